What follows belongs to an exercise in optimizing a design on an open flow for small area; a production flow would make more cautious choices.
Where RTL was checked, it was by simulation tests only, not by an equivalence proof against the original.
The runs stand in the order in which they began. Some may have run side by side, so a run need not build on the results above it, and the first need not be the original design.
Some runs may be left out. An edit can pass the tests and still lose a function that they never use.
No functional check of the RTL was part of runs 1, 5 and 6.

==> flow/design.v <==
module pxar_softtbm_decoder (
    input  wire        clk,
    input  wire        rst,             
    input  wire        cfg_invert,      
    input  wire        cfg_readback,    
    input  wire [7:0]  cfg_chain_len,   
    input  wire [7:0]  cfg_chain_off,   
    input  wire        in_valid,
    input  wire [15:0] in_word,
    output reg         pix_valid,
    output reg  [7:0]  pix_roc,
    output reg  [5:0]  pix_col,
    output reg  [6:0]  pix_row,
    output reg  [7:0]  pix_value,
    output reg         evt_valid,
    output reg         evt_keep,
    output reg  [15:0] evt_header,
    output reg  [15:0] evt_trailer,
    output reg  [15:0] evt_errors,
    output reg         rb_valid,
    output reg  [3:0]  rb_slot,
    output reg  [15:0] rb_word,
    input  wire [4:0]  stat_sel,
    input  wire        stat_clear,
    output reg  [31:0] stat_data
);
    localparam [15:0] RAW_MAX  = 16'd40000;
    localparam        NROC_MAX = 16;
    localparam S_WORDS      = 0;
    localparam S_EMPTY      = 1;
    localparam S_VALID      = 2;
    localparam S_START      = 3;
    localparam S_STOP       = 4;
    localparam S_OVERFLOW   = 5;
    localparam S_PKAM       = 7;
    localparam S_TBMHDR     = 12;
    localparam S_TBMTRL     = 13;
    localparam S_ROCMISS    = 15;
    localparam S_NOTOKEN    = 16;
    localparam S_READBACK   = 17;
    localparam S_INCOMPLETE = 18;
    localparam S_ADDRESS    = 19;
    localparam S_PULSE      = 20;
    localparam S_CORRUPT    = 21;
    wire in_is_hdr = (in_word[15:13] == 3'b101);
    wire in_is_trl = (in_word[15:13] == 3'b110) && (in_word[11:8] == 4'd0);
    reg        in_frame;      
    reg        f_start_err;   
    reg        f_ovf;
    reg [15:0] f_n;           
    reg [15:0] f_h1, f_h2;    
    reg [15:0] f_d1, f_d2;    
    reg        e1_valid;
    reg [15:0] e1_n;
    reg        e1_start_err, e1_end_err, e1_ovf;
    reg [10:0] e1_h1, e1_h2, e1_t1, e1_t2;    
    reg        b_valid;
    reg [15:0] b_word;
    wire        app_room = (f_n < RAW_MAX);
    wire [15:0] app_n    = app_room ? f_n + 16'd1 : f_n;
    wire [15:0] app_d1   = app_room ? f_d2 : f_d1;
    wire [15:0] app_d2   = app_room ? in_word : f_d2;
    always @(posedge clk) begin
        if (rst) begin
            in_frame     <= 1'b0;
            f_start_err  <= 1'b0;
            f_ovf        <= 1'b0;
            f_n          <= 16'd0;
            f_h1         <= 16'd0;
            f_h2         <= 16'd0;
            f_d1         <= 16'd0;
            f_d2         <= 16'd0;
            e1_valid     <= 1'b0;
            e1_n         <= 16'd0;
            e1_start_err <= 1'b0;
            e1_end_err   <= 1'b0;
            e1_ovf       <= 1'b0;
            e1_h1        <= 11'd0;
            e1_h2        <= 11'd0;
            e1_t1        <= 11'd0;
            e1_t2        <= 11'd0;
            b_valid      <= 1'b0;
            b_word       <= 16'd0;
        end else begin
            e1_valid <= 1'b0;
            b_valid  <= 1'b0;
            if (in_valid) begin
                if (!in_frame) begin
                    if (in_is_hdr) begin
                        in_frame <= 1'b1;
                        f_n      <= 16'd1;
                        f_ovf    <= 1'b0;
                        f_h1     <= in_word;
                        f_d2     <= in_word;
                    end else begin
                        f_start_err <= 1'b1;
                    end
                end else if (in_is_hdr) begin
                    e1_valid     <= 1'b1;
                    e1_n         <= f_n;
                    e1_start_err <= f_start_err;
                    e1_end_err   <= 1'b1;
                    e1_ovf       <= f_ovf;
                    e1_h1        <= {f_h1[15:13], f_h1[7:0]};
                    e1_h2        <= {f_h2[15:13], f_h2[7:0]};
                    e1_t1        <= {f_d1[15:13], f_d1[7:0]};
                    e1_t2        <= {f_d2[15:13], f_d2[7:0]};
                    f_start_err  <= 1'b0;
                    f_n          <= 16'd1;
                    f_ovf        <= 1'b0;
                    f_h1         <= in_word;
                    f_d2         <= in_word;
                end else begin
                    f_n  <= app_n;
                    f_d1 <= app_d1;
                    f_d2 <= app_d2;
                    if (!app_room)
                        f_ovf <= 1'b1;
                    if (app_room && f_n == 16'd1)
                        f_h2 <= in_word;
                    if (app_room && f_n >= 16'd4) begin
                        b_valid <= 1'b1;
                        b_word  <= f_d1;
                    end
                    if (in_is_trl) begin
                        e1_valid     <= 1'b1;
                        e1_n         <= app_n;
                        e1_start_err <= f_start_err;
                        e1_end_err   <= 1'b0;
                        e1_ovf       <= f_ovf | ~app_room;
                        e1_h1        <= {f_h1[15:13], f_h1[7:0]};
                        e1_h2        <= (f_n == 16'd1) ? {in_word[15:13], in_word[7:0]} : {f_h2[15:13], f_h2[7:0]};
                        e1_t1        <= {app_d1[15:13], app_d1[7:0]};
                        e1_t2        <= {app_d2[15:13], app_d2[7:0]};
                        in_frame     <= 1'b0;
                        f_start_err  <= 1'b0;
                    end
                end
            end
        end
    end
    reg  [11:0] s_hit_a;                          
    wire [23:0] raw24 = {s_hit_a, b_word[11:0]};
    wire [2:0] dg_c1 = raw24[23:21];
    wire [2:0] dg_c0 = raw24[20:18];
    wire [2:0] dg_r2 = raw24[17:15] ^ {3{cfg_invert}};
    wire [2:0] dg_r1 = raw24[14:12] ^ {3{cfg_invert}};
    wire [2:0] dg_r0 = raw24[11:9]  ^ {3{cfg_invert}};
    wire [8:0] dec_r      = {6'd0, dg_r2} * 9'd36 + {6'd0, dg_r1} * 9'd6 + {6'd0, dg_r0};
    wire [5:0] dec_c      = {3'd0, dg_c1} * 6'd6 + {3'd0, dg_c0};
    wire [7:0] dec_row8   = 8'd80 - dec_r[8:1];
    wire [6:0] dec_column = {dec_c, dec_r[0]};
    wire [7:0] dec_value  = {raw24[8:5], raw24[3:0]};
    wire dec_pulse   = raw24[4];
    wire dec_corrupt = !dec_pulse && (dec_row8 == 8'd80);
    wire dec_address = !dec_pulse && !dec_corrupt &&
                       ((dec_row8 > 8'd80) || (dec_column >= 7'd52));
    reg        e1b_valid;              
    reg [15:0] e1b_n;
    reg        e1b_start_err, e1b_end_err, e1b_ovf;
    reg [10:0] e1b_h1, e1b_h2, e1b_t1, e1b_t2;
    reg        s_hit;                  
    reg [15:0] s_nroc;
    reg        s_incomplete;
    reg [15:0] s_address, s_pulse, s_corrupt;
    reg [15:0] s_errors;
    reg        s_anypix;
    reg        rb_reg   [0:NROC_MAX-1];
    reg        rb_dirty [0:NROC_MAX-1];
    reg [15:0] rb_shift [0:NROC_MAX-1];
    reg [7:0]  rb_count [0:NROC_MAX-1];
    reg [31:0] stat_rb;                
    reg        e2_valid;
    reg [15:0] e2_n;
    reg        e2_start_err, e2_end_err, e2_ovf;
    reg [10:0] e2_h1, e2_h2, e2_t1, e2_t2;
    reg [15:0] e2_nroc;
    reg        e2_incomplete;
    reg [15:0] e2_address, e2_pulse, e2_corrupt;
    reg [15:0] e2_errors;
    reg        e2_anypix;
    wire       b_is_roc = (b_word[11:2] == 10'b0111111110);
    wire [3:0] b_slot   = s_nroc[3:0];
    wire       b_rb_on  = cfg_readback && (s_nroc < NROC_MAX);
    wire        rbs_new   = !rb_reg[b_slot];
    wire        rbs_dirty = rbs_new ? 1'b1   : rb_dirty[b_slot];
    wire [15:0] rbs_shift = rbs_new ? 16'd0  : rb_shift[b_slot];
    wire [7:0]  rbs_count = rbs_new ? 8'd0   : rb_count[b_slot];
    wire        rbs_mark  = b_word[1];
    wire        rbs_emit  = rbs_mark && (rbs_count == 8'd16);
    wire        rbs_err   = rbs_mark && (rbs_count != 8'd16) && !rbs_dirty;
    wire [7:0]  rbs_cnt0  = rbs_mark ? 8'd0 : rbs_count;
    wire        mark_dirty_all;
    integer j;
    always @(posedge clk) begin
        if (rst) begin
            e1b_valid     <= 1'b0;
            e1b_n         <= 16'd0;
            e1b_start_err <= 1'b0;
            e1b_end_err   <= 1'b0;
            e1b_ovf       <= 1'b0;
            e1b_h1        <= 11'd0;
            e1b_h2        <= 11'd0;
            e1b_t1        <= 11'd0;
            e1b_t2        <= 11'd0;
            s_hit         <= 1'b0;
            s_hit_a       <= 12'd0;
            s_nroc        <= 16'd0;
            s_incomplete  <= 1'b0;
            s_address     <= 16'd0;
            s_pulse       <= 16'd0;
            s_corrupt     <= 16'd0;
            s_errors      <= 16'd0;
            s_anypix      <= 1'b0;
            for (j = 0; j < NROC_MAX; j = j + 1) begin
                rb_reg[j]   <= 1'b0;
                rb_dirty[j] <= 1'b0;
                rb_shift[j] <= 16'd0;
                rb_count[j] <= 8'd0;
            end
            stat_rb       <= 32'd0;
            rb_valid      <= 1'b0;
            rb_slot       <= 4'd0;
            rb_word       <= 16'd0;
            e2_valid      <= 1'b0;
            e2_n          <= 16'd0;
            e2_start_err  <= 1'b0;
            e2_end_err    <= 1'b0;
            e2_ovf        <= 1'b0;
            e2_h1         <= 11'd0;
            e2_h2         <= 11'd0;
            e2_t1         <= 11'd0;
            e2_t2         <= 11'd0;
            e2_nroc       <= 16'd0;
            e2_incomplete <= 1'b0;
            e2_address    <= 16'd0;
            e2_pulse      <= 16'd0;
            e2_corrupt    <= 16'd0;
            e2_errors     <= 16'd0;
            e2_anypix     <= 1'b0;
            pix_valid     <= 1'b0;
            pix_roc       <= 8'd0;
            pix_col       <= 6'd0;
            pix_row       <= 7'd0;
            pix_value     <= 8'd0;
        end else begin
            e1b_valid     <= e1_valid;
            e1b_n         <= e1_n;
            e1b_start_err <= e1_start_err;
            e1b_end_err   <= e1_end_err;
            e1b_ovf       <= e1_ovf;
            e1b_h1        <= e1_h1;
            e1b_h2        <= e1_h2;
            e1b_t1        <= e1_t1;
            e1b_t2        <= e1_t2;
            pix_valid <= 1'b0;
            rb_valid  <= 1'b0;
            e2_valid  <= 1'b0;
            if (mark_dirty_all) begin
                for (j = 0; j < NROC_MAX; j = j + 1)
                    rb_dirty[j] <= 1'b1;
            end
            if (b_valid) begin
                if (s_hit) begin
                    s_hit <= 1'b0;
                    if (dec_pulse) begin
                        s_pulse  <= s_pulse + 16'd1;
                        s_errors <= s_errors + 16'd1;
                    end else if (dec_corrupt) begin
                        s_corrupt <= s_corrupt + 16'd1;
                        s_errors  <= s_errors + 16'd1;
                    end else if (dec_address) begin
                        s_address <= s_address + 16'd1;
                        s_errors  <= s_errors + 16'd1;
                    end else begin
                        s_anypix  <= 1'b1;
                        pix_valid <= 1'b1;
                        pix_roc   <= cfg_chain_off + s_nroc[7:0] - 8'd1;
                        pix_col   <= dec_column[5:0];
                        pix_row   <= dec_row8[6:0];
                        pix_value <= dec_value;
                    end
                end else if (b_is_roc) begin
                    s_nroc <= s_nroc + 16'd1;
                    if (b_rb_on) begin
                        rb_reg[b_slot]   <= 1'b1;
                        rb_dirty[b_slot] <= rbs_mark ? 1'b0 : rbs_dirty;
                        rb_shift[b_slot] <= {rbs_shift[14:0], b_word[0]};
                        rb_count[b_slot] <= (rbs_cnt0 == 8'd255) ? 8'd255 : rbs_cnt0 + 8'd1;
                        if (rbs_emit) begin
                            rb_valid <= 1'b1;
                            rb_slot  <= b_slot;
                            rb_word  <= rbs_shift;
                        end
                        if (rbs_err)
                            stat_rb <= stat_rb + 32'd1;
                    end
                end else if (s_nroc != 16'd0) begin
                    s_hit   <= 1'b1;
                    s_hit_a <= b_word[11:0];
                end
            end
            if (e1b_valid) begin
                e2_valid      <= 1'b1;
                e2_n          <= e1b_n;
                e2_start_err  <= e1b_start_err;
                e2_end_err    <= e1b_end_err;
                e2_ovf        <= e1b_ovf;
                e2_h1         <= e1b_h1;
                e2_h2         <= e1b_h2;
                e2_t1         <= e1b_t1;
                e2_t2         <= e1b_t2;
                e2_nroc       <= s_nroc;
                e2_incomplete <= s_incomplete;
                e2_address    <= s_address;
                e2_pulse      <= s_pulse;
                e2_corrupt    <= s_corrupt;
                e2_errors     <= s_errors;
                e2_anypix     <= s_anypix;
                if (s_hit) begin
                    e2_incomplete <= 1'b1;
                    e2_errors     <= s_errors + 16'd1;
                end
                s_hit        <= 1'b0;
                s_nroc       <= 16'd0;
                s_incomplete <= 1'b0;
                s_address    <= 16'd0;
                s_pulse      <= 16'd0;
                s_corrupt    <= 16'd0;
                s_errors     <= 16'd0;
                s_anypix     <= 1'b0;
            end
            if (stat_clear) begin
                for (j = 0; j < NROC_MAX; j = j + 1) begin
                    rb_reg[j]   <= 1'b0;
                    rb_dirty[j] <= 1'b0;
                    rb_shift[j] <= 16'd0;
                    rb_count[j] <= 8'd0;
                end
                stat_rb <= 32'd0;
            end
        end
    end
    reg [31:0] stats [0:21];
    localparam [21:0] USED = (22'd1 << S_WORDS) | (22'd1 << S_EMPTY) | (22'd1 << S_VALID)
                           | (22'd1 << S_START) | (22'd1 << S_STOP) | (22'd1 << S_OVERFLOW)
                           | (22'd1 << S_PKAM) | (22'd1 << S_TBMHDR) | (22'd1 << S_TBMTRL)
                           | (22'd1 << S_ROCMISS) | (22'd1 << S_NOTOKEN) | (22'd1 << S_INCOMPLETE)
                           | (22'd1 << S_ADDRESS) | (22'd1 << S_PULSE) | (22'd1 << S_CORRUPT);
    wire        c_short   = (e2_n < 16'd4);
    wire        c_hdr_bad = (e2_h1[10:8] != 3'b101) || (e2_h2[10:8] != 3'b100);
    wire        c_trl_bad = (e2_t1[10:8] != 3'b111) || (e2_t2[10:8] != 3'b110);
    wire [15:0] c_header  = {e2_h1[7:0], e2_h2[7:0]};
    wire [15:0] c_trailer = {e2_t1[7:0], e2_t2[7:0]};
    wire        c_ntp     = c_trailer[15];
    wire        c_pkam    = c_trailer[6];
    wire        c_fail_pkam  = c_pkam && c_ntp;
    wire        c_fail_token = !c_fail_pkam && c_ntp && (e2_nroc != 16'd0);
    wire        c_fail_miss  = !c_ntp && (e2_nroc != {8'd0, cfg_chain_len});
    wire        c_fail       = c_fail_pkam || c_fail_token || c_fail_miss;
    assign mark_dirty_all = e2_valid && !c_short && c_fail;
    integer i;
    always @(posedge clk) begin
        if (rst) begin
            for (i = 0; i < 22; i = i + 1)
                if (USED[i]) stats[i] <= 32'd0;
            evt_valid   <= 1'b0;
            evt_keep    <= 1'b0;
            evt_header  <= 16'd0;
            evt_trailer <= 16'd0;
            evt_errors  <= 16'd0;
        end else begin
            evt_valid <= 1'b0;
            if (e2_valid) begin
                evt_valid   <= 1'b1;
                evt_keep    <= 1'b0;
                evt_header  <= 16'd0;
                evt_trailer <= 16'd0;
                evt_errors  <= 16'd0;
                stats[S_WORDS] <= stats[S_WORDS] + {16'd0, e2_n};
                if (e2_start_err) stats[S_START]    <= stats[S_START] + 32'd1;
                if (e2_end_err)   stats[S_STOP]     <= stats[S_STOP] + 32'd1;
                if (e2_ovf)       stats[S_OVERFLOW] <= stats[S_OVERFLOW] + 32'd1;
                if (c_short) begin
                    stats[S_TBMHDR] <= stats[S_TBMHDR] + 32'd1;
                    stats[S_TBMTRL] <= stats[S_TBMTRL] + 32'd1;
                end else begin
                    if (c_hdr_bad) stats[S_TBMHDR] <= stats[S_TBMHDR] + 32'd1;
                    if (c_trl_bad) stats[S_TBMTRL] <= stats[S_TBMTRL] + 32'd1;
                    if (e2_incomplete)
                        stats[S_INCOMPLETE] <= stats[S_INCOMPLETE] + 32'd1;
                    stats[S_ADDRESS] <= stats[S_ADDRESS] + {16'd0, e2_address};
                    stats[S_PULSE]   <= stats[S_PULSE] + {16'd0, e2_pulse};
                    stats[S_CORRUPT] <= stats[S_CORRUPT] + {16'd0, e2_corrupt};
                    if (c_fail_pkam) begin
                        stats[S_PKAM] <= stats[S_PKAM] + 32'd1;
                    end else if (c_fail_token) begin
                        stats[S_NOTOKEN] <= stats[S_NOTOKEN] + 32'd1;
                    end else if (c_fail_miss) begin
                        stats[S_ROCMISS] <= stats[S_ROCMISS] + 32'd1;
                    end else begin
                        if (e2_anypix)
                            stats[S_VALID] <= stats[S_VALID] + 32'd1;
                        else
                            stats[S_EMPTY] <= stats[S_EMPTY] + 32'd1;
                        evt_keep    <= 1'b1;
                        evt_header  <= c_header;
                        evt_trailer <= c_trailer;
                        evt_errors  <= e2_errors;
                    end
                end
            end
            if (stat_clear) begin
                for (i = 0; i < 22; i = i + 1)
                    if (USED[i]) stats[i] <= 32'd0;
            end
        end
    end
    always @(*) begin
        case (stat_sel)
            S_WORDS, S_EMPTY, S_VALID, S_START, S_STOP, S_OVERFLOW, S_PKAM,
            S_TBMHDR, S_TBMTRL, S_ROCMISS, S_NOTOKEN, S_INCOMPLETE,
            S_ADDRESS, S_PULSE, S_CORRUPT:
                stat_data = stats[stat_sel];
            S_READBACK:
                stat_data = stat_rb;
            default:
                stat_data = 32'd0;
        endcase
    end
endmodule
==> flow/run.sh <==
#!/bin/bash
# synth_recipe.tcl (not shown) runs the flow's synth.tcl, then flattens the netlist and writes it again
# the make line also repeats each setting of config.mk as NAME=value (left out here)
make -C /OpenROAD-flow-scripts/flow DESIGN_CONFIG=/design/flow/config.mk WORK_HOME=/design/flow/orfs CLKGATE_MAP_FILE= SYNTH_SCRIPT=/design/flow/synth_recipe.tcl finish
==> flow/config.mk <==
export PLATFORM = sky130hd
export DESIGN_NAME = pxar_softtbm_decoder
export DESIGN_NICKNAME = pxar_softtbm_decoder
export VERILOG_FILES = /design/flow/design.v
export SDC_FILE = /design/flow/constraint.sdc
export NUM_CORES = 4
export LEC_CHECK = 0
export CAP_MARGIN = 20
export CORE_MARGIN = 2
export CORE_UTILIZATION = 40
export SLEW_MARGIN = 20
==> flow/constraint.sdc <==
create_clock -name core_clock -period 10.0 [get_ports {clk}]
set_input_delay 2.0000 -clock core_clock [delete_from_list [all_inputs] [get_ports {clk}]]
set_output_delay 2.0000 -clock core_clock [all_outputs]
set_load 0.01 [all_outputs]
==> results.tsv, run 1 <==
stage	metric	value	unit
die	core-area	167600	sq um
setup_path	startpoint_type	input pin	
drt	drt-total-wl	204.7	mm
setup_path	arrival	5.56	ns
setup_path	crit_required	8.00	ns
sta	final-setup-viol-count	0	
layout	top_register	stats	
setup_path	reg2reg_slack	4.78	ns
cts	post_cts.repair.setup_buffers	0	
synth	syn_area	67690	sq um
grt	antenna_found_initial	0	
drt	wire_per_inst	21.86	um
synth	synth_edf_count	392	
sta	max_freq	132.4	MHz
layout	largest_reg_flops	480	
drt	drt_pre_antenna_iters	7	
worst_hold_path	min_path_cells	2	
layout	final_common_cell	nor2_1	
synth	synth_top_area_cell	dfxtp_1	
grt	grt_pass1_vias	50060	
layout	final.fill_count	15820	
die	ios	176	
flow_run	cap_violations	0	
cts	holdBufCountCts	0	
setup_path	path_max_fanout	17	
setup_path	reg2reg_depth	11	
sta	max_slew_margin	0.2337	
cts	clkSlewWorstSetupHoldPaths	0.06	ns
synth	syn_area_per_cell	9.658	sq um
grt	grt_start_max_net_pins	184	
synth	yosysUniqueCellTypes	92	
sta	period_minus_slack	7.555	ns
status	status	finished clean	
synth	seq_area_frac_synth	0.4972	
synth	synth_top_area_share	0.3233	
drt	drtIter0Drc	4979	
synth	synthFlopType	dfxtp_1	
drt	drc	0	
synth	synth_simple_gate_area_frac	0.1999	
cts	cts_max_level	4	
grt	grt_pass1_wl	308.5	mm
place	place_congestion	0.9241	
synth	async_flop_share	0	
grt	grt_util_all_layers	0.2302	
worst_hold_path	hp-start	rb_reg[12]	
worst_hold_path	min_to	rb_reg[12]	
cts	cts_sinks	1485	
setup_path	setup.worst_path.class	in2out	
cts	cts_root_buffer	clkbuf_16	
layout	layout_common_cells	nor2_1, dfxtp_1, nand2_1	
die	die_area	172500	sq um
sta	fin_setup_tns	0	ns
synth	synthAdderAreaFrac	0.02496	
sta	worst_pin_slew	1.148	ns
cts	cts_tree	done	
cts	worstSkewPairLatency	0.81	ns
layout	ff_latch_area	33670	sq um
grt	grt.overflow.total	0	
cts	cts_resized	0	
synth	ys_ff_latch	1485	
layout	multi_input_area	32090	sq um
cts	clockBufferDepth	3	
synth	synth_comb_area_leader	simple AND/OR/NAND/NOR gates	
layout	nets	7192	
synth	synth_compound_gate_area_share	0.1093	
layout	area_growth	13.65	%
drt	vias_per_cell	5.693	
sta	fin_worst_skew	0.03907	ns
place	detailed_place_hpwl	136.9	mm
synth	synthCells	7008	
synth	synth.area.top_cells	dfxtp_1, edfxtp_1, nor2_1, mux4_2, xor2_1	
synth	synthMuxAreaShare	0.07927	
layout	layout-drive-gt1-share	0.07990	
layout	reg_top3	stats: 480 flops, rb_shift: 256 flops, rb_count: 128 flops	
sta	drv_slew	0	
synth	synth_xor_area_frac	0.05797	
cts	numCtsBuffers	163	
drt	num_vias	53310	
setup_path	worstReg2RegEnd	rb_count[12][3]	
die	fp.dieH	415.4	um
sta	period_share	0.7555	
drt	antenna_left	0	
place	numPortBuffers	174	
synth	yosys_warnings	226	
die	placementRows	150	
setup_path	crit_start	stat_sel[0]	
sta	finalHoldViolCount	0	
sta	rsz0062_at_grt	false	
worst_hold_path	hold_class	reg2reg	
setup_path	endpoint_kind	primary output	
die	start_util	0.4039	
die	die_w	415.4	um
## cell usage after synthesis (151+ instances only)
library cell and number:
nand2_1 597, nand3_1 253, xnor2_1 159, o21ai_0 173
edfxtp_1 392, a21oi_1 258, nand4_1 151, xor2_1 289
clkbuf_1 360, mux2i_1 248, dfxtp_1 1093, nor2_1 1316
## worst max-delay path: stages
cell	delay [ns]
clkdlybuf4s50_1	0.58
or3b_2	0.55
nor2_2	0.91
buf_4	0.45
a22o_1	0.21
a221oi_1	0.08
nand4_1	0.20
clkdlybuf4s50_1	0.55
## layer usage
metal  GRT usage  vias up  wire length (um)
met5           0        -                 0
met2      0.3685     1827             94790
met1      0.3082    26010             87740
li1            -    25070                 -
met4      0.1066        0              9569
met3     0.03219      403             12590
## how the worst max path moves through the flow
stage	to	slack, ns	depth (start not counted)
3_3_place_gp	s_corrupt[10]	2.38	16
5_1_grt	stat_data[26]	2.47	8
2_1_floorplan	s_errors[7]	3.64	15
6_report	stat_data[26]	2.44	8
4_1_cts	stat_data[20]	2.53	8
3_5_place_dp	s_corrupt[6]	2.33	14
## cell type report
cell class / instances / area share
multi-input cells: 4973 / 0.4171
diodes: 1 / 0.00003253
flip-flops and latches: 1485 / 0.4377
repair buffers: 273 / 0.03279
inverters: 124 / 0.006051
well taps: 2204 / 0.03585
clock inverters: 58 / 0.008442
clock buffers: 246 / 0.06205
## per-stage QoR
| step | area (sq um) | hold WS, ns | utilization | instances | setup WS, ns |
|---|---|---|---|---|---|
| 2_1_floorplan | 67690 | 0.4102 | - | 7008 | 3.637 |
| 3_3_place_gp | 71440 | 0.4221 | 0.4262 | 9055 | 2.381 |
| 3_5_place_dp | 71450 | 0.4236 | 0.4263 | 9056 | 2.329 |
| 4_1_cts | 76880 | 0.4344 | 0.4587 | 9360 | 2.529 |
| 5_1_grt | 76920 | 0.4541 | 0.4590 | 9363 | 2.472 |
| 6_report | 76920 | 0.4345 | 0.4590 | 9364 | 2.445 |
## cell families (layout without fill, tap and decap cells)
logic type | after synthesis | count (layout)
buffers and inverters | 550 | 701
other | 0 | 1
muxes | 377 | 377
AOI/OAI and AO/OA | 1060 | 1060
DFF | 1485 | 1485
adders and majority gates | 129 | 129
and+or+nand+nor | 2959 | 2959
xor gates and xnor gates | 448 | 448
Power of run 1 is not shown: the default activity estimate is doubtful for this run.
==> run 2, diff against run 1 <==
==> flow/design.v (replaced) <==
module pxar_softtbm_decoder (
    input  wire        clk,
    input  wire        rst,             
    input  wire        cfg_invert,      
    input  wire        cfg_readback,    
    input  wire [7:0]  cfg_chain_len,   
    input  wire [7:0]  cfg_chain_off,   
    input  wire        in_valid,
    input  wire [15:0] in_word,
    output reg         pix_valid,
    output wire [7:0]  pix_roc,
    output wire [5:0]  pix_col,
    output wire [6:0]  pix_row,
    output wire [7:0]  pix_value,
    output reg         evt_valid,
    output reg         evt_keep,
    output reg  [15:0] evt_header,
    output reg  [15:0] evt_trailer,
    output reg  [15:0] evt_errors,
    output reg         rb_valid,
    output wire [3:0]  rb_slot,
    output wire [15:0] rb_word,
    input  wire [4:0]  stat_sel,
    input  wire        stat_clear,
    output reg  [31:0] stat_data
);
    localparam [15:0] RAW_MAX = 16'd40000;
    wire in_is_hdr = (in_word[15:13] == 3'b101);
    wire in_is_trl = (in_word[15:13] == 3'b110) && (in_word[11:8] == 4'd0);
    reg        in_frame;
    reg        f_start_err;
    reg        f_ovf;
    reg [15:0] f_n;            
    reg [7:0]  f_h1;           
    reg [7:0]  f_h2;           
    reg        f_h2_ok;        
    reg [11:0] f_d1;           
    reg        f_d1_111;       
    reg [11:0] f_d2;           
    reg        f_d2_111;       
    reg        f_d2_110;       
    reg        c_pend;         
    wire app      = in_valid && in_frame && !in_is_hdr;
    wire room     = (f_n != RAW_MAX);
    wire app_room = app && room;
    wire body     = app_room && (f_n[15:2] != 14'd0);    
    wire end_hdr  = in_valid && in_frame && in_is_hdr;
    wire commit   = end_hdr || c_pend;
    always @(posedge clk) begin
        if (rst) begin
            in_frame    <= 1'b0;
            f_start_err <= 1'b0;
            c_pend      <= 1'b0;
        end else begin
            c_pend <= app && in_is_trl;
            if (in_valid && !in_frame && !in_is_hdr)
                f_start_err <= 1'b1;
            else if (commit)
                f_start_err <= 1'b0;
            if (in_valid && in_is_hdr) begin
                in_frame <= 1'b1;
                f_n      <= 16'd1;
                f_ovf    <= 1'b0;
                f_h1     <= in_word[7:0];
                f_d2     <= in_word[11:0];
                f_d2_111 <= 1'b0;
                f_d2_110 <= 1'b0;
            end else if (app) begin
                if (room) begin
                    f_n      <= f_n + 16'd1;
                    f_d1     <= f_d2;
                    f_d1_111 <= f_d2_111;
                    f_d2     <= in_word[11:0];
                    f_d2_111 <= (in_word[15:13] == 3'b111);
                    f_d2_110 <= (in_word[15:13] == 3'b110);
                    if (f_n == 16'd1) begin
                        f_h2    <= in_word[7:0];
                        f_h2_ok <= (in_word[15:13] == 3'b100);
                    end
                end else begin
                    f_ovf <= 1'b1;
                end
                if (in_is_trl)
                    in_frame <= 1'b0;
            end
        end
    end
    reg        s_hit;          
    reg [11:0] s_hit_a;        
    reg [10:0] s_hit_b;        
    reg [7:0]  s_nroc;         
    reg        s_nroc_big;     
    reg [14:0] s_address, s_pulse, s_corrupt;
    reg        s_anypix;
    wire [23:0] raw24 = {s_hit_a, f_d1};
    wire [2:0]  k_r2  = raw24[17:15] ^ {3{cfg_invert}};
    wire [2:0]  k_r1  = raw24[14:12] ^ {3{cfg_invert}};
    wire [2:0]  k_r0  = raw24[11:9]  ^ {3{cfg_invert}};
    wire [8:0]  k_r   = {6'd0, k_r2} * 9'd36 + {6'd0, k_r1} * 9'd6 + {6'd0, k_r0};
    wire [5:0]  k_c   = {3'd0, raw24[23:21]} * 6'd6 + {3'd0, raw24[20:18]};
    wire        k_pulse   = raw24[4];
    wire        k_corrupt = !k_pulse && (k_r[8:1] == 8'd0);
    wire        k_address = !k_pulse && !k_corrupt && ((k_r[8:1] > 8'd80) || (k_c >= 6'd26));
    wire        b_is_roc = (f_d1[11:2] == 10'b0111111110);
    wire        nroc_nz  = s_nroc_big || (s_nroc != 8'd0);
    always @(posedge clk) begin
        if (rst) begin
            pix_valid  <= 1'b0;
            s_hit      <= 1'b0;
            s_nroc     <= 8'd0;
            s_nroc_big <= 1'b0;
            s_address  <= 15'd0;
            s_pulse    <= 15'd0;
            s_corrupt  <= 15'd0;
            s_anypix   <= 1'b0;
        end else begin
            pix_valid <= 1'b0;
            if (commit) begin
                s_hit      <= 1'b0;
                s_nroc     <= 8'd0;
                s_nroc_big <= 1'b0;
                s_address  <= 15'd0;
                s_pulse    <= 15'd0;
                s_corrupt  <= 15'd0;
                s_anypix   <= 1'b0;
            end else if (body) begin
                if (s_hit) begin
                    s_hit   <= 1'b0;
                    s_hit_b <= {f_d1[11:5], f_d1[3:0]};
                    if (k_pulse)
                        s_pulse <= s_pulse + 15'd1;
                    else if (k_corrupt)
                        s_corrupt <= s_corrupt + 15'd1;
                    else if (k_address)
                        s_address <= s_address + 15'd1;
                    else begin
                        s_anypix  <= 1'b1;
                        pix_valid <= 1'b1;
                    end
                end else if (b_is_roc) begin
                    s_nroc <= s_nroc + 8'd1;
                    if (s_nroc == 8'd255)
                        s_nroc_big <= 1'b1;
                end else if (nroc_nz) begin
                    s_hit   <= 1'b1;
                    s_hit_a <= f_d1;
                end
            end
        end
    end
    wire [2:0] p_r2  = s_hit_a[5:3] ^ {3{cfg_invert}};
    wire [2:0] p_r1  = s_hit_a[2:0] ^ {3{cfg_invert}};
    wire [2:0] p_r0  = s_hit_b[10:8] ^ {3{cfg_invert}};
    wire [8:0] p_r   = {6'd0, p_r2} * 9'd36 + {6'd0, p_r1} * 9'd6 + {6'd0, p_r0};
    wire [5:0] p_c   = {3'd0, s_hit_a[11:9]} * 6'd6 + {3'd0, s_hit_a[8:6]};
    wire [7:0] p_row = 8'd80 - p_r[8:1];
    assign pix_roc   = cfg_chain_off + s_nroc - 8'd1;
    assign pix_col   = {p_c[4:0], p_r[0]};
    assign pix_row   = p_row[6:0];
    assign pix_value = s_hit_b[7:0];
    reg        rb_dirty [0:15];
    reg [4:0]  rb_cnt   [0:15];    
    reg [15:0] rb_shift [0:15];
    reg        rb_msb;             
    reg [31:0] stat_rb;
    wire       rb_step  = body && !s_hit && b_is_roc && cfg_readback &&
                          !s_nroc_big && (s_nroc[7:4] == 4'd0);
    wire [3:0] rb_k     = s_nroc[3:0];
    wire       rbs_mark = f_d1[1];
    wire [4:0] rbs_cnt  = rb_cnt[rb_k];
    wire       rbs_emit = rbs_mark && (rbs_cnt == 5'd16);
    wire       rbs_err  = rbs_mark && (rbs_cnt != 5'd16) && !rb_dirty[rb_k];
    wire [4:0] rbs_cnt0 = rbs_mark ? 5'd0 : rbs_cnt;
    wire [4:0] rbs_next = (rbs_cnt0 == 5'd17) ? 5'd17 : rbs_cnt0 + 5'd1;
    wire       c_fail;             
    wire       clr = rst || stat_clear;
    integer j;
    always @(posedge clk) begin
        for (j = 0; j < 16; j = j + 1) begin
            if (clr) begin
                rb_dirty[j] <= 1'b1;
                rb_cnt[j]   <= 5'd0;
            end else if (commit && c_fail) begin
                rb_dirty[j] <= 1'b1;
            end else if (rb_step && rb_k == j) begin
                if (rbs_mark)
                    rb_dirty[j] <= 1'b0;
                rb_cnt[j] <= rbs_next;
            end
            if (rb_step && rb_k == j)
                rb_shift[j] <= {rb_shift[j][14:0], f_d1[0]};
        end
        if (rb_step)
            rb_msb <= rb_shift[rb_k][15];
        if (rst)
            rb_valid <= 1'b0;
        else
            rb_valid <= rb_step && rbs_emit;
        if (clr)
            stat_rb <= 32'd0;
        else if (rb_step && rbs_err)
            stat_rb <= stat_rb + 32'd1;
    end
    assign rb_slot = s_nroc[3:0] - 4'd1;
    wire [15:0] rb_cur = rb_shift[rb_slot];
    assign rb_word = {rb_msb, rb_cur[15:1]};
    reg [31:0] st_words, st_empty, st_valid, st_start, st_stop, st_ovf, st_pkam;
    reg [31:0] st_tbmhdr, st_tbmtrl, st_rocmiss, st_notoken, st_incomplete;
    reg [31:0] st_address, st_pulse, st_corrupt;
    wire c_short   = (f_n[15:2] == 14'd0);
    wire c_hdr_bad = !f_h2_ok;
    wire c_trl_bad = !f_d1_111 || !f_d2_110;
    wire c_ntp     = f_d1[7];
    wire c_pkam    = f_d2[6];
    wire c_fail_pkam  = c_pkam && c_ntp;
    wire c_fail_token = !c_pkam && c_ntp && nroc_nz;
    wire c_fail_miss  = !c_ntp && (s_nroc_big || (s_nroc != cfg_chain_len));
    assign c_fail     = !c_short && (c_fail_pkam || c_fail_token || c_fail_miss);
    wire c_keep       = !c_short && !(c_fail_pkam || c_fail_token || c_fail_miss);
    always @(posedge clk) begin
        if (rst) begin
            evt_valid <= 1'b0;
        end else begin
            evt_valid <= commit;
        end
        if (commit) begin
            evt_keep    <= c_keep;
            evt_header  <= c_keep ? {f_h1, f_h2} : 16'd0;
            evt_trailer <= c_keep ? {f_d1[7:0], f_d2[7:0]} : 16'd0;
            evt_errors  <= c_keep ? {1'b0, s_address + s_pulse + s_corrupt + {14'd0, s_hit}} : 16'd0;
        end
    end
    always @(posedge clk) begin
        if (clr) begin
            st_words <= 32'd0;  st_empty <= 32'd0;   st_valid <= 32'd0;
            st_start <= 32'd0;  st_stop <= 32'd0;    st_ovf <= 32'd0;
            st_pkam <= 32'd0;   st_tbmhdr <= 32'd0;  st_tbmtrl <= 32'd0;
            st_rocmiss <= 32'd0; st_notoken <= 32'd0; st_incomplete <= 32'd0;
            st_address <= 32'd0; st_pulse <= 32'd0;  st_corrupt <= 32'd0;
        end else if (commit) begin
            st_words <= st_words + {16'd0, f_n};
            if (f_start_err) st_start <= st_start + 32'd1;
            if (end_hdr)     st_stop  <= st_stop + 32'd1;
            if (f_ovf)       st_ovf   <= st_ovf + 32'd1;
            if (c_short || c_hdr_bad) st_tbmhdr <= st_tbmhdr + 32'd1;
            if (c_short || c_trl_bad) st_tbmtrl <= st_tbmtrl + 32'd1;
            if (s_hit) st_incomplete <= st_incomplete + 32'd1;
            st_address <= st_address + {17'd0, s_address};
            st_pulse   <= st_pulse + {17'd0, s_pulse};
            st_corrupt <= st_corrupt + {17'd0, s_corrupt};
            if (!c_short) begin
                if (c_fail_pkam)       st_pkam    <= st_pkam + 32'd1;
                else if (c_fail_token) st_notoken <= st_notoken + 32'd1;
                else if (c_fail_miss)  st_rocmiss <= st_rocmiss + 32'd1;
                else if (s_anypix)     st_valid   <= st_valid + 32'd1;
                else                   st_empty   <= st_empty + 32'd1;
            end
        end
    end
    always @(*) begin
        case (stat_sel)
            5'd0:  stat_data = st_words;
            5'd1:  stat_data = st_empty;
            5'd2:  stat_data = st_valid;
            5'd3:  stat_data = st_start;
            5'd4:  stat_data = st_stop;
            5'd5:  stat_data = st_ovf;
            5'd7:  stat_data = st_pkam;
            5'd12: stat_data = st_tbmhdr;
            5'd13: stat_data = st_tbmtrl;
            5'd15: stat_data = st_rocmiss;
            5'd16: stat_data = st_notoken;
            5'd17: stat_data = stat_rb;
            5'd18: stat_data = st_incomplete;
            5'd19: stat_data = st_address;
            5'd20: stat_data = st_pulse;
            5'd21: stat_data = st_corrupt;
            default: stat_data = 32'd0;
        endcase
    end
endmodule
==> results.tsv, run 2 <==
stage	metric	value	unit	change
place	dpl_worst_slack	1.462	ns	-0.8672 ns
drt	drt-total-wl	167.9	mm	-18%
setup_path	cpPeakStageDelay	0.71	ns	-0.20 ns
layout	layout-drive-gt1-share	0.06339		-0.01651
place	detailed_place_hpwl	119.1	mm	-13%
sta	fin_worst_skew	0.03751	ns	-0.001563 ns
synth	yosysMostFrequentCell	dfxtp_1		
cts	post_cts.repair.setup_buffers	0		unchanged
synth	yosysUniqueCellTypes	96		+4.3%
sta	fin_setup_tns	0	ns	unchanged
die	core-area	127700	sq um	-24%
synth	synth_edf_count	389		-0.77%
sta	worst_slack	1.437	ns	-1.008 ns
die	fp.dieH	363.0	um	-13%
setup_path	endpoint_kind	primary output		
synth	seq_area_frac_synth	0.4868		-0.01034
die	die_area	131700	sq um	-24%
layout	reg_top3	rb_shift: 256 flops, rb_cnt: 80 flops		
sta	period_share	0.8563		+0.1008
sta	worst_pin_slew	1.105	ns	-0.04283 ns
sta	max_freq	116.8	MHz	-12%
layout	nets	5668		-21%
cts	cts_root_buffer	clkbuf_16		
synth	syn_area_per_cell	9.574	sq um	-0.88%
setup_path	slowest_stage	clkdlybuf4s50_1		
cts	cts_sinks	1059		-29%
grt	grt_util_all_layers	0.2478		+0.01755
cts	numCtsBuffers	115		-29%
sta	final-setup-viol-count	0		unchanged
setup_path	critical_path.top_delay_family	buffers and inverters		
sta	period_minus_slack	8.563	ns	+1.008 ns
synth	synthCells	5384		-23%
layout	layout_common_cells	dfxtp_1, nor2_1, nand2_1		
drt	vias_per_cell	5.919		+4.0%
setup_path	crit_required	8.00	ns	about the same
die	die_w	363.0	um	-13%
sta	max_slew_margin	0.2623		+0.02859
grt	grt_pass1_vias	39800		-20%
synth	synth_top_area_share	0.2602		-0.06305
setup_path	arrival	6.56	ns	+1.00 ns
cts	clkSlewWorstSetupHoldPaths	0.06	ns	about the same
synth	async_flop_share	0		unchanged
cts	cts_tree	done		
worst_hold_path	hold_class	reg2reg		
place	place_congestion	0.9205		-0.39%
place	numPortBuffers	173		-0.57%
cts	clockBufferDepth	3		unchanged
layout	top_register	rb_shift		
drt	drtIter0Drc	4859		-2.4%
setup_path	crit_chain	clkdlybuf4s50_1, xnor2_1, inv_1, ha_1, inv_1, ha_1, o21ai_0, ha_1, and3_1, o21ai_0, nand2_1, nand2_1, o21ai_0, a221o_1, a32oi_1, xnor2_1, clkdlybuf4s50_1		
drt	wire_per_inst	23.22	um	+6.2%
cts	cts_max_level	3		-1
layout	area_growth	14.27	%	
synth	synthFlopType	dfxtp_1		
setup_path	critPathBufInv	4		+1
layout	ff_latch_area	25090	sq um	-25%
drt	num_vias	42800		-20%
cts	holdBufCountCts	0		unchanged
drt	antenna_left	0		unchanged
synth	synth.top_cells.by_count	dfxtp_1, nor2_1, nand2_1		
layout	diodes	0		-1
setup_path	path_max_fanout	11		-6
layout	multi_input_area	24870	sq um	-22%
cts	cts_resized	0		unchanged
synth	synth.area.top_cells	dfxtp_1, edfxtp_1, nor2_1, xor2_1, xnor2_1		
synth	synth_top_area_cell	dfxtp_1		
layout	final_common_cell	dfxtp_1		
drt	drt_pre_antenna_iters	7		unchanged
layout	largest_reg_flops	256		-47%
drt	drc	0		unchanged
flow_run	cap_violations	0		unchanged
setup_path	startpoint_type	input pin		
die	placementRows	131		-13%
synth	yosys_warnings	4		-98%
sta	finalHoldViolCount	0		unchanged
die	ios	176		unchanged
die	start_util	0.4037		about the same
setup_path	setup.worst_path.class	in2out		
cts	worstSkewPairLatency	0.76	ns	-0.05 ns
synth	ys_ff_latch	1059		-29%
status	status	finished clean		
sta	drv_slew	0		unchanged
sta	rsz0062_at_grt	false		
layout	final.fill_count	12020		-24%
grt	grt.overflow.total	0		unchanged
synth	syn_area	51540	sq um	-24%
grt	grt_start_max_net_pins	166		-9.8%
grt	grt_pass1_wl	250.7	mm	-19%
grt	antenna_found_initial	3		+3
==> run 2: changes by cell type in the layout (fill, tap and decap cells not counted), moves of 61 or more <==
cell | previous run | this run
dfxtp_1 | 1088 | 670
o21ai_0 | 173 | 234
nand2_1 | 585 | 421
mux2i_1 | 248 | 63
and3_1 | 112 | 189
mux4_2 | 127 | 3
nor2_1 | 1299 | 585
a22oi_1 | 76 | 148
==> run 2: path summary, 6_finish.rpt <==
| path | start | end | slack (ns) | depth (start not counted) |
|---|---|---|---|---|
| worst max-delay path | cfg_invert | pix_row[6] | 1.44 | 17 |
| worst min-delay path | rb_shift[4][0] | rb_shift[4][1] | 0.42 | 0 |
| worst max register to register | s_hit_a[2] | s_address[7] | 5.04 | 14 |
| worst min register to register | rb_shift[4][0] | rb_shift[4][1] | 0.42 | 0 |
==> run 2: kinds of logic after synthesis <==
group	after synthesis	synth area share
buffers and inverters	445	0.03437
adders and majority gates	156	0.04151
AOI/OAI and AO/OA	1113	0.1461
DFF	1059	0.4868
and+or+nand+nor	2098	0.2017
muxes	68	0.01398
other	1	0.00007275
xor gates and xnor gates	444	0.07544
==> run 2: worst register-to-register path, cell delays in order, from the launching register on <==
cell	delay (ns)
edfxtp_1	0.38
xnor2_1	0.23
inv_1	0.11
ha_1	0.30
inv_1	0.04
ha_1	0.29
inv_1	0.06
fa_1	0.46
xnor2_1	0.46
nand2b_1	0.18
or4_1	0.47
o41ai_2	0.66
o211ai_2	0.45
or4_1	0.62
a21oi_1	0.17
==> run 2: area by class of cell <==
class                      instances  area share
timing repair buffer             261     0.04087
tap                             1662     0.03531
clock inverter                    44    0.007350
clock buffer                     173     0.05840
inverter                         152    0.009729
sequential                      1059      0.4260
multi-input combinational       3880      0.4223
==> run 2: per-stage QoR <==
stage / instance area, sq um / cells / hold slack, ns / utilization
final: 58900 / 7231 / 0.4156 / 0.4613
after global routing: 58900 / 7231 / 0.4240 / 0.4613
after CTS: 58860 / 7230 / 0.4160 / 0.4610
after detailed placement: 54990 / 7013 / 0.4057 / 0.4307
after global placement: 54990 / 7013 / 0.4011 / 0.4307
after floorplan: 51540 / 5384 / 0.4003 / -
==> run 2: per-layer routing <==
layer | part of all wire | GRT usage | vias to the layer above
li1 | - | - | 19910
met1 | 0.43 | 0.3390 | 20940
met2 | 0.46 | 0.3971 | 1690
met3 | 0.086 | 0.04556 | 253
met4 | 0.030 | 0.07689 | 2
met5 | 0.000042 | 0 | -
Power of run 2 is not shown: the default activity estimate is doubtful for this run.
==> run 3, diff against run 2 <==
--- a/flow/design.v
+++ b/flow/design.v
@@ -16,5 +16,5 @@
     output reg         evt_keep,
-    output reg  [15:0] evt_header,
-    output reg  [15:0] evt_trailer,
-    output reg  [15:0] evt_errors,
+    output wire [15:0] evt_header,
+    output wire [15:0] evt_trailer,
+    output wire [15:0] evt_errors,
     output reg         rb_valid,
@@ -26,3 +26,35 @@
 );
-    localparam [15:0] RAW_MAX = 16'd40000;
+    function [31:0] add32(input [31:0] a, input [31:0] b, input ci);
+        integer i;
+        reg c;
+        begin
+            c = ci;
+            for (i = 0; i < 32; i = i + 1) begin
+                add32[i] = a[i] ^ b[i] ^ c;
+                c = (a[i] & b[i]) | (c & (a[i] ^ b[i]));
+            end
+        end
+    endfunction
+    function [31:0] inc32(input [31:0] a, input ci);
+        integer i;
+        reg c;
+        begin
+            c = ci;
+            for (i = 0; i < 32; i = i + 1) begin
+                inc32[i] = a[i] ^ c;
+                c = a[i] & c;
+            end
+        end
+    endfunction
+    function [31:0] dec32(input [31:0] a, input ci);
+        integer i;
+        reg c;
+        begin
+            c = ci;
+            for (i = 0; i < 32; i = i + 1) begin
+                dec32[i] = a[i] ^ c;
+                c = ~a[i] & c;
+            end
+        end
+    endfunction
     wire in_is_hdr = (in_word[15:13] == 3'b101);
@@ -43,3 +75,3 @@
     wire app      = in_valid && in_frame && !in_is_hdr;
-    wire room     = (f_n != RAW_MAX);
+    wire room     = (f_n != 16'd40000);
     wire app_room = app && room;
@@ -48,2 +80,3 @@
     wire commit   = end_hdr || c_pend;
+    wire [15:0] f_n_inc = inc32({16'd0, f_n}, 1'b1);
     always @(posedge clk) begin
@@ -64,8 +97,5 @@
                 f_h1     <= in_word[7:0];
-                f_d2     <= in_word[11:0];
-                f_d2_111 <= 1'b0;
-                f_d2_110 <= 1'b0;
             end else if (app) begin
                 if (room) begin
-                    f_n      <= f_n + 16'd1;
+                    f_n      <= f_n_inc;
                     f_d1     <= f_d2;
@@ -94,13 +124,23 @@
     reg        s_anypix;
-    wire [23:0] raw24 = {s_hit_a, f_d1};
-    wire [2:0]  k_r2  = raw24[17:15] ^ {3{cfg_invert}};
-    wire [2:0]  k_r1  = raw24[14:12] ^ {3{cfg_invert}};
-    wire [2:0]  k_r0  = raw24[11:9]  ^ {3{cfg_invert}};
-    wire [8:0]  k_r   = {6'd0, k_r2} * 9'd36 + {6'd0, k_r1} * 9'd6 + {6'd0, k_r0};
-    wire [5:0]  k_c   = {3'd0, raw24[23:21]} * 6'd6 + {3'd0, raw24[20:18]};
-    wire        k_pulse   = raw24[4];
-    wire        k_corrupt = !k_pulse && (k_r[8:1] == 8'd0);
-    wire        k_address = !k_pulse && !k_corrupt && ((k_r[8:1] > 8'd80) || (k_c >= 6'd26));
-    wire        b_is_roc = (f_d1[11:2] == 10'b0111111110);
-    wire        nroc_nz  = s_nroc_big || (s_nroc != 8'd0);
+    wire [2:0] k_c1 = s_hit_a[11:9];
+    wire [2:0] k_c0 = s_hit_a[8:6];
+    wire [2:0] k_r2 = s_hit_a[5:3] ^ {3{cfg_invert}};
+    wire [2:0] k_r1 = s_hit_a[2:0] ^ {3{cfg_invert}};
+    wire [2:0] k_r0 = f_d1[11:9]   ^ {3{cfg_invert}};
+    wire k_q_zero = (k_r2 == 3'd0) && (k_r1 == 3'd0) && !k_r0[2] && !k_r0[1];
+    wire k_q_big  = (k_r2[2] && (k_r2[1] || k_r2[0])) ||                   
+                    ((k_r2 == 3'd4) &&
+                     ((k_r1[2] || (k_r1[1] && k_r1[0])) ||                  
+                      ((k_r1 == 3'd2) && k_r0[2] && k_r0[1])));             
+    wire k_c_big  = (k_c1[2] && (k_c1[1] || k_c1[0])) ||                   
+                    ((k_c1 == 3'd4) && (k_c0[2] || k_c0[1]));              
+    wire k_pulse   = f_d1[4];
+    wire k_corrupt = !k_pulse && k_q_zero;
+    wire k_address = !k_pulse && !k_q_zero && (k_q_big || k_c_big);
+    wire b_is_roc = (f_d1[11:2] == 10'b0111111110);
+    wire nroc_nz  = s_nroc_big || (s_nroc != 8'd0);
+    wire [14:0] s_address_inc = inc32({17'd0, s_address}, 1'b1);
+    wire [14:0] s_pulse_inc   = inc32({17'd0, s_pulse}, 1'b1);
+    wire [14:0] s_corrupt_inc = inc32({17'd0, s_corrupt}, 1'b1);
+    wire [7:0]  s_nroc_inc    = inc32({24'd0, s_nroc}, 1'b1);
     always @(posedge clk) begin
@@ -117,3 +157,3 @@
             pix_valid <= 1'b0;
-            if (commit) begin
+            if (evt_valid) begin
                 s_hit      <= 1'b0;
@@ -130,7 +170,7 @@
                     if (k_pulse)
-                        s_pulse <= s_pulse + 15'd1;
+                        s_pulse <= s_pulse_inc;
                     else if (k_corrupt)
-                        s_corrupt <= s_corrupt + 15'd1;
+                        s_corrupt <= s_corrupt_inc;
                     else if (k_address)
-                        s_address <= s_address + 15'd1;
+                        s_address <= s_address_inc;
                     else begin
@@ -140,3 +180,3 @@
                 end else if (b_is_roc) begin
-                    s_nroc <= s_nroc + 8'd1;
+                    s_nroc <= s_nroc_inc;
                     if (s_nroc == 8'd255)
@@ -150,11 +190,18 @@
     end
-    wire [2:0] p_r2  = s_hit_a[5:3] ^ {3{cfg_invert}};
-    wire [2:0] p_r1  = s_hit_a[2:0] ^ {3{cfg_invert}};
-    wire [2:0] p_r0  = s_hit_b[10:8] ^ {3{cfg_invert}};
-    wire [8:0] p_r   = {6'd0, p_r2} * 9'd36 + {6'd0, p_r1} * 9'd6 + {6'd0, p_r0};
-    wire [5:0] p_c   = {3'd0, s_hit_a[11:9]} * 6'd6 + {3'd0, s_hit_a[8:6]};
-    wire [7:0] p_row = 8'd80 - p_r[8:1];
-    assign pix_roc   = cfg_chain_off + s_nroc - 8'd1;
-    assign pix_col   = {p_c[4:0], p_r[0]};
-    assign pix_row   = p_row[6:0];
+    wire [2:0] p_c1 = s_hit_a[11:9];
+    wire [2:0] p_c0 = s_hit_a[8:6];
+    wire [2:0] p_r2 = s_hit_a[5:3] ^ {3{cfg_invert}};
+    wire [2:0] p_r1 = s_hit_a[2:0] ^ {3{cfg_invert}};
+    wire [2:0] p_r0 = s_hit_b[10:8] ^ {3{cfg_invert}};
+    wire [6:0] p_q1 = add32({25'd0, p_r2, 4'd0}, {27'd0, p_r2, 1'b0}, 1'b0);
+    wire [6:0] p_q2 = add32({28'd0, p_r1, 1'b0}, {29'd0, p_r1}, 1'b0);
+    wire [6:0] p_q3 = add32({25'd0, p_q1}, {25'd0, p_q2}, 1'b0);
+    wire [6:0] p_q  = add32({25'd0, p_q3}, {30'd0, p_r0[2:1]}, 1'b0);
+    wire [6:0] p_row = add32({25'd0, 7'd80}, {25'd0, ~p_q}, 1'b1);
+    wire [4:0] p_c   = add32({27'd0, p_c1, 2'd0}, {28'd0, p_c1, 1'b0}, 1'b0);
+    wire [4:0] p_cc  = add32({27'd0, p_c}, {29'd0, p_c0}, 1'b0);
+    wire [7:0] nroc_m1 = dec32({24'd0, s_nroc}, 1'b1);
+    assign pix_roc   = add32({24'd0, cfg_chain_off}, {24'd0, nroc_m1}, 1'b0);
+    assign pix_col   = {p_cc, p_r0[0]};
+    assign pix_row   = p_row;
     assign pix_value = s_hit_b[7:0];
@@ -170,6 +217,7 @@
     wire [4:0] rbs_cnt  = rb_cnt[rb_k];
-    wire       rbs_emit = rbs_mark && (rbs_cnt == 5'd16);
-    wire       rbs_err  = rbs_mark && (rbs_cnt != 5'd16) && !rb_dirty[rb_k];
+    wire       rbs_is16 = (rbs_cnt == 5'd16);
+    wire       rbs_emit = rbs_mark && rbs_is16;
+    wire       rbs_err  = rbs_mark && !rbs_is16 && !rb_dirty[rb_k];
     wire [4:0] rbs_cnt0 = rbs_mark ? 5'd0 : rbs_cnt;
-    wire [4:0] rbs_next = (rbs_cnt0 == 5'd17) ? 5'd17 : rbs_cnt0 + 5'd1;
+    wire [4:0] rbs_next = (rbs_cnt0 == 5'd17) ? 5'd17 : inc32({27'd0, rbs_cnt0}, 1'b1);
     wire       c_fail;             
@@ -198,8 +246,5 @@
             rb_valid <= rb_step && rbs_emit;
-        if (clr)
-            stat_rb <= 32'd0;
-        else if (rb_step && rbs_err)
-            stat_rb <= stat_rb + 32'd1;
+        stat_rb <= {32{!clr}} & inc32(stat_rb, rb_step && rbs_err);
     end
-    assign rb_slot = s_nroc[3:0] - 4'd1;
+    assign rb_slot = nroc_m1[3:0];
     wire [15:0] rb_cur = rb_shift[rb_slot];
@@ -219,2 +264,4 @@
     wire c_keep       = !c_short && !(c_fail_pkam || c_fail_token || c_fail_miss);
+    wire c_long       = commit && !c_short;
+    reg [7:0] evt_h1;
     always @(posedge clk) begin
@@ -226,34 +273,29 @@
         if (commit) begin
-            evt_keep    <= c_keep;
-            evt_header  <= c_keep ? {f_h1, f_h2} : 16'd0;
-            evt_trailer <= c_keep ? {f_d1[7:0], f_d2[7:0]} : 16'd0;
-            evt_errors  <= c_keep ? {1'b0, s_address + s_pulse + s_corrupt + {14'd0, s_hit}} : 16'd0;
+            evt_keep <= c_keep;
+            evt_h1   <= f_h1;
         end
     end
+    wire [14:0] e_sum = s_address ^ s_pulse ^ s_corrupt;
+    wire [14:0] e_cry = (s_address & s_pulse) | (s_corrupt & (s_address ^ s_pulse));
+    wire [15:0] e_tot = add32({17'd0, e_sum}, {16'd0, e_cry, 1'b0}, s_hit);
+    assign evt_header  = evt_keep ? {evt_h1, f_h2} : 16'd0;
+    assign evt_trailer = evt_keep ? {f_d1[7:0], f_d2[7:0]} : 16'd0;
+    assign evt_errors  = evt_keep ? e_tot : 16'd0;
+    wire [31:0] nclr = {32{!clr}};
     always @(posedge clk) begin
-        if (clr) begin
-            st_words <= 32'd0;  st_empty <= 32'd0;   st_valid <= 32'd0;
-            st_start <= 32'd0;  st_stop <= 32'd0;    st_ovf <= 32'd0;
-            st_pkam <= 32'd0;   st_tbmhdr <= 32'd0;  st_tbmtrl <= 32'd0;
-            st_rocmiss <= 32'd0; st_notoken <= 32'd0; st_incomplete <= 32'd0;
-            st_address <= 32'd0; st_pulse <= 32'd0;  st_corrupt <= 32'd0;
-        end else if (commit) begin
-            st_words <= st_words + {16'd0, f_n};
-            if (f_start_err) st_start <= st_start + 32'd1;
-            if (end_hdr)     st_stop  <= st_stop + 32'd1;
-            if (f_ovf)       st_ovf   <= st_ovf + 32'd1;
-            if (c_short || c_hdr_bad) st_tbmhdr <= st_tbmhdr + 32'd1;
-            if (c_short || c_trl_bad) st_tbmtrl <= st_tbmtrl + 32'd1;
-            if (s_hit) st_incomplete <= st_incomplete + 32'd1;
-            st_address <= st_address + {17'd0, s_address};
-            st_pulse   <= st_pulse + {17'd0, s_pulse};
-            st_corrupt <= st_corrupt + {17'd0, s_corrupt};
-            if (!c_short) begin
-                if (c_fail_pkam)       st_pkam    <= st_pkam + 32'd1;
-                else if (c_fail_token) st_notoken <= st_notoken + 32'd1;
-                else if (c_fail_miss)  st_rocmiss <= st_rocmiss + 32'd1;
-                else if (s_anypix)     st_valid   <= st_valid + 32'd1;
-                else                   st_empty   <= st_empty + 32'd1;
-            end
-        end
+        st_words      <= nclr & add32(st_words, {16'd0, f_n & {16{commit}}}, 1'b0);
+        st_start      <= nclr & inc32(st_start, commit && f_start_err);
+        st_stop       <= nclr & inc32(st_stop, end_hdr);
+        st_ovf        <= nclr & inc32(st_ovf, commit && f_ovf);
+        st_tbmhdr     <= nclr & inc32(st_tbmhdr, commit && (c_short || c_hdr_bad));
+        st_tbmtrl     <= nclr & inc32(st_tbmtrl, commit && (c_short || c_trl_bad));
+        st_incomplete <= nclr & inc32(st_incomplete, c_long && s_hit);
+        st_address    <= nclr & add32(st_address, {17'd0, s_address & {15{c_long}}}, 1'b0);
+        st_pulse      <= nclr & add32(st_pulse, {17'd0, s_pulse & {15{c_long}}}, 1'b0);
+        st_corrupt    <= nclr & add32(st_corrupt, {17'd0, s_corrupt & {15{c_long}}}, 1'b0);
+        st_pkam       <= nclr & inc32(st_pkam, c_long && c_fail_pkam);
+        st_notoken    <= nclr & inc32(st_notoken, c_long && c_fail_token);
+        st_rocmiss    <= nclr & inc32(st_rocmiss, c_long && c_fail_miss);
+        st_valid      <= nclr & inc32(st_valid, c_long && c_keep && s_anypix);
+        st_empty      <= nclr & inc32(st_empty, c_long && c_keep && !s_anypix);
     end
==> results.tsv, run 3 <==
stage	metric	value	unit	change
status	status	finished clean		
cts	worstSkewPairLatency	0.73	ns	-0.03 ns
drt	antenna_left	0		unchanged
drt	drtIter0Drc	2459		-49%
die	die_w	343.9	um	-5.3%
worst_hold_path	min_to	rb_shift[3][14]		
setup_path	path_max_fanout	3		-8
synth	yosys_warnings	4		unchanged
synth	synth.top_cells.by_count	dfxtp_1, ha_1, and2_1		
cts	cts_max_level	3		unchanged
layout	top_register	rb_shift		
grt	grt_util_all_layers	0.2091		-0.03866
synth	seq_area_frac_synth	0.5177		+0.03085
place	detailed_place_hpwl	87.54	mm	-26%
die	core-area	114500	sq um	-10%
sta	fin_worst_skew	0.05317	ns	+0.01566 ns
drt	drc	0		unchanged
sta	drv_slew	0		unchanged
layout	largest_reg_flops	256		unchanged
setup_path	slowest_stage	fa_2		
setup_path	crit_required	10.61	ns	+2.61 ns
layout	layout-drive-gt1-share	0.1062		+0.04282
drt	num_vias	30700		-28%
layout	reg_top3	rb_shift: 256 flops, rb_cnt: 80 flops		
synth	synthCells	3998		-26%
setup_path	r2r-start	s_nroc[0]		
drt	drt_pre_antenna_iters	8		+1
sta	worst_pin_slew	1.103	ns	-0.002639 ns
setup_path	critPathBufInv	6		+2
layout	final_common_cell	dfxtp_1		
place	numPortBuffers	174		+0.58%
die	start_util	0.4036		about the same
sta	max_slew_margin	0.2621		about the same
grt	grt.overflow.total	0		unchanged
setup_path	reg2reg_slack	0.62	ns	-4.42 ns
setup_path	setup.worst_path.class	in2reg		
synth	ys_ff_latch	1020		-3.7%
layout	layout_common_cells	dfxtp_1, and2_1, ha_1		
sta	period_minus_slack	9.852	ns	+1.289 ns
die	placementRows	124		-5.3%
setup_path	reg2reg_depth	43		+29
layout	area_growth	17.65	%	
place	dpl_cell_area	50010	sq um	-9.1%
layout	nets	4825		-15%
cts	clkSlewWorstSetupHoldPaths	0.06	ns	about the same
setup_path	startpoint_type	input pin		
worst_hold_path	min_path_cells	0		unchanged
flow_run	cap_violations	0		unchanged
sta	final-setup-viol-count	0		unchanged
sta	max_freq	101.5	MHz	-13%
grt	grt_pass1_vias	30820		-23%
synth	synth_top_area_cell	dfxtp_1		
layout	post-route-util	0.4748		+0.01350
drt	met3_wirelength	5.763	mm	-60%
synth	synth.area.top_cells	dfxtp_1, edfxtp_1, ha_1, and2_1, fa_1		
drt	drt-total-wl	124.9	mm	-26%
setup_path	cpPeakStageDelay	0.38	ns	-0.33 ns
cts	clockBufferDepth	3		unchanged
setup_path	worstReg2RegEnd	stat_rb[31]		
grt	grt_pass1_wl	188.8	mm	-25%
synth	synth_edf_count	350		-10%
setup_path	critical_path.top_delay_family	adder cells		
synth	async_flop_share	0		unchanged
drt	top_layer_used	met4		
drt	vias_per_cell	5.339		-9.8%
cts	cts_sinks	1020		-3.7%
drt	wire_per_inst	21.72	um	-6.5%
setup_path	endpoint_kind	flip-flop		
setup_path	arrival	10.46	ns	+3.90 ns
cts	cts_tree	done		
die	fp.dieH	343.9	um	-5.3%
cts	cts_root_buffer	clkbuf_16		
worst_hold_path	hp-start	rb_shift[3][13]		
die	ios	176		unchanged
sta	rsz0062_at_grt	true		
cts	numCtsBuffers	110		-4.3%
grt	antenna_found_initial	0		-3
synth	yosysUniqueCellTypes	72		-25%
synth	synthFlopType	dfxtp_1		
worst_hold_path	hold_class	reg2reg		
drt	wl_met1	52.87	mm	-26%
synth	syn_area	46210	sq um	-10%
synth	synth_top_area_share	0.2903		+0.03004
synth	yosysMostFrequentCell	dfxtp_1		
die	die_area	118300	sq um	-10%
synth	syn_area_per_cell	11.56	sq um	+21%
grt	grt_start_max_net_pins	262		+58%
drt	wl_met2	63.28	mm	-17%
sta	period_share	0.9852		+0.1289
place	place_congestion	0.8528		-7.4%
layout	fin_area	54360	sq um	-7.7%
sta	finalHoldViolCount	0		unchanged
run 3: timing repair:
action | 4_1_cts | 5_1_grt
gates resized for setup | 97 | 37
setup buffers | 2 | 1
pin swaps | 18 | 7
hold endpoints to repair | 0 | 0
setup endpoints to repair | 16 | 12
hold buffers | 0 | 0
run 3: area by class of cell:
| cell class | count | area [sq um] |
|---|---|---|
| flip-flops and latches | 1020 | 23930 |
| well taps | 1512 | 1892 |
| multi-input cells | 2575 | 21660 |
| clock buffers | 150 | 3094 |
| inverters | 175 | 658.1 |
| clock inverters | 52 | 670.6 |
| fillers | 10320 | 60140 |
| repair buffers | 265 | 2464 |
| diodes | 1 | 2.502 |
run 3: worst max path at each step:
stage          slack [ns]  depth (start not counted)        endpoint        start
2_1_floorplan      -0.007                         38  st_corrupt[30]  in_word[14]
3_5_place_dp        -1.14                         40    st_pulse[31]  in_word[13]
3_3_place_gp        -1.06                         40    st_pulse[31]  in_word[13]
6_report             0.15                         41    st_pulse[30]  in_word[14]
5_1_grt             -0.04                         42    st_pulse[31]  in_word[14]
4_1_cts             0.002                         40  st_corrupt[31]  in_word[14]
run 3: cell families (layout without fill, tap and decap cells):
logic type / Yosys count / in the layout / share of synthesized area
XOR/XNOR: 49 / 49 / 0.009287
multiplexers: 77 / 77 / 0.01722
AND/OR/NAND/NOR: 1247 / 1247 / 0.1439
flip-flops: 1020 / 1020 / 0.5177
other: 0 / 1 / 0
buffers and inverters: 403 / 642 / 0.03479
AO/OA/AOI/OAI: 567 / 567 / 0.08905
adder cells (fa/ha/maj): 635 / 635 / 0.1880
run 3: through the flow:
step	cells	setup TNS [ns]	worst slack (ns)	hold WS, ns
after global placement	5544	-18.96	-1.059	0.4004
after detailed placement	5544	-22.35	-1.144	0.4045
final	5750	0	0.1484	0.4031
after global routing	5749	-0.1252	-0.03753	0.4162
after CTS	5748	0	0.001582	0.3934
after floorplan	3998	-0.006521	-0.006521	0.4003
run 3: routing by layer:
metal | track usage | vias to the layer above
met2 | 0.3704 | 784
met1 | 0.2662 | 15190
met5 | 0 | -
met4 | 0.05752 | 0
met3 | 0.02932 | 175
li1 | - | 14560
Power of run 3 is not shown: the default activity estimate is doubtful for this run.
==> run 4, diff against run 3 <==
==> flow/flow/run.sh (new file) <==
#!/bin/bash
# The standard layout (standard.sh, unchanged synthesis), with two changes
# to how cells are chosen:
#  - port buffers are the smallest buffer instead of a delay buffer;
#  - clock tree: small clock buffers and no dummy loads.
# The full make output goes to flow.log in this folder.
set -euo pipefail
export BUFFER_PORTS_ARGS="-buffer_cell sky130_fd_sc_hd__buf_1"
export CTS_ARGS="-sink_clustering_enable -repair_clock_nets -dont_use_dummy_load -buf_list {sky130_fd_sc_hd__clkbuf_4 sky130_fd_sc_hd__clkbuf_8}"
bash standard.sh finish > flow.log 2>&1
==> flow/standard.sh (new file) <==
#!/bin/bash
# synth_recipe.tcl (not shown) runs the flow's synth.tcl, then flattens the netlist and writes it again
# the make line also repeats each setting of config.mk as NAME=value (left out here)
make -C /OpenROAD-flow-scripts/flow DESIGN_CONFIG=/design/flow/config.mk WORK_HOME=/design/flow/orfs CLKGATE_MAP_FILE= SYNTH_SCRIPT=/design/flow/synth_recipe.tcl "${@:-finish}"
removed: flow/run.sh
==> results.tsv, run 4 <==
stage	metric	value	unit	change
status	status	finished clean		
sta	max_slew_margin	0.2035		-0.05859
grt	antenna_found_initial	4		+4
layout	final.fill_count	10670		+3.4%
sta	max_freq	102.4	MHz	+0.88%
setup_path	reg2reg_depth	43		unchanged
setup_path	critPathMostFrequentCell	fa_2		
sta	final-setup-viol-count	0		unchanged
grt	gr-usage-met1	0.2635		-0.002714
synth	synth_top_area_cell	dfxtp_1		
drt	wire_per_inst	21.52	um	-0.91%
cts	post_cts.repair.setup_buffers	0		-2
cts	cts_sinks	1020		unchanged
grt	grt_pass1_vias	30960		+0.47%
synth	synthCells	3998		unchanged
die	start_util	0.4036		unchanged
sta	period_minus_slack	9.766	ns	-0.08582 ns
die	ios	176		unchanged
drt	drtIter0Drc	2691		+9.4%
setup_path	r2r-start	s_nroc[1]		
layout	top_register	rb_shift		
layout	final_common_cell	dfxtp_1		
place	detailed_place_hpwl	85.38	mm	-2.5%
synth	synth_top_area_share	0.2903		unchanged
sta	worst_slack	0.2342	ns	+0.08582 ns
die	fp.dieH	343.9	um	unchanged
synth	async_flop_share	0		unchanged
die	die_area	118300	sq um	unchanged
cts	cts_root_buffer	clkbuf_8		
grt	grt_util_all_layers	0.2071		-0.002067
synth	seq_area_frac_synth	0.5177		unchanged
cts	cts_tree	done		
synth	synth.area.top_cells	dfxtp_1, edfxtp_1, ha_1, and2_1, fa_1		
setup_path	reg2reg_slack	0.76	ns	+0.14 ns
sta	worst_pin_slew	1.195	ns	+0.09196 ns
sta	period_share	0.9766		-0.008582
sta	rsz0062_at_grt	true		
flow_run	cap_violations	0		unchanged
synth	syn_area_per_cell	11.56	sq um	unchanged
setup_path	crit_required	10.68	ns	+0.07 ns
worst_hold_path	hold_class	reg2reg		
layout	ff_latch_area	23930	sq um	about the same
cts	clkSlewWorstSetupHoldPaths	0.06	ns	about the same
grt	grt_pass1_wl	186.9	mm	-1.0%
layout	layout_common_cells	dfxtp_1, ha_1, and2_1		
layout	largest_reg_flops	256		unchanged
drt	antenna_left	0		unchanged
place	place_congestion	0.8499		-0.34%
cts	numCtsBuffers	173		+57%
synth	syn_area	46210	sq um	unchanged
setup_path	startpoint_type	input pin		
drt	drt-total-wl	123.0	mm	-1.5%
cts	clockBufferDepth	3		unchanged
die	placementRows	124		unchanged
sta	drv_slew	0		unchanged
grt	grt.overflow.total	0		unchanged
worst_hold_path	min_to	rb_shift[4][1]		
setup_path	setup.worst_path.class	in2reg		
place	dpl_worst_slack	-0.7816	ns	+0.3621 ns
die	die_w	343.9	um	unchanged
layout	reg_top3	rb_shift: 256 flops, rb_cnt: 80 flops		
layout	layout-drive-gt1-share	0.09567		-0.01054
setup_path	slowest_stage	fa_2		
synth	yosysUniqueCellTypes	72		unchanged
synth	synth_edf_count	350		unchanged
drt	drt_pre_antenna_iters	8		unchanged
drt	num_vias	30730		+0.081%
grt	grt_use_met2	0.3601		-0.01031
setup_path	arrival	10.45	ns	about the same
sta	fin_worst_skew	0.1152	ns	+0.06198 ns
grt	top_usage_layer	met2		
synth	yosys_warnings	4		unchanged
worst_hold_path	min_path_cells	0		unchanged
setup_path	worstReg2RegEnd	stat_rb[31]		
layout	area_growth	11.25	%	
synth	synthFlopType	dfxtp_1		
cts	cts_max_level	4		+1
synth	yosysMostFrequentCell	dfxtp_1		
setup_path	path_max_fanout	23		+20
place	numPortBuffers	174		unchanged
layout	nets	4882		+1.2%
grt	grt_start_max_net_pins	278		+6.1%
cts	worstSkewPairLatency	0.85	ns	+0.12 ns
drt	vias_per_cell	5.374		+0.66%
layout	multi_input_area	21230	sq um	-2.0%
synth	synth.top_cells.by_count	dfxtp_1, ha_1, and2_1		
sta	finalHoldViolCount	0		unchanged
worst_hold_path	hp-start	rb_shift[4][0]		
synth	ys_ff_latch	1020		unchanged
setup_path	endpoint_kind	flip-flop		
drt	drc	0		unchanged
setup_path	cpPeakStageDelay	0.38	ns	about the same
die	core-area	114500	sq um	unchanged
grt	globalRouteMet3Util	0.03092		+0.001598
==> run 4: changes by cell type in the layout (fill, tap and decap cells not counted), sizes merged, moves of 2 or more <==
| cell | previous run | this run |
|---|---|---|
| bufinv | 10 | 0 |
| clkinv | 33 | 0 |
| clkbuf | 151 | 175 |
| diode | 1 | 3 |
| clkdlybuf4s50 | 167 | 0 |
| buf | 96 | 257 |
| clkinvlp | 7 | 0 |
| inv | 177 | 175 |
==> run 4: how the worst max path moves through the flow <==
stage | from | endpoint | slack, ns | depth (start not counted)
floorplan | in_word[14] | st_corrupt[30] | -0.007 | 38
global placement | in_word[14] | st_pulse[31] | -0.73 | 40
detailed placement | in_word[14] | st_pulse[31] | -0.78 | 40
CTS | s_corrupt[0] | evt_errors[14] | 0.02 | 19
global route | in_word[14] | st_pulse[31] | -0.02 | 40
finish | in_word[14] | st_words[30] | 0.23 | 38
==> run 4: what timing repair did <==
item	4_1_cts	5_1_grt
gates resized for setup	0	39
setup endpoints to repair	0	11
hold buffers	0	0
==> run 4: worst max-delay path: cells and delay by family <==
kind,cells,cell delay (ns)
buffers and inverters,4,0.51
adder cells (fa/ha/maj),30,7.16
AND/OR/NAND/NOR,3,0.64
AO/OA/AOI/OAI,1,0.11
==> run 4: logic make-up (layout without fill, tap and decap cells) <==
kind of cell / after synthesis / in the layout / synth area share
AOI/OAI and AO/OA: 567 / 567 / 0.08905
DFF: 1020 / 1020 / 0.5177
adders and majority gates: 635 / 635 / 0.1880
and+or+nand+nor: 1247 / 1247 / 0.1439
buffers and inverters: 403 / 607 / 0.03479
other: 0 / 3 / 0
xor gates and xnor gates: 49 / 49 / 0.009287
muxes: 77 / 77 / 0.01722
==> run 4: layer usage <==
layer / vias up / share of wire
li1: 14540 / -
met1: 15000 / 0.42
met2: 957 / 0.50
met3: 225 / 0.055
met4: 0 / 0.026
met5: - / 0
==> run 4: per-stage QoR <==
step	std cells	area (sq um)	hold slack (ns)	util	TNS, ns
floorplan	3998	46530	0.4003	-	-0.006521
global route	5717	51410	0.3968	0.4490	-0.03227
detailed placement	5540	48870	0.4045	0.4268	-11.85
CTS	5713	51250	0.3798	0.4476	0
global placement	5540	48870	0.4002	0.4268	-10.03
finish	5717	51410	0.3848	0.4490	0
==> run 4: layout make-up <==
cell class / count / share of cell area
Sequential cell: 1020 / 0.4655
Multi-Input combinational cell: 2575 / 0.4129
Clock buffer: 173 / 0.04631
Tap cell: 1512 / 0.03680
Timing Repair Buffer: 259 / 0.02555
Inverter: 175 / 0.01283
Antenna cell: 3 / 0.0001460
Power of run 4 is not shown: the default activity estimate is doubtful for this run.
==> run 5, diff against run 4 <==
--- a/flow/design.v
+++ b/flow/design.v
@@ -74,9 +74,11 @@
     reg        c_pend;         
+    reg        c_hend;         
     wire app      = in_valid && in_frame && !in_is_hdr;
-    wire room     = (f_n != 16'd40000);
-    wire app_room = app && room;
-    wire body     = app_room && (f_n[15:2] != 14'd0);    
+    wire n_is1    = c_hend || (f_n == 16'd1);
+    wire room     = c_hend || (f_n != 16'd40000);
+    wire n_ge4    = !c_hend && (f_n[15:2] != 14'd0);
+    wire body     = app && room && n_ge4;                
     wire end_hdr  = in_valid && in_frame && in_is_hdr;
-    wire commit   = end_hdr || c_pend;
-    wire [15:0] f_n_inc = inc32({16'd0, f_n}, 1'b1);
+    wire commit   = c_hend || c_pend;
+    wire [15:0] f_n_inc = c_hend ? 16'd2 : inc32({16'd0, f_n}, 1'b1);
     always @(posedge clk) begin
@@ -86,4 +88,6 @@
             c_pend      <= 1'b0;
+            c_hend      <= 1'b0;
         end else begin
             c_pend <= app && in_is_trl;
+            c_hend <= end_hdr;
             if (in_valid && !in_frame && !in_is_hdr)
@@ -92,16 +96,26 @@
                 f_start_err <= 1'b0;
+            if (c_hend) begin
+                f_n   <= 16'd1;
+                f_ovf <= 1'b0;
+            end
             if (in_valid && in_is_hdr) begin
                 in_frame <= 1'b1;
-                f_n      <= 16'd1;
-                f_ovf    <= 1'b0;
                 f_h1     <= in_word[7:0];
+                if (!in_frame) begin
+                    f_n   <= 16'd1;
+                    f_ovf <= 1'b0;
+                end else if (!c_hend) begin
+                    f_n   <= f_n;
+                    f_ovf <= f_ovf;
+                end
             end else if (app) begin
                 if (room) begin
-                    f_n      <= f_n_inc;
-                    f_d1     <= f_d2;
-                    f_d1_111 <= f_d2_111;
-                    f_d2     <= in_word[11:0];
-                    f_d2_111 <= (in_word[15:13] == 3'b111);
-                    f_d2_110 <= (in_word[15:13] == 3'b110);
-                    if (f_n == 16'd1) begin
+                    f_n <= f_n_inc;
+                    if (!n_is1) begin
+                        f_d1     <= f_d2;
+                        f_d1_111 <= f_d2_111;
+                        f_d2     <= in_word[11:0];
+                        f_d2_111 <= (in_word[15:13] == 3'b111);
+                        f_d2_110 <= (in_word[15:13] == 3'b110);
+                    end else begin
                         f_h2    <= in_word[7:0];
@@ -251,5 +265,2 @@
     assign rb_word = {rb_msb, rb_cur[15:1]};
-    reg [31:0] st_words, st_empty, st_valid, st_start, st_stop, st_ovf, st_pkam;
-    reg [31:0] st_tbmhdr, st_tbmtrl, st_rocmiss, st_notoken, st_incomplete;
-    reg [31:0] st_address, st_pulse, st_corrupt;
     wire c_short   = (f_n[15:2] == 14'd0);
@@ -265,3 +276,3 @@
     wire c_long       = commit && !c_short;
-    reg [7:0] evt_h1;
+    reg [7:0] evt_h1, evt_h2;
     always @(posedge clk) begin
@@ -274,4 +285,6 @@
             evt_keep <= c_keep;
-            evt_h1   <= f_h1;
+            evt_h2   <= f_h2;
         end
+        if ((end_hdr && n_ge4) || c_pend)
+            evt_h1 <= f_h1;
     end
@@ -280,44 +293,126 @@
     wire [15:0] e_tot = add32({17'd0, e_sum}, {16'd0, e_cry, 1'b0}, s_hit);
-    assign evt_header  = evt_keep ? {evt_h1, f_h2} : 16'd0;
+    assign evt_header  = evt_keep ? {evt_h1, evt_h2} : 16'd0;
     assign evt_trailer = evt_keep ? {f_d1[7:0], f_d2[7:0]} : 16'd0;
     assign evt_errors  = evt_keep ? e_tot : 16'd0;
-    wire [31:0] nclr = {32{!clr}};
+    localparam NA = 11;
+    localparam NB = 4;
+    wire [NA-1:0] a_inc;
+    assign a_inc[0]  = c_long && c_keep && !s_anypix;    
+    assign a_inc[1]  = c_long && c_keep && s_anypix;     
+    assign a_inc[2]  = commit && f_start_err;            
+    assign a_inc[3]  = c_hend;                           
+    assign a_inc[4]  = commit && f_ovf;                  
+    assign a_inc[5]  = c_long && c_fail_pkam;            
+    assign a_inc[6]  = commit && (c_short || c_hdr_bad);  
+    assign a_inc[7]  = commit && (c_short || c_trl_bad);  
+    assign a_inc[8]  = c_long && c_fail_miss;            
+    assign a_inc[9]  = c_long && c_fail_token;           
+    assign a_inc[10] = c_long && s_hit;                  
+    wire [15:0] b_add [0:NB-1];
+    assign b_add[0] = f_n & {16{commit}};                 
+    assign b_add[1] = {1'b0, s_address & {15{c_long}}};   
+    assign b_add[2] = {1'b0, s_pulse & {15{c_long}}};     
+    assign b_add[3] = {1'b0, s_corrupt & {15{c_long}}};   
+    reg [3:0]  a_lo   [0:NA-1];
+    reg        a_pend [0:NA-1];
+    reg [27:0] a_ring [0:NA-1];
+    reg [3:0]  a_ph;                   
+    reg [15:0] b_lo   [0:NB-1];
+    reg        b_pend [0:NB-1];
+    reg [15:0] b_ring [0:NB-1];
+    reg [1:0]  b_ph;                   
+    reg [3:0]  z_cnt;                  
+    wire       zeroing = (z_cnt != 4'd0);
+    wire [27:0] a_tail = zeroing ? 28'd0 : inc32({4'd0, a_ring[0]}, a_pend[a_ph]);
+    wire [15:0] b_tail = zeroing ? 16'd0 : inc32({16'd0, b_ring[0]}, b_pend[b_ph]);
+    genvar g;
+    generate
+        for (g = 0; g < NA; g = g + 1) begin : ga
+            wire [4:0] nx = inc32({28'd0, a_lo[g]}, a_inc[g]);
+            always @(posedge clk) begin
+                if (clr) begin
+                    a_lo[g]   <= 4'd0;
+                    a_pend[g] <= 1'b0;
+                end else begin
+                    a_lo[g]   <= nx[3:0];
+                    a_pend[g] <= nx[4] || (a_pend[g] && (a_ph != g));
+                end
+            end
+        end
+        for (g = 0; g < NB; g = g + 1) begin : gb
+            wire [16:0] nx = add32({16'd0, b_lo[g]}, {16'd0, b_add[g]}, 1'b0);
+            always @(posedge clk) begin
+                if (clr) begin
+                    b_lo[g]   <= 16'd0;
+                    b_pend[g] <= 1'b0;
+                end else begin
+                    b_lo[g]   <= nx[15:0];
+                    b_pend[g] <= nx[16] || (b_pend[g] && (b_ph != g));
+                end
+            end
+        end
+        for (g = 0; g < NA - 1; g = g + 1) begin : gra
+            always @(posedge clk) a_ring[g] <= a_ring[g+1];
+        end
+        for (g = 0; g < NB - 1; g = g + 1) begin : grb
+            always @(posedge clk) b_ring[g] <= b_ring[g+1];
+        end
+    endgenerate
     always @(posedge clk) begin
-        st_words      <= nclr & add32(st_words, {16'd0, f_n & {16{commit}}}, 1'b0);
-        st_start      <= nclr & inc32(st_start, commit && f_start_err);
-        st_stop       <= nclr & inc32(st_stop, end_hdr);
-        st_ovf        <= nclr & inc32(st_ovf, commit && f_ovf);
-        st_tbmhdr     <= nclr & inc32(st_tbmhdr, commit && (c_short || c_hdr_bad));
-        st_tbmtrl     <= nclr & inc32(st_tbmtrl, commit && (c_short || c_trl_bad));
-        st_incomplete <= nclr & inc32(st_incomplete, c_long && s_hit);
-        st_address    <= nclr & add32(st_address, {17'd0, s_address & {15{c_long}}}, 1'b0);
-        st_pulse      <= nclr & add32(st_pulse, {17'd0, s_pulse & {15{c_long}}}, 1'b0);
-        st_corrupt    <= nclr & add32(st_corrupt, {17'd0, s_corrupt & {15{c_long}}}, 1'b0);
-        st_pkam       <= nclr & inc32(st_pkam, c_long && c_fail_pkam);
-        st_notoken    <= nclr & inc32(st_notoken, c_long && c_fail_token);
-        st_rocmiss    <= nclr & inc32(st_rocmiss, c_long && c_fail_miss);
-        st_valid      <= nclr & inc32(st_valid, c_long && c_keep && s_anypix);
-        st_empty      <= nclr & inc32(st_empty, c_long && c_keep && !s_anypix);
+        a_ring[NA-1] <= a_tail;
+        b_ring[NB-1] <= b_tail;
+        if (clr)
+            z_cnt <= 4'd11;
+        else if (zeroing)
+            z_cnt <= dec32({28'd0, z_cnt}, 1'b1);
+        if (rst) begin
+            a_ph <= 4'd0;
+            b_ph <= 2'd0;
+        end else begin
+            a_ph <= (a_ph == 4'd10) ? 4'd0 : inc32({28'd0, a_ph}, 1'b1);
+            b_ph <= inc32({30'd0, b_ph}, 1'b1);
+        end
     end
+    reg       r_isa, r_isb;
+    reg [3:0] r_a;
+    reg [1:0] r_b;
     always @(*) begin
+        r_isa = 1'b1;
+        r_isb = 1'b0;
+        r_a   = 4'd0;
+        r_b   = 2'd0;
         case (stat_sel)
-            5'd0:  stat_data = st_words;
-            5'd1:  stat_data = st_empty;
-            5'd2:  stat_data = st_valid;
-            5'd3:  stat_data = st_start;
-            5'd4:  stat_data = st_stop;
-            5'd5:  stat_data = st_ovf;
-            5'd7:  stat_data = st_pkam;
-            5'd12: stat_data = st_tbmhdr;
-            5'd13: stat_data = st_tbmtrl;
-            5'd15: stat_data = st_rocmiss;
-            5'd16: stat_data = st_notoken;
-            5'd17: stat_data = stat_rb;
-            5'd18: stat_data = st_incomplete;
-            5'd19: stat_data = st_address;
-            5'd20: stat_data = st_pulse;
-            5'd21: stat_data = st_corrupt;
-            default: stat_data = 32'd0;
+            5'd1:  r_a = 4'd0;
+            5'd2:  r_a = 4'd1;
+            5'd3:  r_a = 4'd2;
+            5'd4:  r_a = 4'd3;
+            5'd5:  r_a = 4'd4;
+            5'd7:  r_a = 4'd5;
+            5'd12: r_a = 4'd6;
+            5'd13: r_a = 4'd7;
+            5'd15: r_a = 4'd8;
+            5'd16: r_a = 4'd9;
+            5'd18: r_a = 4'd10;
+            5'd0:  begin r_isa = 1'b0; r_isb = 1'b1; r_b = 2'd0; end
+            5'd19: begin r_isa = 1'b0; r_isb = 1'b1; r_b = 2'd1; end
+            5'd20: begin r_isa = 1'b0; r_isb = 1'b1; r_b = 2'd2; end
+            5'd21: begin r_isa = 1'b0; r_isb = 1'b1; r_b = 2'd3; end
+            default: r_isa = 1'b0;
         endcase
     end
+    wire [4:0]  r_ad   = {1'b0, r_a} + 5'd11 - {1'b0, a_ph};     
+    wire [3:0]  r_apos = (r_ad >= 5'd11) ? r_ad - 5'd11 : r_ad;
+    wire [1:0]  r_bpos = r_b - b_ph;
+    wire [27:0] r_ahi  = a_ring[r_apos];
+    wire [15:0] r_bhi  = b_ring[r_bpos];
+    always @(*) begin
+        if (r_isa)
+            stat_data = {zeroing ? 28'd0 : r_ahi, a_lo[r_a]};
+        else if (r_isb)
+            stat_data = {zeroing ? 16'd0 : r_bhi, b_lo[r_b]};
+        else if (stat_sel == 5'd17)
+            stat_data = stat_rb;
+        else
+            stat_data = 32'd0;
+    end
 endmodule
==> flow/flow/run.sh (replaced) <==
#!/bin/bash
# The standard layout (standard.sh, unchanged synthesis), with two changes
# to how cells are chosen:
#  - port buffers are the smallest buffer instead of a delay buffer;
#  - clock tree: small clock buffers, larger sink clusters, no dummy loads.
# The full make output goes to flow.log in this folder.
set -euo pipefail
export BUFFER_PORTS_ARGS="-buffer_cell sky130_fd_sc_hd__buf_1"
export CTS_ARGS="-sink_clustering_enable -repair_clock_nets -dont_use_dummy_load -sink_clustering_size 18 -sink_clustering_max_diameter 60 -buf_list {sky130_fd_sc_hd__clkbuf_4 sky130_fd_sc_hd__clkbuf_8}"
bash standard.sh finish > flow.log 2>&1
==> results.tsv, run 5 <==
stage	metric	value	unit	change
synth	yosysMostFrequentCell	dfxtp_1		
drt	wire_per_inst	21.57	um	+0.24%
layout	ff_latch_area	24690	sq um	+3.2%
layout	nets	4251		-13%
cts	worstSkewPairLatency	0.80	ns	-0.05 ns
grt	antenna_found_initial	2		-2
sta	finalHoldViolCount	0		unchanged
synth	syn_area_per_cell	11.80	sq um	+2.1%
synth	yosysUniqueCellTypes	104		+44%
die	ios	176		unchanged
synth	synth_edf_count	358		+2.3%
setup_path	slowest_stage	fa_1		
layout	layout_common_cells	dfxtp_1, edfxtp_1, and2_1		
layout	top_register	a_ring		
cts	clockBufferDepth	3		unchanged
cts	cts_max_level	3		-1
layout	multi_input_area	17670	sq um	-17%
sta	max_slew_margin	0.3044		+0.1009
die	core-area	108700	sq um	-5.1%
layout	reg_top3	a_ring: 308 flops, rb_shift: 256 flops, rb_cnt: 80 flops		
die	start_util	0.4032		about the same
layout	final.fill_count	10210		-4.3%
drt	antenna_left	0		unchanged
layout	largest_reg_flops	308		+20%
synth	async_flop_share	0		unchanged
setup_path	path_max_fanout	4		-83%
synth	seq_area_frac_synth	0.5632		+0.04546
synth	synth_top_area_cell	dfxtp_1		
layout	finalNonFillerCells	5276		-7.7%
die	placementRows	121		-2.4%
setup_path	arrival	7.69	ns	-2.76 ns
sta	fin_setup_tns	0	ns	unchanged
layout	fin_area	47560	sq um	-7.5%
cts	cts_root_buffer	clkbuf_8		
die	die_w	335.0	um	-2.6%
place	dp.cells	5183		-6.4%
grt	grt_start_max_net_pins	108		-61%
sta	final-setup-viol-count	0		unchanged
sta	fin_worst_skew	0.1195	ns	+0.004384 ns
status	status	finished clean		
place	detailed_place_hpwl	79.33	mm	-7.1%
synth	synth.top_cells.by_count	dfxtp_1, edfxtp_1, and2_1		
worst_hold_path	hold_class	reg2reg		
drt	drt_pre_antenna_iters	9		+1
setup_path	endpoint_kind	primary output		
drt	drc	0		unchanged
drt	drt-total-wl	113.8	mm	-7.5%
synth	synth.area.top_cells	dfxtp_1, edfxtp_1, ha_1, fa_1, and2_1		
layout	final_common_cell	dfxtp_1		
layout	layout-drive-gt1-share	0.07796		-0.01771
layout	post-route-util	0.4375		-0.01151
grt	grt_pass1_vias	28940		-6.5%
cts	cts_sinks	1054		+3.3%
cts	numCtsBuffers	92		-47%
sta	max_freq	103.1	MHz	+0.73%
drt	num_vias	28900		-5.9%
grt	grt_util_all_layers	0.2017		-0.005391
setup_path	crit_chain	inv_1, fa_1, inv_1, fa_1, fa_1, fa_1, fa_2, fa_1, fa_1, fa_1, fa_1, fa_1, fa_1, fa_1, fa_1, fa_1, inv_1, fa_2, nor2b_1, clkbuf_2		
setup_path	cpPeakStageDelay	0.54	ns	+0.16 ns
sta	period_minus_slack	9.695	ns	-0.07108 ns
synth	synthFlopType	dfxtp_1		
cts	holdBufCountCts	0		unchanged
cts	clkSlewWorstSetupHoldPaths	0.08	ns	+0.02 ns
synth	synthCells	3714		-7.1%
setup_path	critPathMostFrequentCell	fa_1		
setup_path	critPathBufInv	4		unchanged
drt	drtIter0Drc	2367		-12%
cts	cts_tree	done		
synth	yosys_warnings	10		+6
synth	syn_area	43830	sq um	-5.1%
synth	synth_top_area_share	0.3179		+0.02763
grt	grt.overflow.total	0		unchanged
drt	vias_per_cell	5.477		+1.9%
place	numPortBuffers	174		unchanged
sta	drv_slew	0		unchanged
setup_path	setup.worst_path.class	reg2out		
synth	ys_ff_latch	1054		+3.3%
flow_run	cap_violations	0		unchanged
grt	grt_pass1_wl	175.3	mm	-6.2%
setup_path	startpoint_type	flip-flop		
die	fp.dieH	335.0	um	-2.6%
die	die_area	112200	sq um	-5.1%
place	place_congestion	0.8425		-0.87%
place	dpl_cell_area	46250	sq um	-5.4%
sta	period_share	0.9695		-0.007108
sta	rsz0062_at_grt	false		
layout	area_growth	8.498	%	
setup_path	crit_required	8.00	ns	-2.68 ns
sta	worst_pin_slew	1.043	ns	-0.1513 ns
cts	post_cts.repair.setup_buffers	0		unchanged
setup_path	critical_path.top_delay_family	adder cells		
run 5: worst reg2reg max path, delay by kind of cell, from the launching register on:
kind	cells	cell delay, ns
buf+inv	2	0.44
fa+ha+maj	32	6.31
compound gates	2	0.87
simple gates	4	0.74
flops	1	0.42
mux	1	0.33
run 5: layout make-up:
class,instances,share of cell area
diodes,1,0.00005262
clock buffers,92,0.02663
inverters,179,0.01413
multi-input cells,2255,0.3716
flip-flops and latches,1054,0.5192
well taps,1414,0.03720
repair buffers,281,0.03120
run 5: cell families after synthesis:
logic type	share of synthesized area
simple gates	0.1098
flops	0.5632
compound gates	0.1508
fa+ha+maj	0.1156
xor+xnor	0.009135
buf+inv	0.03722
mux	0.01433
run 5: final timing paths:
check | from | to | slack, ns | depth (start not counted)
worst max-delay path | s_address[1] | evt_errors[14] | 0.31 | 20
worst min register to register | b_ring[3][15] | b_ring[2][15] | 0.30 | 0
worst min-delay path | b_ring[3][15] | b_ring[2][15] | 0.30 | 0
worst max register to register | s_nroc[1] | stat_rb[30] | 0.81 | 41
run 5: repair_timing:
action	in CTS	in global routing
gates resized for setup	1	10
setup endpoints to repair	1	7
pin swaps	0	1
run 5: metrics by stage:
step	hold WS, ns	setup WS, ns
finish	0.2954	0.3053
detailed placement	0.3296	0.2912
CTS	0.2848	0.02130
global route	0.2984	0.01169
floorplan	0.3230	1.230
global placement	0.3297	0.4138
run 5: routing by layer:
layer	track usage	vias to the layer above	part of all wire
li1	-	13700	-
met1	0.2709	14310	0.45
met2	0.3406	725	0.48
met3	0.02799	164	0.045
met4	0.05505	0	0.025
met5	0	-	0
Power of run 5 is not shown: the default activity estimate is doubtful for this run.
==> run 6, diff against run 5 <==
--- a/flow/flow/run.sh
+++ b/flow/flow/run.sh
@@ -8,3 +8,3 @@
 export BUFFER_PORTS_ARGS="-buffer_cell sky130_fd_sc_hd__buf_1"
-export CTS_ARGS="-sink_clustering_enable -repair_clock_nets -dont_use_dummy_load -sink_clustering_size 18 -sink_clustering_max_diameter 60 -buf_list {sky130_fd_sc_hd__clkbuf_4 sky130_fd_sc_hd__clkbuf_8}"
+export CTS_ARGS="-sink_clustering_enable -repair_clock_nets -dont_use_dummy_load -sink_clustering_size 14 -sink_clustering_max_diameter 50 -buf_list {sky130_fd_sc_hd__clkbuf_4 sky130_fd_sc_hd__clkbuf_8}"
 bash standard.sh finish > flow.log 2>&1
==> results.tsv, run 6 <==
stage	metric	value	unit	change
status	status	finished clean		
setup_path	startpoint_type	flip-flop		
synth	synth.area.top_cells	dfxtp_1, edfxtp_1, ha_1, fa_1, and2_1		
synth	ys_ff_latch	1054		unchanged
die	ios	176		unchanged
sta	drv_slew	0		unchanged
grt	grt.overflow.total	0		unchanged
layout	fin_area	47860	sq um	+0.64%
synth	async_flop_share	0		unchanged
synth	synth_edf_count	358		unchanged
cts	cts_tree	done		
setup_path	cpPeakStageDelay	0.54	ns	about the same
drt	num_vias	29020		+0.42%
setup_path	crit_end	evt_errors[14]		
setup_path	reg2reg_depth	42		+2.4%
setup_path	reg2reg_slack	0.82	ns	about the same
grt	antenna_found_initial	2		unchanged
layout	reg_top3	a_ring: 308 flops, rb_shift: 256 flops, rb_cnt: 80 flops		
layout	ff_latch_area	24690	sq um	unchanged
setup_path	slowest_stage	fa_1		
grt	grt_start_max_net_pins	108		unchanged
setup_path	worstReg2RegEnd	stat_rb[31]		
synth	synthCells	3714		unchanged
die	placementRows	121		unchanged
sta	final-setup-viol-count	0		unchanged
layout	area_growth	9.195	%	
worst_hold_path	hold_class	reg2reg		
drt	drtIter0Drc	2239		-5.4%
synth	synthFlopType	dfxtp_1		
sta	max_slew_margin	0.2798		-0.02465
drt	antenna_left	0		unchanged
layout	layout-drive-gt1-share	0.08344		+0.005482
place	numPortBuffers	174		unchanged
place	place_congestion	0.8425		unchanged
cts	post_cts.repair.setup_buffers	0		unchanged
synth	synth_top_area_cell	dfxtp_1		
synth	syn_area	43830	sq um	unchanged
synth	yosys_warnings	10		unchanged
die	fp.dieH	335.0	um	unchanged
layout	nets	4273		+0.52%
sta	max_freq	103.2	MHz	about the same
drt	drt-total-wl	114.2	mm	+0.31%
place	dpl_cell_area	46250	sq um	unchanged
sta	finalHoldViolCount	0		unchanged
setup_path	endpoint_kind	primary output		
cts	worstSkewPairLatency	0.82	ns	+0.02 ns
setup_path	path_max_fanout	4		unchanged
layout	final_common_cell	dfxtp_1		
flow_run	cap_violations	0		unchanged
die	core-area	108700	sq um	unchanged
grt	grt_pass1_vias	29170		+0.80%
setup_path	crit_required	8.00	ns	about the same
layout	finalNonFillerCells	5298		+0.42%
drt	drc	0		unchanged
place	dp.cells	5183		unchanged
cts	numCtsBuffers	114		+24%
sta	rsz0062_at_grt	false		
drt	vias_per_cell	5.477		about the same
die	die_w	335.0	um	unchanged
sta	hold-worst-slack	0.2907	ns	-0.004680 ns
layout	final.fill_count	10180		-0.29%
grt	grt_util_all_layers	0.2022		+0.0005631
synth	synth.top_cells.by_count	dfxtp_1, edfxtp_1, and2_1		
sta	fin_worst_skew	0.1107	ns	-0.008806 ns
setup_path	r2r-start	s_nroc[1]		
cts	cts_sinks	1054		unchanged
sta	worst_pin_slew	1.080	ns	+0.03697 ns
setup_path	crit_start	s_address[1]		
place	detailed_place_hpwl	79.33	mm	unchanged
setup_path	critical_path.top_delay_family	adder cells		
synth	synth_top_area_share	0.3179		unchanged
sta	fin_setup_tns	0	ns	unchanged
synth	yosysUniqueCellTypes	104		unchanged
layout	top_register	a_ring		
layout	largest_reg_flops	308		unchanged
synth	seq_area_frac_synth	0.5632		unchanged
setup_path	critPathBufInv	4		unchanged
layout	multi_input_area	17670	sq um	about the same
setup_path	critPathMostFrequentCell	fa_1		
grt	grt_pass1_wl	175.8	mm	+0.31%
sta	period_share	0.9691		about the same
cts	holdBufCountCts	0		unchanged
die	die_area	112200	sq um	unchanged
synth	yosysMostFrequentCell	dfxtp_1		
layout	layout_common_cells	dfxtp_1, edfxtp_1, and2_1		
setup_path	setup.worst_path.class	reg2out		
synth	syn_area_per_cell	11.80	sq um	unchanged
cts	clockBufferDepth	3		unchanged
die	start_util	0.4032		unchanged
drt	wire_per_inst	21.55	um	-0.10%
cts	cts_root_buffer	clkbuf_8		
drt	drt_pre_antenna_iters	8		-1
cts	cts_max_level	3		unchanged
setup_path	crit_cells	20		unchanged
sta	period_minus_slack	9.691	ns	-0.003816 ns
cts	clkSlewWorstSetupHoldPaths	0.07	ns	about the same
setup_path	arrival	7.69	ns	about the same
setup_path	crit_chain	inv_1, fa_1, inv_1, fa_1, fa_1, fa_1, fa_2, fa_1, fa_1, fa_1, fa_1, fa_1, fa_1, fa_1, fa_2, fa_1, inv_1, fa_2, nor2b_1, clkbuf_2		
run 6: cell counts after synthesis:
Identical to the previous run, type by type.
run 6: final cells by class:
cell class	instances	area share
timing repair buffer	281	0.03100
multi-input combinational	2255	0.3693
tap	1414	0.03697
clock buffer	114	0.03278
antenna	1	0.00005228
sequential	1054	0.5159
inverter	179	0.01404
run 6: metrics by stage:
step           utilization  setup WS (ns)
2_1_floorplan            -          1.230
3_3_place_gp        0.4254         0.4138
3_5_place_dp        0.4254         0.2912
4_1_cts             0.4400        0.02916
5_1_grt             0.4403        0.03450
6_report            0.4403         0.3091
run 6: what timing repair did:
item,in CTS,in global routing
setup endpoints to repair,2,7
cloned,0,0
pin swaps,0,1
gates resized for setup,2,10
run 6: routing by layer:
layer | part of all wire | vias up | GRT usage
li1 | - | 13740 | -
met1 | 0.44 | 14290 | 0.2687
met2 | 0.48 | 799 | 0.3411
met3 | 0.052 | 187 | 0.03001
met4 | 0.028 | 0 | 0.06049
met5 | 0 | - | 0
run 6: worst min-delay path by stage:
stage / cells past startpoint / slack (ns) / from / to
after floorplan: 0 / 0.32 / a_ring[3][17] / a_ring[2][17]
after global placement: 0 / 0.33 / a_ring[3][17] / a_ring[2][17]
after detailed placement: 0 / 0.33 / a_ring[3][17] / a_ring[2][17]
after CTS: 0 / 0.29 / a_ring[5][8] / a_ring[4][8]
after global routing: 0 / 0.29 / a_ring[5][8] / a_ring[4][8]
final: 0 / 0.29 / b_ring[3][15] / b_ring[2][15]
run 6: cells by family after synthesis:
family | after synthesis | share of synthesized area
flops | 1054 | 0.5632
simple gates | 943 | 0.1098
compound gates | 862 | 0.1508
buf+inv | 405 | 0.03722
fa+ha+maj | 345 | 0.1156
mux | 61 | 0.01433
xor+xnor | 44 | 0.009135
Power of run 6 is not shown: the default activity estimate is doubtful for this run.
==> run 7, diff against run 6 <==
--- a/flow/design.v
+++ b/flow/design.v
@@ -137,2 +137,3 @@
     reg [14:0] s_address, s_pulse, s_corrupt;
+    reg [14:0] s_err;          
     reg        s_anypix;
@@ -158,2 +159,4 @@
     wire [14:0] s_corrupt_inc = inc32({17'd0, s_corrupt}, 1'b1);
+    wire [14:0] s_err_inc     = inc32({17'd0, s_err}, 1'b1);
+    wire        sc_long       = (f_n[15:2] != 14'd0);
     wire [7:0]  s_nroc_inc    = inc32({24'd0, s_nroc}, 1'b1);
@@ -168,2 +171,3 @@
             s_corrupt  <= 15'd0;
+            s_err      <= 15'd0;
             s_anypix   <= 1'b0;
@@ -178,3 +182,7 @@
                 s_corrupt  <= 15'd0;
+                s_err      <= 15'd0;
                 s_anypix   <= 1'b0;
+            end else if (commit) begin
+                if (s_hit && sc_long)
+                    s_err <= s_err_inc;
             end else if (body) begin
@@ -183,2 +191,4 @@
                     s_hit_b <= {f_d1[11:5], f_d1[3:0]};
+                    if (k_pulse || k_corrupt || k_address)
+                        s_err <= s_err_inc;
                     if (k_pulse)
@@ -265,3 +275,3 @@
     assign rb_word = {rb_msb, rb_cur[15:1]};
-    wire c_short   = (f_n[15:2] == 14'd0);
+    wire c_short   = !sc_long;
     wire c_hdr_bad = !f_h2_ok;
@@ -290,8 +300,5 @@
     end
-    wire [14:0] e_sum = s_address ^ s_pulse ^ s_corrupt;
-    wire [14:0] e_cry = (s_address & s_pulse) | (s_corrupt & (s_address ^ s_pulse));
-    wire [15:0] e_tot = add32({17'd0, e_sum}, {16'd0, e_cry, 1'b0}, s_hit);
     assign evt_header  = evt_keep ? {evt_h1, evt_h2} : 16'd0;
     assign evt_trailer = evt_keep ? {f_d1[7:0], f_d2[7:0]} : 16'd0;
-    assign evt_errors  = evt_keep ? e_tot : 16'd0;
+    assign evt_errors  = evt_keep ? {1'b0, s_err} : 16'd0;
     localparam NA = 11;
--- a/flow/flow/run.sh
+++ b/flow/flow/run.sh
@@ -8,3 +8,3 @@
 export BUFFER_PORTS_ARGS="-buffer_cell sky130_fd_sc_hd__buf_1"
-export CTS_ARGS="-sink_clustering_enable -repair_clock_nets -dont_use_dummy_load -sink_clustering_size 14 -sink_clustering_max_diameter 50 -buf_list {sky130_fd_sc_hd__clkbuf_4 sky130_fd_sc_hd__clkbuf_8}"
+export CTS_ARGS="-sink_clustering_enable -repair_clock_nets -dont_use_dummy_load -sink_clustering_size 16 -sink_clustering_max_diameter 55 -buf_list {sky130_fd_sc_hd__clkbuf_4 sky130_fd_sc_hd__clkbuf_8}"
 bash standard.sh finish > flow.log 2>&1
==> results.tsv, run 7 <==
stage	metric	value	unit	change
cts	clockBufferDepth	3		unchanged
cts	clkSlewWorstSetupHoldPaths	0.10	ns	+0.03 ns
die	placementRows	119		-1.7%
setup_path	cpPeakStageDelay	0.73	ns	+0.19 ns
status	status	finished clean		
grt	grt_pass1_vias	27810		-4.7%
sta	final-setup-viol-count	0		unchanged
sta	worst_pin_slew	1.113	ns	+0.03271 ns
synth	synth_edf_count	358		unchanged
synth	yosysMostFrequentCell	dfxtp_1		
drt	vias_per_cell	5.492		+0.27%
die	core-area	105600	sq um	-2.9%
synth	synthFlopType	dfxtp_1		
cts	cts_max_level	3		unchanged
place	dp.cells	4981		-3.9%
setup_path	crit_chain	buf_1, inv_1, ha_1, nand2_1, nand3b_1, a22oi_1, buf_4, inv_1, buf_4, ha_1, ha_1, inv_1, fa_1, a21bo_4, o21ai_1, o211ai_2, a22oi_2, buf_4, a22oi_1, nand4_1, a221oi_1, a32oi_1, buf_1		
drt	drc	0		unchanged
setup_path	reg2reg_slack	0.82	ns	about the same
layout	nets	4057		-5.1%
worst_hold_path	min_to	a_ring[9][2]		
layout	final.fill_count	9829		-3.5%
grt	gr-usage-met1	0.2775		+0.008893
synth	synth.area.top_cells	dfxtp_1, edfxtp_1, ha_1, fa_1, and2_1		
die	start_util	0.4049		+0.001658
cts	cts_tree	done		
synth	yosys_warnings	10		unchanged
sta	drv_slew	0		unchanged
setup_path	reg2reg_depth	42		unchanged
sta	period_minus_slack	9.406	ns	-0.2853 ns
layout	multi_input_area	16510	sq um	-6.6%
setup_path	endpoint_kind	primary output		
setup_path	setup.worst_path.class	in2out		
place	place_congestion	0.8246		-2.1%
cts	post_cts.repair.setup_buffers	0		unchanged
die	fp.dieH	330.9	um	-1.2%
sta	finalHoldViolCount	0		unchanged
setup_path	startpoint_type	input pin		
setup_path	r2r-start	s_nroc[0]		
grt	grt_use_met2	0.3010		-0.04010
setup_path	slowest_stage	a22oi_2		
synth	seq_area_frac_synth	0.5845		+0.02138
cts	cts_sinks	1069		+1.4%
worst_hold_path	min_path_cells	0		unchanged
setup_path	worstReg2RegEnd	stat_rb[31]		
synth	synth_top_area_share	0.3330		+0.01513
sta	max_freq	106.3	MHz	+3.0%
drt	drt-total-wl	107.6	mm	-5.7%
synth	syn_area_per_cell	12.07	sq um	+2.3%
grt	antenna_found_initial	13		+11
synth	syn_area	42740	sq um	-2.5%
synth	synth_top_area_cell	dfxtp_1		
layout	ff_latch_area	24980	sq um	+1.2%
die	die_w	330.9	um	-1.2%
grt	grt.overflow.total	0		unchanged
synth	yosysUniqueCellTypes	84		-19%
cts	cts_resized	0		-2
setup_path	critical_path.top_delay_family	compound AO/OA/AOI/OAI gates		
drt	wire_per_inst	21.19	um	-1.7%
layout	layout-drive-gt1-share	0.07273		-0.01071
drt	drtIter0Drc	2600		+16%
cts	cts_root_buffer	clkbuf_8		
grt	globalRouteMet3Util	0.03911		+0.009094
layout	reg_top3	a_ring: 308 flops, rb_shift: 256 flops, rb_cnt: 80 flops		
layout	largest_reg_flops	308		unchanged
worst_hold_path	hp-start	a_ring[10][2]		
place	numPortBuffers	173		-0.57%
worst_hold_path	hold_class	reg2reg		
layout	layout_common_cells	dfxtp_1, edfxtp_1, ha_1		
layout	finalNonFillerCells	5079		-4.1%
sta	max_slew_margin	0.2580		-0.02181
cts	worstSkewPairLatency	0.77	ns	-0.05 ns
sta	fin_setup_tns	0	ns	unchanged
grt	grt_util_all_layers	0.1949		-0.007312
setup_path	arrival	7.41	ns	-0.28 ns
synth	async_flop_share	0		unchanged
setup_path	critPathBufInv	8		+4
layout	final_common_cell	dfxtp_1		
drt	drt_pre_antenna_iters	6		-2
grt	grt_start_max_net_pins	106		-1.9%
grt	top_usage_layer	met2		
flow_run	cap_violations	0		unchanged
die	ios	176		unchanged
drt	antenna_left	0		unchanged
synth	synth.top_cells.by_count	dfxtp_1, edfxtp_1, ha_1		
setup_path	path_max_fanout	11		+7
setup_path	crit_required	8.00	ns	about the same
cts	holdBufCountCts	0		unchanged
synth	ys_ff_latch	1069		+1.4%
synth	synthCells	3540		-4.7%
sta	rsz0062_at_grt	false		
layout	area_growth	8.238	%	
grt	grt_pass1_wl	165.2	mm	-6.0%
place	detailed_place_hpwl	74.40	mm	-6.2%
layout	top_register	a_ring		
cts	numCtsBuffers	95		-17%
sta	fin_worst_skew	0.1128	ns	+0.002098 ns
sta	period_share	0.9406		-0.02853
die	die_area	109500	sq um	-2.5%
drt	num_vias	27890		-3.9%
-- run 7: cell count changes in the layout (fill, tap and decap cells not counted), sizes merged, moves of 35 or more --
cell | before | now
a22o | 95 | 33
a22oi | 82 | 172
and3 | 46 | 128
inv | 175 | 86
nand2 | 196 | 231
a21oi | 163 | 109
a211oi | 53 | 16
o21ai | 102 | 147
a2111oi | 47 | 3
nor2 | 246 | 208
nand3 | 50 | 117
and2 | 274 | 219
o211ai | 56 | 11
-- run 7: layer usage --
metal / routed length [um] / up-vias / part of all wire
met5: 102 / - / 0.00095
met4: 2562 / 14 / 0.024
met3: 7265 / 168 / 0.068
met2: 47720 / 849 / 0.44
met1: 49950 / 13730 / 0.46
li1: - / 13140 / -
-- run 7: logic make-up (layout without fill, tap and decap cells) --
family,Yosys count,count (layout),share of synthesized area
xor gates and xnor gates,45,45,0.009221
adders and majority gates,327,327,0.1082
DFF,1069,1069,0.5845
muxes,76,76,0.02778
AOI/OAI and AO/OA,698,698,0.1184
other,1,4,0.00008774
buffers and inverters,308,453,0.03103
and+or+nand+nor,1016,1016,0.1207
-- run 7: worst register-to-register path, delay by kind of cell (launching register included) --
kind / cells / cell delay, ns
compound gates: 4 / 0.85
xor+xnor: 1 / 0.16
fa+ha+maj: 32 / 6.45
buf+inv: 1 / 0.25
flops: 1 / 0.35
mux: 1 / 0.50
simple gates: 3 / 0.42
-- run 7: final cells by class --
class | count | share of cell area
Timing Repair Buffer | 270 | 0.02978
Clock buffer | 95 | 0.02826
Inverter | 88 | 0.007140
Tap cell | 1391 | 0.03762
Sequential cell | 1069 | 0.5401
Antenna cell | 3 | 0.0001623
Multi-Input combinational cell | 2163 | 0.3570
-- run 7: worst max path at each step --
stage	from	end	depth (start not counted)
floorplan	in_word[14]	stat_rb[31]	40
global placement	in_word[14]	stat_rb[31]	41
detailed placement	in_word[14]	stat_rb[31]	41
CTS	stat_sel[1]	stat_data[7]	23
global route	s_nroc[0]	stat_rb[31]	42
finish	stat_sel[1]	stat_data[7]	23
-- run 7: through the flow --
| stage | hold WS [ns] | worst slack (ns) | instance area (sq um) | util |
|---|---|---|---|---|
| floorplan | 0.3236 | 1.344 | 42740 | - |
| finish | 0.2632 | 0.5943 | 46260 | 0.4382 |
| detailed placement | 0.3320 | 0.6341 | 44950 | 0.4258 |
| global placement | 0.3269 | 0.6921 | 44950 | 0.4258 |
| global route | 0.2819 | 0.2822 | 46260 | 0.4382 |
| CTS | 0.2781 | 0.7228 | 46250 | 0.4382 |
Power of run 7 is not shown: the default activity estimate is doubtful for this run.
==> run 8, diff against run 7 <==
==> flow/run.sh (new file) <==
#!/bin/bash
# synth_recipe.tcl (not shown) runs the flow's synth.tcl, then flattens the netlist and writes it again
# the make line also repeats each setting of config.mk as NAME=value (left out here)
make -C /OpenROAD-flow-scripts/flow DESIGN_CONFIG=/design/flow/config.mk WORK_HOME=/design/flow/orfs CLKGATE_MAP_FILE= SYNTH_SCRIPT=/design/flow/synth_recipe.tcl finish
removed: flow/flow/run.sh
removed: flow/standard.sh
==> results.tsv, run 8 <==
stage	metric	value	unit	change
die	start_util	0.4049		unchanged
sta	worst_pin_slew	1.064	ns	-0.04910 ns
synth	synth.top_cells.by_count	dfxtp_1, edfxtp_1, ha_1		
sta	final-setup-viol-count	0		unchanged
drt	wire_per_inst	20.98	um	-0.98%
place	place_congestion	0.8549		+3.7%
layout	layout_common_cells	dfxtp_1, edfxtp_1, ha_1		
grt	grt_pass1_wl	167.2	mm	+1.2%
die	die_w	330.9	um	unchanged
synth	synthFlopType	dfxtp_1		
sta	period_minus_slack	9.630	ns	+0.2239 ns
drt	antenna_left	0		unchanged
cts	numCtsBuffers	108		+14%
status	status	finished clean		
setup_path	arrival	7.63	ns	+0.22 ns
synth	syn_area_per_cell	12.07	sq um	unchanged
layout	top_register	a_ring		
synth	synth_edf_count	358		unchanged
place	numPortBuffers	173		unchanged
drt	drt-total-wl	109.2	mm	+1.4%
cts	cts_sinks	1069		unchanged
setup_path	crit_end	stat_data[26]		
drt	drtIter0Drc	2407		-7.4%
layout	area_growth	16.83	%	
die	fp.dieH	330.9	um	unchanged
drt	drc	0		unchanged
grt	antenna_found_initial	11		-2
layout	final_common_cell	dfxtp_1		
cts	cts_root_buffer	clkbuf_16		
die	die_area	109500	sq um	unchanged
drt	vias_per_cell	5.417		-1.4%
sta	rsz0062_at_grt	false		
layout	nets	4088		+0.76%
sta	max_slew_margin	0.2899		+0.03197
synth	async_flop_share	0		unchanged
setup_path	crit_chain	clkdlybuf4s50_1, inv_1, ha_1, nand2_1, nand3b_1, a22oi_1, inv_1, ha_1, ha_1, inv_1, fa_1, a21bo_4, o21a_4, o311ai_4, o211ai_1, mux2i_4, buf_4, o21ai_0, o21ai_0, clkdlybuf4s50_1		
cts	cts_max_level	3		unchanged
flow_run	cap_violations	0		unchanged
cts	clkSlewWorstSetupHoldPaths	0.06	ns	-0.04 ns
grt	grt_start_max_net_pins	88		-17%
sta	period_share	0.9630		+0.02239
setup_path	cpPeakStageDelay	0.63	ns	-0.10 ns
synth	synth.area.top_cells	dfxtp_1, edfxtp_1, ha_1, fa_1, and2_1		
cts	worstSkewPairLatency	0.71	ns	-0.06 ns
layout	final.fill_count	9531		-3.0%
synth	syn_area	42740	sq um	unchanged
setup_path	worstReg2RegEnd	stat_rb[31]		
setup_path	r2r-start	s_nroc[1]		
worst_hold_path	hold_class	reg2reg		
setup_path	slowest_stage	clkdlybuf4s50_1		
synth	yosys_warnings	10		unchanged
sta	fin_worst_skew	0.04760	ns	-0.06524 ns
grt	grt.overflow.total	0		unchanged
setup_path	setup.worst_path.class	in2out		
synth	yosysUniqueCellTypes	84		unchanged
sta	finalHoldViolCount	0		unchanged
sta	fin_setup_tns	0	ns	unchanged
cts	clockBufferDepth	3		unchanged
die	placementRows	119		unchanged
setup_path	reg2reg_depth	41		-2.4%
grt	grt_pass1_vias	28130		+1.2%
sta	max_freq	103.8	MHz	-2.3%
drt	num_vias	28180		+1.0%
synth	synth_top_area_share	0.3330		unchanged
layout	layout-drive-gt1-share	0.09478		+0.02205
setup_path	path_max_fanout	16		+5
synth	synthCells	3540		unchanged
sta	drv_slew	0		unchanged
drt	drt_pre_antenna_iters	7		+1
setup_path	endpoint_kind	primary output		
setup_path	startpoint_type	input pin		
synth	seq_area_frac_synth	0.5845		unchanged
setup_path	crit_required	8.00	ns	about the same
die	core-area	105600	sq um	unchanged
synth	synth_top_area_cell	dfxtp_1		
place	detailed_place_hpwl	74.50	mm	+0.13%
setup_path	crit_start	stat_sel[1]		
synth	yosysMostFrequentCell	dfxtp_1		
grt	grt_util_all_layers	0.1981		+0.003188
worst_hold_path	min_path_cells	0		unchanged
setup_path	reg2reg_slack	0.71	ns	-0.11 ns
die	ios	176		unchanged
synth	ys_ff_latch	1069		unchanged
layout	largest_reg_flops	308		unchanged
layout	reg_top3	a_ring: 308 flops, rb_shift: 256 flops, rb_cnt: 80 flops		
cts	cts_tree	done		
run 8: cell count changes in the layout (fill, tap and decap cells not counted), moves of 3 or more:
cell / previous run / this run
clkinv_1: 2 / 9
clkdlybuf4s50_1: 0 / 173
clkinv_4: 0 / 3
clkbuf_8: 95 / 11
clkinvlp_4: 0 / 3
clkinv_2: 0 / 19
buf_4: 97 / 112
bufinv_16: 0 / 11
clkbuf_16: 0 / 112
buf_1: 173 / 0
clkinv_16: 0 / 3
buf_12: 0 / 3
clkbuf_1: 0 / 25
run 8: critical path: cells and delay by family:
family | cells | cell delay (ns)
compound gates | 7 | 1.77
fa+ha+maj | 4 | 1.24
buf+inv | 6 | 1.88
mux | 1 | 0.55
simple gates | 2 | 0.16
run 8: per-stage QoR:
step | utilization | cells | instance area (sq um) | setup WS (ns) | hold WS [ns]
2_1_floorplan | - | 3540 | 42740 | 1.344 | 0.3236
3_3_place_gp | 0.4377 | 4999 | 46200 | 0.4247 | 0.3271
3_5_place_dp | 0.4377 | 4999 | 46200 | 0.3090 | 0.3309
4_1_cts | 0.4729 | 5200 | 49920 | 0.2951 | 0.3211
5_1_grt | 0.4730 | 5200 | 49930 | 0.04004 | 0.3266
6_report | 0.4730 | 5203 | 49940 | 0.3704 | 0.3264
run 8: cell type report:
cell class                      count  area (sq um)  area share
Antenna cell                        3         7.507   0.0001503
Multi-Input combinational cell   2163         16520      0.3308
Clock buffer                      148          3048     0.06104
Clock inverter                     53         674.4     0.01351
Inverter                           88         330.3    0.006615
Tap cell                         1391          1740     0.03485
Sequential cell                  1069         24980      0.5003
Timing Repair Buffer              288          2633     0.05272
run 8: cell families after synthesis:
logic type | share of synthesized area
AOI/OAI and AO/OA | 0.1184
adders and majority gates | 0.1082
buffers and inverters | 0.03103
muxes | 0.02778
DFF | 0.5845
and+or+nand+nor | 0.1207
other | 0.00008774
xor gates and xnor gates | 0.009221
run 8: metal layers:
metal / part of all wire / global-route usage / vias up
li1: - / - / 13310
met1: 0.46 / 0.2760 / 13730
met2: 0.44 / 0.3029 / 920
met3: 0.074 / 0.04701 / 215
met4: 0.030 / 0.06600 / 16
met5: 0.0011 / 0 / -
run 8: worst min-delay path by stage:
stage / to / slack [ns] / from
floorplan: a_ring[4][22] / 0.32 / a_ring[5][22]
global placement: b_ring[2][7] / 0.33 / b_ring[3][7]
detailed placement: b_ring[0][15] / 0.33 / b_ring[1][15]
CTS: a_ring[8][15] / 0.32 / a_ring[9][15]
global route: a_ring[1][13] / 0.33 / a_ring[2][13]
finish: a_ring[8][15] / 0.33 / a_ring[9][15]
run 8: what timing repair did:
action,4_1_cts,5_1_grt
hold endpoints to repair,0,0
resized for setup,0,1
endpoints found under the setup margin,0,1
setup buffers,0,0
hold buffers,0,0
Power of run 8 is not shown: the default activity estimate is doubtful for this run.
==> run 9, diff against run 8 <==
==> flow/flow/run.sh (new file) <==
#!/bin/bash
# The standard layout (standard.sh, unchanged synthesis), with two changes
# to how cells are chosen:
#  - port buffers are the smallest buffer instead of a delay buffer;
#  - clock tree: small clock buffers, larger sink clusters, no dummy loads;
#  - the buffers ABC adds are removed at floorplan (repair adds what is needed).
# The full make output goes to flow.log in this folder.
set -euo pipefail
export BUFFER_PORTS_ARGS="-buffer_cell sky130_fd_sc_hd__buf_1"
export REMOVE_ABC_BUFFERS=1
export CTS_ARGS="-sink_clustering_enable -repair_clock_nets -dont_use_dummy_load -sink_clustering_size 16 -sink_clustering_max_diameter 55 -buf_list {sky130_fd_sc_hd__clkbuf_4 sky130_fd_sc_hd__clkbuf_8}"
bash standard.sh finish > flow.log 2>&1
==> flow/standard.sh (new file) <==
#!/bin/bash
# synth_recipe.tcl (not shown) runs the flow's synth.tcl, then flattens the netlist and writes it again
# the make line also repeats each setting of config.mk as NAME=value (left out here)
make -C /OpenROAD-flow-scripts/flow DESIGN_CONFIG=/design/flow/config.mk WORK_HOME=/design/flow/orfs CLKGATE_MAP_FILE= SYNTH_SCRIPT=/design/flow/synth_recipe.tcl "${@:-finish}"
--- a/flow/config.mk
+++ b/flow/config.mk
@@ -9,3 +9,4 @@
 export CORE_MARGIN = 2
-export CORE_UTILIZATION = 40
+export CORE_UTILIZATION = 55
+export PLACE_DENSITY = 0.7
 export SLEW_MARGIN = 20
removed: flow/run.sh
==> results.tsv, run 9 <==
stage	metric	value	unit	change
status	status	finished clean		
worst_hold_path	min_path_cells	0		unchanged
setup_path	cpPeakStageDelay	0.85	ns	+0.22 ns
setup_path	r2r-start	s_nroc[1]		
place	detailed_place_hpwl	71.78	mm	-3.6%
grt	grt.overflow.total	0		unchanged
drt	top_layer_used	met5		
setup_path	critPathMostFrequentCell	ha_1		
synth	yosysMostFrequentCell	dfxtp_1		
layout	final.fill_count	6353		-33%
sta	period_minus_slack	9.394	ns	-0.2357 ns
synth	synthCells	3540		unchanged
drt	wl_met1	46.23	mm	-7.2%
die	start_util	0.5536		+0.1487
setup_path	reg2reg_depth	42		+2.4%
grt	grt_pass1_vias	27250		-3.1%
sta	finalHoldViolCount	0		unchanged
layout	layout-drive-gt1-share	0.07205		-0.02273
setup_path	slowest_stage	ha_1		
drt	met3_wirelength	6.769	mm	-16%
cts	holdBufCountCts	0		unchanged
die	die_area	79960	sq um	-27%
synth	synth.top_cells.by_count	dfxtp_1, edfxtp_1, ha_1		
synth	yosysUniqueCellTypes	84		unchanged
setup_path	crit_required	10.59	ns	+2.59 ns
drt	antenna_left	0		unchanged
setup_path	path_max_fanout	18		+2
setup_path	setup.worst_path.class	reg2reg		
sta	drv_slew	0		unchanged
layout	layout_common_cells	dfxtp_1, edfxtp_1, ha_1		
flow_run	cap_violations	0		unchanged
setup_path	reg2reg_slack	0.61	ns	-0.10 ns
synth	yosys_warnings	10		unchanged
synth	synth_top_area_share	0.3330		unchanged
synth	synth_top_area_cell	dfxtp_1		
worst_hold_path	hold_class	reg2reg		
sta	fin_worst_skew	0.1182	ns	+0.07057 ns
layout	largest_reg_flops	308		unchanged
drt	num_vias	28070		-0.39%
layout	multi_input_area	16530	sq um	about the same
synth	synth_edf_count	358		unchanged
sta	rsz0062_at_grt	false		
worst_hold_path	min_to	a_ring[5][7]		
cts	cts_sinks	1069		unchanged
synth	syn_area	42740	sq um	unchanged
die	fp.dieH	282.8	um	-15%
sta	period_share	0.9394		-0.02357
cts	numCtsBuffers	92		-15%
synth	ys_ff_latch	1069		unchanged
cts	cts_max_level	3		unchanged
cts	clkSlewWorstSetupHoldPaths	0.09	ns	+0.03 ns
place	place_congestion	0.8668		+1.4%
sta	fin_setup_tns	0	ns	unchanged
place	numPortBuffers	173		unchanged
synth	synth.area.top_cells	dfxtp_1, edfxtp_1, ha_1, fa_1, and2_1		
synth	async_flop_share	0		unchanged
cts	clockBufferDepth	3		unchanged
drt	drt-total-wl	102.7	mm	-6.0%
layout	area_growth	7.146	%	
drt	vias_per_cell	5.949		+9.8%
synth	synthFlopType	dfxtp_1		
sta	worst_pin_slew	1.036	ns	-0.02768 ns
grt	grt_pass1_wl	158.1	mm	-5.4%
setup_path	endpoint_kind	flip-flop		
setup_path	arrival	9.99	ns	+2.36 ns
drt	drtIter0Drc	2796		+16%
layout	reg_top3	a_ring: 308 flops, rb_shift: 256 flops, rb_cnt: 80 flops		
grt	grt_util_all_layers	0.2551		+0.05699
drt	wire_per_inst	21.75	um	+3.7%
die	ios	176		unchanged
layout	nets	4050		-0.93%
setup_path	worstReg2RegEnd	stat_rb[31]		
layout	final_common_cell	dfxtp_1		
synth	syn_area_per_cell	12.07	sq um	unchanged
die	core-area	77210	sq um	-27%
cts	cts_root_buffer	clkbuf_8		
die	placementRows	102		-14%
die	die_w	282.8	um	-15%
drt	wl_met2	46.95	mm	-2.0%
sta	max_freq	106.5	MHz	+2.5%
sta	max_slew_margin	0.3065		+0.01654
cts	worstSkewPairLatency	0.75	ns	+0.04 ns
worst_hold_path	hp-start	a_ring[6][7]		
sta	final-setup-viol-count	0		unchanged
grt	grt_start_max_net_pins	192		+120%
drt	drt_pre_antenna_iters	8		+1
drt	drc	0		unchanged
cts	cts_resized	0		unchanged
grt	antenna_found_initial	3		-8
cts	post_cts.repair.setup_buffers	0		unchanged
synth	seq_area_frac_synth	0.5845		unchanged
layout	top_register	a_ring		
cts	cts_tree	done		
layout	ff_latch_area	24980	sq um	unchanged
setup_path	startpoint_type	flip-flop		
==> run 9: final cells by class <==
cell class	count	share of cell area
clock buffers	92	0.02765
inverters	88	0.007213
repair buffers	266	0.03025
flip-flops and latches	1069	0.5456
well taps	1040	0.02841
multi-input cells	2163	0.3609
diodes	1	0.00005464
==> run 9: logic make-up (layout without fill, tap and decap cells) <==
logic type / after synthesis / in the layout / share of synthesized area
xor+xnor: 45 / 45 / 0.009221
simple gates: 1016 / 1016 / 0.1207
fa+ha+maj: 327 / 327 / 0.1082
mux: 76 / 76 / 0.02778
flops: 1069 / 1069 / 0.5845
other cells: 1 / 2 / 0.00008774
buf+inv: 308 / 446 / 0.03103
compound gates: 698 / 698 / 0.1184
==> run 9: worst max-delay path by stage <==
stage	startpoint	endpoint	slack, ns	depth (start not counted)
6_report	s_nroc[1]	stat_rb[31]	0.61	42
5_1_grt	s_nroc[1]	stat_rb[31]	0.22	44
4_1_cts	stat_sel[3]	stat_data[26]	0.66	15
3_5_place_dp	in_word[14]	stat_rb[31]	0.53	42
3_3_place_gp	in_word[14]	stat_rb[31]	0.58	42
2_1_floorplan	stat_sel[0]	stat_data[16]	0.34	16
==> run 9: metrics by stage <==
stage	util	hold WS [ns]	setup slack (ns)	std cells	area, sq um
global route	0.5931	0.2568	0.2232	4719	45800
global placement	0.5766	0.3289	0.5768	4626	44520
CTS	0.5930	0.2554	0.6594	4718	45790
floorplan	-	0.3236	0.3389	3320	41750
finish	0.5931	0.2485	0.6061	4719	45800
detailed placement	0.5766	0.3309	0.5321	4626	44520
==> run 9: layer usage <==
layer,track usage,vias up
met1,0.3653,13840
met2,0.4036,925
met5,0,-
met3,0.04150,175
li1,-,13130
met4,0.07028,4
==> run 9: critical path, delay by kind of cell, from the launching register on <==
family | cells | cell delay, ns
adders and majority gates | 32 | 6.50
AOI/OAI and AO/OA | 4 | 0.80
and+or+nand+nor | 3 | 0.62
muxes | 1 | 0.50
DFF | 1 | 0.46
buffers and inverters | 1 | 0.21
xor gates and xnor gates | 1 | 0.17
Power of run 9 is not shown: the default activity estimate is doubtful for this run.
==> run 10, diff against run 9 <==
==> flow/flow/run.sh (replaced) <==
#!/bin/bash
# The standard layout (standard.sh, unchanged synthesis), with two changes
# to how cells are chosen:
#  - port buffers are the smallest buffer instead of a delay buffer;
#  - clock tree: small clock buffers, larger sink clusters, no dummy loads.
# The full make output goes to flow.log in this folder.
set -euo pipefail
export BUFFER_PORTS_ARGS="-buffer_cell sky130_fd_sc_hd__buf_1"
export CTS_ARGS="-sink_clustering_enable -repair_clock_nets -dont_use_dummy_load -sink_clustering_size 20 -sink_clustering_max_diameter 45 -buf_list {sky130_fd_sc_hd__clkbuf_4 sky130_fd_sc_hd__clkbuf_8}"
bash standard.sh finish > flow.log 2>&1
==> results.tsv, run 10 <==
stage	metric	value	unit	change
status	status	finished clean		
worst_hold_path	hold_class	reg2reg		
cts	post_cts.repair.setup_buffers	0		unchanged
layout	layout-drive-gt1-share	0.07423		+0.002185
sta	worst_slack	0.6167	ns	+0.01056 ns
drt	num_vias	28000		-0.26%
cts	worstSkewPairLatency	0.80	ns	+0.05 ns
synth	synth_top_area_share	0.3330		unchanged
sta	final-setup-viol-count	0		unchanged
cts	numCtsBuffers	114		+24%
synth	ys_ff_latch	1069		unchanged
cts	clockBufferDepth	3		unchanged
sta	max_slew_margin	0.1704		-0.1361
layout	multi_input_area	16510	sq um	about the same
setup_path	crit_end	stat_data[30]		
layout	ff_latch_area	24980	sq um	unchanged
setup_path	reg2reg_depth	41		-2.4%
grt	antenna_found_initial	6		+3
layout	largest_reg_flops	308		unchanged
setup_path	setup.worst_path.class	in2out		
grt	grt_util_all_layers	0.2555		+0.0003999
synth	synthFlopType	dfxtp_1		
layout	reg_top3	a_ring: 308 flops, rb_shift: 256 flops, rb_cnt: 80 flops		
cts	cts_sinks	1069		unchanged
synth	synth.top_cells.by_count	dfxtp_1, edfxtp_1, ha_1		
synth	yosysMostFrequentCell	dfxtp_1		
synth	synthCells	3540		unchanged
synth	yosysUniqueCellTypes	84		unchanged
layout	top_register	a_ring		
synth	synth_edf_count	358		unchanged
drt	drt_pre_antenna_iters	6		-2
drt	drc	0		unchanged
cts	cts_max_level	3		unchanged
sta	rsz0062_at_grt	false		
grt	grt_pass1_vias	27730		+1.8%
sta	drv_slew	0		unchanged
cts	cts_resized	0		unchanged
sta	fin_worst_skew	0.1017	ns	-0.01647 ns
setup_path	path_max_fanout	14		-4
place	dpl_worst_slack	0.5391	ns	+0.006942 ns
cts	cts_tree	done		
die	core-area	77210	sq um	unchanged
setup_path	endpoint_kind	primary output		
sta	finalHoldViolCount	0		unchanged
cts	cts_root_buffer	clkbuf_8		
layout	nets	4063		+0.32%
sta	period_minus_slack	9.383	ns	-0.01056 ns
flow_run	cap_violations	0		unchanged
cts	clkSlewWorstSetupHoldPaths	0.10	ns	about the same
sta	fin_setup_tns	0	ns	unchanged
die	ios	176		unchanged
cts	holdBufCountCts	0		unchanged
grt	grt_start_max_net_pins	84		-56%
drt	drt-total-wl	101.3	mm	-1.3%
setup_path	crit_required	8.00	ns	-2.59 ns
grt	grt_pass1_wl	158.0	mm	-0.10%
drt	drtIter0Drc	2828		+1.1%
drt	vias_per_cell	5.913		-0.60%
layout	area_growth	7.640	%	
setup_path	crit_start	stat_sel[4]		
synth	syn_area_per_cell	12.07	sq um	unchanged
grt	grt.overflow.total	0		unchanged
setup_path	r2r-start	s_nroc[0]		
layout	final.fill_count	6294		-0.93%
sta	worst_pin_slew	1.240	ns	+0.2035 ns
synth	syn_area	42740	sq um	unchanged
place	place_congestion	0.8624		-0.51%
die	fp.dieH	282.8	um	unchanged
sta	period_share	0.9383		-0.001056
synth	seq_area_frac_synth	0.5845		unchanged
die	start_util	0.5536		unchanged
synth	yosys_warnings	10		unchanged
sta	max_freq	106.6	MHz	+0.11%
drt	antenna_left	0		unchanged
die	placementRows	102		unchanged
layout	final_common_cell	dfxtp_1		
place	numPortBuffers	173		unchanged
setup_path	arrival	7.38	ns	-2.61 ns
synth	synth_top_area_cell	dfxtp_1		
place	detailed_place_hpwl	69.50	mm	-3.2%
drt	wire_per_inst	21.40	um	-1.6%
synth	synth.area.top_cells	dfxtp_1, edfxtp_1, ha_1, fa_1, and2_1		
setup_path	worstReg2RegEnd	stat_rb[31]		
layout	layout_common_cells	dfxtp_1, edfxtp_1, ha_1		
die	die_w	282.8	um	unchanged
setup_path	reg2reg_slack	0.76	ns	+0.15 ns
die	die_area	79960	sq um	unchanged
setup_path	startpoint_type	input pin		
synth	async_flop_share	0		unchanged
==> run 10: cell types whose count changed in the layout (fill, tap and decap cells not counted), moves of 2 or more <==
cell / before / now
diode_2: 1 / 4
buf_4: 90 / 82
nor2_2: 5 / 3
nor2_1: 202 / 204
clkbuf_8: 92 / 114
buf_12: 3 / 1
==> run 10: logic make-up after synthesis <==
family / count (synthesis) / share of synthesized area
xor gates and xnor gates: 45 / 0.009221
adders and majority gates: 327 / 0.1082
muxes: 76 / 0.02778
and+or+nand+nor: 1016 / 0.1207
other: 1 / 0.00008774
DFF: 1069 / 0.5845
buffers and inverters: 308 / 0.03103
AOI/OAI and AO/OA: 698 / 0.1184
==> run 10: through the flow <==
stage / utilization / cell area, sq um / hold WS, ns / cells
floorplan: - / 42740 / 0.3236 / 3540
global placement: 0.5751 / 44410 / 0.3270 / 4615
detailed placement: 0.5751 / 44410 / 0.3352 / 4615
CTS: 0.5954 / 45970 / 0.3103 / 4729
global route: 0.5958 / 46000 / 0.3110 / 4732
finish: 0.5959 / 46010 / 0.3057 / 4735
==> run 10: worst max-delay path, stage by stage <==
cell and delay, ns:
buf_1 0.36, nor3b_1 0.50, a32o_1 0.44, inv_1 0.35
ha_1 0.38, inv_1 0.04, ha_1 0.35, or2_1 0.31
and3_1 0.31, o311ai_2 0.53, nand2_1 0.44, a32oi_1 0.29
nor2_1 0.05, a2111oi_0 0.56, o22ai_1 0.28, buf_1 0.19
==> run 10: layout make-up <==
cell class,count,share of cell area
Antenna cell,4,0.0002176
Clock buffer,114,0.03410
Inverter,88,0.007180
Multi-Input combinational cell,2163,0.3589
Sequential cell,1069,0.5431
Tap cell,1040,0.02828
Timing Repair Buffer,257,0.02826
==> run 10: routing by layer <==
metal,wire length (um),track usage,vias to the layer above
met1,44630,0.3507,13580
met3,7461,0.05426,211
met4,2977,0.07937,6
met5,34,0,-
li1,-,-,13160
met2,46210,0.4077,1044
==> run 10: worst min path at each step <==
| stage | from | cells after the start | to | slack, ns |
|---|---|---|---|---|
| 2_1_floorplan | a_ring[5][22] | 0 | a_ring[4][22] | 0.32 |
| 3_3_place_gp | b_ring[2][10] | 0 | b_ring[1][10] | 0.33 |
| 3_5_place_dp | a_ring[8][11] | 0 | a_ring[7][11] | 0.34 |
| 6_report | a_ring[5][10] | 0 | a_ring[4][10] | 0.31 |
| 4_1_cts | a_ring[5][10] | 0 | a_ring[4][10] | 0.31 |
| 5_1_grt | a_ring[5][10] | 0 | a_ring[4][10] | 0.31 |
Power of run 10 is not shown: the default activity estimate is doubtful for this run.
==> run 11, diff against run 10 <==
--- a/flow/flow/run.sh
+++ b/flow/flow/run.sh
@@ -8,3 +8,3 @@
 export BUFFER_PORTS_ARGS="-buffer_cell sky130_fd_sc_hd__buf_1"
-export CTS_ARGS="-sink_clustering_enable -repair_clock_nets -dont_use_dummy_load -sink_clustering_size 20 -sink_clustering_max_diameter 45 -buf_list {sky130_fd_sc_hd__clkbuf_4 sky130_fd_sc_hd__clkbuf_8}"
+export CTS_ARGS="-sink_clustering_enable -repair_clock_nets -dont_use_dummy_load -sink_clustering_size 30 -sink_clustering_max_diameter 60 -buf_list {sky130_fd_sc_hd__clkbuf_16}"
 bash standard.sh finish > flow.log 2>&1
==> results.tsv, run 11 <==
stage	metric	value	unit	change
setup_path	endpoint_kind	primary output		
layout	top_register	a_ring		
synth	synth.top_cells.by_count	dfxtp_1, edfxtp_1, ha_1		
die	fp.dieH	282.8	um	unchanged
cts	worstSkewPairLatency	0.66	ns	-0.14 ns
die	placementRows	102		unchanged
cts	post_cts.repair.setup_buffers	0		unchanged
place	detailed_place_hpwl	69.50	mm	unchanged
drt	drt_pre_antenna_iters	6		unchanged
grt	globalRouteMet3Util	0.05343		-0.0008233
place	dp.cells	4615		unchanged
synth	synth_top_area_cell	dfxtp_1		
layout	layout_common_cells	dfxtp_1, edfxtp_1, ha_1		
synth	ys_ff_latch	1069		unchanged
grt	gr-usage-met1	0.3489		-0.001860
grt	grt_start_max_net_pins	84		unchanged
cts	cts_max_level	3		unchanged
sta	period_share	0.9380		about the same
layout	reg_top3	a_ring: 308 flops, rb_shift: 256 flops, rb_cnt: 80 flops		
grt	top_usage_layer	met2		
synth	synthCells	3540		unchanged
cts	clkSlewWorstSetupHoldPaths	0.09	ns	about the same
die	die_w	282.8	um	unchanged
synth	synth_top_area_share	0.3330		unchanged
layout	final.fill_count	6256		-0.60%
place	dpl_cell_area	44410	sq um	unchanged
synth	async_flop_share	0		unchanged
grt	grt_use_met2	0.4033		-0.004399
grt	grt.overflow.total	0		unchanged
die	start_util	0.5536		unchanged
grt	grt_pass1_vias	27370		-1.3%
synth	seq_area_frac_synth	0.5845		unchanged
sta	rsz0062_at_grt	false		
synth	synth_edf_count	358		unchanged
sta	max_freq	106.6	MHz	about the same
place	place_congestion	0.8624		unchanged
sta	worst_pin_slew	1.193	ns	-0.04708 ns
worst_hold_path	hold_class	reg2reg		
sta	hold-worst-slack	0.3119	ns	+0.006162 ns
sta	fin_worst_skew	0.08244	ns	-0.01925 ns
cts	numCtsBuffers	68		-40%
layout	finalNonFillerCells	4689		-0.97%
cts	holdBufCountCts	0		unchanged
grt	antenna_found_initial	8		+2
setup_path	arrival	7.38	ns	about the same
synth	yosysUniqueCellTypes	84		unchanged
cts	cts_tree	done		
drt	drt-total-wl	100.7	mm	-0.61%
status	status	finished clean		
cts	clockBufferDepth	3		unchanged
grt	grt_util_all_layers	0.2537		-0.001771
setup_path	setup.worst_path.class	in2out		
layout	area_growth	7.910	%	
sta	max_slew_margin	0.2019		+0.03150
sta	final-setup-viol-count	0		unchanged
synth	syn_area_per_cell	12.07	sq um	unchanged
synth	synthFlopType	dfxtp_1		
drt	drtIter0Drc	2644		-6.5%
grt	grt_pass1_wl	156.5	mm	-0.93%
sta	period_minus_slack	9.380	ns	-0.002873 ns
cts	cts_sinks	1069		unchanged
setup_path	path_max_fanout	14		unchanged
place	numPortBuffers	173		unchanged
die	core-area	77210	sq um	unchanged
synth	synth.area.top_cells	dfxtp_1, edfxtp_1, ha_1, fa_1, and2_1		
drt	drc	0		unchanged
die	die_area	79960	sq um	unchanged
drt	wire_per_inst	21.47	um	+0.36%
layout	nets	4015		-1.2%
sta	drv_slew	0		unchanged
cts	cts_root_buffer	clkbuf_16		
sta	finalHoldViolCount	0		unchanged
drt	antenna_left	0		unchanged
synth	syn_area	42740	sq um	unchanged
die	ios	176		unchanged
sta	fin_setup_tns	0	ns	unchanged
layout	final_common_cell	dfxtp_1		
setup_path	startpoint_type	input pin		
drt	num_vias	27800		-0.73%
synth	yosysMostFrequentCell	dfxtp_1		
synth	yosys_warnings	10		unchanged
cts	cts_resized	0		unchanged
layout	fin_area	46120	sq um	+0.25%
flow_run	cap_violations	0		unchanged
layout	layout-drive-gt1-share	0.06204		-0.01220
drt	vias_per_cell	5.928		+0.24%
layout	largest_reg_flops	308		unchanged
setup_path	crit_required	8.00	ns	about the same
## run 11: cell counts after synthesis
Identical to the previous run, type by type.
## run 11: cell type report
type	instances	area, sq um	area share
sequential	1069	24980	0.5417
multi-input combinational	2163	16510	0.3580
clock buffer	68	1702	0.03689
tap	1040	1301	0.02821
timing repair buffer	255	1277	0.02770
inverter	88	330.3	0.007162
antenna	6	15.01	0.0003255
## run 11: path summary, 6_finish.rpt
kind | from | endpoint | slack (ns) | depth (start not counted)
worst max-delay path | stat_sel[4] | stat_data[30] | 0.62 | 16
worst min-delay path | a_ring[10][11] | a_ring[9][11] | 0.31 | 0
worst max register to register | s_nroc[0] | stat_rb[31] | 0.79 | 41
worst min register to register | a_ring[10][11] | a_ring[9][11] | 0.31 | 0
## run 11: critical path: stages
cell and delay, ns:
buf_1 0.35, nor3b_1 0.50, a32o_1 0.44, inv_1 0.35, ha_1 0.38, inv_1 0.04
ha_1 0.35, or2_1 0.31, and3_1 0.31, o311ai_2 0.53, nand2_1 0.44, a32oi_1 0.29
nor2_1 0.05, a2111oi_0 0.55, o22ai_1 0.29, buf_1 0.19
## run 11: routing by layer
metal	vias up	share of wire
met5	-	0.00029
met4	4	0.030
met3	209	0.075
met2	1021	0.46
met1	13470	0.44
li1	13090	-
## run 11: logic make-up after synthesis
family | Yosys count | synth area share
buffers and inverters | 308 | 0.03103
multiplexers | 76 | 0.02778
XOR/XNOR | 45 | 0.009221
adder cells (fa/ha/maj) | 327 | 0.1082
flip-flops | 1069 | 0.5845
AO/OA/AOI/OAI | 698 | 0.1184
AND/OR/NAND/NOR | 1016 | 0.1207
other | 1 | 0.00008774
## run 11: metrics by stage
stage | util | worst slack (ns)
after floorplan | - | 1.344
after global placement | 0.5751 | 0.6350
after detailed placement | 0.5751 | 0.5391
after CTS | 0.5971 | 0.6592
after global routing | 0.5972 | 0.1002
final | 0.5973 | 0.6195
Power of run 11 is not shown: the default activity estimate is doubtful for this run.
==> run 12, diff against run 11 <==
--- a/flow/flow/run.sh
+++ b/flow/flow/run.sh
@@ -8,3 +8,3 @@
 export BUFFER_PORTS_ARGS="-buffer_cell sky130_fd_sc_hd__buf_1"
-export CTS_ARGS="-sink_clustering_enable -repair_clock_nets -dont_use_dummy_load -sink_clustering_size 30 -sink_clustering_max_diameter 60 -buf_list {sky130_fd_sc_hd__clkbuf_16}"
+export CTS_ARGS="-sink_clustering_enable -repair_clock_nets -dont_use_dummy_load -sink_clustering_size 16 -sink_clustering_max_diameter 55 -buf_list {sky130_fd_sc_hd__clkbuf_4 sky130_fd_sc_hd__clkbuf_8}"
 bash standard.sh finish > flow.log 2>&1
==> results.tsv, run 12 <==
stage	metric	value	unit	change
synth	synth.area.top_cells	dfxtp_1, edfxtp_1, ha_1, fa_1, and2_1		
worst_hold_path	hp-start	a_ring[7][22]		
setup_path	cpPeakStageDelay	0.56	ns	about the same
drt	vias_per_cell	5.906		-0.37%
sta	fin_worst_skew	0.07433	ns	-0.008114 ns
cts	cts_root_buffer	clkbuf_8		
grt	grt.overflow.total	0		unchanged
place	place_congestion	0.8624		unchanged
layout	largest_reg_flops	308		unchanged
die	die_w	282.8	um	unchanged
status	status	finished clean		
layout	layout_common_cells	dfxtp_1, edfxtp_1, ha_1		
drt	drt_pre_antenna_iters	6		unchanged
cts	post_cts.repair.setup_buffers	0		unchanged
layout	nets	4039		+0.60%
sta	period_minus_slack	9.386	ns	+0.005126 ns
sta	rsz0062_at_grt	false		
cts	numCtsBuffers	91		+34%
grt	grt_util_all_layers	0.2543		+0.0005329
cts	cts_max_level	3		unchanged
drt	antenna_left	0		unchanged
cts	clkSlewWorstSetupHoldPaths	0.10	ns	about the same
setup_path	endpoint_kind	primary output		
layout	layout-drive-gt1-share	0.06818		+0.006139
setup_path	crit_start	stat_sel[4]		
grt	grt_pass1_wl	157.3	mm	+0.48%
synth	synthFlopType	dfxtp_1		
cts	cts_tree	done		
sta	worst_pin_slew	1.169	ns	-0.02394 ns
worst_hold_path	min_path_cells	0		unchanged
layout	final_common_cell	dfxtp_1		
synth	async_flop_share	0		unchanged
synth	synthCells	3540		unchanged
die	placementRows	102		unchanged
drt	drtIter0Drc	2591		-2.0%
synth	syn_area_per_cell	12.07	sq um	unchanged
layout	top_register	a_ring		
synth	synth_top_area_share	0.3330		unchanged
synth	synth_edf_count	358		unchanged
sta	max_freq	106.5	MHz	about the same
sta	period_share	0.9386		about the same
drt	wire_per_inst	21.41	um	-0.30%
setup_path	path_max_fanout	14		unchanged
flow_run	cap_violations	0		unchanged
synth	yosys_warnings	10		unchanged
cts	clockBufferDepth	3		unchanged
grt	antenna_found_initial	7		-1
die	fp.dieH	282.8	um	unchanged
drt	drc	0		unchanged
cts	holdBufCountCts	0		unchanged
setup_path	startpoint_type	input pin		
grt	grt_pass1_vias	27620		+0.90%
sta	finalHoldViolCount	0		unchanged
synth	ys_ff_latch	1069		unchanged
layout	area_growth	6.871	%	
synth	yosysMostFrequentCell	dfxtp_1		
cts	cts_resized	0		unchanged
synth	synth_top_area_cell	dfxtp_1		
cts	cts_sinks	1069		unchanged
cts	worstSkewPairLatency	0.74	ns	+0.08 ns
drt	num_vias	27830		+0.12%
setup_path	reg2reg_depth	41		unchanged
sta	fin_setup_tns	0	ns	unchanged
worst_hold_path	hold_class	reg2reg		
setup_path	crit_chain	buf_1, nor3b_1, a32o_1, inv_1, ha_1, inv_1, ha_1, or2_1, and3_1, o311ai_2, nand2_1, a32oi_1, nor2_1, a2111oi_0, o22ai_1, buf_1		
synth	yosysUniqueCellTypes	84		unchanged
setup_path	r2r-start	s_nroc[0]		
die	ios	176		unchanged
grt	grt_start_max_net_pins	84		unchanged
die	die_area	79960	sq um	unchanged
place	detailed_place_hpwl	69.50	mm	unchanged
synth	seq_area_frac_synth	0.5845		unchanged
setup_path	critical_path.top_delay_family	compound AO/OA/AOI/OAI gates		
die	start_util	0.5536		unchanged
setup_path	arrival	7.39	ns	about the same
synth	synth.top_cells.by_count	dfxtp_1, edfxtp_1, ha_1		
layout	final.fill_count	6325		+1.1%
setup_path	critPathBufInv	4		unchanged
sta	final-setup-viol-count	0		unchanged
setup_path	crit_required	8.00	ns	about the same
setup_path	slowest_stage	a2111oi_0		
drt	drt-total-wl	100.9	mm	+0.19%
sta	max_slew_margin	0.2179		+0.01602
layout	reg_top3	a_ring: 308 flops, rb_shift: 256 flops, rb_cnt: 80 flops		
setup_path	crit_cells	16		unchanged
setup_path	setup.worst_path.class	in2out		
synth	syn_area	42740	sq um	unchanged
place	numPortBuffers	173		unchanged
die	core-area	77210	sq um	unchanged
sta	drv_slew	0		unchanged
-- run 12: cell counts after synthesis --
No cell type changed its count.
-- run 12: layout make-up --
type | instances | area [sq um] | area share
repair buffers | 256 | 1285 | 0.02813
well taps | 1040 | 1301 | 0.02849
clock buffers | 91 | 1252 | 0.02742
inverters | 88 | 330.3 | 0.007231
diodes | 5 | 12.51 | 0.0002739
multi-input cells | 2163 | 16510 | 0.3615
flip-flops and latches | 1069 | 24980 | 0.5470
-- run 12: metrics by stage --
step / hold slack, ns / instance area (sq um) / setup WS (ns) / utilization / cells
after detailed placement: 0.3352 / 44410 / 0.5391 / 0.5751 / 4615
after floorplan: 0.3236 / 42740 / 1.344 / - / 3540
after CTS: 0.3280 / 45660 / 0.6592 / 0.5913 / 4706
final: 0.3269 / 45680 / 0.6144 / 0.5916 / 4712
after global routing: 0.3233 / 45670 / 0.1002 / 0.5915 / 4709
after global placement: 0.3270 / 44410 / 0.6350 / 0.5751 / 4615
-- run 12: layer usage --
metal | global-route usage | wire, um | vias up
li1 | - | - | 13110
met1 | 0.3487 | 44360 | 13520
met2 | 0.4065 | 46250 | 1001
met3 | 0.05417 | 7396 | 191
met4 | 0.07760 | 2849 | 4
met5 | 0 | 29 | -
-- run 12: logic make-up after synthesis --
family | after synthesis | share of synthesized area
simple gates | 1016 | 0.1207
other cells | 1 | 0.00008774
xor+xnor | 45 | 0.009221
mux | 76 | 0.02778
compound gates | 698 | 0.1184
buf+inv | 308 | 0.03103
flops | 1069 | 0.5845
fa+ha+maj | 327 | 0.1082
-- run 12: path summary, 6_finish.rpt --
kind              endpoint  slack [ns]
min reg2reg  a_ring[6][22]        0.33
max reg2reg    stat_rb[31]        0.73
max          stat_data[30]        0.61
min          a_ring[6][22]        0.33
-- run 12: worst register-to-register path: cells and delay by family, from the launching register on --
| kind | cells | cell delay [ns] |
|---|---|---|
| adder cells (fa/ha/maj) | 32 | 6.65 |
| AO/OA/AOI/OAI | 3 | 0.83 |
| multiplexers | 1 | 0.50 |
| buffers and inverters | 1 | 0.22 |
| AND/OR/NAND/NOR | 3 | 0.43 |
| flip-flops | 1 | 0.35 |
| XOR/XNOR | 1 | 0.15 |
Power of run 12 is not shown: the default activity estimate is doubtful for this run.
==> run 13, diff against run 12 <==
--- a/flow/config.mk
+++ b/flow/config.mk
@@ -9,4 +9,5 @@
 export CORE_MARGIN = 2
-export CORE_UTILIZATION = 55
-export PLACE_DENSITY = 0.7
+export CORE_UTILIZATION = 68
+export GPL_TIMING_DRIVEN = 0
+export PLACE_DENSITY = 0.8
 export SLEW_MARGIN = 20
==> results.tsv, run 13 <==
stage	metric	value	unit	change
status	status	finished clean		
setup_path	path_max_fanout	10		-4
drt	vias_per_cell	6.526		+11%
synth	async_flop_share	0		unchanged
sta	fin_worst_skew	0.08413	ns	+0.009800 ns
layout	layout-drive-gt1-share	0.06586		-0.002314
setup_path	startpoint_type	input pin		
layout	largest_reg_flops	308		unchanged
sta	period_share	0.9721		+0.03350
synth	synth_xor_area_frac	0.009221		unchanged
place	dp.cells	4563		-1.1%
place	numPortBuffers	170		-1.7%
sta	period_minus_slack	9.721	ns	+0.3350 ns
sta	max_freq	102.9	MHz	-3.4%
setup_path	endpoint_kind	primary output		
sta	drv_slew	0		unchanged
setup_path	crit_required	8.00	ns	about the same
synth	synth.top_cells.by_count	dfxtp_1, edfxtp_1, ha_1		
sta	worst_pin_slew	1.130	ns	-0.03896 ns
sta	hold-worst-slack	0.3305	ns	+0.003643 ns
sta	rsz0062_at_grt	false		
layout	fin_area	45880	sq um	+0.43%
synth	syn_area_per_cell	12.07	sq um	unchanged
layout	nets	4183		+3.6%
drt	drtIter0Drc	3884		+50%
cts	cts_max_level	3		unchanged
place	place_congestion	0.9829		+14%
layout	reg_top3	a_ring: 308 flops, rb_shift: 256 flops, rb_cnt: 80 flops		
synth	synthMuxAreaShare	0.02778		unchanged
synth	seq_area_frac_synth	0.5845		unchanged
grt	grt_start_max_net_pins	20		-76%
synth	synth.area.top_cells	dfxtp_1, edfxtp_1, ha_1, fa_1, and2_1		
die	core-area	61940	sq um	-20%
drt	num_vias	30350		+9.1%
cts	worstSkewPairLatency	0.72	ns	-0.02 ns
die	ios	176		unchanged
cts	cts_sinks	1069		unchanged
grt	grt_pass1_vias	30260		+9.5%
grt	grt_pass1_wl	173.8	mm	+11%
sta	final-setup-viol-count	0		unchanged
setup_path	critical_path.top_delay_family	buffers and inverters		
layout	layout_common_cells	dfxtp_1, edfxtp_1, ha_1		
cts	cts_root_buffer	clkbuf_8		
synth	ys_ff_latch	1069		unchanged
grt	antenna_found_initial	4		-3
synth	synth_simple_gate_area_frac	0.1207		unchanged
sta	fin_setup_tns	0	ns	unchanged
synth	synthAdderAreaFrac	0.1082		unchanged
synth	synth_compound_gate_area_share	0.1184		unchanged
cts	cts_tree	done		
synth	yosysUniqueCellTypes	84		unchanged
place	dpl_cell_area	44670	sq um	+0.60%
flow_run	cap_violations	0		unchanged
synth	synth_top_area_cell	dfxtp_1		
synth	synthFlopType	dfxtp_1		
layout	top_register	a_ring		
setup_path	arrival	7.72	ns	+0.33 ns
drt	drt_pre_antenna_iters	9		+3
die	die_w	254.7	um	-9.9%
setup_path	slowest_stage	fa_1		
cts	clkSlewWorstSetupHoldPaths	0.10	ns	about the same
setup_path	cpPeakStageDelay	0.73	ns	+0.17 ns
setup_path	crit_chain	buf_1, clkbuf_1, nor2b_1, o21a_1, clkbuf_1, clkinvlp_4, ha_1, fa_1, a21bo_4, o21ai_1, o2111ai_2, a22oi_1, clkbuf_1, a222oi_1, nand3_1, o21a_1, buf_1		
worst_hold_path	hold_class	reg2reg		
die	start_util	0.6900		+0.1365
place	detailed_place_hpwl	84.66	mm	+22%
cts	numCtsBuffers	84		-7.7%
drt	wire_per_inst	24.74	um	+16%
drt	drt-total-wl	115.0	mm	+14%
synth	syn_area	42740	sq um	unchanged
synth	synth_edf_count	358		unchanged
synth	yosys_warnings	10		unchanged
sta	finalHoldViolCount	0		unchanged
setup_path	critPathBufInv	6		+2
synth	synth_top_area_share	0.3330		unchanged
setup_path	critPathMostFrequentCell	clkbuf_1		
die	die_area	64870	sq um	-19%
drt	drc	0		unchanged
grt	grt.overflow.total	0		unchanged
grt	grt_util_all_layers	0.3527		+0.09838
cts	holdBufCountCts	0		unchanged
die	placementRows	91		-11%
layout	final_common_cell	dfxtp_1		
layout	area_growth	7.333	%	
synth	yosysMostFrequentCell	dfxtp_1		
sta	max_slew_margin	0.2468		+0.02885
layout	finalNonFillerCells	4651		-1.3%
drt	antenna_left	0		unchanged
die	fp.dieH	254.7	um	-9.9%
setup_path	setup.worst_path.class	in2out		
cts	clockBufferDepth	3		unchanged
synth	synth_comb_area_leader	simple AND/OR/NAND/NOR gates		
synth	synthCells	3540		unchanged
==> run 13: cell counts after synthesis <==
No cell type changed its count.
==> run 13: final timing paths <==
kind	from	to	slack [ns]	depth (start not counted)
max	stat_sel[3]	stat_data[4]	0.28	17
min	a_ring[5][1]	a_ring[4][1]	0.33	0
max reg2reg	s_nroc[0]	stat_rb[31]	0.35	43
min reg2reg	a_ring[5][1]	a_ring[4][1]	0.33	0
==> run 13: repair_timing <==
item / CTS / global route
endpoints found under the setup margin: 0 / 24
setup buffers: 0 / 0
endpoints found under the hold margin: 0 / 0
resized for setup: 0 / 9
==> run 13: final cells by class <==
type | count | area (sq um)
flip-flops and latches | 1069 | 24980
multi-input cells | 2163 | 16520
fillers | 4293 | 16060
clock buffers | 84 | 1156
well taps | 837 | 1047
plain buffers | 220 | 998.5
repair buffers | 187 | 825.8
inverters | 88 | 334.1
diodes | 3 | 7.507
==> run 13: metrics by stage <==
step / utilization / worst slack [ns]
2_1_floorplan: - / 1.344
3_3_place_gp: 0.7173 / -0.3629
3_5_place_dp: 0.7212 / 0.01575
4_1_cts: 0.7399 / 0.1418
5_1_grt: 0.7406 / 0.01014
6_report: 0.7406 / 0.2794
==> run 13: worst reg2reg max path: cells and delay by family (launching register included) <==
| family | cells | cell delay [ns] |
|---|---|---|
| fa+ha+maj | 32 | 6.27 |
| simple gates | 4 | 1.09 |
| compound gates | 3 | 0.85 |
| flops | 1 | 0.41 |
| buf+inv | 3 | 0.74 |
| xor+xnor | 1 | 0.19 |
==> run 13: cell families (layout without fill, tap and decap cells) <==
| logic type | count (synthesis) | after routing |
|---|---|---|
| simple gates | 1016 | 1016 |
| flops | 1069 | 1069 |
| buf+inv | 308 | 579 |
| xor+xnor | 45 | 45 |
| other cells | 1 | 4 |
| fa+ha+maj | 327 | 327 |
| mux | 76 | 76 |
| compound gates | 698 | 698 |
==> run 13: routing by layer <==
layer | global-route usage | vias up | wire (um)
met4 | 0.1392 | 0 | 4684
met2 | 0.5764 | 1705 | 54210
met5 | 0 | - | 0
met3 | 0.06654 | 311 | 11020
met1 | 0.4686 | 14950 | 45140
li1 | - | 13390 | -
Power of run 13 is not shown: the default activity estimate is doubtful for this run.
==> run 14, diff against run 13 <==
--- a/flow/config.mk
+++ b/flow/config.mk
@@ -7,3 +7,3 @@
 export LEC_CHECK = 0
-export CAP_MARGIN = 20
+export CAP_MARGIN = 5
 export CORE_MARGIN = 2
@@ -12,2 +12,2 @@
 export PLACE_DENSITY = 0.8
-export SLEW_MARGIN = 20
+export SLEW_MARGIN = 5
==> results.tsv, run 14 <==
stage	metric	value	unit	change
cts	numCtsBuffers	85		+1.2%
drt	antenna_left	0		unchanged
setup_path	r2r-start	s_nroc[0]		
cts	cts_tree	done		
drt	wire_per_inst	24.70	um	-0.15%
synth	yosys_warnings	10		unchanged
synth	async_flop_share	0		unchanged
place	place_congestion	0.9829		unchanged
drt	drc	0		unchanged
place	dp.cells	4563		unchanged
synth	synth_top_area_cell	dfxtp_1		
cts	cts_sinks	1069		unchanged
synth	yosysMostFrequentCell	dfxtp_1		
worst_hold_path	min_to	a_ring[7][2]		
grt	grt_util_all_layers	0.3528		about the same
layout	area_growth	7.380	%	about the same
setup_path	reg2reg_slack	0.40	ns	+0.05 ns
sta	max_freq	102.6	MHz	-0.24%
sta	drv_slew	0		unchanged
setup_path	crit_required	8.00	ns	about the same
synth	ys_ff_latch	1069		unchanged
sta	finalHoldViolCount	0		unchanged
cts	post_cts.repair.setup_buffers	0		unchanged
synth	synth.top_cells.by_count	dfxtp_1, edfxtp_1, ha_1		
worst_hold_path	min_path_cells	0		unchanged
sta	final-setup-viol-count	0		unchanged
drt	drtIter0Drc	4068		+4.7%
grt	grt_start_max_net_pins	20		unchanged
die	start_util	0.6900		unchanged
die	die_w	254.7	um	unchanged
layout	top_register	a_ring		
sta	period_minus_slack	9.744	ns	+0.02294 ns
setup_path	reg2reg_depth	44		+2.3%
layout	largest_reg_flops	308		unchanged
place	detailed_place_hpwl	84.51	mm	-0.18%
flow_run	cap_violations	0		unchanged
die	die_area	64870	sq um	unchanged
setup_path	path_max_fanout	10		unchanged
die	ios	176		unchanged
synth	seq_area_frac_synth	0.5845		unchanged
setup_path	endpoint_kind	primary output		
sta	rsz0062_at_grt	false		
synth	synthCells	3540		unchanged
synth	synth_edf_count	358		unchanged
die	placementRows	91		unchanged
worst_hold_path	hold_class	reg2reg		
worst_hold_path	hp-start	a_ring[8][2]		
synth	syn_area_per_cell	12.07	sq um	unchanged
setup_path	arrival	7.74	ns	+0.02 ns
drt	drt_pre_antenna_iters	7		-2
cts	clockBufferDepth	3		unchanged
grt	antenna_found_initial	3		-1
synth	synth_top_area_share	0.3330		unchanged
cts	clkSlewWorstSetupHoldPaths	0.10	ns	about the same
layout	layout-drive-gt1-share	0.06586		unchanged
drt	vias_per_cell	6.520		about the same
layout	post-route-util	0.7410		about the same
die	core-area	61940	sq um	unchanged
cts	cts_max_level	3		unchanged
cts	cts_root_buffer	clkbuf_8		
status	status	finished clean		
synth	yosysUniqueCellTypes	84		unchanged
cts	worstSkewPairLatency	0.73	ns	about the same
sta	period_share	0.9744		+0.002294
sta	fin_worst_skew	0.08799	ns	+0.003865 ns
synth	synthFlopType	dfxtp_1		
synth	syn_area	42740	sq um	unchanged
grt	grt_pass1_vias	30110		-0.50%
place	numPortBuffers	170		unchanged
place	dpl_cell_area	44680	sq um	about the same
setup_path	startpoint_type	input pin		
sta	max_slew_margin	0.2384		-0.008389
sta	worst_pin_slew	1.142	ns	+0.01258 ns
layout	final_common_cell	dfxtp_1		
grt	grt_pass1_wl	173.9	mm	about the same
setup_path	setup.worst_path.class	in2out		
drt	num_vias	30330		-0.089%
layout	final.fill_count	4301		+0.19%
grt	grt.overflow.total	0		unchanged
setup_path	worstReg2RegEnd	stat_rb[31]		
layout	nets	4183		unchanged
synth	synth.area.top_cells	dfxtp_1, edfxtp_1, ha_1, fa_1, and2_1		
drt	drt-total-wl	114.9	mm	-0.15%
die	fp.dieH	254.7	um	unchanged
layout	layout_common_cells	dfxtp_1, edfxtp_1, ha_1		
layout	finalNonFillerCells	4651		unchanged
layout	reg_top3	a_ring: 308 flops, rb_shift: 256 flops, rb_cnt: 80 flops		
layout	fin_area	45900	sq um	about the same
## run 14: metal layers
layer | routed length, um | GRT usage | share of wire | vias up
met5 | 0 | 0 | 0 | -
li1 | - | - | - | 13380
met3 | 10590 | 0.06695 | 0.092 | 295
met4 | 4261 | 0.1298 | 0.037 | 0
met1 | 45340 | 0.4713 | 0.39 | 14980
met2 | 54680 | 0.5781 | 0.48 | 1669
## run 14: worst max-delay path by stage
stage,from,to,slack (ns)
global route,stat_sel[3],stat_data[5],0.04
floorplan,in_word[14],stat_rb[31],1.34
CTS,stat_sel[3],stat_data[30],0.13
finish,stat_sel[3],stat_data[5],0.26
detailed placement,stat_sel[3],stat_data[30],-0.11
global placement,in_word[14],stat_rb[31],-0.36
## run 14: kinds of logic after synthesis
| group | after synthesis | synth area share |
|---|---|---|
| AOI/OAI and AO/OA | 698 | 0.1184 |
| and+or+nand+nor | 1016 | 0.1207 |
| buffers and inverters | 308 | 0.03103 |
| muxes | 76 | 0.02778 |
| xor gates and xnor gates | 45 | 0.009221 |
| other | 1 | 0.00008774 |
| DFF | 1069 | 0.5845 |
| adders and majority gates | 327 | 0.1082 |
## run 14: final cells by class
class                   count  area, sq um  area share
inverters                  88        334.1    0.007279
well taps                 837         1047     0.02282
clock buffers              85         1170     0.02549
plain buffers             220        998.5     0.02176
flip-flops and latches   1069        24980      0.5444
diodes                      3        7.507   0.0001636
repair buffers            186        832.0     0.01813
multi-input cells        2163        16520      0.3600
## run 14: through the flow
step / hold WS (ns) / TNS (ns) / setup WS (ns)
global route: 0.3157 / 0 / 0.03662
floorplan: 0.3236 / 0 / 1.344
detailed placement: 0.3345 / -0.1359 / -0.1079
finish: 0.3121 / 0 / 0.2565
global placement: 0.3289 / -1.007 / -0.3629
CTS: 0.3112 / 0 / 0.1325
## run 14: worst max-delay path, stage by stage
cell        delay, ns
buf_1            0.18
clkbuf_1         0.36
nor2b_1          0.19
o21a_1           0.13
clkbuf_1         0.45
clkinvlp_4       0.41
ha_1             0.41
fa_1             0.72
a21bo_4          0.28
o21a_4           0.24
a2111o_1         0.45
and2_1           0.30
a21oi_2          0.36
buf_2            0.45
a22oi_1          0.13
nand3_1          0.13
a2bb2oi_1        0.36
buf_1            0.19
## run 14: what timing repair did
action	in CTS	in global routing
pin swaps	0	0
setup endpoints to repair	1	24
gates resized for setup	1	11
hold buffers	0	0
Power of run 14 is not shown: the default activity estimate is doubtful for this run.
==> run 15, diff against run 14 <==
--- a/flow/config.mk
+++ b/flow/config.mk
@@ -7,7 +7,6 @@
 export LEC_CHECK = 0
-export CAP_MARGIN = 5
+export CAP_MARGIN = 20
 export CORE_MARGIN = 2
 export CORE_UTILIZATION = 68
-export GPL_TIMING_DRIVEN = 0
 export PLACE_DENSITY = 0.8
-export SLEW_MARGIN = 5
+export SLEW_MARGIN = 20
==> results.tsv, run 15 <==
stage	metric	value	unit	change
synth	synthFlopType	dfxtp_1		
layout	nets	4031		-3.6%
setup_path	endpoint_kind	flip-flop		
synth	synth_top_area_share	0.3330		unchanged
sta	final-setup-viol-count	0		unchanged
drt	antenna_left	0		unchanged
cts	cts_max_level	3		unchanged
layout	ff_latch_area	24980	sq um	unchanged
layout	top_register	a_ring		
sta	period_minus_slack	9.547	ns	-0.1970 ns
die	ios	176		unchanged
die	core-area	61940	sq um	unchanged
sta	fin_setup_tns	0	ns	unchanged
sta	period_share	0.9547		-0.01970
place	numPortBuffers	173		+1.8%
die	die_w	254.7	um	unchanged
cts	post_cts.repair.setup_buffers	0		unchanged
die	die_area	64870	sq um	unchanged
status	status	finished clean		
setup_path	startpoint_type	flip-flop		
synth	synthMuxAreaShare	0.02778		unchanged
setup_path	slowest_stage	ha_1		
setup_path	crit_required	10.56	ns	+2.56 ns
layout	layout-drive-gt1-share	0.06614		+0.0002763
layout	reg_top3	a_ring: 308 flops, rb_shift: 256 flops, rb_cnt: 80 flops		
synth	synth_simple_gate_area_frac	0.1207		unchanged
synth	yosysMostFrequentCell	dfxtp_1		
cts	worstSkewPairLatency	0.73	ns	about the same
sta	fin_worst_skew	0.1226	ns	+0.03457 ns
synth	synth.area.top_cells	dfxtp_1, edfxtp_1, ha_1, fa_1, and2_1		
grt	grt.overflow.total	0		unchanged
synth	ys_ff_latch	1069		unchanged
grt	antenna_found_initial	4		+1
layout	final_common_cell	dfxtp_1		
grt	grt_util_all_layers	0.3209		-0.03191
place	detailed_place_hpwl	72.45	mm	-14%
worst_hold_path	hp-start	a_ring[5][3]		
place	place_congestion	0.9288		-5.5%
die	fp.dieH	254.7	um	unchanged
synth	synth_compound_gate_area_share	0.1184		unchanged
layout	multi_input_area	16500	sq um	-0.11%
cts	clkSlewWorstSetupHoldPaths	0.10	ns	about the same
synth	synth_xor_area_frac	0.009221		unchanged
setup_path	crit_cells	42		+24
synth	yosysUniqueCellTypes	84		unchanged
cts	numCtsBuffers	82		-3.5%
setup_path	r2r-start	s_nroc[1]		
drt	drt-total-wl	103.2	mm	-10%
setup_path	crit_start	s_nroc[1]		
setup_path	reg2reg_depth	42		-4.5%
synth	async_flop_share	0		unchanged
cts	clockBufferDepth	3		unchanged
synth	yosys_warnings	10		unchanged
setup_path	critPathBufInv	1		-5
die	start_util	0.6900		unchanged
cts	holdBufCountCts	0		unchanged
sta	drv_slew	0		unchanged
sta	finalHoldViolCount	0		unchanged
synth	synthAdderAreaFrac	0.1082		unchanged
layout	layout_common_cells	dfxtp_1, edfxtp_1, ha_1		
drt	drt_pre_antenna_iters	6		-1
setup_path	critPathMostFrequentCell	ha_1		
sta	max_slew_margin	0.2682		+0.02984
layout	post-route-util	0.7315		-0.009453
cts	cts_root_buffer	clkbuf_8		
drt	drc	0		unchanged
synth	synth_comb_area_leader	simple AND/OR/NAND/NOR gates		
cts	cts_resized	0		-1
drt	wire_per_inst	22.96	um	-7.0%
setup_path	arrival	10.10	ns	+2.36 ns
synth	synthCells	3540		unchanged
layout	final.fill_count	4190		-2.6%
setup_path	path_max_fanout	17		+7
worst_hold_path	min_path_cells	0		unchanged
cts	cts_tree	done		
synth	seq_area_frac_synth	0.5845		unchanged
synth	synth_top_area_cell	dfxtp_1		
sta	worst_pin_slew	1.098	ns	-0.04477 ns
synth	synth.top_cells.by_count	dfxtp_1, edfxtp_1, ha_1		
setup_path	cpPeakStageDelay	0.70	ns	-0.02 ns
layout	area_growth	6.010	%	
grt	grt_pass1_wl	161.8	mm	-6.9%
sta	rsz0062_at_grt	false		
worst_hold_path	hold_class	reg2reg		
die	placementRows	91		unchanged
drt	num_vias	28920		-4.6%
drt	vias_per_cell	6.431		-1.4%
setup_path	setup.worst_path.class	reg2reg		
flow_run	cap_violations	0		unchanged
setup_path	critical_path.top_delay_family	adder cells		
sta	max_freq	104.8	MHz	+2.1%
synth	syn_area_per_cell	12.07	sq um	unchanged
synth	syn_area	42740	sq um	unchanged
drt	drtIter0Drc	3339		-18%
synth	synth_edf_count	358		unchanged
layout	largest_reg_flops	308		unchanged
cts	cts_sinks	1069		unchanged
grt	grt_start_max_net_pins	88		+340%
grt	grt_pass1_vias	29230		-2.9%
## run 15: through the flow
step | hold slack (ns) | cells | cell area [sq um] | setup slack, ns
final | 0.3078 | 4497 | 45310 | 0.4535
after floorplan | 0.3236 | 3540 | 42740 | 1.344
after CTS | 0.3040 | 4495 | 45270 | 0.5093
after detailed placement | 0.3321 | 4413 | 44150 | 0.4409
after global placement | 0.3310 | 4412 | 44130 | 0.6573
after global routing | 0.3117 | 4497 | 45310 | 0.05803
## run 15: path summary, 6_finish.rpt
kind	end	slack (ns)
max	stat_rb[31]	0.45
min	a_ring[4][3]	0.31
max reg2reg	stat_rb[31]	0.45
min reg2reg	a_ring[4][3]	0.31
## run 15: kinds of logic after synthesis
family | count (synthesis)
xor+xnor | 45
fa+ha+maj | 327
buf+inv | 308
flops | 1069
mux | 76
simple gates | 1016
other cells | 1
compound gates | 698
## run 15: area by class of cell
type                    count  area share
diodes                      1  0.00005523
clock buffers              82     0.02491
inverters                  88    0.007290
multi-input cells        2163      0.3643
flip-flops and latches   1069      0.5514
well taps                 837     0.02311
repair buffers            257     0.02897
## run 15: routing by layer
metal  GRT usage  vias to the layer above  share of wire
met1      0.4166                    14140           0.39
met3     0.05450                      293          0.080
met2      0.5400                     1412           0.49
li1            -                    13080              -
met5           0                        -        0.00026
met4      0.1268                        4          0.038
Power of run 15 is not shown: the default activity estimate is doubtful for this run.

## what the ideal ports hide
The flow's constraints put no driver on any port. The routed layouts listed below were extracted and timed again, unchanged, in two steps. Step 1, drivers: a clkbuf_16 drives clk and a buf_2 each remaining input, both assumed. Step 2 adds t to the input delays and takes it off the output delays; t is the mean of the earliest and latest rising clock arrival at the registers after step 1. Input paths then give back, and output paths get back, about the clock's delay inside the block. a / b / c = no drivers / after step 1 / after step 2; a / b = the first two.
run	shift t [ns]	setup WS [ns]	worst setup path at the end	slew at the worst register clock pin (ns)	cell pins on the clock port's net
run 1	0.871	2.445 / 2.408 / 2.408	input to output	0.07 / 0.07	1
run 2	0.819	1.437 / 1.415 / 1.415	input to output	0.07 / 0.07	1
run 3	0.777	0.148 / 0.201 / -0.576	input to register	0.07 / 0.07	1
run 4	0.868	0.234 / 0.279 / -0.588	input to register	0.06 / 0.06	1
run 5	0.804	0.305 / 0.236 / 0.472	input to output	0.11 / 0.11	1
run 6	0.830	0.309 / 0.238 / 0.483	input to output	0.09 / 0.09	1
run 7	0.780	0.594 / 0.459 / 0.459	input to output	0.10 / 0.10	1
run 8	0.754	0.370 / 0.228 / 0.228	input to output	0.07 / 0.07	1
run 9	0.754	0.606 / 0.606 / 0.494	input to register	0.11 / 0.11	1
run 10	0.811	0.617 / 0.513 / 0.513	input to output	0.11 / 0.11	1
run 11	0.686	0.620 / 0.518 / 0.518	input to output	0.11 / 0.11	1
run 12	0.762	0.614 / 0.514 / 0.514	input to output	0.10 / 0.10	1
run 13	0.754	0.279 / 0.247 / -0.056	input to register	0.11 / 0.11	1
run 14	0.752	0.256 / 0.215 / -0.130	input to register	0.11 / 0.11	1
run 15	0.736	0.453 / 0.453 / 0.453	register to register	0.11 / 0.11	1
Met with ideal ports but missed after step 2: setup timing in run 3, run 4, run 13 and run 14. For run 4, which loses most, drivers alone change the setup slack by +0.045 ns; drivers and shift together by -0.822 ns.
